Source: an optimization exercise on an open RTL-to-GDS flow (aim: a short achievable clock period and few clock cycles). Production flows keep margins and buffers that such runs may drop.
Where RTL was checked, it was by simulation tests only, not by an equivalence proof against the original.
The runs stand in the order in which they began. Some may have run side by side, so a run need not build on the results above it, and the first need not be the original design.
Some runs may be left out. An edit can pass the tests and still lose a function that they never use.
Function not checked in run 4: the RTL went through the layout flow alone.
No activity file was given, so power comes from the tool's default toggle rates.

**design/flow/config.mk**
```make
export PLATFORM = sky130hd
export DESIGN_NAME = hmmm_core
export DESIGN_NICKNAME = hmmm_core
export VERILOG_FILES = /design/flow/design.v
export SDC_FILE = /design/flow/constraint.sdc
export NUM_CORES = 4
export LEC_CHECK = 0
export CAP_MARGIN = 20
export CORE_MARGIN = 2
export CORE_UTILIZATION = 40
export SLEW_MARGIN = 20
```
**design/flow/constraint.sdc**
```tcl
create_clock -name core_clock -period 12.0 [get_ports {clk}]
set_input_delay 2.4000 -clock core_clock [delete_from_list [all_inputs] [get_ports {clk}]]
set_output_delay 2.4000 -clock core_clock [all_outputs]
set_load 0.01 [all_outputs]
```
**design/flow/design.v**
```verilog
module hmmm_core (
    input  wire        clk,
    input  wire        rst,           
    input  wire [8:0]  code_limit,
    input  wire [5:0]  exc_en,        
    input  wire [1:0]  ibp_en,
    input  wire [7:0]  ibp0_addr,
    input  wire [7:0]  ibp1_addr,
    input  wire        cmd_cont,
    input  wire        cmd_step,
    input  wire        cmd_pause,
    input  wire        in_valid,
    input  wire        in_eof,
    input  wire [15:0] in_data,
    output wire        out_valid,
    output wire [15:0] out_data,
    output reg         mem_req,
    output reg         mem_we,
    output reg  [7:0]  mem_addr,
    output reg  [15:0] mem_wdata,
    input  wire        mem_ack,
    input  wire [15:0] mem_rdata,
    output wire [2:0]  state,
    output wire [3:0]  stop_reason,
    output wire [15:0] pc_out,
    output wire [1:0]  bp_hit,
    output wire        exc_valid,
    output wire [2:0]  exc_kind,
    output wire [15:0] exc_epc,
    output wire [15:0] exc_addr,
    input  wire [3:0]  dbg_sel,
    output wire [15:0] dbg_rdata
);
    localparam [2:0] RS_READY   = 3'd0,
                     RS_RUNNING = 3'd1,
                     RS_PAUSED  = 3'd2,
                     RS_HALTED  = 3'd3,
                     RS_AWAIT   = 3'd4;
    localparam [3:0] SR_NONE      = 4'd0,
                     SR_PAUSE     = 4'd1,
                     SR_BREAK     = 4'd2,
                     SR_EXCEPTION = 4'd3,
                     SR_STEP      = 4'd4,
                     SR_HALT      = 4'd5,
                     SR_INPUT_END = 4'd6,
                     SR_FATAL     = 4'd7;
    localparam [2:0] EX_INVALID_INSTR = 3'd1,
                     EX_INVALID_MEM   = 3'd2,
                     EX_OUTSIDE_SEG   = 3'd3,
                     EX_CODE_READ     = 3'd4,
                     EX_CODE_WRITE    = 3'd5,
                     EX_DIV_ZERO      = 3'd6;
    localparam [1:0] PH_FETCH = 2'd0,
                     PH_EXEC  = 2'd1,
                     PH_MEM   = 2'd2,
                     PH_DIV   = 2'd3;
    reg [2:0]  runstate;
    reg [3:0]  reason;
    reg [1:0]  phase;
    reg [15:0] pc;
    reg [15:0] ir;
    reg [15:0] regs [1:15];
    reg        exc_v;
    reg [2:0]  exc_k;
    reg [15:0] exc_pc;
    reg [15:0] exc_a;
    reg [1:0]  hit_ids;
    reg        suppress;
    reg        mask_latch_v;
    reg        mask_latch_w;    
    reg        pause_req;
    reg        step_mode;
    reg [4:0]  div_cnt;
    reg [15:0] div_quo;
    reg [15:0] div_rem;
    reg [15:0] div_den;
    reg        div_qneg;
    reg        div_rneg;
    assign state       = runstate;
    assign stop_reason = reason;
    assign pc_out      = pc;
    assign bp_hit      = hit_ids;
    assign exc_valid   = exc_v;
    assign exc_kind    = exc_k;
    assign exc_epc     = exc_pc;
    assign exc_addr    = exc_a;
    assign dbg_rdata   = (dbg_sel == 4'd0) ? 16'd0 : regs[dbg_sel];
    wire [3:0]  op  = ir[15:12];
    wire [3:0]  fx  = ir[11:8];
    wire [3:0]  fy  = ir[7:4];
    wire [3:0]  fz  = ir[3:0];
    wire [7:0]  fn  = ir[7:0];
    wire [15:0] sn  = {{8{fn[7]}}, fn};
    wire [15:0] rx = (fx == 4'd0) ? 16'd0 : regs[fx];
    wire [15:0] ry = (fy == 4'd0) ? 16'd0 : regs[fy];
    wire [15:0] rz = (fz == 4'd0) ? 16'd0 : regs[fz];
    wire is_sys    = (op == 4'h0);
    wire is_halt   = (ir == 16'h0000);
    wire is_read   = is_sys && (fn == 8'h01);
    wire is_write  = is_sys && (fn == 8'h02);
    wire is_jumpr  = is_sys && (fn == 8'h03);
    wire is_setn   = (op == 4'h1);
    wire is_loadn  = (op == 4'h2);
    wire is_storen = (op == 4'h3);
    wire is_memr   = (op == 4'h4);
    wire is_loadr  = is_memr && (fz == 4'h0);
    wire is_storer = is_memr && (fz == 4'h1);
    wire is_popr   = is_memr && (fz == 4'h2);
    wire is_pushr  = is_memr && (fz == 4'h3);
    wire is_addn   = (op == 4'h5);
    wire is_add    = (op == 4'h6);    
    wire is_sub    = (op == 4'h7);    
    wire is_mul    = (op == 4'h8);
    wire is_div    = (op == 4'h9);
    wire is_mod    = (op == 4'hA);
    wire is_call   = (op == 4'hB);    
    wire is_jeqz   = (op == 4'hC);
    wire is_jnez   = (op == 4'hD);
    wire is_jgtz   = (op == 4'hE);
    wire is_jltz   = (op == 4'hF);
    wire valid_instr = is_halt || is_read || is_write || is_jumpr ||
                       (op != 4'h0 && op != 4'h4) ||
                       is_loadr || is_storer || is_popr || is_pushr;
    wire        is_mem_op = is_loadn || is_storen || is_loadr || is_storer ||
                            is_popr || is_pushr;
    wire        mem_is_write = is_storen || is_storer || is_pushr;
    wire [16:0] mem_ea = (is_loadn || is_storen) ? {9'd0, fn} :
                         is_popr ? ({1'b0, ry} - 17'd1) :
                                   {1'b0, ry};
    wire        mem_oor = (mem_ea[16:8] != 9'd0);    
    wire        mem_in_code = !mem_oor && ({1'b0, mem_ea[7:0]} < code_limit);
    wire        mask_en = mem_is_write ? exc_en[EX_CODE_WRITE - 1] : exc_en[EX_CODE_READ - 1];
    wire        latched = mask_latch_v && (mask_latch_w == mem_is_write);
    wire        mask_stop = mem_in_code && mask_en && !suppress && !latched;
    wire [15:0] alu_add = ry + rz;
    wire [15:0] alu_sub = ry - rz;
    wire [15:0] alu_mul = ry * rz;
    wire [15:0] pc_inc  = pc + 16'd1;
    wire take_branch = (is_jeqz && rx == 16'd0) ||
                       (is_jnez && rx != 16'd0) ||
                       (is_jgtz && !rx[15] && rx != 16'd0) ||
                       (is_jltz && rx[15]);
    wire [1:0] ibp_match = {ibp_en[1] && (pc == {8'd0, ibp1_addr}),
                            ibp_en[0] && (pc == {8'd0, ibp0_addr})};
    wire [16:0] div_trial = {div_rem[14:0], div_quo[15]} - {1'b0, div_den};
    wire [15:0] abs_y = ry[15] ? (16'd0 - ry) : ry;
    wire [15:0] abs_z = rz[15] ? (16'd0 - rz) : rz;
    integer i;
    task finish(input [15:0] next_pc);
        begin
            pc <= next_pc;
            if (next_pc != pc)
                mask_latch_v <= 1'b0;
            suppress <= 1'b0;
            phase <= PH_FETCH;
            if (step_mode) begin
                runstate <= RS_PAUSED;
                reason   <= SR_STEP;
                hit_ids  <= 2'b00;
            end
        end
    endtask
    task fatal(input [2:0] kind, input [15:0] addr);
        begin
            exc_v    <= 1'b1;
            exc_k    <= kind;
            exc_pc   <= pc;
            exc_a    <= addr;
            runstate <= RS_HALTED;
            reason   <= exc_en[kind - 3'd1] ? SR_EXCEPTION : SR_FATAL;
            hit_ids  <= 2'b00;
            phase    <= PH_FETCH;
        end
    endtask
    task write_reg(input [3:0] r, input [15:0] v);
        begin
            if (r != 4'd0)
                regs[r] <= v;
        end
    endtask
    always @(posedge clk) begin
        if (rst) begin
            runstate     <= RS_READY;
            reason       <= SR_NONE;
            phase        <= PH_FETCH;
            pc           <= 16'd0;
            ir           <= 16'd0;
            for (i = 1; i < 16; i = i + 1)
                regs[i] <= 16'd0;
            exc_v        <= 1'b0;
            exc_k        <= 3'd0;
            exc_pc       <= 16'd0;
            exc_a        <= 16'd0;
            hit_ids      <= 2'b00;
            suppress     <= 1'b0;
            mask_latch_v <= 1'b0;
            mask_latch_w <= 1'b0;
            pause_req    <= 1'b0;
            step_mode    <= 1'b0;
            div_cnt      <= 5'd0;
            div_quo      <= 16'd0;
            div_rem      <= 16'd0;
            div_den      <= 16'd0;
            div_qneg     <= 1'b0;
            div_rneg     <= 1'b0;
        end else begin
            if (cmd_pause)
                pause_req <= 1'b1;
            case (runstate)
            RS_READY, RS_PAUSED: begin
                if (cmd_cont || cmd_step) begin
                    step_mode <= cmd_step;
                    if (reason == SR_BREAK || reason == SR_EXCEPTION || reason == SR_STEP)
                        suppress <= 1'b1;
                    runstate <= RS_RUNNING;
                    phase    <= PH_FETCH;
                end
            end
            RS_AWAIT: begin
                if (in_valid) begin
                    if (in_eof) begin
                        runstate <= RS_HALTED;
                        reason   <= SR_INPUT_END;
                        hit_ids  <= 2'b00;
                    end else begin
                        write_reg(fx, in_data);
                        runstate <= RS_RUNNING;
                        finish(pc_inc);
                    end
                end
            end
            RS_RUNNING: begin
                case (phase)
                PH_FETCH: begin
                    if (pause_req) begin
                        pause_req <= 1'b0;
                        runstate  <= RS_PAUSED;
                        reason    <= SR_PAUSE;
                        hit_ids   <= 2'b00;
                    end else if (pc >= {7'd0, code_limit}) begin
                        fatal(EX_OUTSIDE_SEG, pc);
                    end else if (ibp_match != 2'b00 && !suppress) begin
                        runstate <= RS_PAUSED;
                        reason   <= SR_BREAK;
                        hit_ids  <= ibp_match;
                    end else if (mem_ack) begin
                        ir    <= mem_rdata;
                        phase <= PH_EXEC;
                    end
                end
                PH_EXEC: begin
                    if (!valid_instr) begin
                        fatal(EX_INVALID_INSTR, 16'd0);
                    end else if (is_mem_op) begin
                        if (mem_oor) begin
                            fatal(EX_INVALID_MEM, mem_ea[15:0]);
                        end else if (mask_stop) begin
                            exc_v        <= 1'b1;
                            exc_k        <= mem_is_write ? EX_CODE_WRITE : EX_CODE_READ;
                            exc_pc       <= pc;
                            exc_a        <= mem_ea[15:0];
                            mask_latch_v <= 1'b1;
                            mask_latch_w <= mem_is_write;
                            runstate     <= RS_PAUSED;
                            reason       <= SR_EXCEPTION;
                            hit_ids      <= 2'b00;
                            phase        <= PH_FETCH;
                        end else begin
                            phase <= PH_MEM;
                        end
                    end else if (is_div || is_mod) begin
                        if (rz == 16'd0) begin
                            fatal(EX_DIV_ZERO, 16'd0);
                        end else begin
                            div_cnt  <= 5'd0;
                            div_quo  <= abs_y;
                            div_rem  <= 16'd0;
                            div_den  <= abs_z;
                            div_qneg <= ry[15] ^ rz[15];
                            div_rneg <= ry[15];
                            phase    <= PH_DIV;
                        end
                    end else if (is_halt) begin
                        runstate <= RS_HALTED;
                        reason   <= SR_HALT;
                        hit_ids  <= 2'b00;
                        phase    <= PH_FETCH;
                    end else if (is_read) begin
                        runstate <= RS_AWAIT;
                        phase    <= PH_FETCH;
                    end else if (is_write) begin
                        finish(pc_inc);
                    end else if (is_jumpr) begin
                        finish(rx);
                    end else if (is_setn) begin
                        write_reg(fx, sn);
                        finish(pc_inc);
                    end else if (is_addn) begin
                        write_reg(fx, rx + sn);
                        finish(pc_inc);
                    end else if (is_add) begin
                        write_reg(fx, alu_add);
                        finish(pc_inc);
                    end else if (is_sub) begin
                        write_reg(fx, alu_sub);
                        finish(pc_inc);
                    end else if (is_mul) begin
                        write_reg(fx, alu_mul);
                        finish(pc_inc);
                    end else if (is_call) begin
                        write_reg(fx, pc_inc);
                        finish({8'd0, fn});
                    end else begin
                        finish(take_branch ? {8'd0, fn} : pc_inc);
                    end
                end
                PH_MEM: begin
                    if (mem_ack) begin
                        if (is_loadn || is_loadr) begin
                            write_reg(fx, mem_rdata);
                        end else if (is_pushr) begin
                            write_reg(fy, mem_ea[15:0] + 16'd1);
                        end else if (is_popr) begin
                            if (fx != fy)
                                write_reg(fy, mem_ea[15:0]);
                            write_reg(fx, mem_rdata);
                        end
                        finish(pc_inc);
                    end
                end
                PH_DIV: begin
                    if (div_cnt == 5'd16) begin
                        if (is_div)
                            write_reg(fx, div_qneg ? (16'd0 - div_quo) : div_quo);
                        else
                            write_reg(fx, div_rneg ? (16'd0 - div_rem) : div_rem);
                        finish(pc_inc);
                    end else begin
                        div_cnt <= div_cnt + 5'd1;
                        if (!div_trial[16]) begin
                            div_rem <= div_trial[15:0];
                            div_quo <= {div_quo[14:0], 1'b1};
                        end else begin
                            div_rem <= {div_rem[14:0], div_quo[15]};
                            div_quo <= {div_quo[14:0], 1'b0};
                        end
                    end
                end
                endcase
            end
            default: ;   
            endcase
        end
    end
    assign out_valid = (runstate == RS_RUNNING) && (phase == PH_EXEC) && is_write;
    assign out_data  = out_valid ? rx : 16'd0;
    always @(*) begin
        mem_req   = 1'b0;
        mem_we    = 1'b0;
        mem_addr  = 8'd0;
        mem_wdata = 16'd0;
        if (runstate == RS_RUNNING) begin
            if (phase == PH_FETCH && !pause_req && pc < {7'd0, code_limit} &&
                !(ibp_match != 2'b00 && !suppress)) begin
                mem_req  = 1'b1;
                mem_addr = pc[7:0];
            end else if (phase == PH_MEM) begin
                mem_req   = 1'b1;
                mem_we    = mem_is_write;
                mem_addr  = mem_ea[7:0];
                mem_wdata = rx;
            end
        end
    end
endmodule
```
**design/flow/run.sh**
```bash
#!/bin/bash
# synth_recipe.tcl (not shown) runs the flow's synth.tcl, then flattens the netlist and writes it again
# the make line also repeats each setting of config.mk as NAME=value (left out here)
make -C /OpenROAD-flow-scripts/flow DESIGN_CONFIG=/design/flow/config.mk WORK_HOME=/design/flow/orfs CLKGATE_MAP_FILE= SYNTH_SCRIPT=/design/flow/synth_recipe.tcl finish
```
==> results of run 1 <==
[synth_stat cells, types with 118 or more instances]
cell type / number / area [um2]
nor2_1: 376 / 1411
mux4_2: 312 / 7027
nand2_1: 274 / 1028
o22ai_1: 262 / 1639
edfxtp_1: 256 / 7687
inv_1: 252 / 945.9
clkbuf_1: 245 / 919.6
a21oi_1: 162 / 810.8
dfxtp_1: 151 / 3023
ha_1: 135 / 1689
o21ai_0: 120 / 600.6
xnor2_1: 118 / 1033
[flip-flops by register name, indices dropped and copies added (netlist names), 2 cells and up, named ones only]
signal,cells
div_cnt,5
reason,4
div_rem,16
exc_k,3
regs,256
exc_pc,16
runstate,3
div_den,16
hit_ids,2
div_quo,16
ir,16
exc_a,16
phase,2
pc,16
[final timing paths]
kind | startpoint | to | slack [ps] | depth (start not counted)
worst max-delay path | flop | regs[6][15] | 2020 | 25
worst min register to register | div_den[1] | div_den[1] | 450 | 2
worst max register to register | flop | regs[6][15] | 2020 | 25
worst min-delay path | div_den[1] | div_den[1] | 450 | 2
[worst max-delay path, delay by kind of cell, from the launching register on]
| kind | cells | cell delay [ps] |
|---|---|---|
| AOI/OAI and AO/OA | 4 | 2000 |
| DFF | 1 | 690 |
| buffers and inverters | 4 | 1040 |
| xor gates and xnor gates | 8 | 1790 |
| and+or+nand+nor | 1 | 180 |
| adders and majority gates | 6 | 2780 |
| muxes | 2 | 1120 |
[area by class of cell]
| type | count | share of cell area |
|---|---|---|
| Timing Repair Buffer | 325 | 0.06915 |
| Sequential cell | 407 | 0.2545 |
| Antenna cell | 3 | 0.0001781 |
| Multi-Input combinational cell | 2805 | 0.5778 |
| Tap cell | 1243 | 0.03689 |
| Clock inverter | 29 | 0.007122 |
| Inverter | 261 | 0.02324 |
| Clock buffer | 64 | 0.03116 |
[stage by stage]
step	total power [mW]	instances	worst slack [ps]	cell area, um2	hold WS, ps
6_report	6.730	5137	2018	42160	453.3
5_1_grt	6.947	5136	1435	42160	485.1
4_1_cts	6.611	5134	2081	42150	452.1
3_5_place_dp	5.080	5041	2081	40540	445.3
3_3_place_gp	5.082	5041	2225	40530	440.5
2_1_floorplan	3.770	3789	3624	37160	431.9
[logic make-up after synthesis]
family / count (synthesis) / share of synthesized area
AND/OR/NAND/NOR: 1060 / 0.1334
other: 1 / 0.0001011
buffers and inverters: 577 / 0.06140
AO/OA/AOI/OAI: 871 / 0.1525
adder cells (fa/ha/maj): 219 / 0.09084
flip-flops: 407 / 0.2886
multiplexers: 449 / 0.2271
XOR/XNOR: 190 / 0.04596
[cells in the final DEF (no fill, tap or decap), drive strengths merged, types with 113 or more instances in the layout]
cell / synthesis / layout
clkdlybuf4s50: 0 / 192
mux4: 312 / 312
dfxtp: 151 / 151
o22ai: 262 / 262
edfxtp: 256 / 256
inv: 254 / 257
ha: 135 / 135
a21oi: 164 / 164
mux2i: 113 / 113
xnor2: 118 / 118
nand2: 275 / 275
o21ai: 129 / 129
nor2: 376 / 376
buf: 71 / 133
[routing by layer]
metal | share of wire | vias up | global-route usage | wire [um]
li1 | - | 14360 | - | -
met1 | 0.37 | 16830 | 0.4454 | 61010
met2 | 0.43 | 2643 | 0.5154 | 71950
met3 | 0.14 | 575 | 0.1043 | 22560
met4 | 0.067 | 6 | 0.1915 | 11200
met5 | 0.00023 | - | 0 | 38
[power groups by stage]
stage | clock [mW] | combinational (mW) | sequential (mW)
after floorplan | 0 | 2.08 | 1.69
after global placement | 0 | 3.29 | 1.79
after detailed placement | 0 | 3.29 | 1.79
after CTS | 1.55 | 3.30 | 1.76
after global routing | 1.60 | 3.57 | 1.78
final | 1.55 | 3.42 | 1.77
==> summary.txt, run 1 <==
Power and ir drop
  • Comb power frac: 0.508
  • Power Density: 159.6 nW/um2
  • Leakage power: 15.21 nW
  • Internal Pwr Total: 3.650 mW
  • Sw power: 3.081 mW
  • Sequential Power Share: 0.263
  • Sw Ratio: 0.4577
  • Clock share of power: 0.230
  • Max IR drop VDD: 119.8 uV

Drt
  • Wire per inst: 32.46 um
  • First DRT Iteration DRCs: 5334
  • Routed wire length: 166800 um
  • 1st-pass router iterations: 8
  • Post-route ant nets: 0
  • Vias per inst: 6.700
  • DRC: 0
  • Vias: 34420

Layout
  • Multi-input gate area: 24360 um2
  • Layout cell share with drive strength beyond 1: 0.1611
  • Final Net Count: 4146
  • Synthesis-to-layout area growth: 13.62%
  • Finished Core Util: 0.4593
  • Storage cell area: 10730 um2
  • Fillers: 8654

Clock network
  • CTS Buf Count: 50
  • Worst skew pair latency: 660 ps
  • CTS tree: built
  • Clock Tree Root: clkbuf_16
  • Cts-stage hold buffer count: 0
  • H-tree depth: 2
  • CTS sink count: 407
  • Clock buffer depth: 3
  • Setup bufs post-CTS: 0
  • Clock slew at reported path FFs: 60 ps
  • Count of cells resized by post-cts repair: 0

STA
  • Count of final setup violators: 0
  • Tmin final: 9982 ps
  • RSZ-0062 raised after global routing: false
  • Share of the clock period used by the worst path: 0.8318
  • Setup_tns: 0 ps
  • FMAX: 100.2 MHz
  • Max-slew violation count: 0
  • Least-Margin Pin Slew: 1184 ps
  • Slew HR: 0.2080
  • Clock Skew: 75.47 ps
  • Final hold violation count: 0

Setup path
  • Crit path max fanout: 28
  • Worst Setup Start Kind: flop
  • Slowest CP cell: a21oi_2
  • Arr. time, crit path: 10350 ps
  • Worst path required time: 12370 ps
  • Crit path top cell by count: fa_1
  • Max incr delay on CP: 850 ps
  • Crit Path Category: reg2reg
  • CP Capture Type: flop

Global route
  • Vias in the first global route: 32850
  • Total track usage: 0.3445
  • First-pass GRT wire length: 237300 um
  • Initial antenna violation count: 6
  • Global route overflow: 0
  • Largest net degree at the start of global routing: 66

Yosys
  • Number of synthesized register bits: 407
  • FFs w/ async S/R, synth: 0
  • Sequential element share of the synthesized area: 0.2886
  • Avg Cell Area, Syn: 9.832 um2
  • Synth Flop Type: edfxtp_1
  • Yosys cell types: 92
  • Syn Inst Count: 3774
  • Post-synth EDFFs: 256
  • Cell area after synthesis: 37110 um2
  • YS warnings: 1

Hold path
  • HP Class: reg2reg

Job
  • MaxCap Viol Count: 0

Status
  • Outcome: finished clean

Place
  • IO Port Bufs: 196
  • Detailed placement HPWL: 119900 um
  • Routability cong.: 1.006

Die
  • Initial Utilization: 0.4042
  • # IOs: 197
  • Die area: 95220 um2
  • Die height: 308.6 um
  • Die W: 308.6 um
  • # rows: 111
  • Core area: 91800 um2
Testbench counts, summed over its fixed seeds: cycles 82,534.
==> run 2: changes to the inputs <==
==> design/flow/design.v (replaced) <==
module hmmm_core (
    input  wire        clk,
    input  wire        rst,           
    input  wire [8:0]  code_limit,
    input  wire [5:0]  exc_en,        
    input  wire [1:0]  ibp_en,
    input  wire [7:0]  ibp0_addr,
    input  wire [7:0]  ibp1_addr,
    input  wire        cmd_cont,
    input  wire        cmd_step,
    input  wire        cmd_pause,
    input  wire        in_valid,
    input  wire        in_eof,
    input  wire [15:0] in_data,
    output wire        out_valid,
    output wire [15:0] out_data,
    output wire        mem_req,
    output wire        mem_we,
    output wire [7:0]  mem_addr,
    output wire [15:0] mem_wdata,
    input  wire        mem_ack,
    input  wire [15:0] mem_rdata,
    output wire [2:0]  state,
    output wire [3:0]  stop_reason,
    output wire [15:0] pc_out,
    output wire [1:0]  bp_hit,
    output wire        exc_valid,
    output wire [2:0]  exc_kind,
    output wire [15:0] exc_epc,
    output wire [15:0] exc_addr,
    input  wire [3:0]  dbg_sel,
    output wire [15:0] dbg_rdata
);
    localparam integer DSTEPS = 4;
    localparam [2:0] RS_READY   = 3'd0,
                     RS_RUNNING = 3'd1,
                     RS_PAUSED  = 3'd2,
                     RS_HALTED  = 3'd3,
                     RS_AWAIT   = 3'd4;
    localparam [3:0] SR_NONE      = 4'd0,
                     SR_PAUSE     = 4'd1,
                     SR_BREAK     = 4'd2,
                     SR_EXCEPTION = 4'd3,
                     SR_STEP      = 4'd4,
                     SR_HALT      = 4'd5,
                     SR_INPUT_END = 4'd6,
                     SR_FATAL     = 4'd7;
    localparam [2:0] EX_INVALID_INSTR = 3'd1,
                     EX_INVALID_MEM   = 3'd2,
                     EX_OUTSIDE_SEG   = 3'd3,
                     EX_CODE_READ     = 3'd4,
                     EX_CODE_WRITE    = 3'd5,
                     EX_DIV_ZERO      = 3'd6;
    localparam [2:0] PH_EX    = 3'd0,    
                     PH_MEM   = 3'd1,    
                     PH_MUL   = 3'd2,    
                     PH_DINIT = 3'd3,    
                     PH_DITER = 3'd4,    
                     PH_DFIN  = 3'd5,    
                     PH_FIN   = 3'd6;    
    reg [2:0]  runstate;
    reg [3:0]  reason;
    reg [2:0]  phase;
    reg [15:0] pc;
    reg [15:0] regs [1:15];
    reg        exc_v;
    reg [2:0]  exc_k;
    reg [15:0] exc_pc;
    reg [15:0] exc_a;
    reg [1:0]  hit_ids;
    reg        suppress;
    reg        mask_latch_v;
    reg        mask_latch_w;    
    reg        pause_req;
    reg        step_mode;
    reg [3:0]  lx;              
    reg        d_load;          
    reg        d_we;
    reg [7:0]  d_addr;
    reg [15:0] d_wdata;
    reg        o_valid;
    reg [15:0] o_data;
    reg [15:0] m_a, m_b;
    reg [15:0] dv_a;            
    reg [15:0] dv_b;            
    reg [15:0] dv_q;
    reg [3:0]  dv_cnt;          
    reg        dv_mod;
    reg        dv_qneg;
    reg        dv_rneg;
    assign state       = runstate;
    assign stop_reason = reason;
    assign pc_out      = pc;
    assign bp_hit      = hit_ids;
    assign exc_valid   = exc_v;
    assign exc_kind    = exc_k;
    assign exc_epc     = exc_pc;
    assign exc_addr    = exc_a;
    assign dbg_rdata   = (dbg_sel == 4'd0) ? 16'd0 : regs[dbg_sel];
    assign out_valid = o_valid;
    assign out_data  = o_data;
    wire running = (runstate == RS_RUNNING);
    assign mem_req   = running && (phase == PH_EX || phase == PH_MEM);
    assign mem_we    = running && (phase == PH_MEM) && d_we;
    assign mem_addr  = (phase == PH_MEM) ? d_addr : pc[7:0];
    assign mem_wdata = d_wdata;
    wire [15:0] ir  = mem_rdata;
    wire [3:0]  op  = ir[15:12];
    wire [3:0]  fx  = ir[11:8];
    wire [3:0]  fy  = ir[7:4];
    wire [3:0]  fz  = ir[3:0];
    wire [7:0]  fn  = ir[7:0];
    wire [15:0] sn  = {{8{fn[7]}}, fn};
    wire [15:0] rx = (fx == 4'd0) ? 16'd0 : regs[fx];
    wire [15:0] ry = (fy == 4'd0) ? 16'd0 : regs[fy];
    wire [15:0] rz = (fz == 4'd0) ? 16'd0 : regs[fz];
    wire is_sys    = (op == 4'h0);
    wire is_halt   = (ir == 16'h0000);
    wire is_read   = is_sys && (fn == 8'h01);
    wire is_write  = is_sys && (fn == 8'h02);
    wire is_jumpr  = is_sys && (fn == 8'h03);
    wire is_setn   = (op == 4'h1);
    wire is_loadn  = (op == 4'h2);
    wire is_storen = (op == 4'h3);
    wire is_memr   = (op == 4'h4);
    wire is_loadr  = is_memr && (fz == 4'h0);
    wire is_storer = is_memr && (fz == 4'h1);
    wire is_popr   = is_memr && (fz == 4'h2);
    wire is_pushr  = is_memr && (fz == 4'h3);
    wire is_addn   = (op == 4'h5);
    wire is_add    = (op == 4'h6);
    wire is_sub    = (op == 4'h7);
    wire is_mul    = (op == 4'h8);
    wire is_div    = (op == 4'h9);
    wire is_mod    = (op == 4'hA);
    wire is_call   = (op == 4'hB);
    wire is_jeqz   = (op == 4'hC);
    wire is_jnez   = (op == 4'hD);
    wire is_jgtz   = (op == 4'hE);
    wire is_jltz   = (op == 4'hF);
    wire valid_instr = is_halt || is_read || is_write || is_jumpr ||
                       (op != 4'h0 && op != 4'h4) ||
                       (is_memr && fz[3:2] == 2'b00);
    wire        is_mem_op    = is_loadn || is_storen || (is_memr && fz[3:2] == 2'b00);
    wire        mem_is_write = is_storen || is_storer || is_pushr;
    wire        mem_direct   = is_loadn || is_storen;
    wire [15:0] ry_dec       = ry - 16'd1;
    wire [15:0] ry_inc       = ry + 16'd1;
    wire [15:0] mem_ea       = mem_direct ? {8'd0, fn} : is_popr ? ry_dec : ry;
    wire        ry_hi        = (ry[15:8] != 8'd0);
    wire        ry_zero      = (ry == 16'd0);
    wire        mem_oor      = !mem_direct && (is_popr ? (ry_zero || (ry_hi && ry != 16'd256)) : ry_hi);
    wire        fn_in_code   = ({1'b0, fn} < code_limit);
    wire        ry_lt_cl     = ({7'd0, code_limit} > ry);
    wire        ry_le_cl     = ({7'd0, code_limit} >= ry);
    wire        mem_in_code  = mem_direct ? fn_in_code :
                               is_popr ? (!ry_zero && ry_le_cl) : ry_lt_cl;
    wire        mask_en      = mem_is_write ? exc_en[EX_CODE_WRITE - 1] : exc_en[EX_CODE_READ - 1];
    wire        latched      = mask_latch_v && (mask_latch_w == mem_is_write);
    wire        mask_stop    = mem_in_code && mask_en && !suppress && !latched;
    wire [15:0] pc_inc  = pc + 16'd1;
    wire rx_zero = (rx == 16'd0);
    wire take_branch = (is_jeqz && rx_zero) ||
                       (is_jnez && !rx_zero) ||
                       (is_jgtz && !rx[15] && !rx_zero) ||
                       (is_jltz && rx[15]);
    wire [1:0] ibp_match = {ibp_en[1] && (pc == {8'd0, ibp1_addr}),
                            ibp_en[0] && (pc == {8'd0, ibp0_addr})};
    wire [15:0] abs_y = ry[15] ? (16'd0 - ry) : ry;
    wire [15:0] abs_z = rz[15] ? (16'd0 - rz) : rz;
    wire [15:0] alu_res = is_setn ? sn :
                          is_addn ? rx + sn :
                          is_add  ? ry + rz :
                          is_sub  ? ry - rz :
                                    pc_inc;       
    function [4:0] msb16(input [15:0] v);
        integer k;
        begin
            msb16 = 5'd0;
            for (k = 0; k < 16; k = k + 1)
                if (v[k]) msb16 = k[4:0];
        end
    endfunction
    wire [4:0]  dv_la = msb16(dv_a);
    wire [4:0]  dv_lb = msb16(dv_b);
    wire        dv_small = (dv_a == 16'd0) || (dv_la < dv_lb);    
    wire [3:0]  dv_s = dv_la[3:0] - dv_lb[3:0];
    reg [15:0] it_r, it_q, it_b;
    reg [16:0] it_t;
    integer k;
    always @(*) begin
        it_r = dv_a;
        it_q = dv_q;
        it_b = dv_b;
        for (k = 0; k < DSTEPS; k = k + 1) begin
            if (k <= dv_cnt) begin
                it_t = {1'b0, it_r} - {1'b0, it_b};
                if (!it_t[16]) begin
                    it_r = it_t[15:0];
                    it_q = {it_q[14:0], 1'b1};
                end else begin
                    it_q = {it_q[14:0], 1'b0};
                end
                it_b = {1'b0, it_b[15:1]};
            end
        end
    end
    wire it_done = (dv_cnt < DSTEPS);
    wire dv_neg  = dv_mod ? dv_rneg : dv_qneg;
    wire [15:0] dv_fin_pos = dv_mod ? dv_a : dv_q;
    wire [15:0] dv_fin = dv_neg ? (16'd0 - dv_fin_pos) : dv_fin_pos;
    wire [15:0] mul_res = m_a * m_b;
    integer i;
    reg        rf_we;
    reg [3:0]  rf_wa;
    reg [15:0] rf_wd;
    task finish(input [15:0] next_pc);
        begin
            pc <= next_pc;
            if (next_pc != pc)
                mask_latch_v <= 1'b0;
            suppress <= 1'b0;
            phase <= PH_EX;
            if (step_mode) begin
                runstate <= RS_PAUSED;
                reason   <= SR_STEP;
                hit_ids  <= 2'b00;
            end
        end
    endtask
    task fatal(input [2:0] kind, input [15:0] addr);
        begin
            exc_v    <= 1'b1;
            exc_k    <= kind;
            exc_pc   <= pc;
            exc_a    <= addr;
            runstate <= RS_HALTED;
            reason   <= exc_en[kind - 3'd1] ? SR_EXCEPTION : SR_FATAL;
            hit_ids  <= 2'b00;
            phase    <= PH_EX;
        end
    endtask
    task write_reg(input [3:0] r, input [15:0] v);
        begin
            rf_we = 1'b1;
            rf_wa = r;
            rf_wd = v;
        end
    endtask
    wire ex_go = running && (phase == PH_EX) && !pause_req &&
                 (pc < {7'd0, code_limit}) && !(ibp_match != 2'b00 && !suppress) && mem_ack;
    always @(*) begin
        rf_we = 1'b0;
        rf_wa = lx;
        rf_wd = 16'd0;
        if (runstate == RS_AWAIT) begin
            if (in_valid && !in_eof)
                write_reg(lx, in_data);
        end else if (running) begin
            case (phase)
            PH_EX: begin
                if (ex_go) begin
                    if (is_setn || is_addn || is_add || is_sub || is_call)
                        write_reg(fx, alu_res);
                    else if ((is_pushr || is_popr) && !mem_oor && !mask_stop)
                        write_reg(fy, is_pushr ? ry_inc : ry_dec);
                end
            end
            PH_MEM:   if (mem_ack && d_load) write_reg(lx, mem_rdata);
            PH_MUL:   write_reg(lx, mul_res);
            PH_DINIT: if (dv_small && !(dv_mod && dv_rneg)) write_reg(lx, dv_mod ? dv_a : 16'd0);
            PH_DITER: if (it_done && !dv_neg) write_reg(lx, dv_mod ? it_r : it_q);
            PH_DFIN:  write_reg(lx, dv_fin);
            default: ;
            endcase
        end
    end
    always @(posedge clk) begin
        if (rst) begin
            for (i = 1; i < 16; i = i + 1)
                regs[i] <= 16'd0;
        end else if (rf_we && rf_wa != 4'd0) begin
            regs[rf_wa] <= rf_wd;
        end
    end
    always @(posedge clk) begin
        if (rst) begin
            runstate     <= RS_READY;
            reason       <= SR_NONE;
            phase        <= PH_EX;
            pc           <= 16'd0;
            exc_v        <= 1'b0;
            exc_k        <= 3'd0;
            exc_pc       <= 16'd0;
            exc_a        <= 16'd0;
            hit_ids      <= 2'b00;
            suppress     <= 1'b0;
            mask_latch_v <= 1'b0;
            mask_latch_w <= 1'b0;
            pause_req    <= 1'b0;
            step_mode    <= 1'b0;
            lx           <= 4'd0;
            d_load       <= 1'b0;
            d_we         <= 1'b0;
            d_addr       <= 8'd0;
            d_wdata      <= 16'd0;
            o_valid      <= 1'b0;
            o_data       <= 16'd0;
            m_a          <= 16'd0;
            m_b          <= 16'd0;
            dv_a         <= 16'd0;
            dv_b         <= 16'd0;
            dv_q         <= 16'd0;
            dv_cnt       <= 4'd0;
            dv_mod       <= 1'b0;
            dv_qneg      <= 1'b0;
            dv_rneg      <= 1'b0;
        end else begin
            o_valid <= 1'b0;
            if (cmd_pause)
                pause_req <= 1'b1;
            case (runstate)
            RS_READY, RS_PAUSED: begin
                if (cmd_cont || cmd_step) begin
                    step_mode <= cmd_step;
                    if (reason == SR_BREAK || reason == SR_EXCEPTION || reason == SR_STEP)
                        suppress <= 1'b1;
                    runstate <= RS_RUNNING;
                    phase    <= PH_EX;
                end
            end
            RS_AWAIT: begin
                if (in_valid) begin
                    if (in_eof) begin
                        runstate <= RS_HALTED;
                        reason   <= SR_INPUT_END;
                        hit_ids  <= 2'b00;
                    end else begin
                        runstate <= RS_RUNNING;
                        finish(pc_inc);
                    end
                end
            end
            RS_RUNNING: begin
                case (phase)
                PH_EX: begin
                    if (pause_req) begin
                        pause_req <= 1'b0;
                        runstate  <= RS_PAUSED;
                        reason    <= SR_PAUSE;
                        hit_ids   <= 2'b00;
                    end else if (pc >= {7'd0, code_limit}) begin
                        fatal(EX_OUTSIDE_SEG, pc);
                    end else if (ibp_match != 2'b00 && !suppress) begin
                        runstate <= RS_PAUSED;
                        reason   <= SR_BREAK;
                        hit_ids  <= ibp_match;
                    end else if (mem_ack) begin
                        lx <= fx;
                        if (!valid_instr) begin
                            fatal(EX_INVALID_INSTR, 16'd0);
                        end else if (is_mem_op) begin
                            if (mem_oor) begin
                                fatal(EX_INVALID_MEM, mem_ea);
                            end else if (mask_stop) begin
                                exc_v        <= 1'b1;
                                exc_k        <= mem_is_write ? EX_CODE_WRITE : EX_CODE_READ;
                                exc_pc       <= pc;
                                exc_a        <= mem_ea;
                                mask_latch_v <= 1'b1;
                                mask_latch_w <= mem_is_write;
                                runstate     <= RS_PAUSED;
                                reason       <= SR_EXCEPTION;
                                hit_ids      <= 2'b00;
                            end else begin
                                d_load  <= !mem_is_write;
                                d_we    <= mem_is_write;
                                d_addr  <= mem_ea[7:0];
                                d_wdata <= rx;
                                phase   <= PH_MEM;
                            end
                        end else if (is_div || is_mod) begin
                            if (rz == 16'd0) begin
                                fatal(EX_DIV_ZERO, 16'd0);
                            end else begin
                                dv_a    <= abs_y;
                                dv_b    <= abs_z;
                                dv_mod  <= is_mod;
                                dv_qneg <= ry[15] ^ rz[15];
                                dv_rneg <= ry[15];
                                phase   <= PH_DINIT;
                            end
                        end else if (is_mul) begin
                            m_a   <= ry;
                            m_b   <= rz;
                            phase <= PH_MUL;
                        end else if (is_halt) begin
                            runstate <= RS_HALTED;
                            reason   <= SR_HALT;
                            hit_ids  <= 2'b00;
                        end else if (is_read) begin
                            runstate <= RS_AWAIT;
                        end else if (is_write) begin
                            o_valid <= 1'b1;
                            o_data  <= rx;
                            if (step_mode)
                                phase <= PH_FIN;
                            else
                                finish(pc_inc);
                        end else if (is_jumpr) begin
                            finish(rx);
                        end else if (is_call) begin
                            finish({8'd0, fn});
                        end else if (is_setn || is_addn || is_add || is_sub) begin
                            finish(pc_inc);
                        end else begin
                            finish(take_branch ? {8'd0, fn} : pc_inc);
                        end
                    end
                end
                PH_MEM: begin
                    if (mem_ack)
                        finish(pc_inc);
                end
                PH_MUL: begin
                    finish(pc_inc);
                end
                PH_DINIT: begin
                    if (dv_small) begin
                        dv_q <= 16'd0;
                        if (dv_mod && dv_rneg)
                            phase <= PH_DFIN;
                        else
                            finish(pc_inc);
                    end else begin
                        dv_b   <= dv_b << dv_s;
                        dv_cnt <= dv_s;
                        dv_q   <= 16'd0;
                        phase  <= PH_DITER;
                    end
                end
                PH_DITER: begin
                    dv_a   <= it_r;
                    dv_q   <= it_q;
                    dv_b   <= it_b;
                    dv_cnt <= dv_cnt - DSTEPS[3:0];
                    if (it_done) begin
                        if (dv_neg)
                            phase <= PH_DFIN;
                        else
                            finish(pc_inc);
                    end
                end
                PH_DFIN: begin
                    finish(pc_inc);
                end
                PH_FIN: begin
                    finish(pc_inc);
                end
                default: phase <= PH_EX;
                endcase
            end
            default: ;   
            endcase
        end
    end
endmodule
--- a/design/flow/config.mk
+++ b/design/flow/config.mk
@@ -5,7 +5,9 @@
 export SDC_FILE = /design/flow/constraint.sdc
 export NUM_CORES = 4
 export LEC_CHECK = 0
+export ABC_CLOCK_PERIOD_IN_PS = 5000
 export CAP_MARGIN = 20
 export CORE_MARGIN = 2
 export CORE_UTILIZATION = 40
+export SETUP_SLACK_MARGIN = 5
 export SLEW_MARGIN = 20
==> run 2 against run 1 <==
Net effect: still clean on timing, DRC and antenna; via count is 23% higher; power increased by 79%; die area is 15% higher; design area is 26% higher; critical endpoint is now regs[14][8]; largest power group unchanged.
==> summary.txt, run 2 <==
Drt
  • Vias: 42450
  • Post-route ant nets: 0
  • Wire per inst: 31.11 um
  • 1st-pass router iterations: 8
  • First DRT Iteration DRCs: 6746
  • Routed wire length: 200400 um
  • DRC: 0
  • Vias per inst: 6.592

Clock network
  • H-tree depth: 2
  • Clock Tree Root: clkbuf_16
  • CTS Buf Count: 53
  • CTS sink count: 459
  • Clock buffer depth: 3
  • CTS tree: built
  • Clock slew at reported path FFs: 60 ps
  • Worst skew pair latency: 660 ps

Yosys
  • Sequential element share of the synthesized area: 0.2737
  • Share of the synthesized area in the top cell type: 0.1791
  • Number of synthesized register bits: 459
  • Cell area after synthesis: 42930 um2
  • Synth Flop Type: edfxtp_1
  • Synth top area cells: edfxtp_1, mux4_2, dfxtp_1, ha_1, nor2_1
  • Syn Inst Count: 4701
  • Post-synth EDFFs: 256
  • Yosys cell types: 105
  • Most common library cells after synthesis: nor2_1, nand2_1, a21oi_1
  • Count leader, synth: nor2_1
  • FFs w/ async S/R, synth: 0
  • Synth area leader: edfxtp_1
  • YS warnings: 1
  • Avg Cell Area, Syn: 9.132 um2

Die
  • # IOs: 197
  • # rows: 120
  • Die height: 331.6 um
  • Core area: 106800 um2
  • Die area: 110000 um2
  • Die W: 331.6 um
  • Initial Utilization: 0.4022

Place
  • IO Port Bufs: 196
  • Detailed placement HPWL: 138600 um
  • Routability cong.: 1.018

Layout
  • Layout cell share with drive strength beyond 1: 0.2280
  • Synthesis-to-layout area growth: 23.48%
  • Most common cell after layout, fill and taps aside: nor2_1
  • Max reg flops: 256
  • Final Net Count: 5344
  • Most frequent cells in the layout: nor2_1, nand2_1, a21oi_1

Setup path
  • CP Capture Type: flop
  • Slowest CP cell: dfxtp_1
  • Arr. time, crit path: 10070 ps
  • Worst path required time: 12400 ps
  • Worst Setup Start Kind: flop
  • Max incr delay on CP: 580 ps
  • Crit path max fanout: 9
  • Crit Path Category: reg2reg

STA
  • Setup_tns: 0 ps
  • Final hold violation count: 0
  • Least-Margin Pin Slew: 1271 ps
  • Max-slew violation count: 0
  • FMAX: 103.4 MHz
  • RSZ-0062 raised after global routing: true
  • Tmin final: 9672 ps
  • Count of final setup violators: 0
  • Clock Skew: 26.11 ps
  • Slew HR: 0.1524
  • Share of the clock period used by the worst path: 0.8060

Job
  • MaxCap Viol Count: 0

Global route
  • Vias in the first global route: 39380
  • Largest net degree at the start of global routing: 81
  • Total track usage: 0.3510
  • Initial antenna violation count: 10
  • Global route overflow: 0
  • First-pass GRT wire length: 284400 um

Hold path
  • HP Class: reg2reg

Status
  • Outcome: finished clean

Power and ir drop
  • Max IR drop VDD: 284.3 uV
  • Tot Pwr: 12.06 mW
  • Leakage power: 19.74 nW
  • Power Density: 227.5 nW/um2
==> run 2: cell count changes after synthesis, sizes merged, moves of 57 or more <==
cell	previous run	this run
o22ai	262	29
o21ai	129	208
nor3	72	187
ha	135	192
nand2	275	407
a21oi	164	307
nor2	376	625
and2	28	85
==> run 2: cells by family after synthesis <==
logic type	share of synthesized area
simple gates	0.1775
other cells	0.00008735
flops	0.2737
buf+inv	0.05558
fa+ha+maj	0.09699
xor+xnor	0.04386
compound gates	0.1647
mux	0.1876
==> run 2: critical path, delay by kind of cell (launching register included) <==
| kind | cells | cell delay [ps] |
|---|---|---|
| adders and majority gates | 6 | 1700 |
| buffers and inverters | 6 | 700 |
| and+or+nand+nor | 8 | 1190 |
| xor gates and xnor gates | 1 | 240 |
| AOI/OAI and AO/OA | 21 | 4040 |
| muxes | 4 | 970 |
| DFF | 1 | 580 |
==> run 2: repair_timing <==
item | in CTS | in global routing
setup endpoints to repair | 622 | 537
pin swaps | 71 | 45
gates cloned | 26 | 6
resized for setup | 290 | 114
setup buffers | 108 | 78
hold buffers | 0 | 0
==> run 2: through the flow <==
stage,hold WS (ps),area (um2),instances,worst slack [ps],utilization
finish,456.6,53010,6440,2328,0.4966
floorplan,446.1,43730,4716,2555,-
global route,477.6,53000,6436,1995,0.4965
detailed placement,449.9,46870,6114,1059,0.4390
global placement,442.3,46860,6114,1221,0.4390
CTS,456.5,51670,6347,2613,0.4841
==> run 2: path summary, 6_finish.rpt <==
kind,cells past startpoint,to,startpoint,slack (ps)
worst min register to register,2,exc_k[2],exc_k[2],460
worst max-delay path,46,regs[14][8],dv_a[4],2330
worst min-delay path,2,exc_k[2],exc_k[2],460
worst max register to register,46,regs[14][8],dv_a[4],2330
==> run 2: layout make-up <==
type                            count  area, um2
Antenna cell                        6      15.01
Tap cell                         1403       1755
Inverter                          250      959.7
Fill cell                        9801      53740
Clock buffer                       73       1575
Timing Repair Buffer              538       5413
Sequential cell                   459      11790
Multi-Input combinational cell   3685      31040
Clock inverter                     26      467.9
==> run 2: report_power, final <==
group / switching (mW) / leakage (nW) / total (mW) / internal (mW)
Clock: 0.753 / 0.996 / 1.91 / 1.16
Combinational: 4.53 / 14.5 / 8.27 / 3.74
Sequential: 0.125 / 4.29 / 1.88 / 1.75
Total: 5.40 / 19.7 / 12.1 / 6.66
==> run 2: routing by layer <==
layer  wire (um)  GRT usage
met1       74190     0.4577
met2       84670     0.5166
met3       27090     0.1041
met4       14390     0.2034
met5          27          0
Testbench counts for the RTL of run 2, summed over its fixed seeds: cycles 37,186.
==> run 3: changes to the inputs <==
--- a/design/flow/design.v
+++ b/design/flow/design.v
@@ -31,7 +31,7 @@
     input  wire [3:0]  dbg_sel,
     output wire [15:0] dbg_rdata
 );
-    localparam integer DSTEPS = 4;
+    localparam integer DSTEPS = 2;
     localparam [2:0] RS_READY   = 3'd0,
                      RS_RUNNING = 3'd1,
                      RS_PAUSED  = 3'd2,
@@ -78,6 +78,9 @@
     reg        d_we;
     reg [7:0]  d_addr;
     reg [15:0] d_wdata;
+    reg        d_ywr;           
+    reg [3:0]  d_ya;
+    reg [15:0] d_yv;
     reg        o_valid;
     reg [15:0] o_data;
     reg [15:0] m_a, m_b;
@@ -262,8 +265,6 @@
                 if (ex_go) begin
                     if (is_setn || is_addn || is_add || is_sub || is_call)
                         write_reg(fx, alu_res);
-                    else if ((is_pushr || is_popr) && !mem_oor && !mask_stop)
-                        write_reg(fy, is_pushr ? ry_inc : ry_dec);
                 end
             end
             PH_MEM:   if (mem_ack && d_load) write_reg(lx, mem_rdata);
@@ -275,12 +276,18 @@
             endcase
         end
     end
+    wire ry_we = running && (phase == PH_MEM) && mem_ack && d_ywr;
     always @(posedge clk) begin
         if (rst) begin
             for (i = 1; i < 16; i = i + 1)
                 regs[i] <= 16'd0;
-        end else if (rf_we && rf_wa != 4'd0) begin
-            regs[rf_wa] <= rf_wd;
+        end else begin
+            for (i = 1; i < 16; i = i + 1) begin
+                if (rf_we && rf_wa == i)
+                    regs[i] <= rf_wd;
+                else if (ry_we && d_ya == i)
+                    regs[i] <= d_yv;
+            end
         end
     end
     always @(posedge clk) begin
@@ -304,6 +311,9 @@
             d_we         <= 1'b0;
             d_addr       <= 8'd0;
             d_wdata      <= 16'd0;
+            d_ywr        <= 1'b0;
+            d_ya         <= 4'd0;
+            d_yv         <= 16'd0;
             o_valid      <= 1'b0;
             o_data       <= 16'd0;
             m_a          <= 16'd0;
@@ -377,6 +387,9 @@
                                 d_we    <= mem_is_write;
                                 d_addr  <= mem_ea[7:0];
                                 d_wdata <= rx;
+                                d_ywr   <= is_pushr || is_popr;
+                                d_ya    <= fy;
+                                d_yv    <= is_pushr ? ry_inc : ry_dec;
                                 phase   <= PH_MEM;
                             end
                         end else if (is_div || is_mod) begin
==> run 3 against run 2 <==
Net effect: core utilization is 3.2 points lower; sequential power shrank 11%; largest power group unchanged; highest routed layer unchanged; maximum frequency up 38%; critical path type is now in2reg.
==> summary.txt, run 3 <==
Global route
  • First-pass GRT wire length: 372200 um
  • Total track usage: 0.4626
  • Largest net degree at the start of global routing: 86
  • Vias in the first global route: 46990
  • Initial antenna violation count: 11
  • Global route overflow: 0

STA
  • Clock Skew: 53.99 ps
  • Fin Hold WS: 451.0 ps
  • Tmin final: 7019 ps
  • Max-slew violation count: 0
  • Least-Margin Pin Slew: 1307 ps
  • Final hold violation count: 0
  • Slew HR: 0.1206
  • Share of the clock period used by the worst path: 0.5849
  • RSZ-0062 raised after global routing: false
  • FMAX: 142.5 MHz
  • Count of final setup violators: 0
  • Setup_tns: 0 ps

Yosys
  • Yosys cell types: 112
  • Number of synthesized register bits: 464
  • Synth Flop Type: dfxtp_1
  • Sequential element share of the synthesized area: 0.2112
  • Avg Cell Area, Syn: 7.367 um2
  • Cell area after synthesis: 43970 um2
  • Synth top area cells: dfxtp_1, nand2_1, a21oi_1, mux2i_1, ha_1
  • Count leader, synth: nand2_1
  • Post-synth EDFFs: 0
  • FFs w/ async S/R, synth: 0
  • Share of the synthesized area in the top cell type: 0.2112
  • Syn Inst Count: 5969
  • YS warnings: 18
  • Most common library cells after synthesis: nand2_1, a21oi_1, dfxtp_1
  • Synth area leader: dfxtp_1

Drt
  • Vias: 51370
  • Vias per inst: 6.907
  • Routed wire length: 273200 um
  • Wire per inst: 36.73 um
  • 1st-pass router iterations: 10
  • First DRT Iteration DRCs: 7569
  • Post-route ant nets: 0
  • DRC: 0

Die
  • Die height: 335.6 um
  • Die area: 112600 um2
  • # rows: 121
  • Initial Utilization: 0.4034
  • # IOs: 197
  • Core area: 109000 um2
  • Die W: 335.6 um

Setup path
  • CP cell instances: buf_8 > buf_4 > nand2b_1 > o21ai_1 > a211o_1 > and2_1 > ha_1 > a31o_2 > a21oi_1 > o21ai_0 > a41oi_1 > a21oi_1 > xnor2_2 > a221oi_2 > a2111oi_4 > buf_4 > a211oi_1
  • RR Endpoint: regs[5][1]
  • Worst Setup Start Kind: primary input
  • Arr. time, crit path: 7510 ps
  • Max incr delay on CP: 580 ps
  • Critical R2R Launch: dv_a[0]
  • Slowest CP cell: and2_1
  • Worst path required time: 12500 ps
  • Crit Path Category: in2reg
  • Crit path max fanout: 30
  • R2R Setup Slk: 5180 ps
  • Reg2reg path depth: 28
  • CP Capture Type: flop

Hold path
  • HP Class: reg2reg
  • Hold endpoint: d_addr[6]
  • Hold path startpoint: d_addr[6]
  • WHS Path Cells: 2

Clock network
  • Clock slew at reported path FFs: 60 ps
  • H-tree depth: 2
  • CTS Buf Count: 56
  • Worst skew pair latency: 710 ps
  • Clock buffer depth: 3
  • CTS tree: built
  • Clock Tree Root: clkbuf_16
  • CTS sink count: 464

Status
  • Outcome: finished clean

Power and ir drop
  • Power Density: 127.1 nW/um2
  • Leakage power: 18.29 nW
  • Max IR drop VDD: 266.7 uV

Place
  • IO Port Bufs: 196
  • Detailed placement HPWL: 204200 um
  • Routability cong.: 1.081

Layout
  • Fillers: 10960
  • Synthesis-to-layout area growth: 15.17%
  • Most common cell after layout, fill and taps aside: nand2_1
  • Final Net Count: 6281
  • Layout cell share with drive strength beyond 1: 0.1086
  • Max reg flops: 240
  • Most frequent cells in the layout: nand2_1, a21oi_1, dfxtp_1

Job
  • MaxCap Viol Count: 0
==> run 3: worst max-delay path by stage <==
| stage | startpoint | cells after the start | endpoint |
|---|---|---|---|
| floorplan | mem_rdata[4] | 23 | regs[1][15] |
| global placement | mem_rdata[6] | 20 | regs[5][13] |
| detailed placement | mem_rdata[4] | 19 | regs[5][13] |
| CTS | mem_rdata[5] | 21 | regs[2][14] |
| global route | mem_rdata[9] | 22 | regs[5][14] |
| finish | mem_rdata[10] | 17 | regs[1][15] |
==> run 3: worst max-delay path: cells and delay by family <==
family,cells,cell delay [ps]
buffers and inverters,3,770
adders and majority gates,1,410
AOI/OAI and AO/OA,10,2430
xor gates and xnor gates,1,410
and+or+nand+nor,2,1050
==> run 3: cell families after synthesis <==
logic type / Yosys count / synth area share
flip-flops: 464 / 0.2112
AND/OR/NAND/NOR: 2162 / 0.2369
XOR/XNOR: 199 / 0.03963
buffers and inverters: 746 / 0.07187
AO/OA/AOI/OAI: 1880 / 0.2898
multiplexers: 272 / 0.06590
adder cells (fa/ha/maj): 246 / 0.08468
==> run 3: report_power, final <==
part           switching [mW]  internal (mW)
combinational            1.92           1.07
sequential             0.0790           1.59
clock                   0.781           1.00
==> run 3: per-stage QoR <==
stage                     utilization  total power [mW]  std cells  area [um2]  setup WS (ps)
after floorplan                     -             3.579       5969       43990           5007
after global placement         0.4323             4.458       7261       47120           2959
after detailed placement       0.4323             4.466       7261       47120           2830
after CTS                      0.4584             6.289       7400       49970           5004
after global routing           0.4642             6.653       7420       50600           4952
final                          0.4646             6.437       7438       50640           4981
==> run 3: layout make-up <==
cell class | instances | area [um2] | share of cell area
Sequential cell | 464 | 9290 | 0.1834
Timing Repair Buffer | 436 | 4417 | 0.08721
Antenna cell | 20 | 50.05 | 0.0009882
Clock buffer | 80 | 1624 | 0.03207
Clock inverter | 24 | 227.7 | 0.004496
Tap cell | 1414 | 1769 | 0.03493
Multi-Input combinational cell | 4759 | 32350 | 0.6387
Inverter | 241 | 919.6 | 0.01816
==> run 3: repair_timing <==
item / 4_1_cts / 5_1_grt
setup buffers: 31 / 11
cloned: 4 / 7
endpoints found under the setup margin: 349 / 330
pin swaps: 15 / 14
hold buffers: 0 / 0
gates resized for setup: 180 / 84
==> run 3: metal layers <==
metal	vias up	track usage	wire, um
li1	21750	-	-
met1	24800	0.5780	103800
met2	3776	0.6965	115400
met3	1043	0.09933	28550
met4	8	0.3478	25400
met5	-	0	58
Testbench counts for the RTL of run 3, summed over its fixed seeds: cycles 38,364.
==> run 4: changes to the inputs <==
==> design/flow/design.v (replaced) <==
module hmmm_core (
    input  wire        clk,
    input  wire        rst,           
    input  wire [8:0]  code_limit,
    input  wire [5:0]  exc_en,        
    input  wire [1:0]  ibp_en,
    input  wire [7:0]  ibp0_addr,
    input  wire [7:0]  ibp1_addr,
    input  wire        cmd_cont,
    input  wire        cmd_step,
    input  wire        cmd_pause,
    input  wire        in_valid,
    input  wire        in_eof,
    input  wire [15:0] in_data,
    output wire        out_valid,
    output wire [15:0] out_data,
    output reg         mem_req,
    output reg         mem_we,
    output reg  [7:0]  mem_addr,
    output wire [15:0] mem_wdata,
    input  wire        mem_ack,
    input  wire [15:0] mem_rdata,
    output wire [2:0]  state,
    output wire [3:0]  stop_reason,
    output wire [15:0] pc_out,
    output wire [1:0]  bp_hit,
    output wire        exc_valid,
    output wire [2:0]  exc_kind,
    output wire [15:0] exc_epc,
    output wire [15:0] exc_addr,
    input  wire [3:0]  dbg_sel,
    output wire [15:0] dbg_rdata
);
    localparam integer DSTEPS = 2;
    localparam [2:0] RS_READY   = 3'd0,
                     RS_RUNNING = 3'd1,
                     RS_PAUSED  = 3'd2,
                     RS_HALTED  = 3'd3,
                     RS_AWAIT   = 3'd4;
    localparam [3:0] SR_NONE      = 4'd0,
                     SR_PAUSE     = 4'd1,
                     SR_BREAK     = 4'd2,
                     SR_EXCEPTION = 4'd3,
                     SR_STEP      = 4'd4,
                     SR_HALT      = 4'd5,
                     SR_INPUT_END = 4'd6,
                     SR_FATAL     = 4'd7;
    localparam [2:0] EX_INVALID_INSTR = 3'd1,
                     EX_INVALID_MEM   = 3'd2,
                     EX_OUTSIDE_SEG   = 3'd3,
                     EX_CODE_READ     = 3'd4,
                     EX_CODE_WRITE    = 3'd5,
                     EX_DIV_ZERO      = 3'd6;
    localparam [2:0] PH_EX    = 3'd0,    
                     PH_MUL   = 3'd1,    
                     PH_DINIT = 3'd2,    
                     PH_DITER = 3'd3,    
                     PH_DFIN  = 3'd4,    
                     PH_FIN   = 3'd5;    
    reg [8:0]  cfg_cl;
    reg [5:0]  cfg_een;
    reg [1:0]  cfg_ben;
    reg [7:0]  cfg_b0, cfg_b1;
    always @(posedge clk) begin
        cfg_cl  <= code_limit;
        cfg_een <= exc_en;
        cfg_ben <= ibp_en;
        cfg_b0  <= ibp0_addr;
        cfg_b1  <= ibp1_addr;
    end
    function [16:0] kadd(input [15:0] a, input [15:0] b, input ci);
        reg [15:0] g, p, gg, pp;
        integer lv, n;
        begin
            g = a & b;
            p = a ^ b;
            gg = g;
            pp = p;
            gg[0] = g[0] | (p[0] & ci);
            for (lv = 0; lv < 4; lv = lv + 1) begin
                for (n = 15; n >= 1; n = n - 1) begin
                    if (n >= (1 << lv)) begin
                        gg[n] = gg[n] | (pp[n] & gg[n - (1 << lv)]);
                        pp[n] = pp[n] & pp[n - (1 << lv)];
                    end
                end
            end
            kadd = {gg[15], p ^ {gg[14:0], ci}};
        end
    endfunction
    function kge(input [15:0] a, input [15:0] b);
        reg [16:0] t;
        begin
            t = kadd(a, ~b, 1'b1);
            kge = t[16];
        end
    endfunction
    reg [2:0]  runstate;
    reg [3:0]  reason;
    reg [2:0]  phase;
    reg [15:0] pc;
    reg [15:0] ir;              
    reg        irv;
    reg [15:0] ir2;             
    reg        irv2;
    reg [15:0] regs [1:15];
    localparam integer CB = 5;
    localparam integer CN = 1 << CB;
    reg [15:0]   c_data [0:CN-1];
    reg [7-CB:0] c_tag  [0:CN-1];
    reg [CN-1:0] c_val;
    reg [7:0]  pf;              
    wire [7:0] pf_ahead = pf - pc[7:0];
    wire       pf_want = !kge({8'd0, pf}, {7'd0, cfg_cl}) && (pf_ahead < (CN / 2));
    reg        exc_v;
    reg [2:0]  exc_k;
    reg [15:0] exc_pc;
    reg [15:0] exc_a;
    reg [1:0]  hit_ids;
    reg        suppress;
    reg        mask_latch_v;
    reg        mask_latch_w;    
    reg        pause_req;
    reg        step_mode;
    reg [3:0]  lx;              
    reg        o_valid;
    reg [15:0] o_data;
    reg [15:0] m_as, m_ac, m_bs, m_bc;    
    reg [15:0] dv_a;            
    reg [15:0] dv_b;            
    reg [15:0] dv_q;
    reg [3:0]  dv_cnt;          
    reg        dv_mod;
    reg        dv_qneg;
    reg        dv_rneg;
    reg [15:0] dv_y, dv_z;      
    reg        memo_v;
    reg [15:0] memo_y, memo_z, memo_q, memo_r;
    assign state       = runstate;
    assign stop_reason = reason;
    assign pc_out      = pc;
    assign bp_hit      = hit_ids;
    assign exc_valid   = exc_v;
    assign exc_kind    = exc_k;
    assign exc_epc     = exc_pc;
    assign exc_addr    = exc_a;
    reg [15:0] dbg_or;
    integer d;
    always @(*) begin
        dbg_or = 16'd0;
        for (d = 1; d < 16; d = d + 1)
            dbg_or = dbg_or | ({16{dbg_sel == d}} & regs[d]);
    end
    assign dbg_rdata   = dbg_or;
    assign out_valid = o_valid;
    assign out_data  = o_data;
    wire running = (runstate == RS_RUNNING);
    wire [3:0]  op  = ir[15:12];
    wire [3:0]  fx  = ir[11:8];
    wire [3:0]  fy  = ir[7:4];
    wire [3:0]  fz  = ir[3:0];
    wire [7:0]  fn  = ir[7:0];
    wire [15:0] sn  = {{8{fn[7]}}, fn};
    wire [15:0] rx = (fx == 4'd0) ? 16'd0 : regs[fx];
    wire [15:0] ry = (fy == 4'd0) ? 16'd0 : regs[fy];
    wire [15:0] rz = (fz == 4'd0) ? 16'd0 : regs[fz];
    wire is_sys    = (op == 4'h0);
    wire is_halt   = (ir == 16'h0000);
    wire is_read   = is_sys && (fn == 8'h01);
    wire is_write  = is_sys && (fn == 8'h02);
    wire is_jumpr  = is_sys && (fn == 8'h03);
    wire is_setn   = (op == 4'h1);
    wire is_loadn  = (op == 4'h2);
    wire is_storen = (op == 4'h3);
    wire is_memr   = (op == 4'h4);
    wire is_loadr  = is_memr && (fz == 4'h0);
    wire is_storer = is_memr && (fz == 4'h1);
    wire is_popr   = is_memr && (fz == 4'h2);
    wire is_pushr  = is_memr && (fz == 4'h3);
    wire is_addn   = (op == 4'h5);
    wire is_add    = (op == 4'h6);
    wire is_sub    = (op == 4'h7);
    wire is_mul    = (op == 4'h8);
    wire is_div    = (op == 4'h9);
    wire is_mod    = (op == 4'hA);
    wire is_call   = (op == 4'hB);
    wire is_jeqz   = (op == 4'hC);
    wire is_jnez   = (op == 4'hD);
    wire is_jgtz   = (op == 4'hE);
    wire is_jltz   = (op == 4'hF);
    wire valid_instr = is_halt || is_read || is_write || is_jumpr ||
                       (op != 4'h0 && op != 4'h4) ||
                       (is_memr && fz[3:2] == 2'b00);
    wire        is_mem_op    = is_loadn || is_storen || (is_memr && fz[3:2] == 2'b00);
    wire        mem_is_write = is_storen || is_storer || is_pushr;
    wire        mem_direct   = is_loadn || is_storen;
    wire [16:0] ry_dec_c     = kadd(ry, 16'hFFFF, 1'b0);
    wire [16:0] ry_inc_c     = kadd(ry, 16'd0, 1'b1);
    wire [15:0] ry_dec       = ry_dec_c[15:0];
    wire [15:0] ry_inc       = ry_inc_c[15:0];
    wire [15:0] mem_ea       = mem_direct ? {8'd0, fn} : is_popr ? ry_dec : ry;
    reg [15:0] q_hi, q_zero, q_256, q_lt, q_le;
    reg [7:0]  q_dec [0:15];
    integer j;
    always @(*) begin
        q_hi[0] = 1'b0; q_zero[0] = 1'b1; q_256[0] = 1'b0;
        q_lt[0] = (cfg_cl != 9'd0); q_le[0] = 1'b1; q_dec[0] = 8'hFF;
        for (j = 1; j < 16; j = j + 1) begin
            q_hi[j]   = (regs[j][15:8] != 8'd0);
            q_zero[j] = (regs[j] == 16'd0);
            q_256[j]  = (regs[j] == 16'd256);
            q_lt[j]   = !kge(regs[j], {7'd0, cfg_cl});
            q_le[j]   = kge({7'd0, cfg_cl}, regs[j]);
            q_dec[j]  = regs[j][7:0] - 8'd1;
        end
    end
    wire [7:0]  mem_ea8      = mem_direct ? fn : is_popr ? q_dec[fy] : ry[7:0];
    wire        ry_hi        = q_hi[fy];
    wire        ry_zero      = q_zero[fy];
    wire        mem_oor      = !mem_direct && (is_popr ? (ry_zero || (ry_hi && !q_256[fy])) : ry_hi);
    wire        fn_in_code   = !kge({8'd0, fn}, {7'd0, cfg_cl});
    wire        ry_lt_cl     = q_lt[fy];
    wire        ry_le_cl     = q_le[fy];
    wire        mem_in_code  = mem_direct ? fn_in_code :
                               is_popr ? (!ry_zero && ry_le_cl) : ry_lt_cl;
    wire        mask_en      = mem_is_write ? cfg_een[EX_CODE_WRITE - 1] : cfg_een[EX_CODE_READ - 1];
    wire        latched      = mask_latch_v && (mask_latch_w == mem_is_write);
    wire        mask_stop    = mem_in_code && mask_en && !suppress && !latched;
    wire [16:0] pc_inc_c = kadd(pc, 16'd0, 1'b1);
    wire [15:0] pc_inc  = pc_inc_c[15:0];
    wire rx_zero = (rx == 16'd0);
    wire take_branch = (is_jeqz && rx_zero) ||
                       (is_jnez && !rx_zero) ||
                       (is_jgtz && !rx[15] && !rx_zero) ||
                       (is_jltz && rx[15]);
    wire [1:0] ibp_match = {cfg_ben[1] && (pc == {8'd0, cfg_b1}),
                            cfg_ben[0] && (pc == {8'd0, cfg_b0})};
    wire [16:0] neg_y = kadd(~ry, 16'd0, 1'b1);
    wire [16:0] neg_z = kadd(~rz, 16'd0, 1'b1);
    wire [15:0] abs_y = ry[15] ? neg_y[15:0] : ry;
    wire [15:0] abs_z = rz[15] ? neg_z[15:0] : rz;
    wire [16:0] alu_addn = kadd(rx, sn, 1'b0);
    wire [16:0] alu_add  = kadd(ry, rz, 1'b0);
    wire [16:0] alu_sub  = kadd(ry, ~rz, 1'b1);
    wire [15:0] alu_res = is_setn ? sn :
                          is_addn ? alu_addn[15:0] :
                          is_add  ? alu_add[15:0] :
                          is_sub  ? alu_sub[15:0] :
                                    pc_inc;       
    function [4:0] msb16(input [15:0] v);
        integer k;
        begin
            msb16 = 5'd0;
            for (k = 0; k < 16; k = k + 1)
                if (v[k]) msb16 = k[4:0];
        end
    endfunction
    wire [4:0]  dv_la = msb16(dv_a);
    wire [4:0]  dv_lb = msb16(dv_b);
    wire        dv_small = (dv_a == 16'd0) || (dv_la < dv_lb);    
    wire [3:0]  dv_s = dv_la[3:0] - dv_lb[3:0];
    wire [4:0]  ex_ly    = msb16(ry);
    wire [4:0]  ex_lz    = msb16(rz);
    wire        ex_pos   = !ry[15] && !rz[15];
    wire        ex_small = (ry == 16'd0) || (ex_ly < ex_lz);
    wire [3:0]  ex_s     = ex_ly[3:0] - ex_lz[3:0];
    wire        memo_hit = memo_v && (ry == memo_y) && (rz == memo_z);
    wire        ex_dv_now = memo_hit || (ex_pos && ex_small);
    wire [15:0] ex_dv_res = memo_hit ? (is_mod ? memo_r : memo_q) : (is_mod ? ry : 16'd0);
    reg [15:0] it_r, it_q, it_b;
    reg [16:0] it_t;
    integer k;
    always @(*) begin
        it_r = dv_a;
        it_q = dv_q;
        it_b = dv_b;
        for (k = 0; k < DSTEPS; k = k + 1) begin
            if (k <= dv_cnt) begin
                it_t = kadd(it_r, ~it_b, 1'b1);
                if (it_t[16]) begin
                    it_r = it_t[15:0];
                    it_q = {it_q[14:0], 1'b1};
                end else begin
                    it_q = {it_q[14:0], 1'b0};
                end
                it_b = {1'b0, it_b[15:1]};
            end
        end
    end
    wire it_done = (dv_cnt < DSTEPS);
    wire dv_neg  = dv_mod ? dv_rneg : dv_qneg;
    wire [15:0] dv_fin_pos = dv_mod ? dv_a : dv_q;
    wire [16:0] dv_fin_n = kadd(~dv_fin_pos, 16'd0, 1'b1);
    wire [15:0] dv_fin = dv_neg ? dv_fin_n[15:0] : dv_fin_pos;
    function [31:0] csa(input [15:0] a, input [15:0] b, input [15:0] c);
        csa = {a ^ b ^ c, ((a & b) | (a & c) | (b & c)) << 1};
    endfunction
    function [31:0] csa8(input [15:0] y, input [7:0] z, input integer sh);
        reg [15:0] p0, p1, p2, p3, p4, p5, p6, p7;
        reg [31:0] t1a, t1b, t2a, t2b, t3, t4;
        begin
            p0 = z[0] ? (y << (sh + 0)) : 16'd0;
            p1 = z[1] ? (y << (sh + 1)) : 16'd0;
            p2 = z[2] ? (y << (sh + 2)) : 16'd0;
            p3 = z[3] ? (y << (sh + 3)) : 16'd0;
            p4 = z[4] ? (y << (sh + 4)) : 16'd0;
            p5 = z[5] ? (y << (sh + 5)) : 16'd0;
            p6 = z[6] ? (y << (sh + 6)) : 16'd0;
            p7 = z[7] ? (y << (sh + 7)) : 16'd0;
            t1a = csa(p0, p1, p2);
            t1b = csa(p3, p4, p5);
            t2a = csa(t1a[31:16], t1a[15:0], t1b[31:16]);
            t2b = csa(t1b[15:0], p6, p7);
            t3  = csa(t2a[31:16], t2a[15:0], t2b[31:16]);
            t4  = csa(t3[31:16], t3[15:0], t2b[15:0]);
            csa8 = t4;
        end
    endfunction
    wire [31:0] mul_lo = csa8(ry, rz[7:0], 0);
    wire [31:0] mul_hi = csa8(ry, rz[15:8], 8);
    wire [31:0] mul_t1 = csa(m_as, m_ac, m_bs);
    wire [31:0] mul_t2 = csa(mul_t1[31:16], mul_t1[15:0], m_bc);
    wire [16:0] mul_sum = kadd(mul_t2[31:16], mul_t2[15:0], 1'b0);
    wire [15:0] mul_res = mul_sum[15:0];
    wire pc_in_seg = !kge(pc, {7'd0, cfg_cl});
    wire ex_phase = running && (phase == PH_EX);
    wire fetching = ex_phase && !irv;
    wire ex_start = ex_phase && irv && !pause_req &&
                    pc_in_seg && !(ibp_match != 2'b00 && !suppress);
    wire acc_ok   = ex_start && is_mem_op && !mem_oor && !mask_stop;
    wire acc_done = acc_ok && mem_ack;
    wire st_done  = acc_done && mem_is_write;
    assign mem_wdata = rx;
    wire port_data = ex_phase && irv && is_mem_op;
    wire port_pf   = !fetching && !port_data;
    wire pf_fill   = port_pf && pf_want && mem_ack;
    always @(*) begin
        mem_req  = !rst;
        mem_we   = acc_ok && mem_is_write;
        mem_addr = fetching ? pc[7:0] : port_data ? mem_ea8 : pf;
    end
    wire [7:0]  lka1 = pc_inc[7:0];    
    wire        lkf1 = pf_fill && (pf == lka1);
    wire        lks1 = st_done && (mem_ea8 == lka1);
    wire [15:0] lkd1 = lks1 ? rx : lkf1 ? mem_rdata : c_data[lka1[CB-1:0]];
    wire        lkh1 = lks1 || lkf1 || (c_val[lka1[CB-1:0]] && (c_tag[lka1[CB-1:0]] == lka1[7:CB]));
    wire [7:0]  lka5 = pc_inc[7:0] + 8'd1;    
    wire        lkf5 = pf_fill && (pf == lka5);
    wire        lks5 = st_done && (mem_ea8 == lka5);
    wire [15:0] lkd5 = lks5 ? rx : lkf5 ? mem_rdata : c_data[lka5[CB-1:0]];
    wire        lkh5 = lks5 || lkf5 || (c_val[lka5[CB-1:0]] && (c_tag[lka5[CB-1:0]] == lka5[7:CB]));
    wire [7:0]  lka2 = fn;    
    wire        lkf2 = pf_fill && (pf == lka2);
    wire        lks2 = st_done && (mem_ea8 == lka2);
    wire [15:0] lkd2 = lks2 ? rx : lkf2 ? mem_rdata : c_data[lka2[CB-1:0]];
    wire        lkh2 = lks2 || lkf2 || (c_val[lka2[CB-1:0]] && (c_tag[lka2[CB-1:0]] == lka2[7:CB]));
    wire [7:0]  lka6 = fn + 8'd1;
    wire        lkf6 = pf_fill && (pf == lka6);
    wire        lks6 = st_done && (mem_ea8 == lka6);
    wire [15:0] lkd6 = lks6 ? rx : lkf6 ? mem_rdata : c_data[lka6[CB-1:0]];
    wire        lkh6 = lks6 || lkf6 || (c_val[lka6[CB-1:0]] && (c_tag[lka6[CB-1:0]] == lka6[7:CB]));
    wire [7:0]  lka3 = rx[7:0];    
    wire        lkf3 = pf_fill && (pf == lka3);
    wire        lks3 = st_done && (mem_ea8 == lka3);
    wire [15:0] lkd3 = lks3 ? rx : lkf3 ? mem_rdata : c_data[lka3[CB-1:0]];
    wire        lkh3 = lks3 || lkf3 || (c_val[lka3[CB-1:0]] && (c_tag[lka3[CB-1:0]] == lka3[7:CB]));
    wire [7:0]  lka7 = rx[7:0] + 8'd1;
    wire        lkf7 = pf_fill && (pf == lka7);
    wire        lks7 = st_done && (mem_ea8 == lka7);
    wire [15:0] lkd7 = lks7 ? rx : lkf7 ? mem_rdata : c_data[lka7[CB-1:0]];
    wire        lkh7 = lks7 || lkf7 || (c_val[lka7[CB-1:0]] && (c_tag[lka7[CB-1:0]] == lka7[7:CB]));
    wire [7:0]  lka4 = ir2[7:0];    
    wire        lkf4 = pf_fill && (pf == lka4);
    wire        lks4 = st_done && (mem_ea8 == lka4);
    wire [15:0] lkd4 = lks4 ? rx : lkf4 ? mem_rdata : c_data[lka4[CB-1:0]];
    wire        lkh4 = lks4 || lkf4 || (c_val[lka4[CB-1:0]] && (c_tag[lka4[CB-1:0]] == lka4[7:CB]));
    wire [7:0]  lka8 = ir2[7:0] + 8'd1;
    wire        lkf8 = pf_fill && (pf == lka8);
    wire        lks8 = st_done && (mem_ea8 == lka8);
    wire [15:0] lkd8 = lks8 ? rx : lkf8 ? mem_rdata : c_data[lka8[CB-1:0]];
    wire        lkh8 = lks8 || lkf8 || (c_val[lka8[CB-1:0]] && (c_tag[lka8[CB-1:0]] == lka8[7:CB]));
    wire [15:0] seq_d = lks1 ? rx : irv2 ? ir2 : lkd1;
    wire        seq_h = lks1 || irv2 || lkh1;
    integer i;
    reg        rf_we;
    reg [3:0]  rf_wa;
    reg [15:0] rf_wd;
    task write_reg(input [3:0] r, input [15:0] v);
        begin
            rf_we = 1'b1;
            rf_wa = r;
            rf_wd = v;
        end
    endtask
    always @(*) begin
        rf_we = 1'b0;
        rf_wa = lx;
        rf_wd = 16'd0;
        if (runstate == RS_AWAIT) begin
            if (in_valid && !in_eof)
                write_reg(lx, in_data);
        end else if (running) begin
            case (phase)
            PH_EX: begin
                if (ex_start) begin
                    if (is_setn || is_addn || is_add || is_sub || is_call)
                        write_reg(fx, alu_res);
                    else if ((is_loadn || is_loadr || is_popr) && acc_done)
                        write_reg(fx, mem_rdata);
                    else if ((is_div || is_mod) && rz != 16'd0 && ex_dv_now)
                        write_reg(fx, ex_dv_res);
                end
            end
            PH_MUL:   write_reg(lx, mul_res);
            PH_DINIT: if (dv_small && !(dv_mod && dv_rneg)) write_reg(lx, dv_mod ? dv_a : 16'd0);
            PH_DITER: if (it_done && !dv_neg) write_reg(lx, dv_mod ? it_r : it_q);
            PH_DFIN:  write_reg(lx, dv_fin);
            default: ;
            endcase
        end
    end
    wire ry_we = acc_done && (is_pushr || is_popr);
    wire [15:0] ry_wd = is_pushr ? ry_inc : ry_dec;
    always @(posedge clk) begin
        if (rst) begin
            for (i = 1; i < 16; i = i + 1)
                regs[i] <= 16'd0;
        end else begin
            for (i = 1; i < 16; i = i + 1) begin
                if (rf_we && rf_wa == i)
                    regs[i] <= rf_wd;
                else if (ry_we && fy == i)
                    regs[i] <= ry_wd;
            end
        end
    end
    always @(posedge clk) begin
        if (rst) begin
            c_val <= {CN{1'b0}};
        end else if (fetching && mem_ack) begin
            c_val[pc[CB-1:0]]  <= 1'b1;
            c_tag[pc[CB-1:0]]  <= pc[7:CB];
            c_data[pc[CB-1:0]] <= mem_rdata;
        end else if (pf_fill) begin
            c_val[pf[CB-1:0]]  <= 1'b1;
            c_tag[pf[CB-1:0]]  <= pf[7:CB];
            c_data[pf[CB-1:0]] <= mem_rdata;
        end else if (st_done && c_tag[mem_ea8[CB-1:0]] == mem_ea8[7:CB]) begin
            c_data[mem_ea8[CB-1:0]] <= rx;
        end
    end
    task finish(input [15:0] next_pc, input [15:0] next_ir, input next_irv,
                input [15:0] next_ir2, input next_irv2);
        begin
            pc   <= next_pc;
            ir   <= next_ir;
            irv  <= next_irv;
            ir2  <= next_ir2;
            irv2 <= next_irv2;
            if (next_pc != pc)
                mask_latch_v <= 1'b0;
            suppress <= 1'b0;
            phase <= PH_EX;
            if (step_mode) begin
                runstate <= RS_PAUSED;
                reason   <= SR_STEP;
                hit_ids  <= 2'b00;
            end
        end
    endtask
    task fatal(input [2:0] kind, input [15:0] addr);
        begin
            exc_v    <= 1'b1;
            exc_k    <= kind;
            exc_pc   <= pc;
            exc_a    <= addr;
            runstate <= RS_HALTED;
            reason   <= cfg_een[kind - 3'd1] ? SR_EXCEPTION : SR_FATAL;
            hit_ids  <= 2'b00;
            phase    <= PH_EX;
        end
    endtask
    always @(posedge clk) begin
        if (rst)
            pf <= 8'd0;
        else if (fetching && mem_ack)
            pf <= pc[7:0] + 8'd1;
        else if (pf_fill)
            pf <= pf + 8'd1;
    end
    wire        inc_bp = (cfg_ben[1] && pc_inc == {8'd0, cfg_b1}) ||
                         (cfg_ben[0] && pc_inc == {8'd0, cfg_b0});
    wire        fold_ok = irv2 && !lks1 && (ir2[15:8] == 8'hB0) && !step_mode &&
                          (pc_inc[8:0] != cfg_cl) && !inc_bp && !pause_req && !cmd_pause;
    task finish_seq;
        begin
            if (fold_ok) begin
                pc   <= {8'd0, ir2[7:0]};
                ir   <= lkd4;
                irv  <= lkh4;
                ir2  <= lkd8;
                irv2 <= lkh8;
                mask_latch_v <= 1'b0;
                suppress <= 1'b0;
                phase <= PH_EX;
            end else begin
                finish(pc_inc, seq_d, seq_h, lkd5, lkh5);
            end
        end
    endtask
    always @(posedge clk) begin
        if (rst) begin
            runstate     <= RS_READY;
            reason       <= SR_NONE;
            phase        <= PH_EX;
            pc           <= 16'd0;
            ir           <= 16'd0;
            irv          <= 1'b0;
            ir2          <= 16'd0;
            irv2         <= 1'b0;
            exc_v        <= 1'b0;
            exc_k        <= 3'd0;
            exc_pc       <= 16'd0;
            exc_a        <= 16'd0;
            hit_ids      <= 2'b00;
            suppress     <= 1'b0;
            mask_latch_v <= 1'b0;
            mask_latch_w <= 1'b0;
            pause_req    <= 1'b0;
            step_mode    <= 1'b0;
            lx           <= 4'd0;
            o_valid      <= 1'b0;
            o_data       <= 16'd0;
            m_as         <= 16'd0;
            m_ac         <= 16'd0;
            m_bs         <= 16'd0;
            m_bc         <= 16'd0;
            dv_a         <= 16'd0;
            dv_b         <= 16'd0;
            dv_q         <= 16'd0;
            dv_cnt       <= 4'd0;
            dv_mod       <= 1'b0;
            dv_qneg      <= 1'b0;
            dv_rneg      <= 1'b0;
            dv_y         <= 16'd0;
            dv_z         <= 16'd0;
            memo_v       <= 1'b0;
            memo_y       <= 16'd0;
            memo_z       <= 16'd0;
            memo_q       <= 16'd0;
            memo_r       <= 16'd0;
        end else begin
            o_valid <= 1'b0;
            if (cmd_pause)
                pause_req <= 1'b1;
            case (runstate)
            RS_READY, RS_PAUSED: begin
                if (cmd_cont || cmd_step) begin
                    step_mode <= cmd_step;
                    if (reason == SR_BREAK || reason == SR_EXCEPTION || reason == SR_STEP)
                        suppress <= 1'b1;
                    runstate <= RS_RUNNING;
                    phase    <= PH_EX;
                end
            end
            RS_AWAIT: begin
                if (in_valid) begin
                    if (in_eof) begin
                        runstate <= RS_HALTED;
                        reason   <= SR_INPUT_END;
                        hit_ids  <= 2'b00;
                    end else begin
                        runstate <= RS_RUNNING;
                        finish_seq;
                    end
                end
            end
            RS_RUNNING: begin
                case (phase)
                PH_EX: begin
                    if (!irv) begin
                        if (mem_ack) begin
                            ir   <= mem_rdata;
                            irv  <= 1'b1;
                            ir2  <= lkd1;
                            irv2 <= lkh1;
                        end
                    end else if (pause_req) begin
                        pause_req <= 1'b0;
                        runstate  <= RS_PAUSED;
                        reason    <= SR_PAUSE;
                        hit_ids   <= 2'b00;
                    end else if (!pc_in_seg) begin
                        fatal(EX_OUTSIDE_SEG, pc);
                    end else if (ibp_match != 2'b00 && !suppress) begin
                        runstate <= RS_PAUSED;
                        reason   <= SR_BREAK;
                        hit_ids  <= ibp_match;
                    end else begin
                        lx <= fx;
                        if (!valid_instr) begin
                            fatal(EX_INVALID_INSTR, 16'd0);
                        end else if (is_mem_op) begin
                            if (mem_oor) begin
                                fatal(EX_INVALID_MEM, mem_ea);
                            end else if (mask_stop) begin
                                exc_v        <= 1'b1;
                                exc_k        <= mem_is_write ? EX_CODE_WRITE : EX_CODE_READ;
                                exc_pc       <= pc;
                                exc_a        <= mem_ea;
                                mask_latch_v <= 1'b1;
                                mask_latch_w <= mem_is_write;
                                runstate     <= RS_PAUSED;
                                reason       <= SR_EXCEPTION;
                                hit_ids      <= 2'b00;
                            end else if (mem_ack) begin
                                finish_seq;
                            end
                        end else if (is_div || is_mod) begin
                            if (rz == 16'd0) begin
                                fatal(EX_DIV_ZERO, 16'd0);
                            end else if (ex_dv_now) begin
                                finish_seq;
                            end else if (ex_pos) begin
                                dv_a    <= ry;
                                dv_b    <= rz << ex_s;
                                dv_cnt  <= ex_s;
                                dv_q    <= 16'd0;
                                dv_y    <= ry;
                                dv_z    <= rz;
                                dv_mod  <= is_mod;
                                dv_qneg <= 1'b0;
                                dv_rneg <= 1'b0;
                                phase   <= PH_DITER;
                            end else begin
                                dv_y    <= ry;
                                dv_z    <= rz;
                                dv_a    <= abs_y;
                                dv_b    <= abs_z;
                                dv_mod  <= is_mod;
                                dv_qneg <= ry[15] ^ rz[15];
                                dv_rneg <= ry[15];
                                phase   <= PH_DINIT;
                            end
                        end else if (is_mul) begin
                            m_as  <= mul_lo[31:16];
                            m_ac  <= mul_lo[15:0];
                            m_bs  <= mul_hi[31:16];
                            m_bc  <= mul_hi[15:0];
                            phase <= PH_MUL;
                        end else if (is_halt) begin
                            runstate <= RS_HALTED;
                            reason   <= SR_HALT;
                            hit_ids  <= 2'b00;
                        end else if (is_read) begin
                            runstate <= RS_AWAIT;
                        end else if (is_write) begin
                            o_valid <= 1'b1;
                            o_data  <= rx;
                            if (step_mode)
                                phase <= PH_FIN;
                            else
                                finish_seq;
                        end else if (is_jumpr) begin
                            finish(rx, lkd3, lkh3, lkd7, lkh7);
                        end else if (is_call || take_branch) begin
                            finish({8'd0, fn}, lkd2, lkh2, lkd6, lkh6);
                        end else begin
                            finish_seq;
                        end
                    end
                end
                PH_MUL: begin
                    finish_seq;
                end
                PH_DINIT: begin
                    if (dv_small) begin
                        dv_q <= 16'd0;
                        if (dv_mod && dv_rneg)
                            phase <= PH_DFIN;
                        else
                            finish_seq;
                    end else begin
                        dv_b   <= dv_b << dv_s;
                        dv_cnt <= dv_s;
                        dv_q   <= 16'd0;
                        phase  <= PH_DITER;
                    end
                end
                PH_DITER: begin
                    dv_a   <= it_r;
                    dv_q   <= it_q;
                    dv_b   <= it_b;
                    dv_cnt <= dv_cnt - DSTEPS[3:0];
                    if (it_done) begin
                        if (!dv_qneg && !dv_rneg) begin
                            memo_v <= 1'b1;
                            memo_y <= dv_y;
                            memo_z <= dv_z;
                            memo_q <= it_q;
                            memo_r <= it_r;
                        end
                        if (dv_neg)
                            phase <= PH_DFIN;
                        else
                            finish_seq;
                    end
                end
                PH_DFIN: begin
                    finish_seq;
                end
                PH_FIN: begin
                    finish_seq;
                end
                default: phase <= PH_EX;
                endcase
            end
            default: ;   
            endcase
        end
    end
endmodule
==> design/flow/flow/run.sh (new file) <==
#!/bin/bash
set -euo pipefail
MARGIN=$(cat flow/margin.txt 2>/dev/null || echo 6)
bash standard.sh synth floorplan place > flow_1_synth_place.log 2>&1
bash standard.sh SETUP_SLACK_MARGIN="$MARGIN" TNS_END_PERCENT=0 cts > flow_2_cts.log 2>&1
bash standard.sh SETUP_SLACK_MARGIN="$MARGIN" TNS_END_PERCENT=0 finish > flow_3_route_finish.log 2>&1
==> design/flow/flow/margin.txt (new file) <==
6
==> design/flow/standard.sh (new file) <==
#!/bin/bash
# synth_recipe.tcl (not shown) runs the flow's synth.tcl, then flattens the netlist and writes it again
# the make line also repeats each setting of config.mk as NAME=value (left out here)
make -C /OpenROAD-flow-scripts/flow DESIGN_CONFIG=/design/flow/config.mk WORK_HOME=/design/flow/orfs CLKGATE_MAP_FILE= SYNTH_SCRIPT=/design/flow/synth_recipe.tcl "${@:-finish}"
==> design/flow/config.mk (replaced) <==
export PLATFORM = sky130hd
export DESIGN_NAME = hmmm_core
export DESIGN_NICKNAME = hmmm_core
export VERILOG_FILES = /design/flow/design.v
export SDC_FILE = /design/flow/constraint.sdc
export NUM_CORES = 4
export LEC_CHECK = 0
export ABC_CLOCK_PERIOD_IN_PS = 3000
export CAP_MARGIN = 20
export CORE_MARGIN = 2
export CORE_UTILIZATION = 30
export SLEW_MARGIN = 20
removed: design/flow/run.sh
==> run 4 against run 3 <==
Net effect: via count rose by 150%; maximum frequency fell by 11%; first-iteration DRC count rose to 3.1 times the previous value; clock power rose to 2.9 times the previous value; core utilization fell by 12 points; synthesized cell count rose by 120%; worst setup slack got worse by 890 ps; final cell count rose by 150%; critical endpoint is now c_data[12][1]; highest routed layer unchanged.
==> summary.txt, run 4 <==
Yosys
  • Synth top area cells: mux4_2, edfxtp_1, dfxtp_1, nand2_1, ha_1
  • Sequential element share of the synthesized area: 0.2524
  • Avg Cell Area, Syn: 9.563 um2
  • Syn Inst Count: 12840
  • Synth Flop Type: dfxtp_1
  • Number of synthesized register bits: 1244
  • Share of the synthesized area in the top cell type: 0.2441
  • Synth area leader: mux4_2
  • Most common library cells after synthesis: nand2_1, mux4_2, nor2_1
  • Count leader, synth: nand2_1
  • YS warnings: 19
  • Cell area after synthesis: 122800 um2
  • Yosys cell types: 117
  • Post-synth EDFFs: 608
  • FFs w/ async S/R, synth: 0

Setup path
  • CP cell instances: buf_12 > nor2_4 > and3_1 > nand2_1 > nand2_1 > mux2i_1 > nor2_4 > buf_4 > nand2_1 > a311oi_1 > o21ai_0 > a21oi_1 > a21oi_1 > xor2_1 > and4b_1 > buf_4 > nand2_1 > o22ai_4 > buf_4
  • Worst Path Buf+Inv: 4
  • RR Endpoint: c_data[12][1]
  • CP Capture Type: flop
  • Crit path max fanout: 48
  • R2R Setup Slk: 4100 ps
  • CP delay by family, top: simple AND/OR/NAND/NOR gates
  • Worst path required time: 12600 ps
  • Max incr delay on CP: 770 ps
  • Worst Setup Start Kind: flop
  • Crit Path Category: reg2reg
  • Reg2reg path depth: 19
  • Slowest CP cell: o22ai_4
  • Arr. time, crit path: 8500 ps
  • Critical R2R Launch: ir[2]
  • Crit path top cell by count: nand2_1

Clock network
  • CTS tree: built
  • CTS sink count: 1244
  • Clock slew at reported path FFs: 70 ps
  • Cts-stage hold buffer count: 0
  • Clock Tree Root: clkbuf_16
  • Worst skew pair latency: 1020 ps
  • Clock buffer depth: 4
  • H-tree depth: 4
  • CTS Buf Count: 159

Power and ir drop
  • Power Density: 335.9 nW/um2
  • Max IR drop VDD: 526.7 uV
  • Tot Pwr: 47.20 mW
  • Leakage power: 46.28 nW

Hold path
  • Hold path startpoint: dv_z[4]
  • Hold endpoint: memo_z[4]
  • WHS Path Cells: 2
  • HP Class: reg2reg

Layout
  • Final Net Count: 13260
  • Most frequent cells in the layout: nand2_1, mux4_2, nor2_1
  • Max reg flops: 512
  • Layout cell share with drive strength beyond 1: 0.2199
  • Most common cell after layout, fill and taps aside: nand2_1
  • Non-filler cells, final: 18290
  • Synthesis-to-layout area growth: 14.46%

Drt
  • 1st-pass router iterations: 16
  • Vias per inst: 6.959
  • Vias: 127300
  • Wire per inst: 40.26 um
  • First DRT Iteration DRCs: 23150
  • Post-route ant nets: 0
  • Routed wire length: 736300 um
  • DRC: 0

Global route
  • Global route overflow: 0
  • Largest net degree at the start of global routing: 141
  • Initial antenna violation count: 98
  • First-pass GRT wire length: 991700 um
  • Total track usage: 0.3402
  • Vias in the first global route: 115600

Die
  • # IOs: 197
  • # rows: 234
  • Die height: 643.7 um
  • Die W: 643.7 um
  • Die area: 414400 um2
  • Core area: 407000 um2
  • Initial Utilization: 0.3017

Place
  • Routability cong.: 1.096
  • Detailed placement HPWL: 502500 um
  • Dpl cells: 17820
  • Worst slack at placement: 2798 ps
  • IO Port Bufs: 196

STA
  • Count of final setup violators: 0
  • Worst Slack Setup Final: 4096 ps
  • Least-Margin Pin Slew: 1342 ps
  • FMAX: 126.5 MHz
  • Final hold violation count: 0
  • Share of the clock period used by the worst path: 0.6587
  • Max-slew violation count: 0
  • Clock Skew: 154.3 ps
  • Tmin final: 7904 ps
  • RSZ-0062 raised after global routing: true
  • Setup_tns: 0 ps
  • Slew HR: 0.09333

Job
  • MaxCap Viol Count: 0

Status
  • Outcome: finished clean
## run 4: final cells by class
type	count	area (um2)
repair buffers	854	7796
clock buffers	205	4354
clock inverters	84	991.0
diodes	56	140.1
inverters	358	1401
multi-input cells	10060	87990
flip-flops and latches	1244	31070
fillers	40980	266400
well taps	5428	6792
## run 4: power by group
part           internal [mW]  switching [mW]
sequential              4.66           0.529
clock                   2.90            2.30
combinational           12.2            24.6
total                   19.7            27.5
## run 4: metrics by stage
stage,hold slack [ps],instance area [um2],utilization
after floorplan,432.1,122800,-
after global placement,436.6,132400,0.3252
after detailed placement,442.5,132500,0.3256
after CTS,421.3,139100,0.3417
after global routing,458.0,140400,0.3450
final,438.2,140500,0.3453
## run 4: kinds of logic (layout without fill, tap and decap cells)
kind of cell,after synthesis,count (layout),synth area share
buffers and inverters,1543,1501,0.05033
xor gates and xnor gates,417,417,0.02987
muxes,1793,1793,0.2826
and+or+nand+nor,4255,4255,0.1601
DFF,1244,1244,0.2524
adders and majority gates,504,504,0.05692
AOI/OAI and AO/OA,3083,3089,0.1678
other,0,56,0
## run 4: repair_timing
action	in CTS	in global routing
setup buffers	61	45
resized for setup	147	156
gates cloned	3	5
setup endpoints to repair	1545	1562
pin swaps	29	38
## run 4: worst min-delay path: cells and delay by family, from the launching register on
| family | cells | cell delay [ps] |
|---|---|---|
| compound gates | 1 | 50 |
| flops | 1 | 320 |
| simple gates | 1 | 50 |
## run 4: routing by layer
metal	wire length, um	global-route usage
met5	743	0.004394
met4	72490	0.2626
met3	117200	0.1562
met2	296000	0.4749
met1	249800	0.4029
## run 4: how the worst max path moves through the flow
stage / cells past startpoint / start / slack [ps] / end
6_report: 19 / ir[2] / 4100 / c_data[12][1]
5_1_grt: 31 / dv_a[0] / 4380 / regs[13][10]
4_1_cts: 16 / ir[4] / 4190 / mem_addr[6]
3_5_place_dp: 14 / ir[7] / 2800 / mem_addr[5]
3_3_place_gp: 14 / ir[7] / 2860 / mem_addr[5]
2_1_floorplan: 33 / dv_b[2] / 4870 / regs[4][0]
==> run 5: changes to the inputs <==
--- a/design/flow/design.v
+++ b/design/flow/design.v
@@ -110,6 +110,9 @@
     reg [7-CB:0] c_tag  [0:CN-1];
     reg [CN-1:0] c_val;
     reg [7:0]  pf;              
+    reg        sp_v;
+    reg [7:0]  sp_a;
+    reg [15:0] sp_d;
     wire [7:0] pf_ahead = pf - pc[7:0];
     wire       pf_want = !kge({8'd0, pf}, {7'd0, cfg_cl}) && (pf_ahead < (CN / 2));
     reg        exc_v;
@@ -342,43 +345,45 @@
     wire [7:0]  lka1 = pc_inc[7:0];    
     wire        lkf1 = pf_fill && (pf == lka1);
     wire        lks1 = st_done && (mem_ea8 == lka1);
-    wire [15:0] lkd1 = lks1 ? rx : lkf1 ? mem_rdata : c_data[lka1[CB-1:0]];
-    wire        lkh1 = lks1 || lkf1 || (c_val[lka1[CB-1:0]] && (c_tag[lka1[CB-1:0]] == lka1[7:CB]));
+    wire        lkp1 = sp_v && (sp_a == lka1);
+    wire [15:0] lkd1 = lks1 ? rx : lkp1 ? sp_d : lkf1 ? mem_rdata : c_data[lka1[CB-1:0]];
+    wire        lkh1 = lks1 || lkp1 || lkf1 || (c_val[lka1[CB-1:0]] && (c_tag[lka1[CB-1:0]] == lka1[7:CB]));
     wire [7:0]  lka5 = pc_inc[7:0] + 8'd1;    
     wire        lkf5 = pf_fill && (pf == lka5);
     wire        lks5 = st_done && (mem_ea8 == lka5);
-    wire [15:0] lkd5 = lks5 ? rx : lkf5 ? mem_rdata : c_data[lka5[CB-1:0]];
-    wire        lkh5 = lks5 || lkf5 || (c_val[lka5[CB-1:0]] && (c_tag[lka5[CB-1:0]] == lka5[7:CB]));
+    wire        lkp5 = sp_v && (sp_a == lka5);
+    wire [15:0] lkd5 = lks5 ? rx : lkp5 ? sp_d : lkf5 ? mem_rdata : c_data[lka5[CB-1:0]];
+    wire        lkh5 = lks5 || lkp5 || lkf5 || (c_val[lka5[CB-1:0]] && (c_tag[lka5[CB-1:0]] == lka5[7:CB]));
     wire [7:0]  lka2 = fn;    
     wire        lkf2 = pf_fill && (pf == lka2);
     wire        lks2 = st_done && (mem_ea8 == lka2);
-    wire [15:0] lkd2 = lks2 ? rx : lkf2 ? mem_rdata : c_data[lka2[CB-1:0]];
-    wire        lkh2 = lks2 || lkf2 || (c_val[lka2[CB-1:0]] && (c_tag[lka2[CB-1:0]] == lka2[7:CB]));
+    wire        lkp2 = sp_v && (sp_a == lka2);
+    wire [15:0] lkd2 = lks2 ? rx : lkp2 ? sp_d : lkf2 ? mem_rdata : c_data[lka2[CB-1:0]];
+    wire        lkh2 = lks2 || lkp2 || lkf2 || (c_val[lka2[CB-1:0]] && (c_tag[lka2[CB-1:0]] == lka2[7:CB]));
     wire [7:0]  lka6 = fn + 8'd1;
     wire        lkf6 = pf_fill && (pf == lka6);
     wire        lks6 = st_done && (mem_ea8 == lka6);
-    wire [15:0] lkd6 = lks6 ? rx : lkf6 ? mem_rdata : c_data[lka6[CB-1:0]];
-    wire        lkh6 = lks6 || lkf6 || (c_val[lka6[CB-1:0]] && (c_tag[lka6[CB-1:0]] == lka6[7:CB]));
+    wire        lkp6 = sp_v && (sp_a == lka6);
+    wire [15:0] lkd6 = lks6 ? rx : lkp6 ? sp_d : lkf6 ? mem_rdata : c_data[lka6[CB-1:0]];
+    wire        lkh6 = lks6 || lkp6 || lkf6 || (c_val[lka6[CB-1:0]] && (c_tag[lka6[CB-1:0]] == lka6[7:CB]));
     wire [7:0]  lka3 = rx[7:0];    
     wire        lkf3 = pf_fill && (pf == lka3);
     wire        lks3 = st_done && (mem_ea8 == lka3);
-    wire [15:0] lkd3 = lks3 ? rx : lkf3 ? mem_rdata : c_data[lka3[CB-1:0]];
-    wire        lkh3 = lks3 || lkf3 || (c_val[lka3[CB-1:0]] && (c_tag[lka3[CB-1:0]] == lka3[7:CB]));
-    wire [7:0]  lka7 = rx[7:0] + 8'd1;
-    wire        lkf7 = pf_fill && (pf == lka7);
-    wire        lks7 = st_done && (mem_ea8 == lka7);
-    wire [15:0] lkd7 = lks7 ? rx : lkf7 ? mem_rdata : c_data[lka7[CB-1:0]];
-    wire        lkh7 = lks7 || lkf7 || (c_val[lka7[CB-1:0]] && (c_tag[lka7[CB-1:0]] == lka7[7:CB]));
+    wire        lkp3 = sp_v && (sp_a == lka3);
+    wire [15:0] lkd3 = lks3 ? rx : lkp3 ? sp_d : lkf3 ? mem_rdata : c_data[lka3[CB-1:0]];
+    wire        lkh3 = lks3 || lkp3 || lkf3 || (c_val[lka3[CB-1:0]] && (c_tag[lka3[CB-1:0]] == lka3[7:CB]));
     wire [7:0]  lka4 = ir2[7:0];    
     wire        lkf4 = pf_fill && (pf == lka4);
     wire        lks4 = st_done && (mem_ea8 == lka4);
-    wire [15:0] lkd4 = lks4 ? rx : lkf4 ? mem_rdata : c_data[lka4[CB-1:0]];
-    wire        lkh4 = lks4 || lkf4 || (c_val[lka4[CB-1:0]] && (c_tag[lka4[CB-1:0]] == lka4[7:CB]));
+    wire        lkp4 = sp_v && (sp_a == lka4);
+    wire [15:0] lkd4 = lks4 ? rx : lkp4 ? sp_d : lkf4 ? mem_rdata : c_data[lka4[CB-1:0]];
+    wire        lkh4 = lks4 || lkp4 || lkf4 || (c_val[lka4[CB-1:0]] && (c_tag[lka4[CB-1:0]] == lka4[7:CB]));
     wire [7:0]  lka8 = ir2[7:0] + 8'd1;
     wire        lkf8 = pf_fill && (pf == lka8);
     wire        lks8 = st_done && (mem_ea8 == lka8);
-    wire [15:0] lkd8 = lks8 ? rx : lkf8 ? mem_rdata : c_data[lka8[CB-1:0]];
-    wire        lkh8 = lks8 || lkf8 || (c_val[lka8[CB-1:0]] && (c_tag[lka8[CB-1:0]] == lka8[7:CB]));
+    wire        lkp8 = sp_v && (sp_a == lka8);
+    wire [15:0] lkd8 = lks8 ? rx : lkp8 ? sp_d : lkf8 ? mem_rdata : c_data[lka8[CB-1:0]];
+    wire        lkh8 = lks8 || lkp8 || lkf8 || (c_val[lka8[CB-1:0]] && (c_tag[lka8[CB-1:0]] == lka8[7:CB]));
     wire [15:0] seq_d = lks1 ? rx : irv2 ? ir2 : lkd1;
     wire        seq_h = lks1 || irv2 || lkh1;
     integer i;
@@ -421,6 +426,19 @@
     end
     wire ry_we = acc_done && (is_pushr || is_popr);
     wire [15:0] ry_wd = is_pushr ? ry_inc : ry_dec;
+    wire        inc_bp = (cfg_ben[1] && pc_inc == {8'd0, cfg_b1}) ||
+                         (cfg_ben[0] && pc_inc == {8'd0, cfg_b0});
+    wire        fold_c  = irv2 && !lks1 && (ir2[15:12] == 4'hB) && !step_mode &&
+                          (pc_inc[8:0] != cfg_cl) && !inc_bp && !pause_req && !cmd_pause;
+    wire [3:0]  fold_x     = ir2[11:8];
+    wire        simple_seq = ex_start &&
+                             (((is_setn || is_addn || is_add || is_sub) && fx != fold_x) ||
+                              ((is_jeqz || is_jnez || is_jgtz || is_jltz) && !take_branch));
+    wire        fold_lk    = fold_c && (fold_x != 4'd0) && simple_seq;
+    wire [16:0] pc_inc2_c  = kadd(pc, 16'd1, 1'b1);
+    wire        p2_we = ry_we || fold_lk;
+    wire [3:0]  p2_wa = fold_lk ? fold_x : fy;
+    wire [15:0] p2_wd = fold_lk ? pc_inc2_c[15:0] : ry_wd;
     always @(posedge clk) begin
         if (rst) begin
             for (i = 1; i < 16; i = i + 1)
@@ -429,24 +447,32 @@
             for (i = 1; i < 16; i = i + 1) begin
                 if (rf_we && rf_wa == i)
                     regs[i] <= rf_wd;
-                else if (ry_we && fy == i)
-                    regs[i] <= ry_wd;
+                else if (p2_we && p2_wa == i)
+                    regs[i] <= p2_wd;
             end
         end
     end
     always @(posedge clk) begin
         if (rst) begin
             c_val <= {CN{1'b0}};
-        end else if (fetching && mem_ack) begin
-            c_val[pc[CB-1:0]]  <= 1'b1;
-            c_tag[pc[CB-1:0]]  <= pc[7:CB];
-            c_data[pc[CB-1:0]] <= mem_rdata;
-        end else if (pf_fill) begin
-            c_val[pf[CB-1:0]]  <= 1'b1;
-            c_tag[pf[CB-1:0]]  <= pf[7:CB];
-            c_data[pf[CB-1:0]] <= mem_rdata;
-        end else if (st_done && c_tag[mem_ea8[CB-1:0]] == mem_ea8[7:CB]) begin
-            c_data[mem_ea8[CB-1:0]] <= rx;
+            sp_v  <= 1'b0;
+            sp_a  <= 8'd0;
+            sp_d  <= 16'd0;
+        end else begin
+            sp_v <= st_done;
+            sp_a <= mem_ea8;
+            sp_d <= rx;
+            if (sp_v && c_tag[sp_a[CB-1:0]] == sp_a[7:CB])
+                c_data[sp_a[CB-1:0]] <= sp_d;
+            if (fetching && mem_ack) begin
+                c_val[pc[CB-1:0]]  <= 1'b1;
+                c_tag[pc[CB-1:0]]  <= pc[7:CB];
+                c_data[pc[CB-1:0]] <= mem_rdata;
+            end else if (pf_fill) begin
+                c_val[pf[CB-1:0]]  <= 1'b1;
+                c_tag[pf[CB-1:0]]  <= pf[7:CB];
+                c_data[pf[CB-1:0]] <= mem_rdata;
+            end
         end
     end
     task finish(input [15:0] next_pc, input [15:0] next_ir, input next_irv,
@@ -488,10 +514,7 @@
         else if (pf_fill)
             pf <= pf + 8'd1;
     end
-    wire        inc_bp = (cfg_ben[1] && pc_inc == {8'd0, cfg_b1}) ||
-                         (cfg_ben[0] && pc_inc == {8'd0, cfg_b0});
-    wire        fold_ok = irv2 && !lks1 && (ir2[15:8] == 8'hB0) && !step_mode &&
-                          (pc_inc[8:0] != cfg_cl) && !inc_bp && !pause_req && !cmd_pause;
+    wire        fold_ok = fold_c && ((fold_x == 4'd0) || fold_lk);
     task finish_seq;
         begin
             if (fold_ok) begin
@@ -662,7 +685,7 @@
                             else
                                 finish_seq;
                         end else if (is_jumpr) begin
-                            finish(rx, lkd3, lkh3, lkd7, lkh7);
+                            finish(rx, lkd3, lkh3, 16'd0, 1'b0);
                         end else if (is_call || take_branch) begin
                             finish({8'd0, fn}, lkd2, lkh2, lkd6, lkh6);
                         end else begin
==> design/flow/flow/run.sh (replaced) <==
#!/bin/bash
set -euo pipefail
read -r CM CT GM GT < flow/repair.txt
bash standard.sh synth floorplan place > flow_1_synth_place.log 2>&1
bash standard.sh SETUP_SLACK_MARGIN="$CM" TNS_END_PERCENT="$CT" cts > flow_2_cts.log 2>&1
bash standard.sh SETUP_SLACK_MARGIN="$GM" TNS_END_PERCENT="$GT" finish > flow_3_route_finish.log 2>&1
==> design/flow/flow/repair.txt (new file) <==
6 0 6 0
--- a/design/flow/config.mk
+++ b/design/flow/config.mk
@@ -8,5 +8,5 @@
 export ABC_CLOCK_PERIOD_IN_PS = 3000
 export CAP_MARGIN = 20
 export CORE_MARGIN = 2
-export CORE_UTILIZATION = 30
+export CORE_UTILIZATION = 35
 export SLEW_MARGIN = 20
removed: design/flow/flow/margin.txt
==> run 5 against run 4 <==
Net effect: still clean on timing, DRC and antenna; core utilization increased by 5.5 points; die area decreased by 11%; final cell count up 3.3%; count of clock-buffer cells in the layout is 5 lower; via count is 8.4% higher; design area grew 3.2%; sequential power is 9.4% higher; sequential share of layout area is 0.35 points lower; critical path type unchanged.
==> summary.txt, run 5 <==
STA
  • Max-slew violation count: 0
  • Clock Skew: 140.4 ps
  • Count of final setup violators: 0
  • FMAX: 126.7 MHz
  • Tmin final: 7891 ps
  • Least-Margin Pin Slew: 1321 ps
  • Final hold violation count: 0
  • Share of the clock period used by the worst path: 0.6576
  • Setup_tns: 0 ps
  • Slew HR: 0.1184
  • RSZ-0062 raised after global routing: true

Yosys
  • Compound-Gate Fraction of Synth Area: 0.1836
  • Synth Flop Type: dfxtp_1
  • Synth area leader: mux4_2
  • Adder-cell share of the synthesized area: 0.05490
  • Post-synthesis simple-gate area fraction: 0.1707
  • Sequential element share of the synthesized area: 0.2465
  • XOR/XNOR Fraction of Synth Area: 0.03187
  • Most common library cells after synthesis: nand2_1, mux4_2, nor2_1
  • Share of the synthesized area in the top cell type: 0.2119
  • YS warnings: 19
  • Count leader, synth: nand2_1
  • Synth top area cells: mux4_2, edfxtp_1, dfxtp_1, nand2_1, ha_1
  • Main combinational cell family by area after synthesis: multiplexers
  • Number of synthesized register bits: 1269
  • Cell area after synthesis: 127800 um2
  • Yosys cell types: 137
  • Mux contribution to synthesized area: 0.2584
  • FFs w/ async S/R, synth: 0
  • Post-synth EDFFs: 608
  • Syn Inst Count: 14130
  • Avg Cell Area, Syn: 9.043 um2

Place
  • Detailed placement HPWL: 556300 um
  • Dpl cells: 18420
  • Routability cong.: 1.110
  • IO Port Bufs: 196

Global route
  • Initial antenna violation count: 80
  • Global route overflow: 0
  • Largest net degree at the start of global routing: 112
  • First-pass GRT wire length: 1088000 um
  • Total track usage: 0.4214
  • Vias in the first global route: 125000

Drt
  • Routed wire length: 810100 um
  • First DRT Iteration DRCs: 27160
  • Vias per inst: 7.300
  • Vias: 138000
  • 1st-pass router iterations: 10
  • Post-route ant nets: 0
  • Wire per inst: 42.86 um
  • DRC: 0

Setup path
  • CP cell instances: buf_4 > nand2_1 > a21oi_1 > a2111o_1 > o31ai_4 > buf_4 > inv_1 > buf_4 > a211o_1 > nor4_1 > nand4b_1 > mux2i_2 > nor2_2 > buf_4 > a31oi_2 > buf_4 > nor2_1 > a2111o_1 > o21ai_1
  • Crit path top cell by count: buf_4
  • Max incr delay on CP: 910 ps
  • CP delay by family, top: simple AND/OR/NAND/NOR gates
  • Worst Path Buf+Inv: 6
  • Arr. time, crit path: 8700 ps
  • Slowest CP cell: nand2_1
  • Crit path max fanout: 32
  • Levels on crit path: 19
  • Worst Setup Start Kind: flop
  • Worst path required time: 12810 ps
  • CP Capture Type: flop
  • Crit Path Category: reg2reg
  • Reg2reg path depth: 19

Power and ir drop
  • Leakage power: 49.12 nW
  • Comb power frac: 0.779
  • Sw power: 29.03 mW
  • Max IR drop VDD: 451.0 uV
  • Clock share of power: 0.108
  • Sequential Power Share: 0.113
  • Power Density: 346.3 nW/um2
  • Sw Ratio: 0.5777
  • Internal Pwr Total: 21.22 mW

Clock network
  • Clock slew at reported path FFs: 70 ps
  • Cts-stage hold buffer count: 0
  • Worst skew pair latency: 1010 ps
  • CTS sink count: 1269
  • Clock buffer depth: 4
  • CTS Buf Count: 165
  • CTS tree: built
  • H-tree depth: 4
  • Clock Tree Root: clkbuf_16

Die
  • Die height: 608.2 um
  • Core area: 362800 um2
  • # rows: 221
  • Die W: 608.2 um
  • Initial Utilization: 0.3522
  • # IOs: 197
  • Die area: 369900 um2

Job
  • MaxCap Viol Count: 0

Layout
  • Storage cell area: 31580 um2
  • Fillers: 36020
  • Synthesis-to-layout area growth: 13.56%
  • Max reg flops: 512
  • Most frequent cells in the layout: nand2_1, mux4_2, nor2_1
  • Multi-input gate area: 91770 um2
  • Final Net Count: 14480
  • Layout cell share with drive strength beyond 1: 0.2045
  • Most common cell after layout, fill and taps aside: nand2_1
  • Non-filler cells, final: 18900

Hold path
  • WHS Path Cells: 2
  • HP Class: reg2reg

Status
  • Outcome: finished clean
==> run 5: path summary, 6_finish.rpt <==
| check | slack (ps) | start | end |
|---|---|---|---|
| min reg2reg | 450 | dv_z[10] | memo_z[10] |
| max | 4110 | ir[9] | regs[2][5] |
| min | 450 | dv_z[10] | memo_z[10] |
| max reg2reg | 4110 | ir[9] | regs[2][5] |
==> run 5: metal layers <==
| metal | up-vias | track usage | part of all wire |
|---|---|---|---|
| li1 | 53340 | - | - |
| met1 | 67290 | 0.4988 | 0.34 |
| met2 | 13370 | 0.5654 | 0.39 |
| met3 | 3924 | 0.2006 | 0.16 |
| met4 | 32 | 0.3634 | 0.11 |
| met5 | - | 0.01227 | 0.00065 |
==> run 5: logic make-up (layout without fill, tap and decap cells) <==
group,Yosys count,after routing
flops,1269,1269
compound gates,3550,3551
mux,1776,1776
buf+inv,1733,1632
xor+xnor,461,461
other cells,0,75
fa+ha+maj,506,506
simple gates,4835,4835
==> run 5: worst min-delay path: cells and delay by family (launching register included) <==
kind / cells / cell delay, ps
AO/OA/AOI/OAI: 1 / 50
flip-flops: 1 / 310
AND/OR/NAND/NOR: 1 / 50
==> run 5: layout make-up <==
cell class | instances | area share
antenna | 75 | 0.001293
timing repair buffer | 938 | 0.05795
sequential | 1269 | 0.2176
clock buffer | 200 | 0.03097
multi-input combinational | 11130 | 0.6325
clock inverter | 96 | 0.007588
inverter | 398 | 0.01074
tap | 4794 | 0.04134
==> run 5: metrics by stage <==
stage	util	hold WS, ps	area (um2)	power [mW]	setup WS [ps]
after global placement	0.3770	438.1	136800	41.25	3031
after global routing	0.3995	467.3	144900	50.48	4320
after detailed placement	0.3771	443.1	136800	41.29	2906
after floorplan	-	432.1	127800	27.27	5304
after CTS	0.3989	446.5	144700	47.78	4712
final	0.4000	450.5	145100	50.25	4109
==> run 5: power groups by stage <==
stage | clock (mW) | combinational (mW) | sequential (mW)
detailed placement | 0 | 35.5 | 5.78
global placement | 0 | 35.5 | 5.78
floorplan | 0 | 22.1 | 5.19
CTS | 5.39 | 36.8 | 5.63
finish | 5.43 | 39.1 | 5.68
global route | 5.55 | 39.3 | 5.67
==> run 5: what timing repair did <==
item	in CTS	in global routing
cloned	12	0
resized for setup	288	14
setup endpoints to repair	928	1400
pin swaps	51	8
setup buffers	85	8
Testbench counts for the RTL of run 5, summed over its fixed seeds: cycles 28,963.
==> run 6: changes to the inputs <==
==> design/flow/flow/repair.txt (replaced) <==
6 0 5 100
==> run 6 against run 5 <==
Net effect: critical path type is now reg2out; non-clock buffer count grew 97; wire length grew 0.82%; combinational power grew 3%; final cell count grew 0.48%; worst hold slack lost 1.5 ps; largest cell class unchanged; via count grew 0.49%; first-iteration DRC count is essentially flat; maximum frequency grew 1.8%; sequential share of layout area shrank 0.26 points; clock skew shrank 2.9 ps; count of clock-buffer cells in the layout is the same; core utilization grew 0.49 points.
==> summary.txt, run 6 <==
Clock network
  • CTS sink count: 1269
  • CTS tree: built
  • Clock buffer depth: 4
  • CTS Buf Count: 165
  • Clock Tree Root: clkbuf_16
  • Cts-stage hold buffer count: 0
  • Clock slew at reported path FFs: 60 ps
  • H-tree depth: 4
  • Worst skew pair latency: 1010 ps

Setup path
  • Crit path max fanout: 6
  • Reg2reg path depth: 18
  • Worst Setup Start Kind: flop
  • Worst path required time: 9600 ps
  • Start point of the critical path: ir[7]
  • Slowest CP cell: nor3_1
  • Crit Path Category: reg2out
  • Critical R2R Launch: ir[8]
  • Max incr delay on CP: 1050 ps
  • CP Capture Type: output port
  • RR Endpoint: ir[0]
  • Arr. time, crit path: 5360 ps
  • CP cell instances: buf_6 > clkinvlp_4 > buf_12 > nor3_1 > a311oi_1 > and4_1 > nand3_1 > or4_4 > nand3_2 > nor3_4 > buf_2
  • R2R Setup Slk: 4810 ps
  • Worst setup endpoint: mem_we

STA
  • Max-slew violation count: 0
  • Count of final setup violators: 0
  • Tmin final: 7755 ps
  • Slew HR: 0.08110
  • Fin Hold WS: 449.0 ps
  • FMAX: 128.9 MHz
  • Least-Margin Pin Slew: 1364 ps
  • Share of the clock period used by the worst path: 0.6463
  • Setup_tns: 0 ps
  • Final hold violation count: 0
  • Clock Skew: 137.5 ps
  • RSZ-0062 raised after global routing: true

Yosys
  • Syn Inst Count: 14130
  • Post-synth EDFFs: 608
  • Synth area leader: mux4_2
  • Count leader, synth: nand2_1
  • Number of synthesized register bits: 1269
  • Sequential element share of the synthesized area: 0.2465
  • Share of the synthesized area in the top cell type: 0.2119
  • Synth Flop Type: dfxtp_1
  • Avg Cell Area, Syn: 9.043 um2
  • Most common library cells after synthesis: nand2_1, mux4_2, nor2_1
  • YS warnings: 19
  • Cell area after synthesis: 127800 um2
  • Yosys cell types: 137
  • Synth top area cells: mux4_2, edfxtp_1, dfxtp_1, nand2_1, ha_1
  • FFs w/ async S/R, synth: 0

Drt
  • Routed wire length: 816700 um
  • Wire per inst: 43.01 um
  • First DRT Iteration DRCs: 27180
  • DRC: 0
  • 1st-pass router iterations: 10
  • Vias: 138600
  • Vias per inst: 7.300
  • Post-route ant nets: 0

Die
  • Die height: 608.2 um
  • Core area: 362800 um2
  • # rows: 221
  • # IOs: 197
  • Die area: 369900 um2
  • Die W: 608.2 um
  • Initial Utilization: 0.3522

Layout
  • Most frequent cells in the layout: nand2_1, mux4_2, nor2_1
  • Final Net Count: 14580
  • Post-route cell area: 146900 um2
  • Layout cell share with drive strength beyond 1: 0.2168
  • Non-filler cells, final: 18990
  • Most common cell after layout, fill and taps aside: nand2_1
  • Synthesis-to-layout area growth: 14.96%
  • Max reg flops: 512

Power and ir drop
  • Tot Pwr: 51.18 mW
  • Clock share of power: 0.106
  • Sw Ratio: 0.5770
  • Max IR drop VDD: 494.0 uV
  • Sw power: 29.53 mW
  • Power Density: 348.4 nW/um2
  • Leakage power: 49.88 nW
  • Sequential Power Share: 0.111
  • Internal Pwr Total: 21.65 mW
  • Comb power frac: 0.783

Place
  • Post-DP Area: 136800 um2
  • Detailed placement HPWL: 556300 um
  • IO Port Bufs: 196
  • Dpl cells: 18420
  • Routability cong.: 1.110

Job
  • MaxCap Viol Count: 0

Hold path
  • HP Class: reg2reg

Global route
  • Largest net degree at the start of global routing: 112
  • Global route overflow: 0
  • Vias in the first global route: 125000
  • First-pass GRT wire length: 1088000 um
  • Total track usage: 0.4214
  • Initial antenna violation count: 78

Status
  • Outcome: finished clean
## run 6: metal layers
| layer | share of wire | track usage | routed length (um) |
|---|---|---|---|
| met1 | 0.34 | 0.4988 | 276000 |
| met2 | 0.38 | 0.5654 | 314000 |
| met3 | 0.16 | 0.2006 | 134200 |
| met4 | 0.11 | 0.3634 | 91980 |
| met5 | 0.00061 | 0.01227 | 498 |
## run 6: cell type report
cell class / instances / area, um2
diodes: 66 / 165.2
well taps: 4794 / 5998
flip-flops and latches: 1269 / 31590
clock inverters: 96 / 1101
inverters: 398 / 1602
multi-input cells: 11130 / 92450
fillers: 35880 / 215900
clock buffers: 200 / 4494
repair buffers: 1035 / 9495
## run 6: power groups by stage
stage          Clock, mW  Combinational (mW)  Sequential [mW]
2_1_floorplan          0                22.1             5.19
3_3_place_gp           0                35.5             5.78
3_5_place_dp           0                35.5             5.78
4_1_cts             5.39                36.8             5.63
5_1_grt             5.55                40.1             5.68
6_report            5.43                40.1             5.70
## run 6: what timing repair did
item,CTS,global route
hold endpoints to repair,0,0
gates cloned,12,8
setup endpoints to repair,928,440
setup buffers,85,100
gates resized for setup,288,231
pin swaps,51,71
## run 6: worst max-delay path, delay by kind of cell, from the launching register on
kind | cells | cell delay (ps)
flops | 1 | 450
buf+inv | 4 | 800
compound gates | 1 | 210
simple gates | 6 | 2890
## run 6: worst min-delay path by stage
stage / start / end / slack [ps] / cells past startpoint
global placement: o_data[7] / o_data[7] / 440 / 2
detailed placement: dv_z[15] / memo_z[15] / 440 / 2
floorplan: dv_y[5] / memo_y[5] / 430 / 2
CTS: dv_z[15] / memo_z[15] / 450 / 2
global route: exc_pc[13] / exc_pc[13] / 470 / 2
finish: dv_z[10] / memo_z[10] / 450 / 2
## run 6: cell families after synthesis
family / Yosys count / share of synthesized area
AOI/OAI and AO/OA: 3550 / 0.1836
and+or+nand+nor: 4835 / 0.1707
xor gates and xnor gates: 461 / 0.03187
DFF: 1269 / 0.2465
adders and majority gates: 506 / 0.05490
muxes: 1776 / 0.2584
buffers and inverters: 1733 / 0.05406
## run 6: metrics by stage
| step | util | setup slack, ps |
|---|---|---|
| final | 0.4049 | 4245 |
| after global routing | 0.4045 | 4350 |
| after CTS | 0.3989 | 4712 |
| after detailed placement | 0.3771 | 2906 |
| after floorplan | - | 5304 |
| after global placement | 0.3770 | 3031 |
==> run 7: changes to the inputs <==
--- a/design/flow/design.v
+++ b/design/flow/design.v
@@ -217,7 +217,14 @@
             q_dec[j]  = regs[j][7:0] - 8'd1;
         end
     end
-    wire [7:0]  mem_ea8      = mem_direct ? fn : is_popr ? q_dec[fy] : ry[7:0];
+    reg [7:0]   q_ea [0:15];
+    integer j3;
+    always @(*) begin
+        q_ea[0] = is_popr ? 8'hFF : 8'h00;
+        for (j3 = 1; j3 < 16; j3 = j3 + 1)
+            q_ea[j3] = is_popr ? q_dec[j3] : regs[j3][7:0];
+    end
+    wire [7:0]  mem_ea8      = mem_direct ? fn : q_ea[fy];
     wire        ry_hi        = q_hi[fy];
     wire        ry_zero      = q_zero[fy];
     wire        mem_oor      = !mem_direct && (is_popr ? (ry_zero || (ry_hi && !q_256[fy])) : ry_hi);
@@ -229,6 +236,22 @@
     wire        mask_en      = mem_is_write ? cfg_een[EX_CODE_WRITE - 1] : cfg_een[EX_CODE_READ - 1];
     wire        latched      = mask_latch_v && (mask_latch_w == mem_is_write);
     wire        mask_stop    = mem_in_code && mask_en && !suppress && !latched;
+    wire        mp_r = cfg_een[EX_CODE_READ - 1] && !suppress && !(mask_latch_v && !mask_latch_w);
+    wire        mp_w = cfg_een[EX_CODE_WRITE - 1] && !suppress && !(mask_latch_v && mask_latch_w);
+    reg [15:0]  ok_r, ok_w, ok_p;
+    integer j2;
+    always @(*) begin
+        for (j2 = 0; j2 < 16; j2 = j2 + 1) begin
+            ok_r[j2] = !q_hi[j2] && !(q_lt[j2] && mp_r);
+            ok_w[j2] = !q_hi[j2] && !(q_lt[j2] && mp_w);
+            ok_p[j2] = !(q_zero[j2] || (q_hi[j2] && !q_256[j2])) &&
+                       !(!q_zero[j2] && q_le[j2] && mp_r);
+        end
+    end
+    wire        fn_ok_r = !(fn_in_code && mp_r);
+    wire        fn_ok_w = !(fn_in_code && mp_w);
+    wire        acc_go  = is_loadn ? fn_ok_r : is_storen ? fn_ok_w :
+                          is_popr ? ok_p[fy] : mem_is_write ? ok_w[fy] : ok_r[fy];
     wire [16:0] pc_inc_c = kadd(pc, 16'd0, 1'b1);
     wire [15:0] pc_inc  = pc_inc_c[15:0];
     wire rx_zero = (rx == 16'd0);
@@ -330,7 +353,7 @@
     wire fetching = ex_phase && !irv;
     wire ex_start = ex_phase && irv && !pause_req &&
                     pc_in_seg && !(ibp_match != 2'b00 && !suppress);
-    wire acc_ok   = ex_start && is_mem_op && !mem_oor && !mask_stop;
+    wire acc_ok   = ex_start && is_mem_op && acc_go;
     wire acc_done = acc_ok && mem_ack;
     wire st_done  = acc_done && mem_is_write;
     assign mem_wdata = rx;
@@ -339,7 +362,7 @@
     wire pf_fill   = port_pf && pf_want && mem_ack;
     always @(*) begin
         mem_req  = !rst;
-        mem_we   = acc_ok && mem_is_write;
+        mem_we   = ex_start && (is_storen ? fn_ok_w : (is_storer || is_pushr) && ok_w[fy]);
         mem_addr = fetching ? pc[7:0] : port_data ? mem_ea8 : pf;
     end
     wire [7:0]  lka1 = pc_inc[7:0];    
==> design/flow/flow/repair.txt (replaced) <==
6 0 6 0
==> run 7 against run 6 <==
Net effect: the layout now fails its checks (max-capacitance violations, max-slew violations); power fell by 4.5%; global-route usage increased by 0.46 points; register-to-register slack lost 430 ps; sequential share of layout area fell by 0.47 points.
==> summary.txt, run 7 <==
Global route
  • Initial antenna violation count: 126
  • Vias in the first global route: 128600
  • Total track usage: 0.4260
  • GR met3 Demand/Resource: 0.2215
  • Global route overflow: 0
  • Grt met2 use: 0.5750
  • Largest net degree at the start of global routing: 183
  • First-pass GRT wire length: 1128000 um
  • Global routing's busiest layer: met2
  • Grt met1 use: 0.4833

Power and ir drop
  • Sequential Power Share: 0.116
  • Sw power: 27.79 mW
  • Power Density: 325.1 nW/um2
  • Sw Ratio: 0.5687
  • Max IR drop VDD: 618.4 uV
  • Internal Pwr Total: 21.08 mW
  • Leakage power: 51.94 nW
  • Clock share of power: 0.108
  • Tot Pwr: 48.87 mW
  • Comb power frac: 0.776

Status
  • SO Viols: max-capacitance violations, max-slew violations
  • Outcome: complete, but fails checks

STA
  • RSZ-0062 raised after global routing: true
  • Clock Skew: 88.12 ps
  • Least-Margin Pin Slew: 1519 ps
  • FMAX: 131.2 MHz
  • Tmin final: 7624 ps
  • Slew HR: -0.02526
  • Fin Hold WS: 447.6 ps
  • Final hold violation count: 0
  • Setup_tns: 0 ps
  • Max-slew violation count: 2
  • Count of final setup violators: 0
  • Share of the clock period used by the worst path: 0.6354

Place
  • IO Port Bufs: 196
  • Detailed placement HPWL: 562700 um
  • Dpl cells: 18820
  • Routability cong.: 1.113

Layout
  • Fillers: 37150
  • Most frequent cells in the layout: nand2_1, mux4_2, nor2_1
  • Max reg flops: 512
  • Synthesis-to-layout area growth: 14.05%
  • Finished Core Util: 0.4006
  • Non-filler cells, final: 19390
  • Final Net Count: 14750
  • Most common cell after layout, fill and taps aside: nand2_1
  • Layout cell share with drive strength beyond 1: 0.2303

Drt
  • 1st-pass router iterations: 13
  • DRC: 0
  • Wire per inst: 43.46 um
  • Post-route ant nets: 0
  • Vias: 142700
  • Vias per inst: 7.358
  • Routed wire length: 842800 um
  • First DRT Iteration DRCs: 27070

Clock network
  • H-tree depth: 4
  • Clock buffer depth: 4
  • Clock slew at reported path FFs: 60 ps
  • CTS Buf Count: 163
  • Clock Tree Root: clkbuf_16
  • Worst skew pair latency: 980 ps
  • CTS sink count: 1270
  • CTS tree: built

Yosys
  • YS warnings: 20
  • Synth top area cells: mux4_2, edfxtp_1, dfxtp_1, nand2_1, mux2i_1
  • Count leader, synth: nand2_1
  • Share of the synthesized area in the top cell type: 0.2108
  • Cell area after synthesis: 131800 um2
  • Post-synth EDFFs: 608
  • Number of synthesized register bits: 1270
  • FFs w/ async S/R, synth: 0
  • Synth area leader: mux4_2
  • Synth Flop Type: dfxtp_1
  • Yosys cell types: 131
  • Most common library cells after synthesis: nand2_1, mux4_2, nor2_1
  • Avg Cell Area, Syn: 9.174 um2
  • Syn Inst Count: 14370
  • Sequential element share of the synthesized area: 0.2390

Setup path
  • Worst Setup Start Kind: flop
  • Worst path required time: 12810 ps
  • Crit path max fanout: 14
  • CP Capture Type: flop
  • Crit Path Category: reg2reg
  • Arr. time, crit path: 8430 ps

Die
  • Die W: 617.7 um
  • # IOs: 197
  • Die area: 381500 um2
  • Initial Utilization: 0.3513
  • Die height: 617.7 um
  • # rows: 225
  • Core area: 375300 um2

Hold path
  • HP Class: reg2reg

Job
  • MaxCap Viol Count: 1
run 7: stage by stage:
stage,setup slack [ps],area [um2]
2_1_floorplan,5456,131800
3_3_place_gp,3206,140600
3_5_place_dp,3148,140600
4_1_cts,4983,149000
5_1_grt,4842,150100
6_report,4376,150300
run 7: final timing paths:
path / from / cells past startpoint / end / slack, ps
worst max-delay path: regs[2][7] / 16 / flop / 4380
worst min-delay path: dv_y[2] / 2 / memo_y[2] / 450
worst max register to register: regs[2][7] / 16 / flop / 4380
worst min register to register: dv_y[2] / 2 / memo_y[2] / 450
run 7: routing by layer:
| metal | vias to the layer above | share of wire |
|---|---|---|
| li1 | 54240 | - |
| met1 | 69700 | 0.33 |
| met2 | 14170 | 0.39 |
| met3 | 4531 | 0.16 |
| met4 | 62 | 0.11 |
| met5 | - | 0.0011 |
run 7: cell families (layout without fill, tap and decap cells):
logic type | Yosys count | count (layout) | synth area share
AOI/OAI and AO/OA | 3168 | 3170 | 0.1626
and+or+nand+nor | 4945 | 4946 | 0.1714
other | 0 | 116 | 0
muxes | 2132 | 2132 | 0.2822
buffers and inverters | 1823 | 1735 | 0.05605
DFF | 1270 | 1270 | 0.2390
xor gates and xnor gates | 511 | 511 | 0.03427
adders and majority gates | 519 | 519 | 0.05445
run 7: worst max-delay path: stages (launching register included):
cell and delay (ps):
dfxtp_1 1030, inv_2 650, ha_1 390, a21oi_1 140, o21a_1 140, o211ai_1 400
nand2_1 200, a31oi_1 140, nor3_1 720, o211a_1 520, nor3_2 180, a21oi_1 740
nand2_1 810, mux2i_1 440, inv_1 410, o21ai_0 430, a31oi_1 180
run 7: repair_timing:
item / 4_1_cts / 5_1_grt
setup endpoints to repair: 1607 / 1525
cloned: 12 / 4
hold buffers: 0 / 0
setup buffers: 101 / 45
hold endpoints to repair: 0 / 0
pin swaps: 49 / 33
gates resized for setup: 389 / 99
run 7: final cells by class:
type                            count  area (um2)  area share
Multi-Input combinational cell  11280       95770      0.6371
Sequential cell                  1270       31620      0.2103
Timing Repair Buffer             1051        9488     0.06311
Tap cell                         4994        6248     0.04156
Clock buffer                      223        4601     0.03060
Inverter                          392        1530     0.01018
Clock inverter                     69       787.0    0.005235
Antenna cell                      116       290.3    0.001931
run 7: power by group through the flow:
stage                     Clock [mW]  Sequential [mW]  Combinational (mW)
after floorplan                    0             5.20                21.8
after global placement             0             5.77                34.0
after detailed placement           0             5.78                34.1
after CTS                       5.23             5.61                35.2
after global routing            5.40             5.65                38.1
final                           5.28             5.67                37.9
Testbench counts for the RTL of run 7, summed over its fixed seeds: cycles 28,963.
==> run 8: changes to the inputs <==
--- a/design/flow/design.v
+++ b/design/flow/design.v
@@ -113,6 +113,9 @@
     reg        sp_v;
     reg [7:0]  sp_a;
     reg [15:0] sp_d;
+    reg        fl_v;
+    reg [7:0]  fl_a;
+    reg [15:0] fl_d;
     wire [7:0] pf_ahead = pf - pc[7:0];
     wire       pf_want = !kge({8'd0, pf}, {7'd0, cfg_cl}) && (pf_ahead < (CN / 2));
     reg        exc_v;
@@ -369,44 +372,51 @@
     wire        lkf1 = pf_fill && (pf == lka1);
     wire        lks1 = st_done && (mem_ea8 == lka1);
     wire        lkp1 = sp_v && (sp_a == lka1);
-    wire [15:0] lkd1 = lks1 ? rx : lkp1 ? sp_d : lkf1 ? mem_rdata : c_data[lka1[CB-1:0]];
-    wire        lkh1 = lks1 || lkp1 || lkf1 || (c_val[lka1[CB-1:0]] && (c_tag[lka1[CB-1:0]] == lka1[7:CB]));
+    wire        lkq1 = fl_v && (fl_a == lka1);
+    wire [15:0] lkd1 = lks1 ? rx : lkp1 ? sp_d : lkq1 ? fl_d : lkf1 ? mem_rdata : c_data[lka1[CB-1:0]];
+    wire        lkh1 = lks1 || lkp1 || lkq1 || lkf1 || (c_val[lka1[CB-1:0]] && (c_tag[lka1[CB-1:0]] == lka1[7:CB]));
     wire [7:0]  lka5 = pc_inc[7:0] + 8'd1;    
     wire        lkf5 = pf_fill && (pf == lka5);
     wire        lks5 = st_done && (mem_ea8 == lka5);
     wire        lkp5 = sp_v && (sp_a == lka5);
-    wire [15:0] lkd5 = lks5 ? rx : lkp5 ? sp_d : lkf5 ? mem_rdata : c_data[lka5[CB-1:0]];
-    wire        lkh5 = lks5 || lkp5 || lkf5 || (c_val[lka5[CB-1:0]] && (c_tag[lka5[CB-1:0]] == lka5[7:CB]));
+    wire        lkq5 = fl_v && (fl_a == lka5);
+    wire [15:0] lkd5 = lks5 ? rx : lkp5 ? sp_d : lkq5 ? fl_d : lkf5 ? mem_rdata : c_data[lka5[CB-1:0]];
+    wire        lkh5 = lks5 || lkp5 || lkq5 || lkf5 || (c_val[lka5[CB-1:0]] && (c_tag[lka5[CB-1:0]] == lka5[7:CB]));
     wire [7:0]  lka2 = fn;    
     wire        lkf2 = pf_fill && (pf == lka2);
     wire        lks2 = st_done && (mem_ea8 == lka2);
     wire        lkp2 = sp_v && (sp_a == lka2);
-    wire [15:0] lkd2 = lks2 ? rx : lkp2 ? sp_d : lkf2 ? mem_rdata : c_data[lka2[CB-1:0]];
-    wire        lkh2 = lks2 || lkp2 || lkf2 || (c_val[lka2[CB-1:0]] && (c_tag[lka2[CB-1:0]] == lka2[7:CB]));
+    wire        lkq2 = fl_v && (fl_a == lka2);
+    wire [15:0] lkd2 = lks2 ? rx : lkp2 ? sp_d : lkq2 ? fl_d : lkf2 ? mem_rdata : c_data[lka2[CB-1:0]];
+    wire        lkh2 = lks2 || lkp2 || lkq2 || lkf2 || (c_val[lka2[CB-1:0]] && (c_tag[lka2[CB-1:0]] == lka2[7:CB]));
     wire [7:0]  lka6 = fn + 8'd1;
     wire        lkf6 = pf_fill && (pf == lka6);
     wire        lks6 = st_done && (mem_ea8 == lka6);
     wire        lkp6 = sp_v && (sp_a == lka6);
-    wire [15:0] lkd6 = lks6 ? rx : lkp6 ? sp_d : lkf6 ? mem_rdata : c_data[lka6[CB-1:0]];
-    wire        lkh6 = lks6 || lkp6 || lkf6 || (c_val[lka6[CB-1:0]] && (c_tag[lka6[CB-1:0]] == lka6[7:CB]));
+    wire        lkq6 = fl_v && (fl_a == lka6);
+    wire [15:0] lkd6 = lks6 ? rx : lkp6 ? sp_d : lkq6 ? fl_d : lkf6 ? mem_rdata : c_data[lka6[CB-1:0]];
+    wire        lkh6 = lks6 || lkp6 || lkq6 || lkf6 || (c_val[lka6[CB-1:0]] && (c_tag[lka6[CB-1:0]] == lka6[7:CB]));
     wire [7:0]  lka3 = rx[7:0];    
     wire        lkf3 = pf_fill && (pf == lka3);
     wire        lks3 = st_done && (mem_ea8 == lka3);
     wire        lkp3 = sp_v && (sp_a == lka3);
-    wire [15:0] lkd3 = lks3 ? rx : lkp3 ? sp_d : lkf3 ? mem_rdata : c_data[lka3[CB-1:0]];
-    wire        lkh3 = lks3 || lkp3 || lkf3 || (c_val[lka3[CB-1:0]] && (c_tag[lka3[CB-1:0]] == lka3[7:CB]));
+    wire        lkq3 = fl_v && (fl_a == lka3);
+    wire [15:0] lkd3 = lks3 ? rx : lkp3 ? sp_d : lkq3 ? fl_d : lkf3 ? mem_rdata : c_data[lka3[CB-1:0]];
+    wire        lkh3 = lks3 || lkp3 || lkq3 || lkf3 || (c_val[lka3[CB-1:0]] && (c_tag[lka3[CB-1:0]] == lka3[7:CB]));
     wire [7:0]  lka4 = ir2[7:0];    
     wire        lkf4 = pf_fill && (pf == lka4);
     wire        lks4 = st_done && (mem_ea8 == lka4);
     wire        lkp4 = sp_v && (sp_a == lka4);
-    wire [15:0] lkd4 = lks4 ? rx : lkp4 ? sp_d : lkf4 ? mem_rdata : c_data[lka4[CB-1:0]];
-    wire        lkh4 = lks4 || lkp4 || lkf4 || (c_val[lka4[CB-1:0]] && (c_tag[lka4[CB-1:0]] == lka4[7:CB]));
+    wire        lkq4 = fl_v && (fl_a == lka4);
+    wire [15:0] lkd4 = lks4 ? rx : lkp4 ? sp_d : lkq4 ? fl_d : lkf4 ? mem_rdata : c_data[lka4[CB-1:0]];
+    wire        lkh4 = lks4 || lkp4 || lkq4 || lkf4 || (c_val[lka4[CB-1:0]] && (c_tag[lka4[CB-1:0]] == lka4[7:CB]));
     wire [7:0]  lka8 = ir2[7:0] + 8'd1;
     wire        lkf8 = pf_fill && (pf == lka8);
     wire        lks8 = st_done && (mem_ea8 == lka8);
     wire        lkp8 = sp_v && (sp_a == lka8);
-    wire [15:0] lkd8 = lks8 ? rx : lkp8 ? sp_d : lkf8 ? mem_rdata : c_data[lka8[CB-1:0]];
-    wire        lkh8 = lks8 || lkp8 || lkf8 || (c_val[lka8[CB-1:0]] && (c_tag[lka8[CB-1:0]] == lka8[7:CB]));
+    wire        lkq8 = fl_v && (fl_a == lka8);
+    wire [15:0] lkd8 = lks8 ? rx : lkp8 ? sp_d : lkq8 ? fl_d : lkf8 ? mem_rdata : c_data[lka8[CB-1:0]];
+    wire        lkh8 = lks8 || lkp8 || lkq8 || lkf8 || (c_val[lka8[CB-1:0]] && (c_tag[lka8[CB-1:0]] == lka8[7:CB]));
     wire [15:0] seq_d = lks1 ? rx : irv2 ? ir2 : lkd1;
     wire        seq_h = lks1 || irv2 || lkh1;
     integer i;
@@ -454,9 +464,7 @@
     wire        fold_c  = irv2 && !lks1 && (ir2[15:12] == 4'hB) && !step_mode &&
                           (pc_inc[8:0] != cfg_cl) && !inc_bp && !pause_req && !cmd_pause;
     wire [3:0]  fold_x     = ir2[11:8];
-    wire        simple_seq = ex_start &&
-                             (((is_setn || is_addn || is_add || is_sub) && fx != fold_x) ||
-                              ((is_jeqz || is_jnez || is_jgtz || is_jltz) && !take_branch));
+    wire        simple_seq = ex_start && (is_setn || is_addn || is_add || is_sub) && (fx != fold_x);
     wire        fold_lk    = fold_c && (fold_x != 4'd0) && simple_seq;
     wire [16:0] pc_inc2_c  = kadd(pc, 16'd1, 1'b1);
     wire        p2_we = ry_we || fold_lk;
@@ -481,20 +489,22 @@
             sp_v  <= 1'b0;
             sp_a  <= 8'd0;
             sp_d  <= 16'd0;
+            fl_v  <= 1'b0;
+            fl_a  <= 8'd0;
+            fl_d  <= 16'd0;
         end else begin
             sp_v <= st_done;
             sp_a <= mem_ea8;
             sp_d <= rx;
+            fl_v <= (fetching && mem_ack) || pf_fill;
+            fl_a <= fetching ? pc[7:0] : pf;
+            fl_d <= mem_rdata;
             if (sp_v && c_tag[sp_a[CB-1:0]] == sp_a[7:CB])
                 c_data[sp_a[CB-1:0]] <= sp_d;
-            if (fetching && mem_ack) begin
-                c_val[pc[CB-1:0]]  <= 1'b1;
-                c_tag[pc[CB-1:0]]  <= pc[7:CB];
-                c_data[pc[CB-1:0]] <= mem_rdata;
-            end else if (pf_fill) begin
-                c_val[pf[CB-1:0]]  <= 1'b1;
-                c_tag[pf[CB-1:0]]  <= pf[7:CB];
-                c_data[pf[CB-1:0]] <= mem_rdata;
+            if (fl_v) begin
+                c_val[fl_a[CB-1:0]]  <= 1'b1;
+                c_tag[fl_a[CB-1:0]]  <= fl_a[7:CB];
+                c_data[fl_a[CB-1:0]] <= fl_d;
             end
         end
     end
==> run 8 against run 7 <==
Net effect: still fails the layout checks on max-capacitance violations, max-slew violations; sequential power hardly changed; area after synthesis is 1.9% higher; clock skew is 34 ps higher; worst hold slack better by 1.7 ps; maximum frequency is 1.3% higher; critical path depth is 7 lower; wire length is 10% higher; count of clock-buffer cells in the layout is 12 lower; via count is 1.8% higher; global-route usage is 3.3 points higher; largest cell class unchanged.
==> summary.txt, run 8 <==
Status
  • Outcome: complete, but fails checks
  • SO Viols: max-capacitance violations, max-slew violations

Power and ir drop
  • Sw power: 29.43 mW
  • Clock share of power: 0.110
  • Comb power frac: 0.778
  • Sw Ratio: 0.5777
  • Leakage power: 52.84 nW
  • Sequential Power Share: 0.111
  • Power Density: 328.6 nW/um2
  • Max IR drop VDD: 917.0 uV
  • Internal Pwr Total: 21.51 mW

Drt
  • Vias per inst: 7.433
  • Vias: 145200
  • DRC: 0
  • Post-route ant nets: 0
  • Wire per inst: 47.50 um
  • First DRT Iteration DRCs: 25260
  • Routed wire length: 927700 um
  • 1st-pass router iterations: 9

Clock network
  • Clock slew at reported path FFs: 60 ps
  • Clock buffer depth: 4
  • CTS sink count: 1295
  • CTS tree: built
  • CTS Buf Count: 174
  • Clock Tree Root: clkbuf_16
  • Worst skew pair latency: 990 ps
  • H-tree depth: 4

Setup path
  • R2R Setup Slk: 4570 ps
  • Crit Path Category: reg2out
  • Critical R2R Launch: ir[5]
  • Worst Setup Start Kind: flop
  • Crit path max fanout: 6
  • Worst path required time: 9600 ps
  • Reg2reg path depth: 17
  • Arr. time, crit path: 5130 ps
  • RR Endpoint: exc_pc[11]
  • CP Capture Type: output port

Yosys
  • Most common library cells after synthesis: nand2_1, mux4_2, nor2_1
  • Post-synth EDFFs: 608
  • Sequential element share of the synthesized area: 0.2383
  • Cell area after synthesis: 134300 um2
  • Synth area leader: mux4_2
  • XOR/XNOR Fraction of Synth Area: 0.03494
  • Count leader, synth: nand2_1
  • Number of synthesized register bits: 1295
  • Adder-cell share of the synthesized area: 0.05334
  • Compound-Gate Fraction of Synth Area: 0.1746
  • YS warnings: 20
  • Syn Inst Count: 14360
  • Synth Flop Type: dfxtp_1
  • Yosys cell types: 121
  • Post-synthesis simple-gate area fraction: 0.1527
  • Mux contribution to synthesized area: 0.2901
  • Share of the synthesized area in the top cell type: 0.2068
  • Avg Cell Area, Syn: 9.351 um2
  • Main combinational cell family by area after synthesis: multiplexers
  • Synth top area cells: mux4_2, edfxtp_1, dfxtp_1, nand2_1, mux2i_1
  • FFs w/ async S/R, synth: 0

STA
  • Count of final setup violators: 0
  • RSZ-0062 raised after global routing: true
  • Tmin final: 7526 ps
  • Final hold violation count: 0
  • Clock Skew: 122.2 ps
  • FMAX: 132.9 MHz
  • Least-Margin Pin Slew: 1508 ps
  • Max-slew violation count: 4
  • Setup_tns: 0 ps
  • Share of the clock period used by the worst path: 0.6272
  • Slew HR: -0.01614

Layout
  • Layout cell share with drive strength beyond 1: 0.2510
  • Max reg flops: 512
  • Synthesis-to-layout area growth: 15.41%
  • Most common cell after layout, fill and taps aside: nand2_1
  • Post-route cell area: 155000 um2
  • Most frequent cells in the layout: nand2_1, mux4_2, nor2_1
  • Finished Core Util: 0.4054
  • Final Net Count: 14850
  • Fillers: 37870

Place
  • IO Port Bufs: 196
  • Detailed placement HPWL: 628700 um
  • Post-DP Area: 144200 um2
  • Routability cong.: 1.073

Die
  • Die W: 623.5 um
  • # IOs: 197
  • Core area: 382300 um2
  • # rows: 227
  • Die area: 388700 um2
  • Initial Utilization: 0.3513
  • Die height: 623.5 um

Global route
  • Initial antenna violation count: 121
  • Largest net degree at the start of global routing: 140
  • Total track usage: 0.4587
  • Global route overflow: 0
  • First-pass GRT wire length: 1222000 um
  • Vias in the first global route: 132400

Hold path
  • HP Class: reg2reg
  • Hold path startpoint: dv_z[8]
  • WHS Path Cells: 2
  • Hold endpoint: memo_z[8]

Job
  • MaxCap Viol Count: 1
==> run 8: per-layer routing <==
layer	wire, um	track usage	up-vias
li1	-	-	55010
met1	317800	0.5362	72040
met2	366400	0.6294	13950
met3	138500	0.2033	4144
met4	104500	0.4100	44
met5	494	0.002840	-
==> run 8: metrics by stage <==
| stage | std cells | power [mW] | hold slack [ps] | setup slack, ps |
|---|---|---|---|---|
| after floorplan | 14360 | 26.84 | 431.2 | 5237 |
| after global placement | 18910 | 41.17 | 439.8 | 2955 |
| after detailed placement | 18910 | 41.17 | 445.5 | 2924 |
| after CTS | 19410 | 48.12 | 449.8 | 4867 |
| after global routing | 19460 | 51.16 | 468.6 | 4812 |
| final | 19530 | 50.94 | 449.3 | 4474 |
==> run 8: power groups by stage <==
stage | logic, mW | clock network (mW) | registers (mW)
floorplan | 21.6 | 0 | 5.21
finish | 39.6 | 5.62 | 5.68
CTS | 36.9 | 5.60 | 5.63
detailed placement | 35.4 | 0 | 5.82
global placement | 35.4 | 0 | 5.81
global route | 39.7 | 5.76 | 5.66
==> run 8: logic make-up after synthesis <==
kind of cell / count (synthesis)
muxes: 2290
xor gates and xnor gates: 535
adders and majority gates: 518
DFF: 1295
AOI/OAI and AO/OA: 3472
buffers and inverters: 1862
and+or+nand+nor: 4391
==> run 8: worst max-delay path: stages (launching register included) <==
cell	delay (ps)
dfxtp_1	480
nor4_1	810
nand2_2	590
nor2_1	310
a21oi_1	130
o2111ai_1	260
a21boi_0	290
nand3b_1	360
a211oi_4	690
buf_2	260
==> run 8: layout make-up <==
class,count,area [um2],area share
Multi-Input combinational cell,11210,98110,0.6330
Antenna cell,96,240.2,0.001550
Tap cell,5038,6304,0.04067
Timing Repair Buffer,1143,10680,0.06891
Sequential cell,1295,32130,0.2073
Clock inverter,106,1122,0.007241
Inverter,432,1730,0.01116
Clock buffer,211,4677,0.03017
==> run 8: timing repair <==
action / CTS / global route
pin swaps: 70 / 36
endpoints found under the setup margin: 526 / 512
hold buffers: 0 / 0
gates cloned: 24 / 2
setup buffers: 156 / 26
resized for setup: 426 / 118
==> run 8: how the worst max path moves through the flow <==
stage / startpoint / end
3_3_place_gp: ir[1] / mem_addr[6]
3_5_place_dp: ir[1] / mem_addr[6]
2_1_floorplan: dv_a[0] / regs[12][0]
5_1_grt: dv_a[0] / regs[1][10]
6_report: regs[11][12] / mem_we
4_1_cts: ir[15] / mem_addr[7]
Testbench counts for the RTL of run 8, summed over its fixed seeds: cycles 28,963.
==> run 9: changes to the inputs <==
==> design/flow/flow/repair.txt (replaced) <==
6 0 5 100
==> run 9 against run 8 <==
Net effect: the layout still fails its checks (max-capacitance violations, max-slew violations); maximum frequency increased by 2.1%; worst setup slack improved by 150 ps; wire length increased by 0.46%; critical path type unchanged; largest cell class unchanged; largest power group unchanged.
==> summary.txt, run 9 <==
Status
  • Outcome: complete, but fails checks
  • SO Viols: max-capacitance violations, max-slew violations

Yosys
  • Avg Cell Area, Syn: 9.351 um2
  • Count leader, synth: nand2_1
  • Number of synthesized register bits: 1295
  • Synth top area cells: mux4_2, edfxtp_1, dfxtp_1, nand2_1, mux2i_1
  • Cell area after synthesis: 134300 um2
  • Post-synth EDFFs: 608
  • Share of the synthesized area in the top cell type: 0.2068
  • YS warnings: 20
  • FFs w/ async S/R, synth: 0
  • Yosys cell types: 121
  • Synth area leader: mux4_2
  • Sequential element share of the synthesized area: 0.2383
  • Synth Flop Type: dfxtp_1
  • Syn Inst Count: 14360
  • Most common library cells after synthesis: nand2_1, mux4_2, nor2_1

Power and ir drop
  • Tot Pwr: 51.44 mW
  • Max IR drop VDD: 936.4 uV
  • Power Density: 329.5 nW/um2
  • Leakage power: 53.24 nW

Clock network
  • Clock Tree Root: clkbuf_16
  • Cts-stage hold buffer count: 0
  • H-tree depth: 4
  • Clock slew at reported path FFs: 60 ps
  • CTS Buf Count: 174
  • Worst skew pair latency: 990 ps
  • Clock buffer depth: 4
  • CTS tree: built
  • CTS sink count: 1295

Layout
  • Most common cell after layout, fill and taps aside: nand2_1
  • Post-route cell area: 156100 um2
  • Most frequent cells in the layout: nand2_1, mux4_2, nor2_1
  • Fillers: 37770
  • Final Net Count: 14910
  • Layout cell share with drive strength beyond 1: 0.2579
  • Finished Core Util: 0.4084
  • Synthesis-to-layout area growth: 16.25%
  • Max reg flops: 512

STA
  • RSZ-0062 raised after global routing: true
  • Slew HR: -0.02308
  • Tmin final: 7374 ps
  • Clock Skew: 117.2 ps
  • Final hold violation count: 0
  • Count of final setup violators: 0
  • Max-slew violation count: 1
  • Least-Margin Pin Slew: 1492 ps
  • Setup_tns: 0 ps
  • Fin Hold WS: 449.3 ps
  • Share of the clock period used by the worst path: 0.6145
  • FMAX: 135.6 MHz

Place
  • IO Port Bufs: 196
  • Routability cong.: 1.073
  • Post-DP Area: 144200 um2
  • Detailed placement HPWL: 628700 um

Drt
  • DRC: 0
  • Routed wire length: 932000 um
  • First DRT Iteration DRCs: 25270
  • Vias: 146000
  • Wire per inst: 47.59 um
  • Vias per inst: 7.458
  • Post-route ant nets: 0
  • 1st-pass router iterations: 10

Die
  • Core area: 382300 um2
  • # rows: 227
  • Die height: 623.5 um
  • # IOs: 197
  • Die area: 388700 um2
  • Die W: 623.5 um
  • Initial Utilization: 0.3513

Setup path
  • CP Capture Type: output port
  • Worst path required time: 9600 ps
  • CP delay by family, top: simple AND/OR/NAND/NOR gates
  • R2R Setup Slk: 4750 ps
  • Reg2reg path depth: 19
  • Max incr delay on CP: 800 ps
  • Worst Setup Start Kind: flop
  • CP cell instances: nor4_4 > nand2_1 > o31ai_2 > a22oi_1 > a21oi_2 > nand4_1 > nand3b_1 > a211oi_4 > buf_2
  • Crit Path Category: reg2out
  • Crit path max fanout: 6
  • RR Endpoint: regs[12][10]
  • Worst Path Buf+Inv: 1
  • Arr. time, crit path: 4970 ps
  • Critical R2R Launch: regs[12][2]
  • Slowest CP cell: nor4_4

Global route
  • Total track usage: 0.4587
  • First-pass GRT wire length: 1222000 um
  • Vias in the first global route: 132400
  • Initial antenna violation count: 115
  • Global route overflow: 0
  • Largest net degree at the start of global routing: 140

Hold path
  • Hold path startpoint: dv_z[8]
  • WHS Path Cells: 2
  • Hold endpoint: memo_z[8]
  • HP Class: reg2reg

Job
  • MaxCap Viol Count: 1
==> run 9: per-layer routing <==
metal,vias up,part of all wire,global-route usage
met5,-,0.00047,0.002840
met4,44,0.11,0.4100
met3,4308,0.15,0.2033
met2,14390,0.39,0.6294
met1,72180,0.34,0.5362
li1,55120,-,-
==> run 9: cell type report <==
type	instances	area, um2	area share
Inverter	432	1742	0.01115
Tap cell	5038	6304	0.04037
Clock buffer	211	4677	0.02995
Timing Repair Buffer	1198	11360	0.07275
Sequential cell	1295	32140	0.2059
Antenna cell	89	222.7	0.001426
Multi-Input combinational cell	11210	98570	0.6313
Clock inverter	106	1122	0.007188
==> run 9: cells by family after synthesis <==
kind of cell,count (synthesis),synth area share
simple gates,4391,0.1527
compound gates,3472,0.1746
mux,2290,0.2901
buf+inv,1862,0.05593
flops,1295,0.2383
xor+xnor,535,0.03494
fa+ha+maj,518,0.05334
==> run 9: how the worst max path moves through the flow <==
stage                     slack, ps  cells after the start          end   startpoint
after floorplan                5240                     33  regs[12][0]      dv_a[0]
after CTS                      4870                     13  mem_addr[7]       ir[15]
final                          4630                      9       mem_we  regs[4][12]
after global placement         2950                     11  mem_addr[6]        ir[1]
after global routing           4880                     12  mem_addr[4]        ir[0]
after detailed placement       2920                     11  mem_addr[6]        ir[1]
==> run 9: what timing repair did <==
item | CTS | global route
endpoints found under the setup margin | 526 | 417
hold endpoints to repair | 0 | 0
gates cloned | 24 | 10
pin swaps | 70 | 79
setup buffers | 156 | 76
resized for setup | 426 | 254
==> run 9: tightest hold or removal path: cells and delay by family (launching register included) <==
family | cells | cell delay [ps]
AO/OA/AOI/OAI | 1 | 50
flip-flops | 1 | 310
AND/OR/NAND/NOR | 1 | 50
==> run 9: power breakdown <==
group / internal [mW] / total [mW] / switching (mW)
Clock: 3.14 / 5.62 / 2.48
Sequential: 5.00 / 5.67 / 0.664
Combinational: 13.6 / 40.2 / 26.5
Total: 21.8 / 51.4 / 29.7
==> run 9: through the flow <==
| step | setup slack [ps] | cells |
|---|---|---|
| floorplan | 5237 | 14360 |
| global placement | 2955 | 18910 |
| detailed placement | 2924 | 18910 |
| CTS | 4867 | 19410 |
| global route | 4881 | 19510 |
| finish | 4626 | 19580 |
==> run 10: changes to the inputs <==
--- a/design/flow/config.mk
+++ b/design/flow/config.mk
@@ -6,7 +6,7 @@
 export NUM_CORES = 4
 export LEC_CHECK = 0
 export ABC_CLOCK_PERIOD_IN_PS = 3000
-export CAP_MARGIN = 20
+export CAP_MARGIN = 40
 export CORE_MARGIN = 2
 export CORE_UTILIZATION = 35
-export SLEW_MARGIN = 20
+export SLEW_MARGIN = 40
==> run 10 against run 9 <==
Net effect: the run now finishes clean; sequential share of layout area hardly changed; design area hardly changed; sequential cell count stayed put; via count is 0.36% lower; die area stayed put; register-to-register slack worse by 50 ps; wire length is 0.59% lower; core utilization hardly changed; combinational power is 1% lower; area after synthesis stayed put; final cell count hardly changed; maximum frequency is 1.0% lower; critical path type unchanged; largest power group unchanged; highest routed layer unchanged.
==> summary.txt, run 10 <==
Status
  • Outcome: finished clean

Drt
  • Routed wire length: 926500 um
  • Wire per inst: 47.32 um
  • Vias: 145500
  • Vias per inst: 7.433
  • DRC: 0
  • 1st-pass router iterations: 10
  • Post-route ant nets: 0
  • First DRT Iteration DRCs: 25420

Power and ir drop
  • Max IR drop VDD: 538.8 uV
  • Clock share of power: 0.111
  • Internal Pwr Total: 21.70 mW
  • Sequential Power Share: 0.110
  • Leakage power: 53.25 nW
  • Tot Pwr: 51.17 mW
  • Sw power: 29.48 mW
  • Comb power frac: 0.779
  • Sw Ratio: 0.5760
  • Power Density: 327.5 nW/um2

STA
  • Count of final setup violators: 0
  • Share of the clock period used by the worst path: 0.6208
  • Setup_tns: 0 ps
  • Least-Margin Pin Slew: 1105 ps
  • FMAX: 134.2 MHz
  • Max-slew violation count: 0
  • Tmin final: 7450 ps
  • Final hold violation count: 0
  • Clock Skew: 95.42 ps
  • RSZ-0062 raised after global routing: true
  • Slew HR: 0.2606

Hold path
  • HP Class: reg2reg
  • WHS Path Cells: 2

Global route
  • First-pass GRT wire length: 1221000 um
  • Initial antenna violation count: 127
  • Total track usage: 0.4577
  • Vias in the first global route: 132400
  • Largest net degree at the start of global routing: 140
  • Global route overflow: 0

Setup path
  • Worst Setup Start Kind: flop
  • Crit path max fanout: 6
  • CP Capture Type: output port
  • Arr. time, crit path: 5050 ps
  • Reg2reg path depth: 17
  • Worst path required time: 9600 ps
  • Crit Path Category: reg2out

Job
  • MaxCap Viol Count: 0

Clock network
  • Clock slew at reported path FFs: 60 ps
  • CTS tree: built
  • Worst skew pair latency: 990 ps
  • CTS Buf Count: 171
  • Cts-stage hold buffer count: 0
  • CTS sink count: 1295
  • H-tree depth: 4
  • Clock buffer depth: 4
  • Clock Tree Root: clkbuf_16

Die
  • Initial Utilization: 0.3513
  • Die W: 623.5 um
  • Die height: 623.5 um
  • # IOs: 197
  • Die area: 388700 um2
  • # rows: 227
  • Core area: 382300 um2

Layout
  • Most common cell after layout, fill and taps aside: nand2_1
  • Max reg flops: 512
  • Most frequent cells in the layout: nand2_1, mux4_2, nor2_1
  • Final Net Count: 14890
  • Synthesis-to-layout area growth: 16.34%
  • Layout cell share with drive strength beyond 1: 0.2593

Yosys
  • Most common library cells after synthesis: nand2_1, mux4_2, nor2_1
  • Sequential element share of the synthesized area: 0.2383
  • Count leader, synth: nand2_1
  • Avg Cell Area, Syn: 9.351 um2
  • Syn Inst Count: 14360
  • Cell area after synthesis: 134300 um2
  • Number of synthesized register bits: 1295
  • Post-synth EDFFs: 608
  • Synth Flop Type: dfxtp_1
  • Synth top area cells: mux4_2, edfxtp_1, dfxtp_1, nand2_1, mux2i_1
  • YS warnings: 20
  • Synth area leader: mux4_2
  • FFs w/ async S/R, synth: 0
  • Share of the synthesized area in the top cell type: 0.2068
  • Yosys cell types: 121

Place
  • IO Port Bufs: 196
  • Routability cong.: 1.073
  • Detailed placement HPWL: 629800 um
[run 10: cell counts after synthesis]
Identical to the previous run, type by type.
[run 10: timing repair]
item,in CTS,in global routing
resized for setup,380,221
pin swaps,69,61
cloned,18,4
endpoints found under the setup margin,519,393
setup buffers,142,49
[run 10: worst max-delay path, stage by stage (launching register included)]
cell	delay, ps
dfxtp_1	560
nor4_4	770
nand2_1	480
nor3_1	400
a221oi_1	160
nand2_1	200
nand4_1	160
nand3b_1	410
a211oi_4	730
buf_2	260
[run 10: cells by family after synthesis]
group,count (synthesis),synth area share
xor+xnor,535,0.03494
flops,1295,0.2383
buf+inv,1862,0.05593
fa+ha+maj,518,0.05334
simple gates,4391,0.1527
compound gates,3472,0.1746
mux,2290,0.2901
[run 10: layout make-up]
class                      count  area, um2
fill                       37510     226000
multi-input combinational  11210      98640
sequential                  1295      32150
timing repair buffer        1187      11330
tap                         5038       6304
clock buffer                 217       4671
inverter                     432       1737
clock inverter                95       1161
antenna                      104      260.3
[run 10: metrics by stage]
stage | util | hold slack (ps) | cell area, um2 | instances | setup WS [ps]
2_1_floorplan | - | 431.2 | 134300 | 14360 | 5237
3_3_place_gp | 0.3771 | 439.8 | 144200 | 18910 | 2955
3_5_place_dp | 0.3792 | 445.1 | 145000 | 18930 | 3476
4_1_cts | 0.4032 | 443.8 | 154200 | 19410 | 4908
5_1_grt | 0.4082 | 460.3 | 156100 | 19510 | 4929
6_report | 0.4087 | 445.3 | 156300 | 19580 | 4550
[run 10: worst paths after layout]
| kind | startpoint | to | slack (ps) |
|---|---|---|---|
| max reg2reg | ir[11] | ir[6] | 4700 |
| max | regs[12][14] | mem_we | 4550 |
| min reg2reg | dv_z[0] | memo_z[0] | 450 |
| min | dv_z[0] | memo_z[0] | 450 |
[run 10: power by group through the flow]
| stage | logic [mW] | registers [mW] | clock network [mW] |
|---|---|---|---|
| after floorplan | 21.6 | 5.21 | 0 |
| after global placement | 35.4 | 5.81 | 0 |
| after detailed placement | 35.6 | 5.82 | 0 |
| after CTS | 37.1 | 5.64 | 5.66 |
| after global routing | 40.0 | 5.63 | 5.82 |
| final | 39.8 | 5.65 | 5.68 |
[run 10: layer usage]
metal | vias to the layer above | track usage | share of wire
li1 | 55110 | - | -
met1 | 72290 | 0.5348 | 0.34
met2 | 13860 | 0.6314 | 0.40
met3 | 4164 | 0.2002 | 0.15
met4 | 98 | 0.4066 | 0.11
met5 | - | 0.003951 | 0.0012

[re-timing with driven ports]
No port has a modelled driver above. Below, the same layouts with a new extraction and two added sets of constraints.
Step 1, drivers: a clkbuf_16 drives clk and a buf_2 each remaining input, both assumed.
Step 2 moves the port delays by t, midway between the first and last clock arrival at a register: inputs arrive t later, outputs are due t later. That takes back most of the time a late clock gives input paths.
Three values: ideal, step 1, step 2; two values: the first two.
| run | shift t [ns] | setup WS [ns] | worst hold slack (ns) | worst setup path after step 2 |
|---|---|---|---|---|
| run 1 | 0.686 | 2.018 / 2.018 / 2.018 | 0.453 / 0.453 / 0.453 | register to register |
| run 2 | 0.716 | 2.328 / 2.328 / 2.328 | 0.457 / 0.457 / 0.457 | register to register |
| run 3 | 0.762 | 4.981 / 4.956 / 4.194 | 0.451 / 0.451 / 0.451 | input to register |
| run 4 | 1.047 | 4.096 / 4.054 / 4.096 | 0.438 / 0.438 / 0.438 | register to register |
| run 5 | 1.054 | 4.109 / 4.109 / 3.833 | 0.451 / 0.451 / 0.451 | input to register |
| run 6 | 1.050 | 4.245 / 4.133 / 4.244 | 0.449 / 0.449 / 0.449 | input to register |
| run 7 | 1.058 | 4.376 / 4.376 / 3.658 | 0.448 / 0.448 / 0.448 | input to register |
| run 8 | 1.048 | 4.474 / 4.359 / 3.973 | 0.449 / 0.449 / 0.449 | input to register |
| run 9 | 1.043 | 4.626 / 4.512 / 3.892 | 0.449 / 0.449 / 0.449 | input to register |
| run 10 | 1.051 | 4.550 / 4.435 / 3.953 | 0.445 / 0.445 / 0.445 | input to register |
The setup slack of run 3, which loses most, moves by -0.025 ns with the drivers and by -0.787 ns with both steps.
